This design comes from an exercise in tuning for small area, a short achievable clock period and few clock cycles per item on the open sky130 flow, not from production work.
Where RTL was checked, it was by simulation tests only, not by an equivalence proof against the original.
Order is by start time. A run may have started before the one above it ended, and the first run may already hold edits.
The series may have gaps, and a smaller design here may also do less where the tests do not look.
No functional check of the RTL was part of runs 2, 3, 6, 11, 13 and 15.
No activity file was given, so power comes from the tool's default toggle rates.

===== design/flow/run.sh =====
#!/bin/bash
# synth_recipe.tcl (not shown) runs the flow's synth.tcl, then flattens the netlist and writes it again
# the make line also repeats each setting of config.mk as NAME=value (left out here)
make -C /OpenROAD-flow-scripts/flow DESIGN_CONFIG=/design/flow/config.mk WORK_HOME=/design/flow/orfs CLKGATE_MAP_FILE= SYNTH_SCRIPT=/design/flow/synth_recipe.tcl finish

===== design/flow/config.mk =====
export PLATFORM = sky130hd
export DESIGN_NAME = golay_codec
export DESIGN_NICKNAME = golay_codec
export VERILOG_FILES = /design/flow/design.v
export SDC_FILE = /design/flow/constraint.sdc
export NUM_CORES = 4
export LEC_CHECK = 0
export CAP_MARGIN = 20
export CORE_MARGIN = 2
export CORE_UTILIZATION = 40
export PLACE_DENSITY = 0.6
export SLEW_MARGIN = 20

===== design/flow/constraint.sdc =====
create_clock -name core_clock -period 14.0 [get_ports {clk}]
set_input_delay 2.8000 -clock core_clock [delete_from_list [all_inputs] [get_ports {clk}]]
set_output_delay 2.8000 -clock core_clock [all_outputs]
set_load 0.01 [all_outputs]

===== design/flow/design.v =====
`timescale 1ns/1ps
module golay_codec (
    input  wire        clk,
    input  wire        rst,         
    input  wire        in_valid,
    output wire        in_ready,
    input  wire        in_op,       
    input  wire [23:0] in_word,
    output reg         out_valid,
    input  wire        out_ready,
    output reg  [23:0] out_word,    
    output reg  [2:0]  out_nerr,    
    output reg         out_uncorr   
);
    function automatic [11:0] brow(input integer i);
        case (i)
            0:  brow = 12'hDC5;
            1:  brow = 12'hB8B;
            2:  brow = 12'h717;
            3:  brow = 12'hE2D;
            4:  brow = 12'hC5B;
            5:  brow = 12'h8B7;
            6:  brow = 12'h16F;
            7:  brow = 12'h2DD;
            8:  brow = 12'h5B9;
            9:  brow = 12'hB71;
            10: brow = 12'h6E3;
            default: brow = 12'hFFE;
        endcase
    endfunction
    function automatic [11:0] parity(input [11:0] d);
        integer i;
        begin
            parity = 12'h000;
            for (i = 0; i < 12; i = i + 1)
                if (d[11-i]) parity = parity ^ brow(i);
        end
    endfunction
    function automatic [3:0] weight(input [11:0] v);
        integer i;
        begin
            weight = 4'd0;
            for (i = 0; i < 12; i = i + 1)
                weight = weight + {3'b000, v[i]};
        end
    endfunction
    wire [23:0] enc_word = {in_word[11:0], parity(in_word[11:0])};
    reg [11:0] syn, syn2, err_hi, err_lo, t;
    reg        found;
    reg [11:0] dec_data;
    reg [2:0]  dec_nerr;
    reg        dec_uncorr;
    integer    i;
    always @* begin
        syn    = parity(in_word[23:12]) ^ in_word[11:0];
        syn2   = parity(syn);
        found  = 1'b0;
        err_hi = 12'h000;
        err_lo = 12'h000;
        t      = 12'h000;
        if (weight(syn) <= 4'd3) begin
            found  = 1'b1;
            err_lo = syn;
        end
        for (i = 0; i < 12; i = i + 1) begin
            t = syn ^ brow(i);
            if (!found && weight(t) <= 4'd2) begin
                found  = 1'b1;
                err_hi = 12'h800 >> i;
                err_lo = t;
            end
        end
        if (!found && weight(syn2) <= 4'd3) begin
            found  = 1'b1;
            err_hi = syn2;
        end
        for (i = 0; i < 12; i = i + 1) begin
            t = syn2 ^ brow(i);
            if (!found && weight(t) <= 4'd2) begin
                found  = 1'b1;
                err_hi = t;
                err_lo = 12'h800 >> i;
            end
        end
        if (found) begin
            dec_data   = in_word[23:12] ^ err_hi;
            dec_nerr   = weight(err_hi) + weight(err_lo);
            dec_uncorr = 1'b0;
        end else begin
            dec_data   = in_word[23:12];
            dec_nerr   = 3'd4;
            dec_uncorr = 1'b1;
        end
    end
    assign in_ready = !out_valid || out_ready;
    always @(posedge clk) begin
        if (rst) begin
            out_valid  <= 1'b0;
            out_word   <= 24'h000000;
            out_nerr   <= 3'd0;
            out_uncorr <= 1'b0;
        end else if (in_ready) begin
            out_valid <= in_valid;
            if (in_valid) begin
                if (in_op) begin
                    out_word   <= {12'h000, dec_data};
                    out_nerr   <= dec_nerr;
                    out_uncorr <= dec_uncorr;
                end else begin
                    out_word   <= enc_word;
                    out_nerr   <= 3'd0;
                    out_uncorr <= 1'b0;
                end
            end
        end
    end
endmodule

==> out/qor.yml, run 1 <==
drt:
  drc: 0
  viasPerCell: 5.23
  antenna_left: 0
  dr.first_iter.drc_count: 567
  drt_pass1_iterations: 5
  drt_wl_total_um: 34300
  route.vias.total: 9250
  wl_per_cell_um: 19.4
yosys:
  synthArstFlopShare_pct: 0
  yosys.cell_types.count: 80
  synth_seq_area_share_pct: 5.07
  ys_ff_latch: 29
  yosys_warnings: 1
  yosysMostFrequentCell: "inv_1"
  synthesis.area_um2: 11500
  synthFlopType: "dfxtp_1"
  synthCells: 1210
  synth_enable_flop_cells: 0
  synth_common_cells: "212 x inv_1, 193 x fa_1, 104 x ha_1"
  synthTopCellsByArea: "fa_1 34%, ha_1 11%, inv_1 6.9%"
  syn_nets: 1536
  synth.avg_cell_area_um2: 9.47
  yosys.area.top_type_share_pct: 33.7
  synth_top_area_cell: "fa_1"
critical_path:
  path_class: "in -> reg"
  critical_path.slowest_cell: "clkdlybuf4s50_1"
  crit_buf_inv: 8
  slowest_delay_ps: 650
  start_kind: "input port"
  critical_path_arrival_ps: 13660
  crit_fanout: 10
  cp.required_ps: 14130
  crit_top_cell: "fa_1"
  critical-path-top-delay-family: "adder cells"
  critPathCaptureType: "flip-flop"
final_layout:
  area_growth_pct: 21.5
  drive_above_1_share_pct: 17.1
  design_area_um2: 13900
  insertedDiodeCount: 0
  nNetsFinal: 1718
  utilization_pct: 49.7
timing:
  post-route-period-util_pct: 96.6
  hold_violations: 0
  fin_ws_ps: 476
  skew_ps: 2.87
  tightest_slew_ps: 907
  finalMaxSlewViolations: 0
  hold_ws_ps: 447
  setup_viol: 0
  timing.fmax_mhz: 73.9
  relSlewSlack_pct: 39.5
  fin_crit_ps: 13520
  rsz0062_at_grt: "no"
global_routing:
  grt_max_degree: 30
  grt_pass1_wl_um: 55100
  grt_usage_pct: 23.4
  grt_pass1_vias: 9848
  overflow: 0
  grt_antenna_before_repair: 0
placement:
  place_ws_ps: -226
  place.port_buffers: 58
  dpl_cell_area_um2: 13600
  gp_congestion: 0.977
  dpl.hpwl_um: 29100
clock_network:
  clockBufferDepth: 2
  cts.sinks: 29
  clock_latency_ps: 270
  cts-buffers-inserted: 5
  root_buffer: "clkbuf_16"
  h-tree-depth: 2
  hold_buffers: 0
  path_clk_slew_ps: 50
  cts_tree: "built"
floorplanning:
  fp-row-count: 61
  start_util_pct: 40.9
  die-area_um2: 30000
  die-height_um: 173
  dieWidth_um: 173
  core_area_um2: 28000
  ios: 59
worst_hold_path:
  hp-class: "reg -> reg"
outcome:
  status: "finished clean"
job:
  max-cap-violations: 0
## area by class of cell
class | count | area (um^2)
inverter | 215 | 807
multi-input combinational | 928 | 10100
timing repair buffer | 213 | 1820
fill | 2675 | 14100
tap | 378 | 473
sequential | 29 | 581
clock buffer | 7 | 143
## cells in the final DEF, fill, tap and decap left out, drive strengths merged, types with 9 or more instances in the layout
cell type      count
buf              156
xnor2            102
nand2             52
nand3             31
dfxtp             29
a211oi            11
xor2              39
nand3b            20
nor4              12
clkdlybuf4s50     46
nand4             18
inv              215
nor2              67
a21oi             63
fa               193
o21ai             24
and3              15
dlymetal6s2s      10
and2              20
nor3              24
xnor3             20
ha               104
o22ai              9
## repair_timing
item | 4_1_cts | 5_1_grt
resized for setup | 0 | 46
endpoints found under the setup margin | 0 | 2
endpoints found under the hold margin | 0 | 0
setup buffers | 0 | 1
## worst paths after layout
check | startpoint | to | slack, ps | cells after the start
hold reg to reg | out_word[22]$_SDFFE_PP0P_ | out_word[22]$_SDFFE_PP0P_ | 450 | 2
setup / recovery | in_word[13] | out_nerr[2]$_SDFFE_PP0P_ | 480 | 38
setup reg to reg | out_valid$_SDFFE_PP0N_ | out_word[8]$_SDFFE_PP0P_ | 12000 | 6
hold / removal | out_word[22]$_SDFFE_PP0P_ | out_word[22]$_SDFFE_PP0P_ | 450 | 2
## routing by layer
| layer | wire length (um) | vias to the layer above | GRT usage (%) |
|---|---|---|---|
| met4 | 1160 | 0 | 7.42 |
| li1 | - | 4327 | - |
| met2 | 16600 | 271 | 40.4 |
| met3 | 1660 | 73 | 2.96 |
| met5 | 0 | - | 0 |
| met1 | 14900 | 4579 | 30.6 |
## cell families (layout without fill, tap and decap cells)
| kind of cell | Yosys count | in the layout | share of synthesized area [%] |
|---|---|---|---|
| fa+ha+maj | 297 | 297 | 45.1 |
| flops | 29 | 29 | 5.07 |
| simple gates | 299 | 299 | 13.9 |
| buf+inv | 253 | 435 | 8.80 |
| compound gates | 162 | 162 | 9.53 |
| xor+xnor | 167 | 167 | 17.4 |
| mux | 3 | 3 | 0.262 |
## flip-flops by register name (all words and copies together) (netlist names)
register	flops
out_uncorr	1
out_nerr	3
out_valid	1
out_word	24
## worst reg2reg max path, stage by stage, from the launching register on
cell and delay (ps):
dfxtp_1 310, nand2b_1 130, nand2_1 510, nor2_1 600, nand2_1 130, o21ai_0 110
a211oi_1 70
## through the flow
step | setup TNS (ps) | std cells
floorplan | 0 | 1210
global placement | -84.0 | 1762
detailed placement | -316 | 1762
CTS | 0 | 1769
global route | 0 | 1770
finish | 0 | 1770
Testbench counts, summed over its fixed seeds: cycles 32,008, items 32,000.
Power of run 1 is not shown: default switching activity piles up to over one toggle a cycle in this logic, so the estimate is an artifact.
==> inputs of run 2 (changes only) <==
==> design/flow/design.v (replaced) <==
`timescale 1ns/1ps
module golay_codec (
    input  wire        clk,
    input  wire        rst,         
    input  wire        in_valid,
    output reg         in_ready,
    input  wire        in_op,       
    input  wire [23:0] in_word,
    output reg         out_valid,
    input  wire        out_ready,
    output reg  [23:0] out_word,    
    output reg  [2:0]  out_nerr,    
    output reg         out_uncorr   
);
    function automatic [11:0] brow(input integer i);
        case (i)
            0:  brow = 12'hDC5;
            1:  brow = 12'hB8B;
            2:  brow = 12'h717;
            3:  brow = 12'hE2D;
            4:  brow = 12'hC5B;
            5:  brow = 12'h8B7;
            6:  brow = 12'h16F;
            7:  brow = 12'h2DD;
            8:  brow = 12'h5B9;
            9:  brow = 12'hB71;
            10: brow = 12'h6E3;
            default: brow = 12'hFFE;
        endcase
    endfunction
    function automatic [11:0] parity(input [11:0] d);
        integer i;
        begin
            parity = 12'h000;
            for (i = 0; i < 12; i = i + 1)
                if (d[11-i]) parity = parity ^ brow(i);
        end
    endfunction
    function automatic [2:0] th3(input [2:0] g);
        th3 = {&g, (g[0] & g[1]) | (g[0] & g[2]) | (g[1] & g[2]), |g};
    endfunction
    function automatic [3:0] th6(input [5:0] v);
        reg [2:0] a, b;
        begin
            a = th3(v[5:3]);
            b = th3(v[2:0]);
            th6[0] = a[0] | b[0];
            th6[1] = a[1] | b[1] | (a[0] & b[0]);
            th6[2] = a[2] | b[2] | (a[1] & b[0]) | (a[0] & b[1]);
            th6[3] = (a[2] & b[0]) | (a[1] & b[1]) | (a[0] & b[2]);
        end
    endfunction
    function automatic [3:0] th12(input [11:0] v);
        reg [3:0] a, b;
        begin
            a = th6(v[11:6]);
            b = th6(v[5:0]);
            th12[0] = a[0] | b[0];
            th12[1] = a[1] | b[1] | (a[0] & b[0]);
            th12[2] = a[2] | b[2] | (a[1] & b[0]) | (a[0] & b[1]);
            th12[3] = a[3] | b[3] | (a[2] & b[0]) | (a[1] & b[1]) | (a[0] & b[2]);
        end
    endfunction
    reg        sk_op, r_op, r_valid;
    reg [23:0] sk_word, r_word;
    wire       adv    = !out_valid || out_ready;    
    wire       accept = in_valid && in_ready;
    always @(posedge clk) begin
        if (in_ready) begin
            sk_op   <= in_op;
            sk_word <= in_word;
        end
        if (adv) begin
            r_op   <= in_ready ? in_op   : sk_op;
            r_word <= in_ready ? in_word : sk_word;
        end
        if (rst) begin
            in_ready <= 1'b1;
            r_valid  <= 1'b0;
        end else begin
            if (adv) r_valid <= accept || !in_ready;
            in_ready <= adv || (in_ready && !in_valid);
        end
    end
    wire [11:0] r_hi = r_word[23:12];
    wire [11:0] r_lo = r_word[11:0];
    wire [11:0] u    = parity(r_lo);        
    wire [11:0] s    = parity(r_hi) ^ r_lo;
    wire [11:0] q    = r_hi ^ u;
    reg  [11:0] ms, mq, e_hi;
    reg         s0, q0, qany, found, lowerr;
    integer     i, k;
    reg  [3:0]  ts, tq;
    always @* begin
        ts     = th12(s);
        tq     = th12(q);
        s0     = !ts[3];
        q0     = !tq[3];
        lowerr = !ts[1];
        for (i = 0; i < 12; i = i + 1) begin
            ts    = th12(s ^ brow(i));
            tq    = th12(q ^ brow(i));
            ms[i] = !ts[2];
            mq[i] = !tq[2];
            if (!ts[0]) lowerr = 1'b1;
        end
        qany = q0 | (|mq);
        for (k = 0; k < 12; k = k + 1) begin
            e_hi[k] = 1'b0;
            for (i = 0; i < 12; i = i + 1)
                if (brow(i) >> k & 1) e_hi[k] = e_hi[k] | mq[i];
            e_hi[k] = ms[11-k] | ((q[k] & qany) ^ e_hi[k]);
        end
        found = s0 | (|ms) | qany;
    end
    wire [11:0] dec_data = r_hi ^ e_hi;
    wire        par      = ^s;              
    always @(posedge clk) begin
        if (adv) begin
            if (r_op) begin
                out_word   <= {12'h000, dec_data};
                out_nerr   <= found ? {1'b0, !lowerr, par} : 3'd4;
                out_uncorr <= !found;
            end else begin
                out_word   <= {r_lo, u};
                out_nerr   <= 3'd0;
                out_uncorr <= 1'b0;
            end
        end
        if (rst)      out_valid <= 1'b0;
        else if (adv) out_valid <= r_valid;
    end
endmodule
==> run 2 against run 1 <==
Compared with the run above: still clean; synthesized cell count grew 0.91%; critical path depth shrank 25; non-clock buffer count shrank 130; synthesized area shrank 12%; global-route usage grew 4.9 points; via count grew 11%; critical path type is now reg -> reg; critical endpoint is now out_word[4]$_DFFE_PP_.
==> out/qor.yml, run 2 <==
yosys:
  synth_top_area_cell: "edfxtp_1"
  ys_ff_latch: 80  # +180%
  synth_seq_area_share_pct: 21.1  # +16 points
  syn_nets: 1266  # -18%
  yosys.area_share.adder_pct: 5.01  # -40 points
  yosys.cell_types.count: 93  # +16%
  synth_enable_flop_cells: 52  # +52
  yosys.area.top_type_share_pct: 15.6  # -18 points
  synthesis.area_um2: 10000  # -12%
  synthTopCellsByArea: "edfxtp_1 16%, xnor2_1 6.7%, dfxtp_1 5.6%"
  yosys_warnings: 1  # unchanged
  synth_comb_area_leader: "compound AO/OA/AOI/OAI gates"
  synth.avg_cell_area_um2: 8.22  # -13%
  synthSimpleGateAreaFrac_pct: 20.1  # +6.2 points
  synthArstFlopShare_pct: 0  # unchanged
  synth_mux_area_share_pct: 3.00  # +2.7 points
  synth_common_cells: "118 x nand2_1, 104 x a21oi_1, 98 x nor2_1"
  synth-compound-area-share_pct: 26.8  # +17 points
  synth-xor-area-share_pct: 18.8  # +1.4 points
  synthCells: 1221  # +0.91%
  synthFlopType: "edfxtp_1"
  yosysMostFrequentCell: "nand2_1"
drt:
  wl_per_cell_um: 24.3  # +25%
  drt_wl_total_um: 37700  # +9.8%
  drc: 0  # unchanged
  route.vias.total: 10227  # +11%
  drt_pass1_iterations: 6  # +1
  dr.first_iter.drc_count: 1143  # +100%
  antenna_left: 0  # unchanged
  viasPerCell: 6.59  # +26%
critical_path:
  crit_path_start: "r_word[4]$_DFFE_PP_"
  critical-path-top-delay-family: "XOR/XNOR gates"
  critPathCaptureType: "flip-flop"
  slowest_delay_ps: 780  # +130 ps
  path_class: "reg -> reg"
  crit_cells: 13  # -66%
  cp.required_ps: 14090  # -40 ps
  critical_path_arrival_ps: 5620  # -8040 ps
  critical_path.slowest_cell: "xnor2_4"
  crit_buf_inv: 0  # -8
  crit_chain: "xnor2_2, xnor3_2, xnor2_4, nand2_1, a221oi_1, a311oi_1, nand3_1, o21ai_2, nor4_4, and3_1, a21oi_1, o21a_1, o221a_1"
  start_kind: "flip-flop"
  crit_fanout: 32  # +22
  timing.rr.end: "out_word[4]$_DFFE_PP_"
  reg2reg_from: "r_word[4]$_DFFE_PP_"
  rrSetupSlack_ps: 8470  # -3530 ps
  r2r_cells: 13  # +7
  endpoint: "out_word[4]$_DFFE_PP_"
clock_network:
  root_buffer: "clkbuf_16"
  clock_latency_ps: 340  # +70 ps
  hold_buffers: 0  # unchanged
  h-tree-depth: 3  # +1
  cts.sinks: 80  # +180%
  ctsResizeCount: 0  # unchanged
  clockBufferDepth: 2  # unchanged
  path_clk_slew_ps: 60  # about the same
  cts_setup_buffers: 0  # unchanged
  cts-buffers-inserted: 9  # +4
  cts_tree: "built"
final_layout:
  fillCellCount: 2415  # -9.7%
  layout_common_cells: "118 x nand2_1, 104 x a21oi_1, 98 x nor2_1"
  insertedDiodeCount: 0  # unchanged
  area_growth_pct: 10.9
  final_common_cell: "nand2_1"
  seq_area_um2: 2120  # +270%
  multi_input_area_um2: 7430  # -26%
  largest_registers: "out_word (24), r_word (24), sk_word (24)"
  nNetsFinal: 1269  # -26%
  drive_above_1_share_pct: 10.2  # -6.9 points
placement:
  gp_congestion: 0.980  # +0.29%
  dpl.hpwl_um: 28200  # -2.8%
  place.port_buffers: 58  # unchanged
global_routing:
  grt_pass1_vias: 9473  # -3.8%
  grt_pass1_wl_um: 57800  # +4.9%
  grt_antenna_before_repair: 0  # unchanged
  grt_usage_pct: 28.3  # +4.9 points
  grt_max_degree: 57  # +90%
  overflow: 0  # unchanged
timing:
  setup_viol: 0  # unchanged
  tightest_slew_ps: 1070  # +162 ps
  finalMaxSlewViolations: 0  # unchanged
  timing.fmax_mhz: 181  # +140%
  skew_ps: 7.56  # +4.68 ps
  rsz0062_at_grt: "no"
  relSlewSlack_pct: 28.0  # -12 points
  post-route-period-util_pct: 39.5  # -57 points
  fin_crit_ps: 5530  # -7990 ps
  hold_violations: 0  # unchanged
  setup_tns_ps: 0  # unchanged
outcome:
  status: "finished clean"
floorplanning:
  dieWidth_um: 162  # -6.3%
  die-area_um2: 26400  # -12%
  ios: 59  # unchanged
  core_area_um2: 24500  # -13%
  start_util_pct: 41.0  # +0.11 points
  die-height_um: 162  # -6.3%
  fp-row-count: 57  # -6.6%
worst_hold_path:
  hp-class: "reg -> reg"
  holdPathStages: 2  # unchanged
  worstHoldStart: "r_valid$_SDFFE_PP0P_"
job:
  max-cap-violations: 0  # unchanged
## run 2: cell type report
cell class              count  area share [%]
clock inverters             4           0.337
repair buffers             83            6.90
multi-input cells        1029            66.7
clock buffers              12            2.60
well taps                 324            3.64
inverters                  21           0.708
flip-flops and latches     80            19.1
## run 2: logic make-up after synthesis
| logic type | Yosys count |
|---|---|
| AO/OA/AOI/OAI | 396 |
| XOR/XNOR | 146 |
| adder cells (fa/ha/maj) | 46 |
| buffers and inverters | 112 |
| flip-flops | 80 |
| multiplexers | 27 |
| AND/OR/NAND/NOR | 414 |
## run 2: tightest hold or removal path: stages (launching register included)
cell	delay, ps
dfxtp_1	310
inv_1	50
a21oi_1	50
## run 2: stage by stage
stage | cell area (um^2) | setup WS [ps] | utilization, % | hold slack [ps] | instances
2_1_floorplan | 10000 | 9380 | - | 420 | 1221
3_3_place_gp | 10800 | 8290 | 44.1 | 437 | 1537
3_5_place_dp | 10800 | 8290 | 44.1 | 441 | 1537
4_1_cts | 11100 | 8240 | 45.5 | 451 | 1553
5_1_grt | 11100 | 8200 | 45.5 | 475 | 1553
6_report | 11100 | 8470 | 45.5 | 446 | 1553
## run 2: worst min path at each step
stage / to / slack [ps]
finish: out_valid$_SDFFE_PP0P_ / 450
global route: out_valid$_SDFFE_PP0P_ / 480
detailed placement: out_valid$_SDFFE_PP0P_ / 440
CTS: out_valid$_SDFFE_PP0P_ / 450
global placement: out_valid$_SDFFE_PP0P_ / 440
floorplan: out_valid$_SDFFE_PP0P_ / 420
## run 2: metal layers
layer  vias to the layer above  part of all wire [%]  global-route usage (%)
met5                         -                     0                       0
met4                         0                   3.5                    10.1
met3                        82                   7.7                    3.72
met2                       543                    45                    44.0
met1                      4943                    44                    40.4
li1                       4659                     -                       -
Power of run 2 is not shown: the default activity estimate is doubtful for this run.
==> inputs of run 3 (changes only) <==
==> design/flow/design.v (replaced) <==
`timescale 1ns/1ps
module golay_codec (
    input  wire        clk,
    input  wire        rst,         
    input  wire        in_valid,
    output reg         in_ready,
    input  wire        in_op,       
    input  wire [23:0] in_word,
    output reg         out_valid,
    input  wire        out_ready,
    output reg  [23:0] out_word,    
    output reg  [2:0]  out_nerr,    
    output reg         out_uncorr   
);
    reg        sk_op, r_op, r_valid;
    reg [23:0] sk_word, r_word;
    wire       adv    = !out_valid || out_ready;    
    wire       accept = in_valid && in_ready;
    always @(posedge clk) begin
        if (in_ready) begin
            sk_op   <= in_op;
            sk_word <= in_word;
        end
        if (adv) begin
            r_op   <= in_ready ? in_op   : sk_op;
            r_word <= in_ready ? in_word : sk_word;
        end
        if (rst) begin
            in_ready <= 1'b1;
            r_valid  <= 1'b0;
        end else begin
            if (adv) r_valid <= accept || !in_ready;
            in_ready <= adv || (in_ready && !in_valid);
        end
    end
    wire [11:0] r_hi = r_word[23:12];
    wire [11:0] r_lo = r_word[11:0];
    wire [11:0] v, u, s, q, ms, mq, e_hi;
    wire        s0, q0, lowerr;
    golay_par par_hi (.x(r_hi), .y(v));
    golay_par par_lo (.x(r_lo), .y(u));
    assign s = v ^ r_lo;
    assign q = u ^ (r_hi & {12{r_op}});
    golay_ck_s ck_s (.x(s), .m(ms), .le3(s0), .low(lowerr));
    golay_ck_q ck_q (.x(q), .m(mq), .le3(q0));
    golay_fix  fix  (.ms(ms), .mq(mq), .q0(q0), .q(q), .e(e_hi));
    wire found = s0 | (|ms) | q0 | (|mq);
    wire par   = ^s;                    
    always @(posedge clk) begin
        if (adv) begin
            out_word   <= r_op ? {12'h000, r_hi ^ e_hi} : {r_lo, q};
            out_nerr   <= r_op ? (found ? {1'b0, !lowerr, par} : 3'd4) : 3'd0;
            out_uncorr <= r_op & !found;
        end
        if (rst)      out_valid <= 1'b0;
        else if (adv) out_valid <= r_valid;
    end
endmodule
module golay_par (input wire [11:0] x, output wire [11:0] y);
    wire t00 = x[0] ^ x[7];
    wire t01 = x[3] ^ x[6];
    wire t02 = x[1] ^ x[8];
    wire t03 = x[5] ^ x[11];
    wire t04 = x[4] ^ x[9];
    wire t05 = x[2] ^ x[10];
    wire t06 = x[5] ^ x[10];
    wire t07 = x[6] ^ x[8];
    wire t08 = x[1] ^ x[4];
    wire t09 = x[3] ^ x[9];
    wire t10 = t01 ^ x[0];
    wire t11 = t04 ^ x[0];
    wire t12 = t03 ^ t05;
    wire t13 = t01 ^ t04;
    wire t14 = t00 ^ t06;
    wire t15 = t00 ^ x[11];
    wire t16 = t00 ^ x[2];
    assign y[0] = x[7] ^ t02 ^ t12 ^ t13;
    assign y[1] = x[1] ^ x[6] ^ x[9] ^ t14;
    assign y[2] = t03 ^ t07 ^ t11;
    assign y[3] = x[3] ^ x[4] ^ x[8] ^ t14;
    assign y[4] = t13 ^ t16;
    assign y[5] = x[2] ^ x[5] ^ t02 ^ t10;
    assign y[6] = t03 ^ t08 ^ t16;
    assign y[7] = x[10] ^ x[11] ^ t08 ^ t10;
    assign y[8] = x[0] ^ t09 ^ t12;
    assign y[9] = t02 ^ t05 ^ t11;
    assign y[10] = t02 ^ t09 ^ t15;
    assign y[11] = t05 ^ t07 ^ t15;
endmodule
module golay_fix (input wire [11:0] ms, input wire [11:0] mq, input wire q0,
                  input wire [11:0] q, output wire [11:0] e);
    assign e[0] = ms[11] | (q[0] ? (q0 | mq[11]) : (mq[0] | mq[1] | mq[2] | mq[3] | mq[4] | mq[5] | mq[6] | mq[7] | mq[8] | mq[9] | mq[10]));
    assign e[1] = ms[10] | (q[1] ? (q0 | mq[0] | mq[3] | mq[7] | mq[8] | mq[9]) : (mq[1] | mq[2] | mq[4] | mq[5] | mq[6] | mq[10] | mq[11]));
    assign e[2] = ms[9] | (q[2] ? (q0 | mq[1] | mq[4] | mq[8] | mq[9] | mq[10]) : (mq[0] | mq[2] | mq[3] | mq[5] | mq[6] | mq[7] | mq[11]));
    assign e[3] = ms[8] | (q[3] ? (q0 | mq[0] | mq[2] | mq[5] | mq[9] | mq[10]) : (mq[1] | mq[3] | mq[4] | mq[6] | mq[7] | mq[8] | mq[11]));
    assign e[4] = ms[7] | (q[4] ? (q0 | mq[0] | mq[1] | mq[3] | mq[6] | mq[10]) : (mq[2] | mq[4] | mq[5] | mq[7] | mq[8] | mq[9] | mq[11]));
    assign e[5] = ms[6] | (q[5] ? (q0 | mq[0] | mq[1] | mq[2] | mq[4] | mq[7]) : (mq[3] | mq[5] | mq[6] | mq[8] | mq[9] | mq[10] | mq[11]));
    assign e[6] = ms[5] | (q[6] ? (q0 | mq[1] | mq[2] | mq[3] | mq[5] | mq[8]) : (mq[0] | mq[4] | mq[6] | mq[7] | mq[9] | mq[10] | mq[11]));
    assign e[7] = ms[4] | (q[7] ? (q0 | mq[2] | mq[3] | mq[4] | mq[6] | mq[9]) : (mq[0] | mq[1] | mq[5] | mq[7] | mq[8] | mq[10] | mq[11]));
    assign e[8] = ms[3] | (q[8] ? (q0 | mq[3] | mq[4] | mq[5] | mq[7] | mq[10]) : (mq[0] | mq[1] | mq[2] | mq[6] | mq[8] | mq[9] | mq[11]));
    assign e[9] = ms[2] | (q[9] ? (q0 | mq[0] | mq[4] | mq[5] | mq[6] | mq[8]) : (mq[1] | mq[2] | mq[3] | mq[7] | mq[9] | mq[10] | mq[11]));
    assign e[10] = ms[1] | (q[10] ? (q0 | mq[1] | mq[5] | mq[6] | mq[7] | mq[9]) : (mq[0] | mq[2] | mq[3] | mq[4] | mq[8] | mq[10] | mq[11]));
    assign e[11] = ms[0] | (q[11] ? (q0 | mq[2] | mq[6] | mq[7] | mq[8] | mq[10]) : (mq[0] | mq[1] | mq[3] | mq[4] | mq[5] | mq[9] | mq[11]));
endmodule
module golay_pre3 (input wire [2:0] g, output wire [7:0] eq, output wire [3:0] le1);
    genvar m;
    generate for (m = 0; m < 8; m = m + 1) begin : e
        assign eq[m] = (g == m);
    end endgenerate
    generate for (m = 0; m < 4; m = m + 1) begin : l
        wire [2:0] d = g ^ m;
        assign le1[m] = !((d[0] & d[1]) | (d[0] & d[2]) | (d[1] & d[2]));
    end endgenerate
endmodule
module golay_half (input wire a0, a1, a2, b0, b1, b2, output wire h0, h1, h2);
    assign h0 = a0 & b0;
    assign h1 = (a0 & b1) | (a1 & b0);
    assign h2 = (a0 & b2) | (a1 & b1) | (a2 & b0);
endmodule
module golay_le2 (input wire a0, a1, a2, b0, b1, b2, output wire m);
    assign m = (a0 & b2) | (a1 & b1) | (a2 & b0);
endmodule
module golay_ck_s (input wire [11:0] x, output wire [11:0] m, output wire le3, output wire low);
    wire [7:0] c_e0; wire [3:0] c_l0;
    golay_pre3 c_p0 (.g({x[11], x[10], x[9]}), .eq(c_e0), .le1(c_l0));
    wire [7:0] c_e1; wire [3:0] c_l1;
    golay_pre3 c_p1 (.g({x[8], x[7], x[6]}), .eq(c_e1), .le1(c_l1));
    wire [7:0] c_e2; wire [3:0] c_l2;
    golay_pre3 c_p2 (.g({x[5], x[4], x[3]}), .eq(c_e2), .le1(c_l2));
    wire [7:0] c_e3; wire [3:0] c_l3;
    golay_pre3 c_p3 (.g({x[2], x[1], x[0]}), .eq(c_e3), .le1(c_l3));
    wire c_h0_67_0, c_h0_67_1, c_h0_67_2;
    golay_half c_h0_67_i (.a0(c_e0[6]), .a1(~c_l0[1]), .a2(~c_e0[1]), .b0(c_e1[7]), .b1(~c_l1[0]), .b2(~c_e1[0]), .h0(c_h0_67_0), .h1(c_h0_67_1), .h2(c_h0_67_2));
    wire c_h0_56_0, c_h0_56_1, c_h0_56_2;
    golay_half c_h0_56_i (.a0(c_e0[5]), .a1(~c_l0[2]), .a2(~c_e0[2]), .b0(c_e1[6]), .b1(~c_l1[1]), .b2(~c_e1[1]), .h0(c_h0_56_0), .h1(c_h0_56_1), .h2(c_h0_56_2));
    wire c_h0_34_0, c_h0_34_1, c_h0_34_2;
    golay_half c_h0_34_i (.a0(c_e0[3]), .a1(c_l0[3]), .a2(~c_e0[4]), .b0(c_e1[4]), .b1(~c_l1[3]), .b2(~c_e1[3]), .h0(c_h0_34_0), .h1(c_h0_34_1), .h2(c_h0_34_2));
    wire c_h0_70_0, c_h0_70_1, c_h0_70_2;
    golay_half c_h0_70_i (.a0(c_e0[7]), .a1(~c_l0[0]), .a2(~c_e0[0]), .b0(c_e1[0]), .b1(c_l1[0]), .b2(~c_e1[7]), .h0(c_h0_70_0), .h1(c_h0_70_1), .h2(c_h0_70_2));
    wire c_h0_61_0, c_h0_61_1, c_h0_61_2;
    golay_half c_h0_61_i (.a0(c_e0[6]), .a1(~c_l0[1]), .a2(~c_e0[1]), .b0(c_e1[1]), .b1(c_l1[1]), .b2(~c_e1[6]), .h0(c_h0_61_0), .h1(c_h0_61_1), .h2(c_h0_61_2));
    wire c_h0_42_0, c_h0_42_1, c_h0_42_2;
    golay_half c_h0_42_i (.a0(c_e0[4]), .a1(~c_l0[3]), .a2(~c_e0[3]), .b0(c_e1[2]), .b1(c_l1[2]), .b2(~c_e1[5]), .h0(c_h0_42_0), .h1(c_h0_42_1), .h2(c_h0_42_2));
    wire c_h0_05_0, c_h0_05_1, c_h0_05_2;
    golay_half c_h0_05_i (.a0(c_e0[0]), .a1(c_l0[0]), .a2(~c_e0[7]), .b0(c_e1[5]), .b1(~c_l1[2]), .b2(~c_e1[2]), .h0(c_h0_05_0), .h1(c_h0_05_1), .h2(c_h0_05_2));
    wire c_h0_13_0, c_h0_13_1, c_h0_13_2;
    golay_half c_h0_13_i (.a0(c_e0[1]), .a1(c_l0[1]), .a2(~c_e0[6]), .b0(c_e1[3]), .b1(c_l1[3]), .b2(~c_e1[4]), .h0(c_h0_13_0), .h1(c_h0_13_1), .h2(c_h0_13_2));
    wire c_h0_26_0, c_h0_26_1, c_h0_26_2;
    golay_half c_h0_26_i (.a0(c_e0[2]), .a1(c_l0[2]), .a2(~c_e0[5]), .b0(c_e1[6]), .b1(~c_l1[1]), .b2(~c_e1[1]), .h0(c_h0_26_0), .h1(c_h0_26_1), .h2(c_h0_26_2));
    wire c_h0_55_0, c_h0_55_1, c_h0_55_2;
    golay_half c_h0_55_i (.a0(c_e0[5]), .a1(~c_l0[2]), .a2(~c_e0[2]), .b0(c_e1[5]), .b1(~c_l1[2]), .b2(~c_e1[2]), .h0(c_h0_55_0), .h1(c_h0_55_1), .h2(c_h0_55_2));
    wire c_h0_33_0, c_h0_33_1, c_h0_33_2;
    golay_half c_h0_33_i (.a0(c_e0[3]), .a1(c_l0[3]), .a2(~c_e0[4]), .b0(c_e1[3]), .b1(c_l1[3]), .b2(~c_e1[4]), .h0(c_h0_33_0), .h1(c_h0_33_1), .h2(c_h0_33_2));
    wire c_h0_77_0, c_h0_77_1, c_h0_77_2;
    golay_half c_h0_77_i (.a0(c_e0[7]), .a1(~c_l0[0]), .a2(~c_e0[0]), .b0(c_e1[7]), .b1(~c_l1[0]), .b2(~c_e1[0]), .h0(c_h0_77_0), .h1(c_h0_77_1), .h2(c_h0_77_2));
    wire c_h0_00_0, c_h0_00_1, c_h0_00_2;
    golay_half c_h0_00_i (.a0(c_e0[0]), .a1(c_l0[0]), .a2(~c_e0[7]), .b0(c_e1[0]), .b1(c_l1[0]), .b2(~c_e1[7]), .h0(c_h0_00_0), .h1(c_h0_00_1), .h2(c_h0_00_2));
    wire c_h1_05_0, c_h1_05_1, c_h1_05_2;
    golay_half c_h1_05_i (.a0(c_e2[0]), .a1(c_l2[0]), .a2(~c_e2[7]), .b0(c_e3[5]), .b1(~c_l3[2]), .b2(~c_e3[2]), .h0(c_h1_05_0), .h1(c_h1_05_1), .h2(c_h1_05_2));
    wire c_h1_13_0, c_h1_13_1, c_h1_13_2;
    golay_half c_h1_13_i (.a0(c_e2[1]), .a1(c_l2[1]), .a2(~c_e2[6]), .b0(c_e3[3]), .b1(c_l3[3]), .b2(~c_e3[4]), .h0(c_h1_13_0), .h1(c_h1_13_1), .h2(c_h1_13_2));
    wire c_h1_27_0, c_h1_27_1, c_h1_27_2;
    golay_half c_h1_27_i (.a0(c_e2[2]), .a1(c_l2[2]), .a2(~c_e2[5]), .b0(c_e3[7]), .b1(~c_l3[0]), .b2(~c_e3[0]), .h0(c_h1_27_0), .h1(c_h1_27_1), .h2(c_h1_27_2));
    wire c_h1_55_0, c_h1_55_1, c_h1_55_2;
    golay_half c_h1_55_i (.a0(c_e2[5]), .a1(~c_l2[2]), .a2(~c_e2[2]), .b0(c_e3[5]), .b1(~c_l3[2]), .b2(~c_e3[2]), .h0(c_h1_55_0), .h1(c_h1_55_1), .h2(c_h1_55_2));
    wire c_h1_33_0, c_h1_33_1, c_h1_33_2;
    golay_half c_h1_33_i (.a0(c_e2[3]), .a1(c_l2[3]), .a2(~c_e2[4]), .b0(c_e3[3]), .b1(c_l3[3]), .b2(~c_e3[4]), .h0(c_h1_33_0), .h1(c_h1_33_1), .h2(c_h1_33_2));
    wire c_h1_67_0, c_h1_67_1, c_h1_67_2;
    golay_half c_h1_67_i (.a0(c_e2[6]), .a1(~c_l2[1]), .a2(~c_e2[1]), .b0(c_e3[7]), .b1(~c_l3[0]), .b2(~c_e3[0]), .h0(c_h1_67_0), .h1(c_h1_67_1), .h2(c_h1_67_2));
    wire c_h1_57_0, c_h1_57_1, c_h1_57_2;
    golay_half c_h1_57_i (.a0(c_e2[5]), .a1(~c_l2[2]), .a2(~c_e2[2]), .b0(c_e3[7]), .b1(~c_l3[0]), .b2(~c_e3[0]), .h0(c_h1_57_0), .h1(c_h1_57_1), .h2(c_h1_57_2));
    wire c_h1_35_0, c_h1_35_1, c_h1_35_2;
    golay_half c_h1_35_i (.a0(c_e2[3]), .a1(c_l2[3]), .a2(~c_e2[4]), .b0(c_e3[5]), .b1(~c_l3[2]), .b2(~c_e3[2]), .h0(c_h1_35_0), .h1(c_h1_35_1), .h2(c_h1_35_2));
    wire c_h1_71_0, c_h1_71_1, c_h1_71_2;
    golay_half c_h1_71_i (.a0(c_e2[7]), .a1(~c_l2[0]), .a2(~c_e2[0]), .b0(c_e3[1]), .b1(c_l3[1]), .b2(~c_e3[6]), .h0(c_h1_71_0), .h1(c_h1_71_1), .h2(c_h1_71_2));
    wire c_h1_61_0, c_h1_61_1, c_h1_61_2;
    golay_half c_h1_61_i (.a0(c_e2[6]), .a1(~c_l2[1]), .a2(~c_e2[1]), .b0(c_e3[1]), .b1(c_l3[1]), .b2(~c_e3[6]), .h0(c_h1_61_0), .h1(c_h1_61_1), .h2(c_h1_61_2));
    wire c_h1_43_0, c_h1_43_1, c_h1_43_2;
    golay_half c_h1_43_i (.a0(c_e2[4]), .a1(~c_l2[3]), .a2(~c_e2[3]), .b0(c_e3[3]), .b1(c_l3[3]), .b2(~c_e3[4]), .h0(c_h1_43_0), .h1(c_h1_43_1), .h2(c_h1_43_2));
    wire c_h1_76_0, c_h1_76_1, c_h1_76_2;
    golay_half c_h1_76_i (.a0(c_e2[7]), .a1(~c_l2[0]), .a2(~c_e2[0]), .b0(c_e3[6]), .b1(~c_l3[1]), .b2(~c_e3[1]), .h0(c_h1_76_0), .h1(c_h1_76_1), .h2(c_h1_76_2));
    wire c_h1_00_0, c_h1_00_1, c_h1_00_2;
    golay_half c_h1_00_i (.a0(c_e2[0]), .a1(c_l2[0]), .a2(~c_e2[7]), .b0(c_e3[0]), .b1(c_l3[0]), .b2(~c_e3[7]), .h0(c_h1_00_0), .h1(c_h1_00_1), .h2(c_h1_00_2));
    wire [11:0] c_m;
    golay_le2 c_f0 (.a0(c_h0_67_0), .a1(c_h0_67_1), .a2(c_h0_67_2), .b0(c_h1_05_0), .b1(c_h1_05_1), .b2(c_h1_05_2), .m(c_m[0]));
    golay_le2 c_f1 (.a0(c_h0_56_0), .a1(c_h0_56_1), .a2(c_h0_56_2), .b0(c_h1_13_0), .b1(c_h1_13_1), .b2(c_h1_13_2), .m(c_m[1]));
    golay_le2 c_f2 (.a0(c_h0_34_0), .a1(c_h0_34_1), .a2(c_h0_34_2), .b0(c_h1_27_0), .b1(c_h1_27_1), .b2(c_h1_27_2), .m(c_m[2]));
    golay_le2 c_f3 (.a0(c_h0_70_0), .a1(c_h0_70_1), .a2(c_h0_70_2), .b0(c_h1_55_0), .b1(c_h1_55_1), .b2(c_h1_55_2), .m(c_m[3]));
    golay_le2 c_f4 (.a0(c_h0_61_0), .a1(c_h0_61_1), .a2(c_h0_61_2), .b0(c_h1_33_0), .b1(c_h1_33_1), .b2(c_h1_33_2), .m(c_m[4]));
    golay_le2 c_f5 (.a0(c_h0_42_0), .a1(c_h0_42_1), .a2(c_h0_42_2), .b0(c_h1_67_0), .b1(c_h1_67_1), .b2(c_h1_67_2), .m(c_m[5]));
    golay_le2 c_f6 (.a0(c_h0_05_0), .a1(c_h0_05_1), .a2(c_h0_05_2), .b0(c_h1_57_0), .b1(c_h1_57_1), .b2(c_h1_57_2), .m(c_m[6]));
    golay_le2 c_f7 (.a0(c_h0_13_0), .a1(c_h0_13_1), .a2(c_h0_13_2), .b0(c_h1_35_0), .b1(c_h1_35_1), .b2(c_h1_35_2), .m(c_m[7]));
    golay_le2 c_f8 (.a0(c_h0_26_0), .a1(c_h0_26_1), .a2(c_h0_26_2), .b0(c_h1_71_0), .b1(c_h1_71_1), .b2(c_h1_71_2), .m(c_m[8]));
    golay_le2 c_f9 (.a0(c_h0_55_0), .a1(c_h0_55_1), .a2(c_h0_55_2), .b0(c_h1_61_0), .b1(c_h1_61_1), .b2(c_h1_61_2), .m(c_m[9]));
    golay_le2 c_f10 (.a0(c_h0_33_0), .a1(c_h0_33_1), .a2(c_h0_33_2), .b0(c_h1_43_0), .b1(c_h1_43_1), .b2(c_h1_43_2), .m(c_m[10]));
    golay_le2 c_f11 (.a0(c_h0_77_0), .a1(c_h0_77_1), .a2(c_h0_77_2), .b0(c_h1_76_0), .b1(c_h1_76_1), .b2(c_h1_76_2), .m(c_m[11]));
    wire c_h0_00_3 = c_e0[0] | c_e1[0] | (c_l0[0] & ~c_e1[7]) | (~c_e0[7] & c_l1[0]);
    wire c_h1_00_3 = c_e2[0] | c_e3[0] | (c_l2[0] & ~c_e3[7]) | (~c_e2[7] & c_l3[0]);
    assign le3 = (c_h0_00_0 & c_h1_00_3) | (c_h0_00_1 & c_h1_00_2) | (c_h0_00_2 & c_h1_00_1) | (c_h0_00_3 & c_h1_00_0);
    assign m = {c_m[11], c_m[10], c_m[9], c_m[8], c_m[7], c_m[6], c_m[5], c_m[4], c_m[3], c_m[2], c_m[1], c_m[0]};
    assign low = (c_h0_00_0 & c_h1_00_1) | (c_h0_00_1 & c_h1_00_0) | (c_h0_67_0 & c_h1_05_0) | (c_h0_56_0 & c_h1_13_0) | (c_h0_34_0 & c_h1_27_0) | (c_h0_70_0 & c_h1_55_0) | (c_h0_61_0 & c_h1_33_0) | (c_h0_42_0 & c_h1_67_0) | (c_h0_05_0 & c_h1_57_0) | (c_h0_13_0 & c_h1_35_0) | (c_h0_26_0 & c_h1_71_0) | (c_h0_55_0 & c_h1_61_0) | (c_h0_33_0 & c_h1_43_0) | (c_h0_77_0 & c_h1_76_0);
endmodule
module golay_ck_q (input wire [11:0] x, output wire [11:0] m, output wire le3);
    wire [7:0] c_e0; wire [3:0] c_l0;
    golay_pre3 c_p0 (.g({x[11], x[10], x[9]}), .eq(c_e0), .le1(c_l0));
    wire [7:0] c_e1; wire [3:0] c_l1;
    golay_pre3 c_p1 (.g({x[8], x[7], x[6]}), .eq(c_e1), .le1(c_l1));
    wire [7:0] c_e2; wire [3:0] c_l2;
    golay_pre3 c_p2 (.g({x[5], x[4], x[3]}), .eq(c_e2), .le1(c_l2));
    wire [7:0] c_e3; wire [3:0] c_l3;
    golay_pre3 c_p3 (.g({x[2], x[1], x[0]}), .eq(c_e3), .le1(c_l3));
    wire c_h0_67_0, c_h0_67_1, c_h0_67_2;
    golay_half c_h0_67_i (.a0(c_e0[6]), .a1(~c_l0[1]), .a2(~c_e0[1]), .b0(c_e1[7]), .b1(~c_l1[0]), .b2(~c_e1[0]), .h0(c_h0_67_0), .h1(c_h0_67_1), .h2(c_h0_67_2));
    wire c_h0_56_0, c_h0_56_1, c_h0_56_2;
    golay_half c_h0_56_i (.a0(c_e0[5]), .a1(~c_l0[2]), .a2(~c_e0[2]), .b0(c_e1[6]), .b1(~c_l1[1]), .b2(~c_e1[1]), .h0(c_h0_56_0), .h1(c_h0_56_1), .h2(c_h0_56_2));
    wire c_h0_34_0, c_h0_34_1, c_h0_34_2;
    golay_half c_h0_34_i (.a0(c_e0[3]), .a1(c_l0[3]), .a2(~c_e0[4]), .b0(c_e1[4]), .b1(~c_l1[3]), .b2(~c_e1[3]), .h0(c_h0_34_0), .h1(c_h0_34_1), .h2(c_h0_34_2));
    wire c_h0_70_0, c_h0_70_1, c_h0_70_2;
    golay_half c_h0_70_i (.a0(c_e0[7]), .a1(~c_l0[0]), .a2(~c_e0[0]), .b0(c_e1[0]), .b1(c_l1[0]), .b2(~c_e1[7]), .h0(c_h0_70_0), .h1(c_h0_70_1), .h2(c_h0_70_2));
    wire c_h0_61_0, c_h0_61_1, c_h0_61_2;
    golay_half c_h0_61_i (.a0(c_e0[6]), .a1(~c_l0[1]), .a2(~c_e0[1]), .b0(c_e1[1]), .b1(c_l1[1]), .b2(~c_e1[6]), .h0(c_h0_61_0), .h1(c_h0_61_1), .h2(c_h0_61_2));
    wire c_h0_42_0, c_h0_42_1, c_h0_42_2;
    golay_half c_h0_42_i (.a0(c_e0[4]), .a1(~c_l0[3]), .a2(~c_e0[3]), .b0(c_e1[2]), .b1(c_l1[2]), .b2(~c_e1[5]), .h0(c_h0_42_0), .h1(c_h0_42_1), .h2(c_h0_42_2));
    wire c_h0_05_0, c_h0_05_1, c_h0_05_2;
    golay_half c_h0_05_i (.a0(c_e0[0]), .a1(c_l0[0]), .a2(~c_e0[7]), .b0(c_e1[5]), .b1(~c_l1[2]), .b2(~c_e1[2]), .h0(c_h0_05_0), .h1(c_h0_05_1), .h2(c_h0_05_2));
    wire c_h0_13_0, c_h0_13_1, c_h0_13_2;
    golay_half c_h0_13_i (.a0(c_e0[1]), .a1(c_l0[1]), .a2(~c_e0[6]), .b0(c_e1[3]), .b1(c_l1[3]), .b2(~c_e1[4]), .h0(c_h0_13_0), .h1(c_h0_13_1), .h2(c_h0_13_2));
    wire c_h0_26_0, c_h0_26_1, c_h0_26_2;
    golay_half c_h0_26_i (.a0(c_e0[2]), .a1(c_l0[2]), .a2(~c_e0[5]), .b0(c_e1[6]), .b1(~c_l1[1]), .b2(~c_e1[1]), .h0(c_h0_26_0), .h1(c_h0_26_1), .h2(c_h0_26_2));
    wire c_h0_55_0, c_h0_55_1, c_h0_55_2;
    golay_half c_h0_55_i (.a0(c_e0[5]), .a1(~c_l0[2]), .a2(~c_e0[2]), .b0(c_e1[5]), .b1(~c_l1[2]), .b2(~c_e1[2]), .h0(c_h0_55_0), .h1(c_h0_55_1), .h2(c_h0_55_2));
    wire c_h0_33_0, c_h0_33_1, c_h0_33_2;
    golay_half c_h0_33_i (.a0(c_e0[3]), .a1(c_l0[3]), .a2(~c_e0[4]), .b0(c_e1[3]), .b1(c_l1[3]), .b2(~c_e1[4]), .h0(c_h0_33_0), .h1(c_h0_33_1), .h2(c_h0_33_2));
    wire c_h0_77_0, c_h0_77_1, c_h0_77_2;
    golay_half c_h0_77_i (.a0(c_e0[7]), .a1(~c_l0[0]), .a2(~c_e0[0]), .b0(c_e1[7]), .b1(~c_l1[0]), .b2(~c_e1[0]), .h0(c_h0_77_0), .h1(c_h0_77_1), .h2(c_h0_77_2));
    wire c_h0_00_0, c_h0_00_1, c_h0_00_2;
    golay_half c_h0_00_i (.a0(c_e0[0]), .a1(c_l0[0]), .a2(~c_e0[7]), .b0(c_e1[0]), .b1(c_l1[0]), .b2(~c_e1[7]), .h0(c_h0_00_0), .h1(c_h0_00_1), .h2(c_h0_00_2));
    wire c_h1_05_0, c_h1_05_1, c_h1_05_2;
    golay_half c_h1_05_i (.a0(c_e2[0]), .a1(c_l2[0]), .a2(~c_e2[7]), .b0(c_e3[5]), .b1(~c_l3[2]), .b2(~c_e3[2]), .h0(c_h1_05_0), .h1(c_h1_05_1), .h2(c_h1_05_2));
    wire c_h1_13_0, c_h1_13_1, c_h1_13_2;
    golay_half c_h1_13_i (.a0(c_e2[1]), .a1(c_l2[1]), .a2(~c_e2[6]), .b0(c_e3[3]), .b1(c_l3[3]), .b2(~c_e3[4]), .h0(c_h1_13_0), .h1(c_h1_13_1), .h2(c_h1_13_2));
    wire c_h1_27_0, c_h1_27_1, c_h1_27_2;
    golay_half c_h1_27_i (.a0(c_e2[2]), .a1(c_l2[2]), .a2(~c_e2[5]), .b0(c_e3[7]), .b1(~c_l3[0]), .b2(~c_e3[0]), .h0(c_h1_27_0), .h1(c_h1_27_1), .h2(c_h1_27_2));
    wire c_h1_55_0, c_h1_55_1, c_h1_55_2;
    golay_half c_h1_55_i (.a0(c_e2[5]), .a1(~c_l2[2]), .a2(~c_e2[2]), .b0(c_e3[5]), .b1(~c_l3[2]), .b2(~c_e3[2]), .h0(c_h1_55_0), .h1(c_h1_55_1), .h2(c_h1_55_2));
    wire c_h1_33_0, c_h1_33_1, c_h1_33_2;
    golay_half c_h1_33_i (.a0(c_e2[3]), .a1(c_l2[3]), .a2(~c_e2[4]), .b0(c_e3[3]), .b1(c_l3[3]), .b2(~c_e3[4]), .h0(c_h1_33_0), .h1(c_h1_33_1), .h2(c_h1_33_2));
    wire c_h1_67_0, c_h1_67_1, c_h1_67_2;
    golay_half c_h1_67_i (.a0(c_e2[6]), .a1(~c_l2[1]), .a2(~c_e2[1]), .b0(c_e3[7]), .b1(~c_l3[0]), .b2(~c_e3[0]), .h0(c_h1_67_0), .h1(c_h1_67_1), .h2(c_h1_67_2));
    wire c_h1_57_0, c_h1_57_1, c_h1_57_2;
    golay_half c_h1_57_i (.a0(c_e2[5]), .a1(~c_l2[2]), .a2(~c_e2[2]), .b0(c_e3[7]), .b1(~c_l3[0]), .b2(~c_e3[0]), .h0(c_h1_57_0), .h1(c_h1_57_1), .h2(c_h1_57_2));
    wire c_h1_35_0, c_h1_35_1, c_h1_35_2;
    golay_half c_h1_35_i (.a0(c_e2[3]), .a1(c_l2[3]), .a2(~c_e2[4]), .b0(c_e3[5]), .b1(~c_l3[2]), .b2(~c_e3[2]), .h0(c_h1_35_0), .h1(c_h1_35_1), .h2(c_h1_35_2));
    wire c_h1_71_0, c_h1_71_1, c_h1_71_2;
    golay_half c_h1_71_i (.a0(c_e2[7]), .a1(~c_l2[0]), .a2(~c_e2[0]), .b0(c_e3[1]), .b1(c_l3[1]), .b2(~c_e3[6]), .h0(c_h1_71_0), .h1(c_h1_71_1), .h2(c_h1_71_2));
    wire c_h1_61_0, c_h1_61_1, c_h1_61_2;
    golay_half c_h1_61_i (.a0(c_e2[6]), .a1(~c_l2[1]), .a2(~c_e2[1]), .b0(c_e3[1]), .b1(c_l3[1]), .b2(~c_e3[6]), .h0(c_h1_61_0), .h1(c_h1_61_1), .h2(c_h1_61_2));
    wire c_h1_43_0, c_h1_43_1, c_h1_43_2;
    golay_half c_h1_43_i (.a0(c_e2[4]), .a1(~c_l2[3]), .a2(~c_e2[3]), .b0(c_e3[3]), .b1(c_l3[3]), .b2(~c_e3[4]), .h0(c_h1_43_0), .h1(c_h1_43_1), .h2(c_h1_43_2));
    wire c_h1_76_0, c_h1_76_1, c_h1_76_2;
    golay_half c_h1_76_i (.a0(c_e2[7]), .a1(~c_l2[0]), .a2(~c_e2[0]), .b0(c_e3[6]), .b1(~c_l3[1]), .b2(~c_e3[1]), .h0(c_h1_76_0), .h1(c_h1_76_1), .h2(c_h1_76_2));
    wire c_h1_00_0, c_h1_00_1, c_h1_00_2;
    golay_half c_h1_00_i (.a0(c_e2[0]), .a1(c_l2[0]), .a2(~c_e2[7]), .b0(c_e3[0]), .b1(c_l3[0]), .b2(~c_e3[7]), .h0(c_h1_00_0), .h1(c_h1_00_1), .h2(c_h1_00_2));
    wire [11:0] c_m;
    golay_le2 c_f0 (.a0(c_h0_67_0), .a1(c_h0_67_1), .a2(c_h0_67_2), .b0(c_h1_05_0), .b1(c_h1_05_1), .b2(c_h1_05_2), .m(c_m[0]));
    golay_le2 c_f1 (.a0(c_h0_56_0), .a1(c_h0_56_1), .a2(c_h0_56_2), .b0(c_h1_13_0), .b1(c_h1_13_1), .b2(c_h1_13_2), .m(c_m[1]));
    golay_le2 c_f2 (.a0(c_h0_34_0), .a1(c_h0_34_1), .a2(c_h0_34_2), .b0(c_h1_27_0), .b1(c_h1_27_1), .b2(c_h1_27_2), .m(c_m[2]));
    golay_le2 c_f3 (.a0(c_h0_70_0), .a1(c_h0_70_1), .a2(c_h0_70_2), .b0(c_h1_55_0), .b1(c_h1_55_1), .b2(c_h1_55_2), .m(c_m[3]));
    golay_le2 c_f4 (.a0(c_h0_61_0), .a1(c_h0_61_1), .a2(c_h0_61_2), .b0(c_h1_33_0), .b1(c_h1_33_1), .b2(c_h1_33_2), .m(c_m[4]));
    golay_le2 c_f5 (.a0(c_h0_42_0), .a1(c_h0_42_1), .a2(c_h0_42_2), .b0(c_h1_67_0), .b1(c_h1_67_1), .b2(c_h1_67_2), .m(c_m[5]));
    golay_le2 c_f6 (.a0(c_h0_05_0), .a1(c_h0_05_1), .a2(c_h0_05_2), .b0(c_h1_57_0), .b1(c_h1_57_1), .b2(c_h1_57_2), .m(c_m[6]));
    golay_le2 c_f7 (.a0(c_h0_13_0), .a1(c_h0_13_1), .a2(c_h0_13_2), .b0(c_h1_35_0), .b1(c_h1_35_1), .b2(c_h1_35_2), .m(c_m[7]));
    golay_le2 c_f8 (.a0(c_h0_26_0), .a1(c_h0_26_1), .a2(c_h0_26_2), .b0(c_h1_71_0), .b1(c_h1_71_1), .b2(c_h1_71_2), .m(c_m[8]));
    golay_le2 c_f9 (.a0(c_h0_55_0), .a1(c_h0_55_1), .a2(c_h0_55_2), .b0(c_h1_61_0), .b1(c_h1_61_1), .b2(c_h1_61_2), .m(c_m[9]));
    golay_le2 c_f10 (.a0(c_h0_33_0), .a1(c_h0_33_1), .a2(c_h0_33_2), .b0(c_h1_43_0), .b1(c_h1_43_1), .b2(c_h1_43_2), .m(c_m[10]));
    golay_le2 c_f11 (.a0(c_h0_77_0), .a1(c_h0_77_1), .a2(c_h0_77_2), .b0(c_h1_76_0), .b1(c_h1_76_1), .b2(c_h1_76_2), .m(c_m[11]));
    wire c_h0_00_3 = c_e0[0] | c_e1[0] | (c_l0[0] & ~c_e1[7]) | (~c_e0[7] & c_l1[0]);
    wire c_h1_00_3 = c_e2[0] | c_e3[0] | (c_l2[0] & ~c_e3[7]) | (~c_e2[7] & c_l3[0]);
    assign le3 = (c_h0_00_0 & c_h1_00_3) | (c_h0_00_1 & c_h1_00_2) | (c_h0_00_2 & c_h1_00_1) | (c_h0_00_3 & c_h1_00_0);
    assign m = {c_m[11], c_m[10], c_m[9], c_m[8], c_m[7], c_m[6], c_m[5], c_m[4], c_m[3], c_m[2], c_m[1], c_m[0]};
endmodule
--- a/design/flow/config.mk
+++ b/design/flow/config.mk
@@ -11,2 +11,3 @@
 export PLACE_DENSITY = 0.6
 export SLEW_MARGIN = 20
+export SYNTH_HIERARCHICAL = 1
==> run 3 against run 2 <==
Compared with the run above: utilization rose by 0.97 points; critical path depth rose by 3; hold slack better by 7.5 ps; fmax down 0.55%; first-iteration DRC count fell by 14%; critical path type unchanged; final cell count shrank 21%; die area fell by 21%.
==> out/qor.yml, run 3 <==
outcome:
  status: "finished clean"
yosys:
  synth.avg_cell_area_um2: 8.69  # +5.7%
  synth_seq_area_share_pct: 27.5  # +6.3 points
  yosys_warnings: 7  # +6
  ys_ff_latch: 81  # +1.3%
  synthesis.area_um2: 7840  # -22%
  yosysMostFrequentCell: "inv_1"
  syn_nets: 931  # -26%
  synth_top_area_cell: "edfxtp_1"
  synth_enable_flop_cells: 53  # +1.9%
  synthFlopType: "edfxtp_1"
  yosys.cell_types.count: 56  # -40%
  synth_common_cells: "166 x inv_1, 81 x nor2_1, 81 x xnor2_1"
  yosys.area.top_type_share_pct: 20.3  # +4.8 points
  synthCells: 902  # -26%
  synthArstFlopShare_pct: 0  # unchanged
  synthTopCellsByArea: "edfxtp_1 20%, a222oi_1 9.7%, xnor2_1 9.1%"
drt:
  route.vias.total: 6870  # -33%
  drt_pass1_iterations: 6  # unchanged
  dr.first_iter.drc_count: 987  # -14%
  viasPerCell: 5.60  # -15%
  wl_per_cell_um: 17.5  # -28%
  drc: 0  # unchanged
  drt_wl_total_um: 21400  # -43%
  antenna_left: 0  # unchanged
global_routing:
  overflow: 0  # unchanged
  grt_pass1_vias: 6397  # -32%
  grt_max_degree: 58  # +1.8%
  grt_pass1_wl_um: 34100  # -41%
  grt_antenna_before_repair: 0  # unchanged
  grt_usage_pct: 21.0  # -7.3 points
floorplanning:
  dieWidth_um: 144  # -11%
  fp-row-count: 51  # -11%
  core_area_um2: 19300  # -21%
  die-area_um2: 20700  # -21%
  ios: 59  # unchanged
  die-height_um: 144  # -11%
  start_util_pct: 40.5  # -0.51 points
critical_path:
  crit_chain: "xor2_1, xnor2_1, xnor3_1, xnor2_1, nand2_1, nor2_1, inv_1, a222oi_1, inv_1, a222oi_1, inv_1, or4_1, or3_1, a21o_1, xnor2_1, a21oi_1"
  reg2reg_from: "r_word[3]$_DFFE_PP_"
  start_kind: "flip-flop"
  crit_buf_inv: 3  # +3
  crit_path_start: "r_word[3]$_DFFE_PP_"
  slowest_delay_ps: 700  # -80 ps
  cp.required_ps: 14070  # -20 ps
  critical_path.slowest_cell: "xnor2_1"
  critical-path-top-delay-family: "XOR/XNOR gates"
  path_class: "reg -> reg"
  r2r_cells: 16  # +3
  crit_fanout: 8  # -75%
  timing.rr.end: "out_word[11]$_DFFE_PP_"
  rrSetupSlack_ps: 8440  # -30 ps
  critical_path_arrival_ps: 5630  # about the same
  crit_cells: 16  # +3
  critPathCaptureType: "flip-flop"
timing:
  fin_crit_ps: 5560  # +30.8 ps
  relSlewSlack_pct: 35.6  # +7.6 points
  rsz0062_at_grt: "no"
  setup_viol: 0  # unchanged
  timing.fmax_mhz: 180  # -0.55%
  hold_violations: 0  # unchanged
  post-route-period-util_pct: 39.7  # +0.22 points
  tightest_slew_ps: 960  # -109 ps
  setup_tns_ps: 0  # unchanged
  hold_ws_ps: 453  # +7.45 ps
  skew_ps: 3.99  # -3.56 ps
  finalMaxSlewViolations: 0  # unchanged
clock_network:
  cts_tree: "built"
  h-tree-depth: 3  # unchanged
  hold_buffers: 0  # unchanged
  clock_latency_ps: 340  # about the same
  cts_setup_buffers: 0  # unchanged
  path_clk_slew_ps: 60  # about the same
  ctsResizeCount: 0  # unchanged
  cts.sinks: 81  # +1.3%
  root_buffer: "clkbuf_16"
  cts-buffers-inserted: 9  # unchanged
  clockBufferDepth: 2  # unchanged
job:
  max-cap-violations: 0  # unchanged
placement:
  gp_congestion: 0.943  # -3.8%
  dpl.hpwl_um: 16900  # -40%
  place.port_buffers: 58  # unchanged
  dp_cells: 1210  # -21%
final_layout:
  seq_area_um2: 2150  # +1.4%
  nNetsFinal: 985  # -22%
  insertedDiodeCount: 0  # unchanged
  drive_above_1_share_pct: 17.1  # +6.9 points
  layout_common_cells: "166 x inv_1, 81 x xnor2_1, 81 x nor2_1"
  multi_input_area_um2: 4930  # -34%
  final_common_cell: "inv_1"
  fillCellCount: 1856  # -23%
  fin_cells: 1226  # -21%
  area_growth_pct: 14.7
  largest_registers: "out_word (24), r_word (24), sk_word (24)"
worst_hold_path:
  worstHoldStart: "r_valid$_SDFFE_PP0P_"
  hold_end: "out_valid$_SDFFE_PP0P_"
  holdPathStages: 2  # unchanged
  hp-class: "reg -> reg"
run 3: cell count changes in the layout (fill, tap and decap cells not counted), moves of 52 or more:
cell      previous run  this run
inv_1               18       166
nand2_1            118        24
a21oi_1            104        14
a222oi_1             4        76
a22o_2               0        52
and2_2               0        52
o21ai_0             60         8
run 3: through the flow:
stage,utilization (%),area [um^2],setup slack (ps)
3_3_place_gp,44.9,8690,8560
2_1_floorplan,-,7840,9360
5_1_grt,46.5,8990,8110
3_5_place_dp,44.9,8690,8580
4_1_cts,46.5,8990,8550
6_report,46.5,8990,8440
run 3: layout make-up:
cell class	instances	area share, %
Sequential cell	81	23.9
Tap cell	265	3.69
Clock buffer	11	2.83
Inverter	176	7.35
Clock inverter	5	0.487
Multi-Input combinational cell	626	54.9
Timing Repair Buffer	62	6.79
run 3: how the worst max path moves through the flow:
stage | to | slack (ps)
6_report | out_word[11]$_DFFE_PP_ | 8440
5_1_grt | out_word[11]$_DFFE_PP_ | 8110
4_1_cts | out_word[11]$_DFFE_PP_ | 8550
3_5_place_dp | out_word[11]$_DFFE_PP_ | 8580
3_3_place_gp | out_word[11]$_DFFE_PP_ | 8560
2_1_floorplan | in_ready$_SDFF_PP1_ | 9360
run 3: per-layer routing:
| layer | wire (um) | vias up | part of all wire, % | global-route usage, % |
|---|---|---|---|---|
| met1 | 9650 | 3214 | 45 | 28.3 |
| met3 | 1080 | 42 | 5.1 | 1.80 |
| met4 | 670 | 0 | 3.1 | 7.79 |
| met5 | 0 | - | 0 | 0 |
| li1 | - | 3355 | - | - |
| met2 | 10000 | 259 | 47 | 35.0 |
run 3: per-module statistics from Yosys, one instance, submodules excluded:
module,cells,flops+latches
golay_le2,2,0
golay_pre3,17,0
golay_ck_s,62,0
golay_ck_q,52,0
golay_fix,74,0
golay_half,4,0
golay_par,47,0
golay_codec,228,81
run 3: worst reg2reg max path: stages (launching register included):
cell and delay (ps):
edfxtp_1 540, xor2_1 410, xnor2_1 180, xnor3_1 300
xnor2_1 700, nand2_1 250, nor2_1 510, inv_1 120
a222oi_1 350, inv_1 80, a222oi_1 390, inv_1 220
or4_1 530, or3_1 310, a21o_1 190, xnor2_1 130
a21oi_1 80
run 3: logic make-up after synthesis:
group | share of synthesized area (%)
buffers and inverters | 9.60
AND/OR/NAND/NOR | 18.7
flip-flops | 27.5
multiplexers | 3.59
AO/OA/AOI/OAI | 22.9
XOR/XNOR | 17.8
Power of run 3 is not shown: the default activity estimate is doubtful for this run.
==> inputs of run 4 (changes only) <==
==> design/flow/design.v (replaced) <==
`timescale 1ns/1ps
module golay_codec (
    input  wire        clk,
    input  wire        rst,         
    input  wire        in_valid,
    output reg         in_ready,
    input  wire        in_op,       
    input  wire [23:0] in_word,
    output reg         out_valid,
    input  wire        out_ready,
    output reg  [23:0] out_word,    
    output reg  [2:0]  out_nerr,    
    output reg         out_uncorr   
);
    reg        sk_op, r_op, r_valid;
    reg [23:0] sk_word, r_word;
    wire       adv    = !out_valid || out_ready;    
    wire       accept = in_valid && in_ready;
    always @(posedge clk) begin
        if (in_ready) begin
            sk_op   <= in_op;
            sk_word <= in_word;
        end
        if (adv) begin
            r_op   <= in_ready ? in_op   : sk_op;
            r_word <= in_ready ? in_word : sk_word;
        end
        if (rst) begin
            in_ready <= 1'b1;
            r_valid  <= 1'b0;
        end else begin
            if (adv) r_valid <= accept || !in_ready;
            in_ready <= adv || (in_ready && !in_valid);
        end
    end
    wire [11:0] r_hi = r_word[23:12];
    wire [11:0] r_lo = r_word[11:0];
    wire [11:0] v, u;
    golay_par par_hi (.x(r_hi), .y(v));
    golay_par par_lo (.x(r_lo), .y(u));
    reg         m_op, m_valid;
    reg  [11:0] m_a, m_s, m_q;
    always @(posedge clk) begin
        if (adv) begin
            m_op <= r_op;
            m_a  <= r_op ? r_hi : r_lo;
            m_s  <= v ^ r_lo;
            m_q  <= u ^ (r_hi & {12{r_op}});
        end
        if (rst)      m_valid <= 1'b0;
        else if (adv) m_valid <= r_valid;
    end
    wire [11:0] ms_n, mq_n, e_hi;
    wire        s0, q0, lowerr;
    golay_ck_s ck_s (.x(m_s), .mn(ms_n), .le3(s0), .low(lowerr));
    golay_ck_q ck_q (.x(m_q), .mn(mq_n), .le3(q0));
    golay_fix  fix  (.ms_n(ms_n), .mq_n(mq_n), .q0(q0), .q(m_q), .e(e_hi));
    wire found = s0 | q0 | !(&ms_n) | !(&mq_n);
    wire par   = ^m_s;                  
    always @(posedge clk) begin
        if (adv) begin
            out_word   <= m_op ? {12'h000, m_a ^ e_hi} : {m_a, m_q};
            out_nerr   <= m_op ? (found ? {1'b0, !lowerr, par} : 3'd4) : 3'd0;
            out_uncorr <= m_op & !found;
        end
        if (rst)      out_valid <= 1'b0;
        else if (adv) out_valid <= m_valid;
    end
endmodule
module golay_par (input wire [11:0] x, output wire [11:0] y);
    wire t00 = x[0] ^ x[7];
    wire t01 = x[3] ^ x[6];
    wire t02 = x[1] ^ x[8];
    wire t03 = x[5] ^ x[11];
    wire t04 = x[4] ^ x[9];
    wire t05 = x[2] ^ x[10];
    wire t06 = x[5] ^ x[10];
    wire t07 = x[6] ^ x[8];
    wire t08 = x[1] ^ x[4];
    wire t09 = x[3] ^ x[9];
    wire t10 = t01 ^ x[0];
    wire t11 = t04 ^ x[0];
    wire t12 = t03 ^ t05;
    wire t13 = t01 ^ t04;
    wire t14 = t00 ^ t06;
    wire t15 = t00 ^ x[11];
    wire t16 = t00 ^ x[2];
    assign y[0] = x[7] ^ t02 ^ t12 ^ t13;
    assign y[1] = x[1] ^ x[6] ^ x[9] ^ t14;
    assign y[2] = t03 ^ t07 ^ t11;
    assign y[3] = x[3] ^ x[4] ^ x[8] ^ t14;
    assign y[4] = t13 ^ t16;
    assign y[5] = x[2] ^ x[5] ^ t02 ^ t10;
    assign y[6] = t03 ^ t08 ^ t16;
    assign y[7] = x[10] ^ x[11] ^ t08 ^ t10;
    assign y[8] = x[0] ^ t09 ^ t12;
    assign y[9] = t02 ^ t05 ^ t11;
    assign y[10] = t02 ^ t09 ^ t15;
    assign y[11] = t05 ^ t07 ^ t15;
endmodule
module golay_fix (input wire [11:0] ms_n, input wire [11:0] mq_n, input wire q0,
                  input wire [11:0] q, output wire [11:0] e);
    assign e[0] = !ms_n[11] | (q[0] ? (q0 | !(mq_n[11])) : !(mq_n[0] & mq_n[1] & mq_n[2] & mq_n[3] & mq_n[4] & mq_n[5] & mq_n[6] & mq_n[7] & mq_n[8] & mq_n[9] & mq_n[10]));
    assign e[1] = !ms_n[10] | (q[1] ? (q0 | !(mq_n[0] & mq_n[3] & mq_n[7] & mq_n[8] & mq_n[9])) : !(mq_n[1] & mq_n[2] & mq_n[4] & mq_n[5] & mq_n[6] & mq_n[10] & mq_n[11]));
    assign e[2] = !ms_n[9] | (q[2] ? (q0 | !(mq_n[1] & mq_n[4] & mq_n[8] & mq_n[9] & mq_n[10])) : !(mq_n[0] & mq_n[2] & mq_n[3] & mq_n[5] & mq_n[6] & mq_n[7] & mq_n[11]));
    assign e[3] = !ms_n[8] | (q[3] ? (q0 | !(mq_n[0] & mq_n[2] & mq_n[5] & mq_n[9] & mq_n[10])) : !(mq_n[1] & mq_n[3] & mq_n[4] & mq_n[6] & mq_n[7] & mq_n[8] & mq_n[11]));
    assign e[4] = !ms_n[7] | (q[4] ? (q0 | !(mq_n[0] & mq_n[1] & mq_n[3] & mq_n[6] & mq_n[10])) : !(mq_n[2] & mq_n[4] & mq_n[5] & mq_n[7] & mq_n[8] & mq_n[9] & mq_n[11]));
    assign e[5] = !ms_n[6] | (q[5] ? (q0 | !(mq_n[0] & mq_n[1] & mq_n[2] & mq_n[4] & mq_n[7])) : !(mq_n[3] & mq_n[5] & mq_n[6] & mq_n[8] & mq_n[9] & mq_n[10] & mq_n[11]));
    assign e[6] = !ms_n[5] | (q[6] ? (q0 | !(mq_n[1] & mq_n[2] & mq_n[3] & mq_n[5] & mq_n[8])) : !(mq_n[0] & mq_n[4] & mq_n[6] & mq_n[7] & mq_n[9] & mq_n[10] & mq_n[11]));
    assign e[7] = !ms_n[4] | (q[7] ? (q0 | !(mq_n[2] & mq_n[3] & mq_n[4] & mq_n[6] & mq_n[9])) : !(mq_n[0] & mq_n[1] & mq_n[5] & mq_n[7] & mq_n[8] & mq_n[10] & mq_n[11]));
    assign e[8] = !ms_n[3] | (q[8] ? (q0 | !(mq_n[3] & mq_n[4] & mq_n[5] & mq_n[7] & mq_n[10])) : !(mq_n[0] & mq_n[1] & mq_n[2] & mq_n[6] & mq_n[8] & mq_n[9] & mq_n[11]));
    assign e[9] = !ms_n[2] | (q[9] ? (q0 | !(mq_n[0] & mq_n[4] & mq_n[5] & mq_n[6] & mq_n[8])) : !(mq_n[1] & mq_n[2] & mq_n[3] & mq_n[7] & mq_n[9] & mq_n[10] & mq_n[11]));
    assign e[10] = !ms_n[1] | (q[10] ? (q0 | !(mq_n[1] & mq_n[5] & mq_n[6] & mq_n[7] & mq_n[9])) : !(mq_n[0] & mq_n[2] & mq_n[3] & mq_n[4] & mq_n[8] & mq_n[10] & mq_n[11]));
    assign e[11] = !ms_n[0] | (q[11] ? (q0 | !(mq_n[2] & mq_n[6] & mq_n[7] & mq_n[8] & mq_n[10])) : !(mq_n[0] & mq_n[1] & mq_n[3] & mq_n[4] & mq_n[5] & mq_n[9] & mq_n[11]));
endmodule
module golay_pre3 (input wire [2:0] g, output wire [7:0] eq, output wire [7:0] ne,
                   output wire [7:0] l1);
    genvar m;
    generate for (m = 0; m < 8; m = m + 1) begin : p
        wire [2:0] d = g ^ m;
        assign eq[m] = (d == 3'd0);
        assign ne[m] = (d != 3'd0);
        assign l1[m] = !((d[0] & d[1]) | (d[0] & d[2]) | (d[1] & d[2]));
    end endgenerate
endmodule
module golay_half (input wire a0, a1, a2, b0, b1, b2, output wire h0n, h1n, h2n);
    assign h0n = !(a0 & b0);
    assign h1n = !((a0 & b1) | (a1 & b0));
    assign h2n = !((a0 & b2) | (a1 & b1) | (a2 & b0));
endmodule
module golay_le2 (input wire a0n, a1n, a2n, b0n, b1n, b2n, output wire mn);
    assign mn = (a0n | b2n) & (a1n | b1n) & (a2n | b0n);
endmodule
module golay_ck_s (input wire [11:0] x, output wire [11:0] mn, output wire le3, output wire low);
    wire [7:0] e0, n0, l0;
    golay_pre3 p0 (.g({x[11], x[10], x[9]}), .eq(e0), .ne(n0), .l1(l0));
    wire [7:0] e1, n1, l1;
    golay_pre3 p1 (.g({x[8], x[7], x[6]}), .eq(e1), .ne(n1), .l1(l1));
    wire [7:0] e2, n2, l2;
    golay_pre3 p2 (.g({x[5], x[4], x[3]}), .eq(e2), .ne(n2), .l1(l2));
    wire [7:0] e3, n3, l3;
    golay_pre3 p3 (.g({x[2], x[1], x[0]}), .eq(e3), .ne(n3), .l1(l3));
    wire h0_67_0n, h0_67_1n, h0_67_2n;
    golay_half h0_67_i (.a0(e0[6]), .a1(l0[6]), .a2(n0[1]), .b0(e1[7]), .b1(l1[7]), .b2(n1[0]), .h0n(h0_67_0n), .h1n(h0_67_1n), .h2n(h0_67_2n));
    wire h0_56_0n, h0_56_1n, h0_56_2n;
    golay_half h0_56_i (.a0(e0[5]), .a1(l0[5]), .a2(n0[2]), .b0(e1[6]), .b1(l1[6]), .b2(n1[1]), .h0n(h0_56_0n), .h1n(h0_56_1n), .h2n(h0_56_2n));
    wire h0_34_0n, h0_34_1n, h0_34_2n;
    golay_half h0_34_i (.a0(e0[3]), .a1(l0[3]), .a2(n0[4]), .b0(e1[4]), .b1(l1[4]), .b2(n1[3]), .h0n(h0_34_0n), .h1n(h0_34_1n), .h2n(h0_34_2n));
    wire h0_70_0n, h0_70_1n, h0_70_2n;
    golay_half h0_70_i (.a0(e0[7]), .a1(l0[7]), .a2(n0[0]), .b0(e1[0]), .b1(l1[0]), .b2(n1[7]), .h0n(h0_70_0n), .h1n(h0_70_1n), .h2n(h0_70_2n));
    wire h0_61_0n, h0_61_1n, h0_61_2n;
    golay_half h0_61_i (.a0(e0[6]), .a1(l0[6]), .a2(n0[1]), .b0(e1[1]), .b1(l1[1]), .b2(n1[6]), .h0n(h0_61_0n), .h1n(h0_61_1n), .h2n(h0_61_2n));
    wire h0_42_0n, h0_42_1n, h0_42_2n;
    golay_half h0_42_i (.a0(e0[4]), .a1(l0[4]), .a2(n0[3]), .b0(e1[2]), .b1(l1[2]), .b2(n1[5]), .h0n(h0_42_0n), .h1n(h0_42_1n), .h2n(h0_42_2n));
    wire h0_05_0n, h0_05_1n, h0_05_2n;
    golay_half h0_05_i (.a0(e0[0]), .a1(l0[0]), .a2(n0[7]), .b0(e1[5]), .b1(l1[5]), .b2(n1[2]), .h0n(h0_05_0n), .h1n(h0_05_1n), .h2n(h0_05_2n));
    wire h0_13_0n, h0_13_1n, h0_13_2n;
    golay_half h0_13_i (.a0(e0[1]), .a1(l0[1]), .a2(n0[6]), .b0(e1[3]), .b1(l1[3]), .b2(n1[4]), .h0n(h0_13_0n), .h1n(h0_13_1n), .h2n(h0_13_2n));
    wire h0_26_0n, h0_26_1n, h0_26_2n;
    golay_half h0_26_i (.a0(e0[2]), .a1(l0[2]), .a2(n0[5]), .b0(e1[6]), .b1(l1[6]), .b2(n1[1]), .h0n(h0_26_0n), .h1n(h0_26_1n), .h2n(h0_26_2n));
    wire h0_55_0n, h0_55_1n, h0_55_2n;
    golay_half h0_55_i (.a0(e0[5]), .a1(l0[5]), .a2(n0[2]), .b0(e1[5]), .b1(l1[5]), .b2(n1[2]), .h0n(h0_55_0n), .h1n(h0_55_1n), .h2n(h0_55_2n));
    wire h0_33_0n, h0_33_1n, h0_33_2n;
    golay_half h0_33_i (.a0(e0[3]), .a1(l0[3]), .a2(n0[4]), .b0(e1[3]), .b1(l1[3]), .b2(n1[4]), .h0n(h0_33_0n), .h1n(h0_33_1n), .h2n(h0_33_2n));
    wire h0_77_0n, h0_77_1n, h0_77_2n;
    golay_half h0_77_i (.a0(e0[7]), .a1(l0[7]), .a2(n0[0]), .b0(e1[7]), .b1(l1[7]), .b2(n1[0]), .h0n(h0_77_0n), .h1n(h0_77_1n), .h2n(h0_77_2n));
    wire h0_00_0n, h0_00_1n, h0_00_2n;
    golay_half h0_00_i (.a0(e0[0]), .a1(l0[0]), .a2(n0[7]), .b0(e1[0]), .b1(l1[0]), .b2(n1[7]), .h0n(h0_00_0n), .h1n(h0_00_1n), .h2n(h0_00_2n));
    wire h1_05_0n, h1_05_1n, h1_05_2n;
    golay_half h1_05_i (.a0(e2[0]), .a1(l2[0]), .a2(n2[7]), .b0(e3[5]), .b1(l3[5]), .b2(n3[2]), .h0n(h1_05_0n), .h1n(h1_05_1n), .h2n(h1_05_2n));
    wire h1_13_0n, h1_13_1n, h1_13_2n;
    golay_half h1_13_i (.a0(e2[1]), .a1(l2[1]), .a2(n2[6]), .b0(e3[3]), .b1(l3[3]), .b2(n3[4]), .h0n(h1_13_0n), .h1n(h1_13_1n), .h2n(h1_13_2n));
    wire h1_27_0n, h1_27_1n, h1_27_2n;
    golay_half h1_27_i (.a0(e2[2]), .a1(l2[2]), .a2(n2[5]), .b0(e3[7]), .b1(l3[7]), .b2(n3[0]), .h0n(h1_27_0n), .h1n(h1_27_1n), .h2n(h1_27_2n));
    wire h1_55_0n, h1_55_1n, h1_55_2n;
    golay_half h1_55_i (.a0(e2[5]), .a1(l2[5]), .a2(n2[2]), .b0(e3[5]), .b1(l3[5]), .b2(n3[2]), .h0n(h1_55_0n), .h1n(h1_55_1n), .h2n(h1_55_2n));
    wire h1_33_0n, h1_33_1n, h1_33_2n;
    golay_half h1_33_i (.a0(e2[3]), .a1(l2[3]), .a2(n2[4]), .b0(e3[3]), .b1(l3[3]), .b2(n3[4]), .h0n(h1_33_0n), .h1n(h1_33_1n), .h2n(h1_33_2n));
    wire h1_67_0n, h1_67_1n, h1_67_2n;
    golay_half h1_67_i (.a0(e2[6]), .a1(l2[6]), .a2(n2[1]), .b0(e3[7]), .b1(l3[7]), .b2(n3[0]), .h0n(h1_67_0n), .h1n(h1_67_1n), .h2n(h1_67_2n));
    wire h1_57_0n, h1_57_1n, h1_57_2n;
    golay_half h1_57_i (.a0(e2[5]), .a1(l2[5]), .a2(n2[2]), .b0(e3[7]), .b1(l3[7]), .b2(n3[0]), .h0n(h1_57_0n), .h1n(h1_57_1n), .h2n(h1_57_2n));
    wire h1_35_0n, h1_35_1n, h1_35_2n;
    golay_half h1_35_i (.a0(e2[3]), .a1(l2[3]), .a2(n2[4]), .b0(e3[5]), .b1(l3[5]), .b2(n3[2]), .h0n(h1_35_0n), .h1n(h1_35_1n), .h2n(h1_35_2n));
    wire h1_71_0n, h1_71_1n, h1_71_2n;
    golay_half h1_71_i (.a0(e2[7]), .a1(l2[7]), .a2(n2[0]), .b0(e3[1]), .b1(l3[1]), .b2(n3[6]), .h0n(h1_71_0n), .h1n(h1_71_1n), .h2n(h1_71_2n));
    wire h1_61_0n, h1_61_1n, h1_61_2n;
    golay_half h1_61_i (.a0(e2[6]), .a1(l2[6]), .a2(n2[1]), .b0(e3[1]), .b1(l3[1]), .b2(n3[6]), .h0n(h1_61_0n), .h1n(h1_61_1n), .h2n(h1_61_2n));
    wire h1_43_0n, h1_43_1n, h1_43_2n;
    golay_half h1_43_i (.a0(e2[4]), .a1(l2[4]), .a2(n2[3]), .b0(e3[3]), .b1(l3[3]), .b2(n3[4]), .h0n(h1_43_0n), .h1n(h1_43_1n), .h2n(h1_43_2n));
    wire h1_76_0n, h1_76_1n, h1_76_2n;
    golay_half h1_76_i (.a0(e2[7]), .a1(l2[7]), .a2(n2[0]), .b0(e3[6]), .b1(l3[6]), .b2(n3[1]), .h0n(h1_76_0n), .h1n(h1_76_1n), .h2n(h1_76_2n));
    wire h1_00_0n, h1_00_1n, h1_00_2n;
    golay_half h1_00_i (.a0(e2[0]), .a1(l2[0]), .a2(n2[7]), .b0(e3[0]), .b1(l3[0]), .b2(n3[7]), .h0n(h1_00_0n), .h1n(h1_00_1n), .h2n(h1_00_2n));
    golay_le2 f0 (.a0n(h0_67_0n), .a1n(h0_67_1n), .a2n(h0_67_2n), .b0n(h1_05_0n), .b1n(h1_05_1n), .b2n(h1_05_2n), .mn(mn[0]));
    golay_le2 f1 (.a0n(h0_56_0n), .a1n(h0_56_1n), .a2n(h0_56_2n), .b0n(h1_13_0n), .b1n(h1_13_1n), .b2n(h1_13_2n), .mn(mn[1]));
    golay_le2 f2 (.a0n(h0_34_0n), .a1n(h0_34_1n), .a2n(h0_34_2n), .b0n(h1_27_0n), .b1n(h1_27_1n), .b2n(h1_27_2n), .mn(mn[2]));
    golay_le2 f3 (.a0n(h0_70_0n), .a1n(h0_70_1n), .a2n(h0_70_2n), .b0n(h1_55_0n), .b1n(h1_55_1n), .b2n(h1_55_2n), .mn(mn[3]));
    golay_le2 f4 (.a0n(h0_61_0n), .a1n(h0_61_1n), .a2n(h0_61_2n), .b0n(h1_33_0n), .b1n(h1_33_1n), .b2n(h1_33_2n), .mn(mn[4]));
    golay_le2 f5 (.a0n(h0_42_0n), .a1n(h0_42_1n), .a2n(h0_42_2n), .b0n(h1_67_0n), .b1n(h1_67_1n), .b2n(h1_67_2n), .mn(mn[5]));
    golay_le2 f6 (.a0n(h0_05_0n), .a1n(h0_05_1n), .a2n(h0_05_2n), .b0n(h1_57_0n), .b1n(h1_57_1n), .b2n(h1_57_2n), .mn(mn[6]));
    golay_le2 f7 (.a0n(h0_13_0n), .a1n(h0_13_1n), .a2n(h0_13_2n), .b0n(h1_35_0n), .b1n(h1_35_1n), .b2n(h1_35_2n), .mn(mn[7]));
    golay_le2 f8 (.a0n(h0_26_0n), .a1n(h0_26_1n), .a2n(h0_26_2n), .b0n(h1_71_0n), .b1n(h1_71_1n), .b2n(h1_71_2n), .mn(mn[8]));
    golay_le2 f9 (.a0n(h0_55_0n), .a1n(h0_55_1n), .a2n(h0_55_2n), .b0n(h1_61_0n), .b1n(h1_61_1n), .b2n(h1_61_2n), .mn(mn[9]));
    golay_le2 f10 (.a0n(h0_33_0n), .a1n(h0_33_1n), .a2n(h0_33_2n), .b0n(h1_43_0n), .b1n(h1_43_1n), .b2n(h1_43_2n), .mn(mn[10]));
    golay_le2 f11 (.a0n(h0_77_0n), .a1n(h0_77_1n), .a2n(h0_77_2n), .b0n(h1_76_0n), .b1n(h1_76_1n), .b2n(h1_76_2n), .mn(mn[11]));
    wire a3 = e0[0] | e1[0] | (l0[0] & n1[7]) | (n0[7] & l1[0]);
    wire b3 = e2[0] | e3[0] | (l2[0] & n3[7]) | (n2[7] & l3[0]);
    assign le3 = (!h0_00_0n & b3) | (!h0_00_1n & !h1_00_2n) | (!h0_00_2n & !h1_00_1n) | (a3 & !h1_00_0n);
    assign low = !(h0_00_0n | h1_00_1n) | !(h0_00_1n | h1_00_0n) | !(h0_67_0n | h1_05_0n) | !(h0_56_0n | h1_13_0n) | !(h0_34_0n | h1_27_0n) | !(h0_70_0n | h1_55_0n) | !(h0_61_0n | h1_33_0n) | !(h0_42_0n | h1_67_0n) | !(h0_05_0n | h1_57_0n) | !(h0_13_0n | h1_35_0n) | !(h0_26_0n | h1_71_0n) | !(h0_55_0n | h1_61_0n) | !(h0_33_0n | h1_43_0n) | !(h0_77_0n | h1_76_0n);
endmodule
module golay_ck_q (input wire [11:0] x, output wire [11:0] mn, output wire le3);
    wire [7:0] e0, n0, l0;
    golay_pre3 p0 (.g({x[11], x[10], x[9]}), .eq(e0), .ne(n0), .l1(l0));
    wire [7:0] e1, n1, l1;
    golay_pre3 p1 (.g({x[8], x[7], x[6]}), .eq(e1), .ne(n1), .l1(l1));
    wire [7:0] e2, n2, l2;
    golay_pre3 p2 (.g({x[5], x[4], x[3]}), .eq(e2), .ne(n2), .l1(l2));
    wire [7:0] e3, n3, l3;
    golay_pre3 p3 (.g({x[2], x[1], x[0]}), .eq(e3), .ne(n3), .l1(l3));
    wire h0_67_0n, h0_67_1n, h0_67_2n;
    golay_half h0_67_i (.a0(e0[6]), .a1(l0[6]), .a2(n0[1]), .b0(e1[7]), .b1(l1[7]), .b2(n1[0]), .h0n(h0_67_0n), .h1n(h0_67_1n), .h2n(h0_67_2n));
    wire h0_56_0n, h0_56_1n, h0_56_2n;
    golay_half h0_56_i (.a0(e0[5]), .a1(l0[5]), .a2(n0[2]), .b0(e1[6]), .b1(l1[6]), .b2(n1[1]), .h0n(h0_56_0n), .h1n(h0_56_1n), .h2n(h0_56_2n));
    wire h0_34_0n, h0_34_1n, h0_34_2n;
    golay_half h0_34_i (.a0(e0[3]), .a1(l0[3]), .a2(n0[4]), .b0(e1[4]), .b1(l1[4]), .b2(n1[3]), .h0n(h0_34_0n), .h1n(h0_34_1n), .h2n(h0_34_2n));
    wire h0_70_0n, h0_70_1n, h0_70_2n;
    golay_half h0_70_i (.a0(e0[7]), .a1(l0[7]), .a2(n0[0]), .b0(e1[0]), .b1(l1[0]), .b2(n1[7]), .h0n(h0_70_0n), .h1n(h0_70_1n), .h2n(h0_70_2n));
    wire h0_61_0n, h0_61_1n, h0_61_2n;
    golay_half h0_61_i (.a0(e0[6]), .a1(l0[6]), .a2(n0[1]), .b0(e1[1]), .b1(l1[1]), .b2(n1[6]), .h0n(h0_61_0n), .h1n(h0_61_1n), .h2n(h0_61_2n));
    wire h0_42_0n, h0_42_1n, h0_42_2n;
    golay_half h0_42_i (.a0(e0[4]), .a1(l0[4]), .a2(n0[3]), .b0(e1[2]), .b1(l1[2]), .b2(n1[5]), .h0n(h0_42_0n), .h1n(h0_42_1n), .h2n(h0_42_2n));
    wire h0_05_0n, h0_05_1n, h0_05_2n;
    golay_half h0_05_i (.a0(e0[0]), .a1(l0[0]), .a2(n0[7]), .b0(e1[5]), .b1(l1[5]), .b2(n1[2]), .h0n(h0_05_0n), .h1n(h0_05_1n), .h2n(h0_05_2n));
    wire h0_13_0n, h0_13_1n, h0_13_2n;
    golay_half h0_13_i (.a0(e0[1]), .a1(l0[1]), .a2(n0[6]), .b0(e1[3]), .b1(l1[3]), .b2(n1[4]), .h0n(h0_13_0n), .h1n(h0_13_1n), .h2n(h0_13_2n));
    wire h0_26_0n, h0_26_1n, h0_26_2n;
    golay_half h0_26_i (.a0(e0[2]), .a1(l0[2]), .a2(n0[5]), .b0(e1[6]), .b1(l1[6]), .b2(n1[1]), .h0n(h0_26_0n), .h1n(h0_26_1n), .h2n(h0_26_2n));
    wire h0_55_0n, h0_55_1n, h0_55_2n;
    golay_half h0_55_i (.a0(e0[5]), .a1(l0[5]), .a2(n0[2]), .b0(e1[5]), .b1(l1[5]), .b2(n1[2]), .h0n(h0_55_0n), .h1n(h0_55_1n), .h2n(h0_55_2n));
    wire h0_33_0n, h0_33_1n, h0_33_2n;
    golay_half h0_33_i (.a0(e0[3]), .a1(l0[3]), .a2(n0[4]), .b0(e1[3]), .b1(l1[3]), .b2(n1[4]), .h0n(h0_33_0n), .h1n(h0_33_1n), .h2n(h0_33_2n));
    wire h0_77_0n, h0_77_1n, h0_77_2n;
    golay_half h0_77_i (.a0(e0[7]), .a1(l0[7]), .a2(n0[0]), .b0(e1[7]), .b1(l1[7]), .b2(n1[0]), .h0n(h0_77_0n), .h1n(h0_77_1n), .h2n(h0_77_2n));
    wire h0_00_0n, h0_00_1n, h0_00_2n;
    golay_half h0_00_i (.a0(e0[0]), .a1(l0[0]), .a2(n0[7]), .b0(e1[0]), .b1(l1[0]), .b2(n1[7]), .h0n(h0_00_0n), .h1n(h0_00_1n), .h2n(h0_00_2n));
    wire h1_05_0n, h1_05_1n, h1_05_2n;
    golay_half h1_05_i (.a0(e2[0]), .a1(l2[0]), .a2(n2[7]), .b0(e3[5]), .b1(l3[5]), .b2(n3[2]), .h0n(h1_05_0n), .h1n(h1_05_1n), .h2n(h1_05_2n));
    wire h1_13_0n, h1_13_1n, h1_13_2n;
    golay_half h1_13_i (.a0(e2[1]), .a1(l2[1]), .a2(n2[6]), .b0(e3[3]), .b1(l3[3]), .b2(n3[4]), .h0n(h1_13_0n), .h1n(h1_13_1n), .h2n(h1_13_2n));
    wire h1_27_0n, h1_27_1n, h1_27_2n;
    golay_half h1_27_i (.a0(e2[2]), .a1(l2[2]), .a2(n2[5]), .b0(e3[7]), .b1(l3[7]), .b2(n3[0]), .h0n(h1_27_0n), .h1n(h1_27_1n), .h2n(h1_27_2n));
    wire h1_55_0n, h1_55_1n, h1_55_2n;
    golay_half h1_55_i (.a0(e2[5]), .a1(l2[5]), .a2(n2[2]), .b0(e3[5]), .b1(l3[5]), .b2(n3[2]), .h0n(h1_55_0n), .h1n(h1_55_1n), .h2n(h1_55_2n));
    wire h1_33_0n, h1_33_1n, h1_33_2n;
    golay_half h1_33_i (.a0(e2[3]), .a1(l2[3]), .a2(n2[4]), .b0(e3[3]), .b1(l3[3]), .b2(n3[4]), .h0n(h1_33_0n), .h1n(h1_33_1n), .h2n(h1_33_2n));
    wire h1_67_0n, h1_67_1n, h1_67_2n;
    golay_half h1_67_i (.a0(e2[6]), .a1(l2[6]), .a2(n2[1]), .b0(e3[7]), .b1(l3[7]), .b2(n3[0]), .h0n(h1_67_0n), .h1n(h1_67_1n), .h2n(h1_67_2n));
    wire h1_57_0n, h1_57_1n, h1_57_2n;
    golay_half h1_57_i (.a0(e2[5]), .a1(l2[5]), .a2(n2[2]), .b0(e3[7]), .b1(l3[7]), .b2(n3[0]), .h0n(h1_57_0n), .h1n(h1_57_1n), .h2n(h1_57_2n));
    wire h1_35_0n, h1_35_1n, h1_35_2n;
    golay_half h1_35_i (.a0(e2[3]), .a1(l2[3]), .a2(n2[4]), .b0(e3[5]), .b1(l3[5]), .b2(n3[2]), .h0n(h1_35_0n), .h1n(h1_35_1n), .h2n(h1_35_2n));
    wire h1_71_0n, h1_71_1n, h1_71_2n;
    golay_half h1_71_i (.a0(e2[7]), .a1(l2[7]), .a2(n2[0]), .b0(e3[1]), .b1(l3[1]), .b2(n3[6]), .h0n(h1_71_0n), .h1n(h1_71_1n), .h2n(h1_71_2n));
    wire h1_61_0n, h1_61_1n, h1_61_2n;
    golay_half h1_61_i (.a0(e2[6]), .a1(l2[6]), .a2(n2[1]), .b0(e3[1]), .b1(l3[1]), .b2(n3[6]), .h0n(h1_61_0n), .h1n(h1_61_1n), .h2n(h1_61_2n));
    wire h1_43_0n, h1_43_1n, h1_43_2n;
    golay_half h1_43_i (.a0(e2[4]), .a1(l2[4]), .a2(n2[3]), .b0(e3[3]), .b1(l3[3]), .b2(n3[4]), .h0n(h1_43_0n), .h1n(h1_43_1n), .h2n(h1_43_2n));
    wire h1_76_0n, h1_76_1n, h1_76_2n;
    golay_half h1_76_i (.a0(e2[7]), .a1(l2[7]), .a2(n2[0]), .b0(e3[6]), .b1(l3[6]), .b2(n3[1]), .h0n(h1_76_0n), .h1n(h1_76_1n), .h2n(h1_76_2n));
    wire h1_00_0n, h1_00_1n, h1_00_2n;
    golay_half h1_00_i (.a0(e2[0]), .a1(l2[0]), .a2(n2[7]), .b0(e3[0]), .b1(l3[0]), .b2(n3[7]), .h0n(h1_00_0n), .h1n(h1_00_1n), .h2n(h1_00_2n));
    golay_le2 f0 (.a0n(h0_67_0n), .a1n(h0_67_1n), .a2n(h0_67_2n), .b0n(h1_05_0n), .b1n(h1_05_1n), .b2n(h1_05_2n), .mn(mn[0]));
    golay_le2 f1 (.a0n(h0_56_0n), .a1n(h0_56_1n), .a2n(h0_56_2n), .b0n(h1_13_0n), .b1n(h1_13_1n), .b2n(h1_13_2n), .mn(mn[1]));
    golay_le2 f2 (.a0n(h0_34_0n), .a1n(h0_34_1n), .a2n(h0_34_2n), .b0n(h1_27_0n), .b1n(h1_27_1n), .b2n(h1_27_2n), .mn(mn[2]));
    golay_le2 f3 (.a0n(h0_70_0n), .a1n(h0_70_1n), .a2n(h0_70_2n), .b0n(h1_55_0n), .b1n(h1_55_1n), .b2n(h1_55_2n), .mn(mn[3]));
    golay_le2 f4 (.a0n(h0_61_0n), .a1n(h0_61_1n), .a2n(h0_61_2n), .b0n(h1_33_0n), .b1n(h1_33_1n), .b2n(h1_33_2n), .mn(mn[4]));
    golay_le2 f5 (.a0n(h0_42_0n), .a1n(h0_42_1n), .a2n(h0_42_2n), .b0n(h1_67_0n), .b1n(h1_67_1n), .b2n(h1_67_2n), .mn(mn[5]));
    golay_le2 f6 (.a0n(h0_05_0n), .a1n(h0_05_1n), .a2n(h0_05_2n), .b0n(h1_57_0n), .b1n(h1_57_1n), .b2n(h1_57_2n), .mn(mn[6]));
    golay_le2 f7 (.a0n(h0_13_0n), .a1n(h0_13_1n), .a2n(h0_13_2n), .b0n(h1_35_0n), .b1n(h1_35_1n), .b2n(h1_35_2n), .mn(mn[7]));
    golay_le2 f8 (.a0n(h0_26_0n), .a1n(h0_26_1n), .a2n(h0_26_2n), .b0n(h1_71_0n), .b1n(h1_71_1n), .b2n(h1_71_2n), .mn(mn[8]));
    golay_le2 f9 (.a0n(h0_55_0n), .a1n(h0_55_1n), .a2n(h0_55_2n), .b0n(h1_61_0n), .b1n(h1_61_1n), .b2n(h1_61_2n), .mn(mn[9]));
    golay_le2 f10 (.a0n(h0_33_0n), .a1n(h0_33_1n), .a2n(h0_33_2n), .b0n(h1_43_0n), .b1n(h1_43_1n), .b2n(h1_43_2n), .mn(mn[10]));
    golay_le2 f11 (.a0n(h0_77_0n), .a1n(h0_77_1n), .a2n(h0_77_2n), .b0n(h1_76_0n), .b1n(h1_76_1n), .b2n(h1_76_2n), .mn(mn[11]));
    wire a3 = e0[0] | e1[0] | (l0[0] & n1[7]) | (n0[7] & l1[0]);
    wire b3 = e2[0] | e3[0] | (l2[0] & n3[7]) | (n2[7] & l3[0]);
    assign le3 = (!h0_00_0n & b3) | (!h0_00_1n & !h1_00_2n) | (!h0_00_2n & !h1_00_1n) | (a3 & !h1_00_0n);
endmodule
==> run 4 against run 3 <==
Compared with the run above: fmax increased by 26%; synthesized cell count increased by 8.0%; non-clock buffer count decreased by 1; via count increased by 11%; final area increased by 14%; sequential share of layout area increased by 8.1 points; critical path type is now in -> reg; critical endpoint is now m_valid$_SDFFE_PP0P_.
==> out/qor.yml, run 4 <==
outcome:
  status: "finished clean"
timing:
  hold_violations: 0  # unchanged
  finalMaxSlewViolations: 0  # unchanged
  timing.fmax_mhz: 227  # +26%
  fin_ws_ps: 9600  # +1160 ps
  setup_tns_ps: 0  # unchanged
  fin_crit_ps: 4400  # -1160 ps
  rsz0062_at_grt: "no"
  relSlewSlack_pct: 41.3  # +5.7 points
  post-route-period-util_pct: 31.4  # -8.3 points
  setup_viol: 0  # unchanged
  skew_ps: 9.63  # +5.63 ps
  tightest_slew_ps: 874  # -85.4 ps
  hold_ws_ps: 456  # +2.39 ps
global_routing:
  grt_usage_pct: 20.0  # -1.0 points
  overflow: 0  # unchanged
  grt_pass1_vias: 7038  # +10%
  grt_antenna_before_repair: 0  # unchanged
  grt_pass1_wl_um: 37400  # +9.7%
  grt_max_degree: 59  # +1.7%
critical_path:
  cp.required_ps: 14300  # +230 ps
  path_class: "in -> reg"
  start_kind: "input port"
  crit_fanout: 58  # +50
  critical_path_arrival_ps: 4700  # -930 ps
  critPathCaptureType: "flip-flop"
  critical_path.slowest_cell: "buf_4"
  slowest_delay_ps: 680  # -20 ps
  crit_chain: "clkdlybuf4s50_1, nand2b_4, buf_4, mux2i_1, nor2_1"
yosys:
  synthesis.area_um2: 8840  # +13%
  synthCells: 974  # +8.0%
  yosys_warnings: 7  # unchanged
  synth.avg_cell_area_um2: 9.07  # +4.4%
  syn_nets: 1003  # +7.7%
drt:
  drt_pass1_iterations: 7  # +1
  antenna_left: 0  # unchanged
  route.vias.total: 7646  # +11%
  dr.first_iter.drc_count: 888  # -10%
  drc: 0  # unchanged
  drt_wl_total_um: 23800  # +11%
  viasPerCell: 5.81  # +3.7%
  wl_per_cell_um: 18.1  # +3.6%
job:
  max-cap-violations: 0  # unchanged
placement:
  place.port_buffers: 58  # unchanged
  place_ws_ps: 9150  # +567 ps
  gp_congestion: 0.939  # -0.45%
  dpl.hpwl_um: 17900  # +6.4%
  dpl_cell_area_um2: 9660  # +11%
clock_network:
  cts_tree: "built"
  root_buffer: "clkbuf_16"
  cts-buffers-inserted: 17  # +8
  clock_latency_ps: 410  # +70 ps
  h-tree-depth: 4  # +1
  clockBufferDepth: 2  # unchanged
  cts.sinks: 119  # +47%
  ctsResizeCount: 0  # unchanged
  hold_buffers: 0  # unchanged
  cts_setup_buffers: 0  # unchanged
  path_clk_slew_ps: 60  # about the same
final_layout:
  fillCellCount: 2106  # +13%
  layout_common_cells: "111 x nand2_1, 107 x nor2_1, 90 x edfxtp_1"
  nNetsFinal: 1052  # +6.8%
  area_growth_pct: 15.9
  drive_above_1_share_pct: 8.01  # -9.1 points
  utilization_pct: 47.1  # +0.58 points
  final_common_cell: "nand2_1"
  design_area_um2: 10200  # +14%
  insertedDiodeCount: 0  # unchanged
  largest_registers: "out_word (24), r_word (24), sk_word (24)"
floorplanning:
  core_area_um2: 21800  # +13%
  ios: 59  # unchanged
  fp-row-count: 54  # +5.9%
  die-height_um: 153  # +6.0%
  dieWidth_um: 153  # +6.0%
  die-area_um2: 23300  # +12%
  start_util_pct: 40.6  # +0.091 points
pwr:
  peakVddDrop_mv: 0.0902
  powerDensity_nw_per_um2: 247
  p_leak_nw: 3.83
worst_hold_path:
  hp-class: "reg -> reg"
[run 4: per-stage QoR]
stage	cells	total power, mW
final	1316	2.53
after global routing	1316	2.70
after CTS	1316	2.52
after detailed placement	1284	2.09
after global placement	1284	2.08
after floorplan	974	1.71
[run 4: worst max-delay path, delay by kind of cell]
| kind | cells | cell delay, ps |
|---|---|---|
| simple gates | 2 | 470 |
| buf+inv | 2 | 1130 |
| mux | 1 | 280 |
[run 4: worst paths after layout]
check	depth (start not counted)	to	slack [ps]	from
hold reg to reg	2	out_valid$_SDFFE_PP0P_	460	m_valid$_SDFFE_PP0P_
setup reg to reg	10	out_word[1]$_DFFE_PP_	10020	m_q[8]$_DFFE_PP_
setup / recovery	5	m_valid$_SDFFE_PP0P_	9600	out_ready
hold / removal	2	out_valid$_SDFFE_PP0P_	460	m_valid$_SDFFE_PP0P_
[run 4: layer usage]
metal | wire length, um | global-route usage [%] | part of all wire (%) | vias up
met5 | 0 | 0 | 0 | -
met2 | 11300 | 32.7 | 47 | 299
met3 | 1390 | 2.39 | 5.8 | 41
li1 | - | - | - | 3712
met1 | 10600 | 27.3 | 45 | 3594
met4 | 528 | 7.32 | 2.2 | 0
[run 4: report_power, final]
group          switching, mW  internal (mW)
logic                  0.794          0.637
registers              0.190          0.493
clock network          0.155          0.262
total                   1.14           1.39
[run 4: cell type report]
type	instances	area, um^2	area share (%)
tap	280	350	3.42
sequential	119	3280	32.1
multi-input combinational	787	5280	51.6
timing repair buffer	61	603	5.89
clock buffer	17	425	4.16
inverter	37	139	1.36
clock inverter	15	153	1.49
Testbench counts for the RTL of run 4, summed over its fixed seeds: cycles 32,024, items 32,000.
==> inputs of run 5 (changes only) <==
==> design/flow/flow/run.sh (new file) <==
#!/bin/bash
# Layout flow: the standard flow, with the port buffers made from
# sky130_fd_sc_hd__buf_1 instead of the cell the resizer picks by default.
set -o pipefail
cp standard.sh standard.sh.log_copy 2>/dev/null
export BUFFER_PORTS_ARGS="-buffer_cell sky130_fd_sc_hd__buf_1"
bash standard.sh finish 2>&1 | tee standard_flow.log
==> design/flow/standard.sh (new file) <==
#!/bin/bash
# synth_recipe.tcl (not shown) runs the flow's synth.tcl, then flattens the netlist and writes it again
# the make line also repeats each setting of config.mk as NAME=value (left out here)
make -C /OpenROAD-flow-scripts/flow DESIGN_CONFIG=/design/flow/config.mk WORK_HOME=/design/flow/orfs CLKGATE_MAP_FILE= SYNTH_SCRIPT=/design/flow/synth_recipe.tcl "${@:-finish}"
removed: design/flow/run.sh
==> run 5 against run 4 <==
Compared with the run above: synthesized area stayed put; utilization is 1.5 points lower; die area stayed put; clock-buffer cell count is 2 higher; via count is 1.1% lower; critical path type is now reg -> out.
==> out/qor.yml, run 5 <==
outcome:
  status: "finished clean"
drt:
  drc: 0  # unchanged
  drt_pass1_iterations: 9  # +2
  dr.first_iter.drc_count: 801  # -9.8%
  antenna_left: 0  # unchanged
  drt_wl_total_um: 23500  # -1.6%
  wl_per_cell_um: 17.8  # -1.6%
  route.vias.total: 7565  # -1.1%
  viasPerCell: 5.75  # -1.1%
critical_path:
  start_kind: "flip-flop"
  critical_path_arrival_ps: 1310  # -3390 ps
  critical-path-top-delay-family: "flip-flops"
  crit_fanout: 27  # -53%
  crit_chain: "buf_1"
  critPathCaptureType: "output pin"
  path_class: "reg -> out"
  critical_path.slowest_cell: "dfxtp_2"
  slowest_delay_ps: 700  # +20 ps
  cp.required_ps: 11200  # -3100 ps
  crit_buf_inv: 1  # -1
timing:
  setup_tns_ps: 0  # unchanged
  timing.fmax_mhz: 243  # +7.0%
  fin_crit_ps: 4110  # -287 ps
  skew_ps: 11.9  # +2.30 ps
  hold_violations: 0  # unchanged
  setup_viol: 0  # unchanged
  post-route-period-util_pct: 29.4  # -2.0 points
  relSlewSlack_pct: 44.7  # +3.5 points
  rsz0062_at_grt: "no"
  finalMaxSlewViolations: 0  # unchanged
  fin_ws_ps: 9890  # +287 ps
  tightest_slew_ps: 823  # -51.6 ps
floorplanning:
  die-area_um2: 23300  # unchanged
  fp-row-count: 54  # unchanged
  core_area_um2: 21800  # unchanged
  die-height_um: 153  # unchanged
  dieWidth_um: 153  # unchanged
  ios: 59  # unchanged
  start_util_pct: 40.6  # unchanged
placement:
  place_ws_ps: 9570  # +425 ps
  gp_congestion: 0.957  # +1.9%
  dpl.hpwl_um: 17700  # -1.3%
  place.port_buffers: 58  # unchanged
clock_network:
  cts-buffers-inserted: 17  # unchanged
  path_clk_slew_ps: 60  # about the same
  root_buffer: "clkbuf_16"
  h-tree-depth: 4  # unchanged
  ctsResizeCount: 0  # unchanged
  hold_buffers: 0  # unchanged
  cts_tree: "built"
  clockBufferDepth: 2  # unchanged
  clock_latency_ps: 410  # about the same
  cts.sinks: 119  # unchanged
  cts_setup_buffers: 0  # unchanged
global_routing:
  grt_antenna_before_repair: 0  # unchanged
  use_met3_pct: 2.16  # -0.23 points
  use_met1_pct: 26.6  # -0.73 points
  busiest_layer: "met2"
  grt_max_degree: 56  # -5.1%
  overflow: 0  # unchanged
  grt_pass1_vias: 6914  # -1.8%
  grt_pass1_wl_um: 36500  # -2.3%
  use_met2_pct: 31.8  # -0.85 points
  grt_usage_pct: 19.5  # -0.43 points
pwr:
  clock_power_share_pct: 17.6  # +1.1 points
  powerDensity_nw_per_um2: 253  # +2.2%
  power.switching_mw: 1.13  # -1.1%
  p_sw_share_pct: 45.0  # about the same
  power.internal_mw: 1.38  # -1.1%
  p_comb_share_pct: 55.7  # -0.8 points
  pwr-share-seq_pct: 26.7  # -0.3 points
  peakVddDrop_mv: 0.0879  # -2.5%
  p_leak_nw: 3.68  # -3.9%
final_layout:
  area_growth_pct: 12.1
  final_common_cell: "nand2_1"
  layout_common_cells: "111 x nand2_1, 107 x nor2_1, 90 x edfxtp_1"
  insertedDiodeCount: 0  # unchanged
  nNetsFinal: 1052  # unchanged
  largest_registers: "out_word (24), r_word (24), sk_word (24)"
  drive_above_1_share_pct: 8.11  # +0.097 points
yosys:
  syn_nets: 1003  # unchanged
  synthCells: 974  # unchanged
  yosys_warnings: 7  # unchanged
  synth.avg_cell_area_um2: 9.07  # unchanged
  synthesis.area_um2: 8840  # unchanged
job:
  max-cap-violations: 0  # unchanged
worst_hold_path:
  hp-class: "reg -> reg"
[run 5: power groups by stage]
stage	clock (mW)	sequential [mW]	combinational [mW]
floorplan	0	0.590	1.12
global placement	0	0.671	1.36
detailed placement	0	0.671	1.37
CTS	0.447	0.664	1.37
global route	0.460	0.686	1.53
finish	0.440	0.668	1.39
[run 5: stage by stage]
step / cells / utilization (%) / hold WS, ps / cell area (um^2) / power, mW
6_report: 1316 / 45.5 / 459 / 9910 / 2.50
5_1_grt: 1316 / 45.5 / 491 / 9910 / 2.67
4_1_cts: 1316 / 45.5 / 464 / 9910 / 2.49
3_5_place_dp: 1284 / 42.8 / 445 / 9300 / 2.04
3_3_place_gp: 1283 / 42.7 / 455 / 9290 / 2.03
2_1_floorplan: 974 / - / 419 / 8840 / 1.71
[run 5: final timing paths]
check | start | to | slack (ps) | depth (start not counted)
worst max-delay path | in_ready$_SDFF_PP1_ | in_ready | 9890 | 1
worst min-delay path | m_valid$_SDFFE_PP0P_ | out_valid$_SDFFE_PP0P_ | 460 | 2
worst max register to register | m_q[11]$_DFFE_PP_ | out_word[5]$_DFFE_PP_ | 10080 | 10
worst min register to register | m_valid$_SDFFE_PP0P_ | out_valid$_SDFFE_PP0P_ | 460 | 2
[run 5: per-layer routing]
metal,up-vias,wire length (um)
li1,3706,-
met1,3544,10600
met2,270,10900
met3,45,1210
met4,0,716
met5,-,0
[run 5: final cells by class]
cell class / count / area (um^2)
Clock buffer: 19 / 433
Clock inverter: 13 / 171
Fill cell: 2136 / 11800
Inverter: 37 / 139
Multi-Input combinational cell: 787 / 5280
Sequential cell: 119 / 3280
Tap cell: 280 / 350
Timing Repair Buffer: 61 / 248
==> inputs of run 6 (changes only) <==
--- a/design/flow/design.v
+++ b/design/flow/design.v
@@ -13,26 +13,32 @@
     output reg         out_uncorr   
 );
-    reg        sk_op, r_op, r_valid;
+    reg        sk_op, r_op, r_valid, sk_full;
     reg [23:0] sk_word, r_word;
-    wire       adv    = !out_valid || out_ready;    
-    wire       accept = in_valid && in_ready;
+    wire       adv_r, adv_m1, adv_m2, adv_o;
+    golay_adv a_r  (.busy(out_valid), .ready(out_ready), .adv(adv_r));
+    golay_adv a_m1 (.busy(out_valid), .ready(out_ready), .adv(adv_m1));
+    golay_adv a_m2 (.busy(out_valid), .ready(out_ready), .adv(adv_m2));
+    golay_adv a_o  (.busy(out_valid), .ready(out_ready), .adv(adv_o));
+    wire       accept = in_valid && !sk_full;
     always @(posedge clk) begin
-        if (in_ready) begin
+        if (!sk_full) begin
             sk_op   <= in_op;
             sk_word <= in_word;
         end
-        if (adv) begin
-            r_op   <= in_ready ? in_op   : sk_op;
-            r_word <= in_ready ? in_word : sk_word;
+        if (adv_r) begin
+            r_op   <= sk_full ? sk_op   : in_op;
+            r_word <= sk_full ? sk_word : in_word;
         end
         if (rst) begin
             in_ready <= 1'b1;
+            sk_full  <= 1'b0;
             r_valid  <= 1'b0;
         end else begin
-            if (adv) r_valid <= accept || !in_ready;
-            in_ready <= adv || (in_ready && !in_valid);
+            if (adv_r) r_valid <= accept || sk_full;
+            in_ready <= adv_r || (!sk_full && !in_valid);
+            sk_full  <= !adv_r && (sk_full || in_valid);
         end
     end
-    wire [11:0] r_hi = r_word[23:12];
+    wire [11:0] r_hi = r_word[23:12] & {12{r_op}};
     wire [11:0] r_lo = r_word[11:0];
     wire [11:0] v, u;
@@ -42,29 +48,38 @@
     reg  [11:0] m_a, m_s, m_q;
     always @(posedge clk) begin
-        if (adv) begin
+        if (adv_m1) begin
             m_op <= r_op;
-            m_a  <= r_op ? r_hi : r_lo;
+            m_a  <= r_hi;
             m_s  <= v ^ r_lo;
-            m_q  <= u ^ (r_hi & {12{r_op}});
-        end
-        if (rst)      m_valid <= 1'b0;
-        else if (adv) m_valid <= r_valid;
+        end
+        if (adv_m2)
+            m_q  <= u ^ r_hi;
+        if (rst)         m_valid <= 1'b0;
+        else if (adv_m2) m_valid <= r_valid;
     end
-    wire [11:0] ms_n, mq_n, e_hi;
-    wire        s0, q0, lowerr;
+    wire [11:0] ms_n, mq_n, y, ms;
+    wire        s0, q0, lowerr, qany;
     golay_ck_s ck_s (.x(m_s), .mn(ms_n), .le3(s0), .low(lowerr));
     golay_ck_q ck_q (.x(m_q), .mn(mq_n), .le3(q0));
-    golay_fix  fix  (.ms_n(ms_n), .mq_n(mq_n), .q0(q0), .q(m_q), .e(e_hi));
-    wire found = s0 | q0 | !(&ms_n) | !(&mq_n);
+    golay_fix  fix  (.mq_n(mq_n), .q0(q0), .qany(qany), .y(y));
+    genvar gk;
+    generate for (gk = 0; gk < 12; gk = gk + 1) begin : rev
+        assign ms[gk] = !ms_n[11-gk];
+    end endgenerate
+    wire [11:0] data = m_a ^ (ms | ({12{qany}} & (m_q ^ y)));
+    wire found = s0 | qany | !(&ms_n);
     wire par   = ^m_s;                  
     always @(posedge clk) begin
-        if (adv) begin
-            out_word   <= m_op ? {12'h000, m_a ^ e_hi} : {m_a, m_q};
+        if (adv_o) begin
+            out_word   <= m_op ? {12'h000, data} : {m_s, m_q};
             out_nerr   <= m_op ? (found ? {1'b0, !lowerr, par} : 3'd4) : 3'd0;
             out_uncorr <= m_op & !found;
         end
-        if (rst)      out_valid <= 1'b0;
-        else if (adv) out_valid <= m_valid;
+        if (rst)        out_valid <= 1'b0;
+        else if (adv_o) out_valid <= m_valid;
     end
+endmodule
+module golay_adv (input wire busy, input wire ready, output wire adv);
+    assign adv = !busy || ready;
 endmodule
 module golay_par (input wire [11:0] x, output wire [11:0] y);
@@ -99,18 +114,19 @@
     assign y[11] = t05 ^ t07 ^ t15;
 endmodule
-module golay_fix (input wire [11:0] ms_n, input wire [11:0] mq_n, input wire q0,
-                  input wire [11:0] q, output wire [11:0] e);
-    assign e[0] = !ms_n[11] | (q[0] ? (q0 | !(mq_n[11])) : !(mq_n[0] & mq_n[1] & mq_n[2] & mq_n[3] & mq_n[4] & mq_n[5] & mq_n[6] & mq_n[7] & mq_n[8] & mq_n[9] & mq_n[10]));
-    assign e[1] = !ms_n[10] | (q[1] ? (q0 | !(mq_n[0] & mq_n[3] & mq_n[7] & mq_n[8] & mq_n[9])) : !(mq_n[1] & mq_n[2] & mq_n[4] & mq_n[5] & mq_n[6] & mq_n[10] & mq_n[11]));
-    assign e[2] = !ms_n[9] | (q[2] ? (q0 | !(mq_n[1] & mq_n[4] & mq_n[8] & mq_n[9] & mq_n[10])) : !(mq_n[0] & mq_n[2] & mq_n[3] & mq_n[5] & mq_n[6] & mq_n[7] & mq_n[11]));
-    assign e[3] = !ms_n[8] | (q[3] ? (q0 | !(mq_n[0] & mq_n[2] & mq_n[5] & mq_n[9] & mq_n[10])) : !(mq_n[1] & mq_n[3] & mq_n[4] & mq_n[6] & mq_n[7] & mq_n[8] & mq_n[11]));
-    assign e[4] = !ms_n[7] | (q[4] ? (q0 | !(mq_n[0] & mq_n[1] & mq_n[3] & mq_n[6] & mq_n[10])) : !(mq_n[2] & mq_n[4] & mq_n[5] & mq_n[7] & mq_n[8] & mq_n[9] & mq_n[11]));
-    assign e[5] = !ms_n[6] | (q[5] ? (q0 | !(mq_n[0] & mq_n[1] & mq_n[2] & mq_n[4] & mq_n[7])) : !(mq_n[3] & mq_n[5] & mq_n[6] & mq_n[8] & mq_n[9] & mq_n[10] & mq_n[11]));
-    assign e[6] = !ms_n[5] | (q[6] ? (q0 | !(mq_n[1] & mq_n[2] & mq_n[3] & mq_n[5] & mq_n[8])) : !(mq_n[0] & mq_n[4] & mq_n[6] & mq_n[7] & mq_n[9] & mq_n[10] & mq_n[11]));
-    assign e[7] = !ms_n[4] | (q[7] ? (q0 | !(mq_n[2] & mq_n[3] & mq_n[4] & mq_n[6] & mq_n[9])) : !(mq_n[0] & mq_n[1] & mq_n[5] & mq_n[7] & mq_n[8] & mq_n[10] & mq_n[11]));
-    assign e[8] = !ms_n[3] | (q[8] ? (q0 | !(mq_n[3] & mq_n[4] & mq_n[5] & mq_n[7] & mq_n[10])) : !(mq_n[0] & mq_n[1] & mq_n[2] & mq_n[6] & mq_n[8] & mq_n[9] & mq_n[11]));
-    assign e[9] = !ms_n[2] | (q[9] ? (q0 | !(mq_n[0] & mq_n[4] & mq_n[5] & mq_n[6] & mq_n[8])) : !(mq_n[1] & mq_n[2] & mq_n[3] & mq_n[7] & mq_n[9] & mq_n[10] & mq_n[11]));
-    assign e[10] = !ms_n[1] | (q[10] ? (q0 | !(mq_n[1] & mq_n[5] & mq_n[6] & mq_n[7] & mq_n[9])) : !(mq_n[0] & mq_n[2] & mq_n[3] & mq_n[4] & mq_n[8] & mq_n[10] & mq_n[11]));
-    assign e[11] = !ms_n[0] | (q[11] ? (q0 | !(mq_n[2] & mq_n[6] & mq_n[7] & mq_n[8] & mq_n[10])) : !(mq_n[0] & mq_n[1] & mq_n[3] & mq_n[4] & mq_n[5] & mq_n[9] & mq_n[11]));
+module golay_fix (input wire [11:0] mq_n, input wire q0, output wire qany,
+                  output wire [11:0] y);
+    assign qany = q0 | !(&mq_n);
+    assign y[0] = !(mq_n[0] & mq_n[1] & mq_n[2] & mq_n[3] & mq_n[4] & mq_n[5] & mq_n[6] & mq_n[7] & mq_n[8] & mq_n[9] & mq_n[10]);
+    assign y[1] = !(mq_n[1] & mq_n[2] & mq_n[4] & mq_n[5] & mq_n[6] & mq_n[10] & mq_n[11]);
+    assign y[2] = !(mq_n[0] & mq_n[2] & mq_n[3] & mq_n[5] & mq_n[6] & mq_n[7] & mq_n[11]);
+    assign y[3] = !(mq_n[1] & mq_n[3] & mq_n[4] & mq_n[6] & mq_n[7] & mq_n[8] & mq_n[11]);
+    assign y[4] = !(mq_n[2] & mq_n[4] & mq_n[5] & mq_n[7] & mq_n[8] & mq_n[9] & mq_n[11]);
+    assign y[5] = !(mq_n[3] & mq_n[5] & mq_n[6] & mq_n[8] & mq_n[9] & mq_n[10] & mq_n[11]);
+    assign y[6] = !(mq_n[0] & mq_n[4] & mq_n[6] & mq_n[7] & mq_n[9] & mq_n[10] & mq_n[11]);
+    assign y[7] = !(mq_n[0] & mq_n[1] & mq_n[5] & mq_n[7] & mq_n[8] & mq_n[10] & mq_n[11]);
+    assign y[8] = !(mq_n[0] & mq_n[1] & mq_n[2] & mq_n[6] & mq_n[8] & mq_n[9] & mq_n[11]);
+    assign y[9] = !(mq_n[1] & mq_n[2] & mq_n[3] & mq_n[7] & mq_n[9] & mq_n[10] & mq_n[11]);
+    assign y[10] = !(mq_n[0] & mq_n[2] & mq_n[3] & mq_n[4] & mq_n[8] & mq_n[10] & mq_n[11]);
+    assign y[11] = !(mq_n[0] & mq_n[1] & mq_n[3] & mq_n[4] & mq_n[5] & mq_n[9] & mq_n[11]);
 endmodule
 module golay_pre3 (input wire [2:0] g, output wire [7:0] eq, output wire [7:0] ne,
==> run 6 against run 5 <==
Compared with the run above: first-iteration DRC count is 31% higher; register-to-register slack got worse by 730 ps; clock skew is 6.8 ps higher; still clean on timing, DRC and antenna; sequential cell count grew 1; largest cell class unchanged; sequential share of layout area decreased by 0.11 points; synthesized area up 1.4%; utilization is 0.12 points higher; synthesized cell count fell by 0.72%; critical endpoint is now out_nerr[0]$_SDFFCE_PN0P_.
==> out/qor.yml, run 6 <==
critical_path:
  crit_top_cell: "nor2_1"
  r2r_cells: 11  # +1
  critical-path-top-delay-family: "simple AND/OR/NAND/NOR gates"
  path_class: "reg -> reg"
  crit_buf_inv: 1  # unchanged
  critical_path_arrival_ps: 4810  # +3500 ps
  crit_chain: "nor3_1, inv_1, a222oi_1, o22ai_1, nor2_1, and4_1, nand4bb_2, nand4b_1, nor4_2, nand2b_1, nor2_1"
  rrSetupSlack_ps: 9350  # -730 ps
  crit_fanout: 36  # +33%
  cp.required_ps: 14170  # +2970 ps
  critical_path.slowest_cell: "nor3_1"
  slowest_delay_ps: 720  # +20 ps
  start_kind: "flip-flop"
  critPathCaptureType: "flip-flop"
  crit_cells: 11  # +10
global_routing:
  grt_pass1_wl_um: 36200  # -0.94%
  use_met2_pct: 29.6  # -2.2 points
  grt_max_degree: 41  # -27%
  use_met1_pct: 27.6  # +1.1 points
  overflow: 0  # unchanged
  grt_antenna_before_repair: 0  # unchanged
  grt_usage_pct: 19.4  # -0.16 points
  busiest_layer: "met2"
  grt_pass1_vias: 6801  # -1.6%
  use_met3_pct: 3.44  # +1.3 points
timing:
  fin_crit_ps: 4650  # +532 ps
  setup_viol: 0  # unchanged
  hold_violations: 0  # unchanged
  setup_tns_ps: 0  # unchanged
  relSlewSlack_pct: 30.1  # -15 points
  tightest_slew_ps: 1050  # +224 ps
  rsz0062_at_grt: "no"
  fin_ws_ps: 9350  # -532 ps
  skew_ps: 18.7  # +6.82 ps
  timing.fmax_mhz: 215  # -11%
  post-route-period-util_pct: 33.2  # +3.8 points
  finalMaxSlewViolations: 0  # unchanged
clock_network:
  clock_latency_ps: 420  # about the same
  cts.sinks: 120  # +0.84%
  ctsResizeCount: 0  # unchanged
  hold_buffers: 0  # unchanged
  clockBufferDepth: 2  # unchanged
  path_clk_slew_ps: 60  # about the same
  root_buffer: "clkbuf_16"
  cts-buffers-inserted: 17  # unchanged
  cts_tree: "built"
  h-tree-depth: 4  # unchanged
  cts_setup_buffers: 0  # unchanged
final_layout:
  final_common_cell: "nand2_1"
  seq_area_um2: 3300  # +0.57%
  drive_above_1_share_pct: 8.95  # +0.84 points
  fin_cells: 1308  # -0.61%
  nNetsFinal: 1044  # -0.76%
  largest_registers: "out_word (24), r_word (24), sk_word (24)"
  layout_common_cells: "103 x nand2_1, 94 x nor2_1, 90 x edfxtp_1"
  fillCellCount: 2152  # +0.75%
  area_growth_pct: 11.6
  multi_input_area_um2: 5400  # +2.3%
  insertedDiodeCount: 0  # unchanged
worst_hold_path:
  holdPathStages: 1  # -1
  hp-class: "reg -> reg"
drt:
  antenna_left: 0  # unchanged
  drc: 0  # unchanged
  dr.first_iter.drc_count: 1051  # +31%
  route.vias.total: 7646  # +1.1%
  wl_per_cell_um: 17.7  # -0.49%
  viasPerCell: 5.85  # +1.7%
  drt_pass1_iterations: 8  # -1
  drt_wl_total_um: 23200  # -1.1%
floorplanning:
  core_area_um2: 21900  # +0.62%
  dieWidth_um: 154  # +0.67%
  die-area_um2: 23600  # +1.3%
  fp-row-count: 54  # unchanged
  die-height_um: 154  # +0.67%
  start_util_pct: 40.9  # +0.30 points
  ios: 59  # unchanged
yosys:
  synthesis.area_um2: 8960  # +1.4%
  synthCells: 967  # -0.72%
  synth.avg_cell_area_um2: 9.26  # +2.1%
  yosys_warnings: 7  # unchanged
  syn_nets: 996  # -0.70%
placement:
  dpl.hpwl_um: 17600  # -0.40%
  place_ws_ps: 9510  # -67.0 ps
  dp_cells: 1276  # -0.62%
  place.port_buffers: 58  # unchanged
  gp_congestion: 0.914  # -4.4%
job:
  max-cap-violations: 0  # unchanged
outcome:
  status: "finished clean"
==> run 6: worst paths after layout <==
path                                         start                        end
worst max-delay path              m_q[8]$_DFFE_PP_  out_nerr[0]$_SDFFCE_PN0P_
worst max register to register    m_q[8]$_DFFE_PP_  out_nerr[0]$_SDFFCE_PN0P_
worst min register to register  sk_word[4]$_DFF_P_         sk_word[4]$_DFF_P_
worst min-delay path            sk_word[4]$_DFF_P_         sk_word[4]$_DFF_P_
==> run 6: cell type report <==
type,count,area share [%]
Multi-Input combinational cell,786,54.0
Timing Repair Buffer,60,2.33
Tap cell,280,3.50
Sequential cell,120,33.0
Inverter,30,1.13
Clock buffer,19,4.64
Clock inverter,13,1.31
==> run 6: stage by stage <==
| stage | area (um^2) | utilization [%] | hold slack [ps] |
|---|---|---|---|
| floorplan | 8960 | - | 446 |
| global placement | 9400 | 42.9 | 457 |
| detailed placement | 9400 | 42.9 | 462 |
| CTS | 9990 | 45.7 | 476 |
| global route | 10000 | 45.7 | 482 |
| finish | 10000 | 45.7 | 472 |
==> run 6: layer usage <==
| layer | wire length, um | part of all wire, % |
|---|---|---|
| met2 | 10200 | 44 |
| met4 | 497 | 2.1 |
| met3 | 1660 | 7.1 |
| met1 | 10800 | 47 |
| met5 | 0 | 0 |
Power of run 6 is not shown: the default activity estimate is doubtful for this run.
==> inputs of run 7 (changes only) <==
--- a/design/flow/design.v
+++ b/design/flow/design.v
@@ -58,19 +58,14 @@
         else if (adv_m2) m_valid <= r_valid;
     end
-    wire [11:0] ms_n, mq_n, y, ms;
-    wire        s0, q0, lowerr, qany;
+    wire [11:0] ms_n, mq_n, e_hi;
+    wire        s0, q0, lowerr;
     golay_ck_s ck_s (.x(m_s), .mn(ms_n), .le3(s0), .low(lowerr));
     golay_ck_q ck_q (.x(m_q), .mn(mq_n), .le3(q0));
-    golay_fix  fix  (.mq_n(mq_n), .q0(q0), .qany(qany), .y(y));
-    genvar gk;
-    generate for (gk = 0; gk < 12; gk = gk + 1) begin : rev
-        assign ms[gk] = !ms_n[11-gk];
-    end endgenerate
-    wire [11:0] data = m_a ^ (ms | ({12{qany}} & (m_q ^ y)));
-    wire found = s0 | qany | !(&ms_n);
+    golay_fix  fix  (.ms_n(ms_n), .mq_n(mq_n), .q0(q0), .q(m_q), .e(e_hi));
+    wire found = s0 | q0 | !(&ms_n) | !(&mq_n);
     wire par   = ^m_s;                  
     always @(posedge clk) begin
         if (adv_o) begin
-            out_word   <= m_op ? {12'h000, data} : {m_s, m_q};
+            out_word   <= m_op ? {12'h000, m_a ^ e_hi} : {m_s, m_q};
             out_nerr   <= m_op ? (found ? {1'b0, !lowerr, par} : 3'd4) : 3'd0;
             out_uncorr <= m_op & !found;
@@ -114,19 +109,18 @@
     assign y[11] = t05 ^ t07 ^ t15;
 endmodule
-module golay_fix (input wire [11:0] mq_n, input wire q0, output wire qany,
-                  output wire [11:0] y);
-    assign qany = q0 | !(&mq_n);
-    assign y[0] = !(mq_n[0] & mq_n[1] & mq_n[2] & mq_n[3] & mq_n[4] & mq_n[5] & mq_n[6] & mq_n[7] & mq_n[8] & mq_n[9] & mq_n[10]);
-    assign y[1] = !(mq_n[1] & mq_n[2] & mq_n[4] & mq_n[5] & mq_n[6] & mq_n[10] & mq_n[11]);
-    assign y[2] = !(mq_n[0] & mq_n[2] & mq_n[3] & mq_n[5] & mq_n[6] & mq_n[7] & mq_n[11]);
-    assign y[3] = !(mq_n[1] & mq_n[3] & mq_n[4] & mq_n[6] & mq_n[7] & mq_n[8] & mq_n[11]);
-    assign y[4] = !(mq_n[2] & mq_n[4] & mq_n[5] & mq_n[7] & mq_n[8] & mq_n[9] & mq_n[11]);
-    assign y[5] = !(mq_n[3] & mq_n[5] & mq_n[6] & mq_n[8] & mq_n[9] & mq_n[10] & mq_n[11]);
-    assign y[6] = !(mq_n[0] & mq_n[4] & mq_n[6] & mq_n[7] & mq_n[9] & mq_n[10] & mq_n[11]);
-    assign y[7] = !(mq_n[0] & mq_n[1] & mq_n[5] & mq_n[7] & mq_n[8] & mq_n[10] & mq_n[11]);
-    assign y[8] = !(mq_n[0] & mq_n[1] & mq_n[2] & mq_n[6] & mq_n[8] & mq_n[9] & mq_n[11]);
-    assign y[9] = !(mq_n[1] & mq_n[2] & mq_n[3] & mq_n[7] & mq_n[9] & mq_n[10] & mq_n[11]);
-    assign y[10] = !(mq_n[0] & mq_n[2] & mq_n[3] & mq_n[4] & mq_n[8] & mq_n[10] & mq_n[11]);
-    assign y[11] = !(mq_n[0] & mq_n[1] & mq_n[3] & mq_n[4] & mq_n[5] & mq_n[9] & mq_n[11]);
+module golay_fix (input wire [11:0] ms_n, input wire [11:0] mq_n, input wire q0,
+                  input wire [11:0] q, output wire [11:0] e);
+    assign e[0] = !ms_n[11] | (q[0] ? (q0 | !(mq_n[11])) : !(mq_n[0] & mq_n[1] & mq_n[2] & mq_n[3] & mq_n[4] & mq_n[5] & mq_n[6] & mq_n[7] & mq_n[8] & mq_n[9] & mq_n[10]));
+    assign e[1] = !ms_n[10] | (q[1] ? (q0 | !(mq_n[0] & mq_n[3] & mq_n[7] & mq_n[8] & mq_n[9])) : !(mq_n[1] & mq_n[2] & mq_n[4] & mq_n[5] & mq_n[6] & mq_n[10] & mq_n[11]));
+    assign e[2] = !ms_n[9] | (q[2] ? (q0 | !(mq_n[1] & mq_n[4] & mq_n[8] & mq_n[9] & mq_n[10])) : !(mq_n[0] & mq_n[2] & mq_n[3] & mq_n[5] & mq_n[6] & mq_n[7] & mq_n[11]));
+    assign e[3] = !ms_n[8] | (q[3] ? (q0 | !(mq_n[0] & mq_n[2] & mq_n[5] & mq_n[9] & mq_n[10])) : !(mq_n[1] & mq_n[3] & mq_n[4] & mq_n[6] & mq_n[7] & mq_n[8] & mq_n[11]));
+    assign e[4] = !ms_n[7] | (q[4] ? (q0 | !(mq_n[0] & mq_n[1] & mq_n[3] & mq_n[6] & mq_n[10])) : !(mq_n[2] & mq_n[4] & mq_n[5] & mq_n[7] & mq_n[8] & mq_n[9] & mq_n[11]));
+    assign e[5] = !ms_n[6] | (q[5] ? (q0 | !(mq_n[0] & mq_n[1] & mq_n[2] & mq_n[4] & mq_n[7])) : !(mq_n[3] & mq_n[5] & mq_n[6] & mq_n[8] & mq_n[9] & mq_n[10] & mq_n[11]));
+    assign e[6] = !ms_n[5] | (q[6] ? (q0 | !(mq_n[1] & mq_n[2] & mq_n[3] & mq_n[5] & mq_n[8])) : !(mq_n[0] & mq_n[4] & mq_n[6] & mq_n[7] & mq_n[9] & mq_n[10] & mq_n[11]));
+    assign e[7] = !ms_n[4] | (q[7] ? (q0 | !(mq_n[2] & mq_n[3] & mq_n[4] & mq_n[6] & mq_n[9])) : !(mq_n[0] & mq_n[1] & mq_n[5] & mq_n[7] & mq_n[8] & mq_n[10] & mq_n[11]));
+    assign e[8] = !ms_n[3] | (q[8] ? (q0 | !(mq_n[3] & mq_n[4] & mq_n[5] & mq_n[7] & mq_n[10])) : !(mq_n[0] & mq_n[1] & mq_n[2] & mq_n[6] & mq_n[8] & mq_n[9] & mq_n[11]));
+    assign e[9] = !ms_n[2] | (q[9] ? (q0 | !(mq_n[0] & mq_n[4] & mq_n[5] & mq_n[6] & mq_n[8])) : !(mq_n[1] & mq_n[2] & mq_n[3] & mq_n[7] & mq_n[9] & mq_n[10] & mq_n[11]));
+    assign e[10] = !ms_n[1] | (q[10] ? (q0 | !(mq_n[1] & mq_n[5] & mq_n[6] & mq_n[7] & mq_n[9])) : !(mq_n[0] & mq_n[2] & mq_n[3] & mq_n[4] & mq_n[8] & mq_n[10] & mq_n[11]));
+    assign e[11] = !ms_n[0] | (q[11] ? (q0 | !(mq_n[2] & mq_n[6] & mq_n[7] & mq_n[8] & mq_n[10])) : !(mq_n[0] & mq_n[1] & mq_n[3] & mq_n[4] & mq_n[5] & mq_n[9] & mq_n[11]));
 endmodule
 module golay_pre3 (input wire [2:0] g, output wire [7:0] eq, output wire [7:0] ne,
==> run 7 against run 6 <==
Compared with the run above: non-clock buffer count increased by 1; synthesized cell count shrank 1.2%; clock-buffer cell count up 1; critical path type is now reg -> out; largest cell class unchanged; fmax rose by 21%; synthesized area shrank 2.9%; sequential share of layout area increased by 0.90 points.
==> out/qor.yml, run 7 <==
timing:
  timing.fmax_mhz: 260  # +21%
  tightest_slew_ps: 866  # -181 ps
  hold_violations: 0  # unchanged
  fin_ws_ps: 10150  # +793 ps
  relSlewSlack_pct: 41.8  # +12 points
  rsz0062_at_grt: "no"
  skew_ps: 8.02  # -10.7 ps
  post-route-period-util_pct: 27.5  # -5.7 points
  finalMaxSlewViolations: 0  # unchanged
  setup_tns_ps: 0  # unchanged
  setup_viol: 0  # unchanged
  fin_crit_ps: 3850  # -793 ps
floorplanning:
  die-area_um2: 22900  # -2.8%
  core_area_um2: 21200  # -3.4%
  start_util_pct: 41.1  # +0.21 points
  fp-row-count: 53  # -1.9%
  ios: 59  # unchanged
  die-height_um: 151  # -1.4%
  dieWidth_um: 151  # -1.4%
global_routing:
  grt_antenna_before_repair: 0  # unchanged
  grt_max_degree: 39  # -4.9%
  overflow: 0  # unchanged
  grt_usage_pct: 20.9  # +1.5 points
  busiest_layer: "met2"
  use_met1_pct: 28.0  # +0.40 points
  use_met2_pct: 33.7  # +4.1 points
  grt_pass1_wl_um: 36400  # +0.59%
  grt_pass1_vias: 6870  # +1.0%
  use_met3_pct: 3.56  # +0.12 points
critical_path:
  crit_fanout: 6  # -83%
  cp.required_ps: 11200  # -2970 ps
  critical_path_arrival_ps: 1050  # -3760 ps
  critPathCaptureType: "output pin"
  timing.rr.end: "out_word[0]$_DFFE_PP_"
  crit_chain: "buf_1"
  path_class: "reg -> out"
  reg2reg_from: "m_q[11]$_DFFE_PP_"
  critical-path-top-delay-family: "flip-flops"
  critical_path.slowest_cell: "dfxtp_1"
  start_kind: "flip-flop"
  r2r_cells: 10  # -1
  crit_buf_inv: 1  # unchanged
  slowest_delay_ps: 460  # -260 ps
  rrSetupSlack_ps: 10160  # +810 ps
final_layout:
  drive_above_1_share_pct: 8.13  # -0.82 points
  seq_area_um2: 3300  # about the same
  fillCellCount: 2027  # -5.8%
  insertedDiodeCount: 0  # unchanged
  multi_input_area_um2: 5190  # -4.0%
  area_growth_pct: 11.9
  fin_cells: 1296  # -0.92%
  layout_common_cells: "109 x nor2_1, 99 x nand2_1, 91 x xnor2_1"
  final_common_cell: "nor2_1"
  largest_registers: "out_word (24), r_word (24), sk_word (24)"
  utilization_pct: 46.0  # +0.35 points
  nNetsFinal: 1037  # -0.67%
pwr:
  p_total_mw: 2.39
  powerDensity_nw_per_um2: 245
  power.switching_mw: 1.08
  p_comb_share_pct: 54.8
  clock_power_share_pct: 17.2
  peakVddDrop_mv: 0.106
  power.internal_mw: 1.30
  p_sw_share_pct: 45.4
  p_leak_nw: 3.55
  pwr-share-seq_pct: 28.0
placement:
  gp_congestion: 0.914  # unchanged
  dp_cells: 1264  # -0.94%
  dpl.hpwl_um: 17400  # -1.3%
  place.port_buffers: 58  # unchanged
  place_ws_ps: 9760  # +251 ps
clock_network:
  hold_buffers: 0  # unchanged
  ctsResizeCount: 0  # unchanged
  clockBufferDepth: 2  # unchanged
  cts_tree: "built"
  clock_latency_ps: 420  # about the same
  cts_setup_buffers: 0  # unchanged
  cts-buffers-inserted: 17  # unchanged
  path_clk_slew_ps: 60  # about the same
  h-tree-depth: 4  # unchanged
  cts.sinks: 120  # unchanged
  root_buffer: "clkbuf_16"
worst_hold_path:
  holdPathStages: 1  # unchanged
  hold_end: "sk_word[13]$_DFF_P_"
  worstHoldStart: "sk_word[13]$_DFF_P_"
  hp-class: "reg -> reg"
yosys:
  yosys_warnings: 7  # unchanged
  synthCells: 955  # -1.2%
  syn_nets: 984  # -1.2%
  synthesis.area_um2: 8700  # -2.9%
  synth.avg_cell_area_um2: 9.11  # -1.6%
drt:
  drt_pass1_iterations: 12  # +4
  route.vias.total: 7451  # -2.6%
  dr.first_iter.drc_count: 1135  # +8.0%
  drt_wl_total_um: 23200  # about the same
  viasPerCell: 5.75  # -1.6%
  drc: 0  # unchanged
  wl_per_cell_um: 17.9  # +0.97%
  antenna_left: 0  # unchanged
job:
  max-cap-violations: 0  # unchanged
outcome:
  status: "finished clean"
## run 7: cell count changes in the layout (fill, tap and decap cells not counted), sizes merged, moves of 5 or more
cell    change
a22o       -11
nand3       +5
a32oi      -22
xnor2      +23
a21oi      +13
nor3       +12
nor4        +9
and2        -5
inv         -6
xor2        -7
o21ai      -27
nand3b      +6
nor2       +15
## run 7: how the worst max path moves through the flow
stage	start	end	slack, ps	cells after the start
after global routing	m_q[8]$_DFFE_PP_	out_word[9]$_DFFE_PP_	9850	10
after global placement	out_ready	in_ready$_SDFF_PP1_	9620	3
after detailed placement	out_ready	m_a[9]$_DFFE_PP_	9760	2
after CTS	out_valid$_SDFFE_PP0P_	out_valid	10140	1
after floorplan	out_ready	in_ready$_SDFF_PP1_	9970	2
final	out_valid$_SDFFE_PP0P_	out_valid	10150	1
## run 7: layout make-up
class / instances / share of cell area, %
inverters: 25 / 0.964
clock inverters: 12 / 0.874
clock buffers: 20 / 4.92
well taps: 275 / 3.53
flip-flops and latches: 120 / 33.9
repair buffers: 61 / 2.47
multi-input cells: 783 / 53.3
## run 7: power by group through the flow
stage                     combinational [mW]  clock, mW  sequential (mW)
after global routing                    1.44      0.433            0.684
after global placement                  1.27          0            0.670
after detailed placement                1.28          0            0.671
after floorplan                         1.05          0            0.591
after CTS                               1.28      0.418            0.665
final                                   1.31      0.412            0.669
## run 7: per-layer routing
metal | routed length [um] | share of wire (%)
met3 | 1620 | 7.0
met1 | 10200 | 44
met5 | 0 | 0
met4 | 544 | 2.3
met2 | 10800 | 47
## run 7: metrics by stage
stage	hold slack, ps	area, um^2
2_1_floorplan	435	8700
3_3_place_gp	450	9170
3_5_place_dp	455	9170
4_1_cts	470	9730
5_1_grt	482	9740
6_report	466	9740
Testbench counts for the RTL of run 7, summed over its fixed seeds: cycles 32,024, items 32,000.
==> inputs of run 8 (changes only) <==
--- a/design/flow/config.mk
+++ b/design/flow/config.mk
@@ -9,4 +9,5 @@
 export CORE_MARGIN = 2
 export CORE_UTILIZATION = 40
+export CTS_BUF_LIST = sky130_fd_sc_hd__clkbuf_8
 export PLACE_DENSITY = 0.6
 export SLEW_MARGIN = 20
==> run 8 against run 7 <==
Compared with the run above: still clean; register-to-register slack lost 50 ps; clock skew grew 2.8 ps; fmax shrank 1.1%; highest routed layer unchanged.
==> out/qor.yml, run 8 <==
placement:
  place.port_buffers: 58  # unchanged
  gp_congestion: 0.914  # unchanged
  dpl.hpwl_um: 17400  # unchanged
  dpl_cell_area_um2: 9170  # unchanged
  dp_cells: 1264  # unchanged
timing:
  rsz0062_at_grt: "no"
  timing.fmax_mhz: 257  # -1.1%
  fin_crit_ps: 3890  # +41.7 ps
  skew_ps: 10.8  # +2.75 ps
  hold_violations: 0  # unchanged
  finalMaxSlewViolations: 0  # unchanged
  tightest_slew_ps: 874  # +8.59 ps
  post-route-period-util_pct: 27.8  # +0.30 points
  relSlewSlack_pct: 41.3  # -0.58 points
  setup_tns_ps: 0  # unchanged
  setup_viol: 0  # unchanged
critical_path:
  crit_fanout: 24  # +18
  critical_path.slowest_cell: "nor3_1"
  path_class: "reg -> reg"
  critical-path-top-delay-family: "simple AND/OR/NAND/NOR gates"
  slowest_delay_ps: 840  # +380 ps
  critical_path_arrival_ps: 4050  # +3000 ps
  cp.required_ps: 14160  # +2960 ps
  start_kind: "flip-flop"
  critPathCaptureType: "flip-flop"
  crit_chain: "nor3_1, inv_1, a222oi_1, o22ai_1, nor2_1, nand2_1, nor4_1, o21ai_0, xnor2_1, a21oi_1"
  crit_buf_inv: 1  # unchanged
job:
  max-cap-violations: 0  # unchanged
final_layout:
  drive_above_1_share_pct: 8.13  # unchanged
  layout_common_cells: "109 x nor2_1, 99 x nand2_1, 91 x xnor2_1"
  area_growth_pct: 9.81
  design_area_um2: 9550  # -1.9%
  insertedDiodeCount: 0  # unchanged
  largest_registers: "out_word (24), r_word (24), sk_word (24)"
  final_common_cell: "nor2_1"
  fin_cells: 1296  # unchanged
  nNetsFinal: 1037  # unchanged
  utilization_pct: 45.2  # -0.86 points
global_routing:
  grt_antenna_before_repair: 0  # unchanged
  use_met1_pct: 27.7  # -0.29 points
  grt_max_degree: 39  # unchanged
  grt_pass1_vias: 6857  # -0.19%
  overflow: 0  # unchanged
  use_met2_pct: 33.7  # unchanged
  busiest_layer: "met2"
  grt_usage_pct: 20.7  # -0.22 points
  grt_pass1_wl_um: 36200  # -0.57%
  use_met3_pct: 4.16  # +0.60 points
floorplanning:
  die-height_um: 151  # unchanged
  start_util_pct: 41.1  # unchanged
  ios: 59  # unchanged
  fp-row-count: 53  # unchanged
  dieWidth_um: 151  # unchanged
  core_area_um2: 21200  # unchanged
  die-area_um2: 22900  # unchanged
clock_network:
  hold_buffers: 0  # unchanged
  ctsResizeCount: 0  # unchanged
  cts_tree: "built"
  cts_setup_buffers: 0  # unchanged
  path_clk_slew_ps: 70  # about the same
  clock_latency_ps: 430  # about the same
  h-tree-depth: 4  # unchanged
  cts-buffers-inserted: 17  # unchanged
  cts.sinks: 120  # unchanged
  clockBufferDepth: 2  # unchanged
  root_buffer: "clkbuf_8"
drt:
  drc: 0  # unchanged
  antenna_left: 0  # unchanged
  dr.first_iter.drc_count: 1151  # +1.4%
  drt_pass1_iterations: 9  # -3
  drt_wl_total_um: 23100  # -0.53%
  route.vias.total: 7464  # +0.17%
  wl_per_cell_um: 17.8  # -0.53%
  viasPerCell: 5.76  # +0.17%
outcome:
  status: "finished clean"
yosys:
  synthCells: 955  # unchanged
  synthesis.area_um2: 8700  # unchanged
  syn_nets: 984  # unchanged
  yosys_warnings: 7  # unchanged
  synth.avg_cell_area_um2: 9.11  # unchanged
worst_hold_path:
  hp-class: "reg -> reg"
pwr:
  peakVddDrop_mv: 0.0838  # -21%
  p_total_mw: 2.28  # -4.6%
  p_leak_nw: 3.47  # -2.2%
  powerDensity_nw_per_um2: 238  # -2.8%
run 8: worst paths after layout:
kind | slack, ps | endpoint | cells past startpoint | start
max | 10110 | out_word[0]$_DFFE_PP_ | 10 | m_q[11]$_DFFE_PP_
min | 470 | sk_word[13]$_DFF_P_ | 1 | sk_word[13]$_DFF_P_
max reg2reg | 10110 | out_word[0]$_DFFE_PP_ | 10 | m_q[11]$_DFFE_PP_
min reg2reg | 470 | sk_word[13]$_DFF_P_ | 1 | sk_word[13]$_DFF_P_
run 8: cell type report:
cell class,count,area (um^2)
fill,2048,11600
multi-input combinational,783,5190
timing repair buffer,61,240
clock inverter,15,149
tap,275,344
inverter,25,93.8
sequential,120,3300
clock buffer,17,234
run 8: worst register-to-register path, cell delays in order, from the launching register on:
cell and delay (ps):
edfxtp_1 720, nor3_1 840, inv_1 170, a222oi_1 310
o22ai_1 130, nor2_1 500, nand2_1 160, nor4_1 310
o21ai_0 200, xnor2_1 200, a21oi_1 90
run 8: through the flow:
| step | setup WS [ps] | hold WS (ps) |
|---|---|---|
| 2_1_floorplan | 9970 | 435 |
| 3_3_place_gp | 9620 | 450 |
| 3_5_place_dp | 9760 | 455 |
| 4_1_cts | 10110 | 473 |
| 5_1_grt | 9850 | 486 |
| 6_report | 10110 | 469 |
run 8: power by group:
| part | internal (mW) | leakage, nW | switching [mW] | total [mW] |
|---|---|---|---|---|
| registers | 0.494 | 1.23 | 0.173 | 0.667 |
| logic | 0.559 | 2.04 | 0.749 | 1.31 |
| clock network | 0.159 | 0.203 | 0.144 | 0.303 |
run 8: metal layers:
layer | wire, um | vias to the layer above
met4 | 352 | 0
met2 | 10900 | 323
met1 | 10100 | 3453
met5 | 0 | -
li1 | - | 3662
met3 | 1780 | 26
==> inputs of run 9 (changes only) <==
--- a/design/flow/design.v
+++ b/design/flow/design.v
@@ -42,7 +42,8 @@
     wire [11:0] r_hi = r_word[23:12] & {12{r_op}};
     wire [11:0] r_lo = r_word[11:0];
-    wire [11:0] v, u;
-    golay_par par_hi (.x(r_hi), .y(v));
-    golay_par par_lo (.x(r_lo), .y(u));
+    wire [11:0] v, s, q;
+    golay_par par_s (.x(r_hi), .y(v));
+    golay_par par_q (.x(s), .y(q));
+    assign s = v ^ r_lo;
     reg         m_op, m_valid;
     reg  [11:0] m_a, m_s, m_q;
@@ -51,8 +52,8 @@
             m_op <= r_op;
             m_a  <= r_hi;
-            m_s  <= v ^ r_lo;
+            m_s  <= s;
         end
         if (adv_m2)
-            m_q  <= u ^ r_hi;
+            m_q  <= q;
         if (rst)         m_valid <= 1'b0;
         else if (adv_m2) m_valid <= r_valid;
==> run 9 against run 8 <==
Compared with the run above: still clean on timing, DRC and antenna; fmax increased by 0.87%; final cell count decreased by 1.0%; clock skew increased by 5.7 ps; global-route usage decreased by 0.18 points; die area decreased by 1.2%; critical path type unchanged.
==> out/qor.yml, run 9 <==
floorplanning:
  start_util_pct: 40.8  # -0.36 points
  die-area_um2: 22700  # -1.2%
  die-height_um: 151  # -0.58%
  dieWidth_um: 151  # -0.58%
  fp-row-count: 53  # unchanged
  core_area_um2: 21100  # -0.31%
  ios: 59  # unchanged
global_routing:
  grt_pass1_wl_um: 35900  # -0.78%
  grt_antenna_before_repair: 0  # unchanged
  grt_pass1_vias: 6937  # +1.2%
  grt_usage_pct: 20.5  # -0.18 points
  grt_max_degree: 39  # unchanged
  overflow: 0  # unchanged
placement:
  place.port_buffers: 58  # unchanged
  gp_congestion: 0.914  # unchanged
  dpl.hpwl_um: 17200  # -1.1%
timing:
  timing.fmax_mhz: 259  # +0.87%
  relSlewSlack_pct: 41.8  # +0.57 points
  tightest_slew_ps: 866  # -8.52 ps
  setup_viol: 0  # unchanged
  fin_crit_ps: 3860  # -33.6 ps
  post-route-period-util_pct: 27.6  # -0.24 points
  rsz0062_at_grt: "no"
  finalMaxSlewViolations: 0  # unchanged
  setup_tns_ps: 0  # unchanged
  skew_ps: 16.5  # +5.71 ps
  hold_violations: 0  # unchanged
clock_network:
  path_clk_slew_ps: 90  # +20 ps
  clock_latency_ps: 440  # about the same
  root_buffer: "clkbuf_8"
  cts_setup_buffers: 0  # unchanged
  clockBufferDepth: 2  # unchanged
  ctsResizeCount: 0  # unchanged
  cts.sinks: 120  # unchanged
  hold_buffers: 0  # unchanged
  cts-buffers-inserted: 17  # unchanged
  h-tree-depth: 4  # unchanged
  cts_tree: "built"
critical_path:
  cp.required_ps: 14180  # +20 ps
  timing.rr.end: "out_word[1]$_DFFE_PP_"
  reg2reg_from: "m_q[7]$_DFFE_PP_"
  r2r_cells: 10  # unchanged
  critPathCaptureType: "flip-flop"
  critical_path_arrival_ps: 4040  # about the same
  path_class: "reg -> reg"
  crit_fanout: 12  # -50%
  rrSetupSlack_ps: 10140  # +30 ps
  start_kind: "flip-flop"
yosys:
  syn_nets: 968  # -1.6%
  synthCells: 939  # -1.7%
  synthesis.area_um2: 8600  # -1.2%
  yosys_warnings: 7  # unchanged
  synth.avg_cell_area_um2: 9.16  # +0.49%
drt:
  dr.first_iter.drc_count: 1003  # -13%
  drc: 0  # unchanged
  antenna_left: 0  # unchanged
  drt_wl_total_um: 22900  # -0.69%
  drt_pass1_iterations: 10  # +1
  route.vias.total: 7386  # -1.0%
  wl_per_cell_um: 17.9  # +0.32%
  viasPerCell: 5.76  # about the same
worst_hold_path:
  holdPathStages: 1  # unchanged
  worstHoldStart: "sk_word[3]$_DFF_P_"
  hp-class: "reg -> reg"
  hold_end: "sk_word[3]$_DFF_P_"
job:
  max-cap-violations: 0  # unchanged
outcome:
  status: "finished clean"
final_layout:
  drive_above_1_share_pct: 7.94  # -0.19 points
  fillCellCount: 2050  # +0.098%
  nNetsFinal: 1024  # -1.3%
  insertedDiodeCount: 0  # unchanged
  final_common_cell: "nor2_1"
  area_growth_pct: 10.4
  largest_registers: "out_word (24), r_word (24), sk_word (24)"
  layout_common_cells: "109 x nor2_1, 99 x nand2_1, 90 x edfxtp_1"
-- run 9: final cells by class --
| class | instances | area, um^2 | area share (%) |
|---|---|---|---|
| multi-input combinational | 769 | 5100 | 53.7 |
| sequential | 120 | 3300 | 34.8 |
| tap | 275 | 344 | 3.63 |
| timing repair buffer | 62 | 248 | 2.61 |
| clock buffer | 17 | 234 | 2.47 |
| clock inverter | 15 | 170 | 1.79 |
| inverter | 25 | 93.8 | 0.989 |
-- run 9: worst max-delay path by stage --
stage / from / to / depth (start not counted)
finish: m_q[7]$_DFFE_PP_ / out_word[1]$_DFFE_PP_ / 10
global route: m_q[7]$_DFFE_PP_ / out_word[1]$_DFFE_PP_ / 10
CTS: out_valid$_SDFFE_PP0P_ / out_valid / 1
detailed placement: out_ready / m_s[6]$_DFFE_PP_ / 2
global placement: out_ready / in_ready$_SDFF_PP1_ / 3
floorplan: out_ready / in_ready$_SDFF_PP1_ / 2
-- run 9: layer usage --
metal  vias up  track usage [%]  share of wire, %
li1       3618                -                 -
met1      3401             27.3                44
met2       309             32.4                46
met3        58             3.94               6.6
met4         0             8.88               3.9
met5         -                0                 0
-- run 9: critical path, cell delays in order, from the launching register on --
cell	delay, ps
edfxtp_1	660
nor3_1	800
inv_1	130
a222oi_1	430
o22ai_1	130
nor2_1	460
nand3_1	230
nor4_1	280
a31oi_1	180
xnor2_1	230
a21oi_1	80
-- run 9: through the flow --
| step | setup slack, ps | instances | area, um^2 | util, % | hold WS [ps] |
|---|---|---|---|---|---|
| after floorplan | 9970 | 939 | 8600 | - | 435 |
| after global placement | 9630 | 1251 | 9080 | 43.1 | 449 |
| after detailed placement | 9760 | 1251 | 9080 | 43.1 | 454 |
| after CTS | 10140 | 1283 | 9490 | 45.0 | 478 |
| after global routing | 9810 | 1283 | 9490 | 45.0 | 490 |
| final | 10140 | 1283 | 9490 | 45.0 | 473 |
Testbench counts for the RTL of run 9, summed over its fixed seeds: cycles 32,024, items 32,000.
Power of run 9 is not shown: the default activity estimate is doubtful for this run.
==> inputs of run 10 (changes only) <==
--- a/design/flow/design.v
+++ b/design/flow/design.v
@@ -80,33 +80,85 @@
 endmodule
 module golay_par (input wire [11:0] x, output wire [11:0] y);
-    wire t00 = x[0] ^ x[7];
-    wire t01 = x[3] ^ x[6];
-    wire t02 = x[1] ^ x[8];
-    wire t03 = x[5] ^ x[11];
-    wire t04 = x[4] ^ x[9];
-    wire t05 = x[2] ^ x[10];
-    wire t06 = x[5] ^ x[10];
-    wire t07 = x[6] ^ x[8];
-    wire t08 = x[1] ^ x[4];
-    wire t09 = x[3] ^ x[9];
-    wire t10 = t01 ^ x[0];
-    wire t11 = t04 ^ x[0];
-    wire t12 = t03 ^ t05;
-    wire t13 = t01 ^ t04;
-    wire t14 = t00 ^ t06;
-    wire t15 = t00 ^ x[11];
-    wire t16 = t00 ^ x[2];
-    assign y[0] = x[7] ^ t02 ^ t12 ^ t13;
-    assign y[1] = x[1] ^ x[6] ^ x[9] ^ t14;
-    assign y[2] = t03 ^ t07 ^ t11;
-    assign y[3] = x[3] ^ x[4] ^ x[8] ^ t14;
-    assign y[4] = t13 ^ t16;
-    assign y[5] = x[2] ^ x[5] ^ t02 ^ t10;
-    assign y[6] = t03 ^ t08 ^ t16;
-    assign y[7] = x[10] ^ x[11] ^ t08 ^ t10;
-    assign y[8] = x[0] ^ t09 ^ t12;
-    assign y[9] = t02 ^ t05 ^ t11;
-    assign y[10] = t02 ^ t09 ^ t15;
-    assign y[11] = t05 ^ t07 ^ t15;
+    wire t00;
+    golay_xor2 x00 (.a(x[0]), .b(x[7]), .y(t00));
+    wire t01;
+    golay_xor2 x01 (.a(x[3]), .b(x[6]), .y(t01));
+    wire t02;
+    golay_xor2 x02 (.a(x[1]), .b(x[8]), .y(t02));
+    wire t03;
+    golay_xor2 x03 (.a(x[5]), .b(x[11]), .y(t03));
+    wire t04;
+    golay_xor2 x04 (.a(x[4]), .b(x[9]), .y(t04));
+    wire t05;
+    golay_xor2 x05 (.a(x[2]), .b(x[10]), .y(t05));
+    wire t06;
+    golay_xor2 x06 (.a(x[5]), .b(x[10]), .y(t06));
+    wire t07;
+    golay_xor2 x07 (.a(x[6]), .b(x[8]), .y(t07));
+    wire t08;
+    golay_xor2 x08 (.a(x[1]), .b(x[4]), .y(t08));
+    wire t09;
+    golay_xor2 x09 (.a(x[3]), .b(x[9]), .y(t09));
+    wire t10;
+    golay_xor2 x10 (.a(t01), .b(x[0]), .y(t10));
+    wire t11;
+    golay_xor2 x11 (.a(t04), .b(x[0]), .y(t11));
+    wire t12;
+    golay_xor2 x12 (.a(t03), .b(t05), .y(t12));
+    wire t13;
+    golay_xor2 x13 (.a(t01), .b(t04), .y(t13));
+    wire t14;
+    golay_xor2 x14 (.a(t00), .b(t06), .y(t14));
+    wire t15;
+    golay_xor2 x15 (.a(t00), .b(x[11]), .y(t15));
+    wire t16;
+    golay_xor2 x16 (.a(t00), .b(x[2]), .y(t16));
+    wire y0_0;
+    golay_xor2 x17 (.a(x[7]), .b(t02), .y(y0_0));
+    wire y0_1;
+    golay_xor2 x18 (.a(t12), .b(t13), .y(y0_1));
+    golay_xor2 x19 (.a(y0_0), .b(y0_1), .y(y[0]));
+    wire y1_0;
+    golay_xor2 x20 (.a(x[1]), .b(x[6]), .y(y1_0));
+    wire y1_1;
+    golay_xor2 x21 (.a(x[9]), .b(t14), .y(y1_1));
+    golay_xor2 x22 (.a(y1_0), .b(y1_1), .y(y[1]));
+    wire y2_0;
+    golay_xor2 x23 (.a(t03), .b(t07), .y(y2_0));
+    golay_xor2 x24 (.a(t11), .b(y2_0), .y(y[2]));
+    wire y3_0;
+    golay_xor2 x25 (.a(x[3]), .b(x[4]), .y(y3_0));
+    wire y3_1;
+    golay_xor2 x26 (.a(x[8]), .b(t14), .y(y3_1));
+    golay_xor2 x27 (.a(y3_0), .b(y3_1), .y(y[3]));
+    golay_xor2 x28 (.a(t13), .b(t16), .y(y[4]));
+    wire y5_0;
+    golay_xor2 x29 (.a(x[2]), .b(x[5]), .y(y5_0));
+    wire y5_1;
+    golay_xor2 x30 (.a(t02), .b(t10), .y(y5_1));
+    golay_xor2 x31 (.a(y5_0), .b(y5_1), .y(y[5]));
+    wire y6_0;
+    golay_xor2 x32 (.a(t03), .b(t08), .y(y6_0));
+    golay_xor2 x33 (.a(t16), .b(y6_0), .y(y[6]));
+    wire y7_0;
+    golay_xor2 x34 (.a(x[10]), .b(x[11]), .y(y7_0));
+    wire y7_1;
+    golay_xor2 x35 (.a(t08), .b(t10), .y(y7_1));
+    golay_xor2 x36 (.a(y7_0), .b(y7_1), .y(y[7]));
+    wire y8_0;
+    golay_xor2 x37 (.a(x[0]), .b(t09), .y(y8_0));
+    golay_xor2 x38 (.a(t12), .b(y8_0), .y(y[8]));
+    wire y9_0;
+    golay_xor2 x39 (.a(t02), .b(t05), .y(y9_0));
+    golay_xor2 x40 (.a(t11), .b(y9_0), .y(y[9]));
+    wire y10_0;
+    golay_xor2 x41 (.a(t02), .b(t09), .y(y10_0));
+    golay_xor2 x42 (.a(t15), .b(y10_0), .y(y[10]));
+    wire y11_0;
+    golay_xor2 x43 (.a(t05), .b(t07), .y(y11_0));
+    golay_xor2 x44 (.a(t15), .b(y11_0), .y(y[11]));
+endmodule
+module golay_xor2 (input wire a, input wire b, output wire y);
+    assign y = a ^ b;
 endmodule
 module golay_fix (input wire [11:0] ms_n, input wire [11:0] mq_n, input wire q0,
==> run 10 against run 9 <==
Compared with the run above: still clean; die area fell by 1.0%; global-route usage fell by 0.47 points; sequential cell count did not move; critical endpoint is now out_valid; largest cell class unchanged; highest routed layer unchanged.
==> out/qor.yml, run 10 <==
timing:
  skew_ps: 15.2  # -1.33 ps
  tightest_slew_ps: 831  # -34.5 ps
  rsz0062_at_grt: "no"
  post-route-period-util_pct: 27.4  # -0.13 points
  setup_tns_ps: 0  # unchanged
  fin_crit_ps: 3840  # -18.3 ps
  finalMaxSlewViolations: 0  # unchanged
  hold_ws_ps: 466  # -6.90 ps
  hold_violations: 0  # unchanged
  relSlewSlack_pct: 44.1  # +2.3 points
  timing.fmax_mhz: 260  # +0.48%
  setup_viol: 0  # unchanged
drt:
  route.vias.total: 7365  # -0.28%
  drc: 0  # unchanged
  viasPerCell: 5.75  # about the same
  drt_wl_total_um: 22500  # -2.0%
  antenna_left: 0  # unchanged
  drt_pass1_iterations: 7  # -3
  wl_per_cell_um: 17.6  # -1.8%
  dr.first_iter.drc_count: 884  # -12%
yosys:
  syn_nets: 966  # -0.21%
  synth.avg_cell_area_um2: 9.08  # -0.84%
  yosys_warnings: 7  # unchanged
  synthesis.area_um2: 8510  # -1.0%
  synthCells: 937  # -0.21%
floorplanning:
  dieWidth_um: 150  # -0.51%
  core_area_um2: 21000  # -0.63%
  die-height_um: 150  # -0.51%
  die-area_um2: 22500  # -1.0%
  start_util_pct: 40.6  # -0.17 points
  fp-row-count: 53  # unchanged
  ios: 59  # unchanged
clock_network:
  cts.sinks: 120  # unchanged
  path_clk_slew_ps: 70  # -20 ps
  hold_buffers: 0  # unchanged
  root_buffer: "clkbuf_8"
  clockBufferDepth: 2  # unchanged
  clock_latency_ps: 430  # about the same
  cts_tree: "built"
  cts_setup_buffers: 0  # unchanged
  h-tree-depth: 4  # unchanged
  cts-buffers-inserted: 17  # unchanged
  ctsResizeCount: 0  # unchanged
critical_path:
  path_class: "reg -> out"
  crit_buf_inv: 1  # unchanged
  critical_path_arrival_ps: 1040  # -3000 ps
  critical_path.slowest_cell: "dfxtp_1"
  crit_chain: "buf_1"
  crit_path_start: "out_valid$_SDFFE_PP0P_"
  start_kind: "flip-flop"
  slowest_delay_ps: 440  # -360 ps
  r2r_cells: 10  # unchanged
  critPathCaptureType: "output pin"
  reg2reg_from: "m_q[8]$_DFFE_PP_"
  rrSetupSlack_ps: 10170  # +30 ps
  critical-path-top-delay-family: "flip-flops"
  timing.rr.end: "out_word[5]$_DFFE_PP_"
  endpoint: "out_valid"
  crit_cells: 1  # -9
  cp.required_ps: 11200  # -2980 ps
  crit_fanout: 6  # -6
placement:
  gp_congestion: 0.960  # +5.0%
  place.port_buffers: 58  # unchanged
  dpl.hpwl_um: 16600  # -3.4%
outcome:
  status: "finished clean"
final_layout:
  area_growth_pct: 11.0
  nNetsFinal: 1021  # -0.29%
  multi_input_area_um2: 5000  # -1.8%
  insertedDiodeCount: 0  # unchanged
  layout_common_cells: "109 x nor2_1, 102 x xor2_1, 99 x nand2_1"
  largest_registers: "out_word (24), r_word (24), sk_word (24)"
  final_common_cell: "nor2_1"
  drive_above_1_share_pct: 7.46  # -0.47 points
  utilization_pct: 45.1  # +0.064 points
  seq_area_um2: 3300  # unchanged
  fillCellCount: 2106  # +2.7%
global_routing:
  grt_max_degree: 39  # unchanged
  grt_pass1_wl_um: 35100  # -2.4%
  overflow: 0  # unchanged
  grt_usage_pct: 20.0  # -0.47 points
  grt_pass1_vias: 6596  # -4.9%
  grt_antenna_before_repair: 0  # unchanged
worst_hold_path:
  hp-class: "reg -> reg"
job:
  max-cap-violations: 0  # unchanged
-- run 10: how the worst min path moves through the flow --
stage	from	to	slack, ps	depth (start not counted)
2_1_floorplan	sk_word[19]$_DFF_P_	sk_word[19]$_DFF_P_	430	1
3_3_place_gp	sk_word[19]$_DFF_P_	sk_word[19]$_DFF_P_	440	1
3_5_place_dp	sk_word[19]$_DFF_P_	sk_word[19]$_DFF_P_	460	1
4_1_cts	sk_word[6]$_DFF_P_	sk_word[6]$_DFF_P_	470	1
5_1_grt	sk_word[11]$_DFF_P_	sk_word[11]$_DFF_P_	490	1
6_report	sk_word[3]$_DFF_P_	sk_word[3]$_DFF_P_	470	1
-- run 10: metrics by stage --
step	worst slack [ps]	area, um^2	std cells
2_1_floorplan	9970	8510	937
3_3_place_gp	9750	8980	1248
3_5_place_dp	9710	8980	1248
4_1_cts	10140	9440	1280
5_1_grt	9820	9440	1280
6_report	10160	9440	1280
-- run 10: per-layer routing --
metal	track usage [%]	routed length, um	vias up
met5	0	0	-
met4	7.78	725	0
met3	3.29	1460	51
met2	32.6	10600	291
met1	26.5	9690	3416
li1	-	-	3607
-- run 10: final cells by class --
class | count | area share [%]
sequential | 120 | 35.0
inverter | 25 | 0.994
tap | 275 | 3.64
clock inverter | 15 | 2.37
clock buffer | 17 | 2.48
multi-input combinational | 767 | 53.0
timing repair buffer | 61 | 2.54
Testbench counts for the RTL of run 10, summed over its fixed seeds: cycles 32,024, items 32,000.
Power of run 10 is not shown: the default activity estimate is doubtful for this run.
==> inputs of run 11 (changes only) <==
--- a/design/flow/design.v
+++ b/design/flow/design.v
@@ -63,12 +63,13 @@
     golay_ck_s ck_s (.x(m_s), .mn(ms_n), .le3(s0), .low(lowerr));
     golay_ck_q ck_q (.x(m_q), .mn(mq_n), .le3(q0));
-    golay_fix  fix  (.ms_n(ms_n), .mq_n(mq_n), .q0(q0), .q(m_q), .e(e_hi));
+    golay_fix  fix  (.op(m_op), .ms_n(ms_n), .mq_n(mq_n), .q0(q0), .q(m_q), .e(e_hi));
     wire found = s0 | q0 | !(&ms_n) | !(&mq_n);
+    wire uncorr = m_op & !found;
     wire par   = ^m_s;                  
     always @(posedge clk) begin
         if (adv_o) begin
-            out_word   <= m_op ? {12'h000, m_a ^ e_hi} : {m_s, m_q};
-            out_nerr   <= m_op ? (found ? {1'b0, !lowerr, par} : 3'd4) : 3'd0;
-            out_uncorr <= m_op & !found;
+            out_word   <= {m_s & {12{!m_op}}, m_a ^ e_hi};
+            out_nerr   <= {uncorr, m_op & found & !lowerr, m_op & found & par};
+            out_uncorr <= uncorr;
         end
         if (rst)        out_valid <= 1'b0;
@@ -162,18 +163,18 @@
     assign y = a ^ b;
 endmodule
-module golay_fix (input wire [11:0] ms_n, input wire [11:0] mq_n, input wire q0,
-                  input wire [11:0] q, output wire [11:0] e);
-    assign e[0] = !ms_n[11] | (q[0] ? (q0 | !(mq_n[11])) : !(mq_n[0] & mq_n[1] & mq_n[2] & mq_n[3] & mq_n[4] & mq_n[5] & mq_n[6] & mq_n[7] & mq_n[8] & mq_n[9] & mq_n[10]));
-    assign e[1] = !ms_n[10] | (q[1] ? (q0 | !(mq_n[0] & mq_n[3] & mq_n[7] & mq_n[8] & mq_n[9])) : !(mq_n[1] & mq_n[2] & mq_n[4] & mq_n[5] & mq_n[6] & mq_n[10] & mq_n[11]));
-    assign e[2] = !ms_n[9] | (q[2] ? (q0 | !(mq_n[1] & mq_n[4] & mq_n[8] & mq_n[9] & mq_n[10])) : !(mq_n[0] & mq_n[2] & mq_n[3] & mq_n[5] & mq_n[6] & mq_n[7] & mq_n[11]));
-    assign e[3] = !ms_n[8] | (q[3] ? (q0 | !(mq_n[0] & mq_n[2] & mq_n[5] & mq_n[9] & mq_n[10])) : !(mq_n[1] & mq_n[3] & mq_n[4] & mq_n[6] & mq_n[7] & mq_n[8] & mq_n[11]));
-    assign e[4] = !ms_n[7] | (q[4] ? (q0 | !(mq_n[0] & mq_n[1] & mq_n[3] & mq_n[6] & mq_n[10])) : !(mq_n[2] & mq_n[4] & mq_n[5] & mq_n[7] & mq_n[8] & mq_n[9] & mq_n[11]));
-    assign e[5] = !ms_n[6] | (q[5] ? (q0 | !(mq_n[0] & mq_n[1] & mq_n[2] & mq_n[4] & mq_n[7])) : !(mq_n[3] & mq_n[5] & mq_n[6] & mq_n[8] & mq_n[9] & mq_n[10] & mq_n[11]));
-    assign e[6] = !ms_n[5] | (q[6] ? (q0 | !(mq_n[1] & mq_n[2] & mq_n[3] & mq_n[5] & mq_n[8])) : !(mq_n[0] & mq_n[4] & mq_n[6] & mq_n[7] & mq_n[9] & mq_n[10] & mq_n[11]));
-    assign e[7] = !ms_n[4] | (q[7] ? (q0 | !(mq_n[2] & mq_n[3] & mq_n[4] & mq_n[6] & mq_n[9])) : !(mq_n[0] & mq_n[1] & mq_n[5] & mq_n[7] & mq_n[8] & mq_n[10] & mq_n[11]));
-    assign e[8] = !ms_n[3] | (q[8] ? (q0 | !(mq_n[3] & mq_n[4] & mq_n[5] & mq_n[7] & mq_n[10])) : !(mq_n[0] & mq_n[1] & mq_n[2] & mq_n[6] & mq_n[8] & mq_n[9] & mq_n[11]));
-    assign e[9] = !ms_n[2] | (q[9] ? (q0 | !(mq_n[0] & mq_n[4] & mq_n[5] & mq_n[6] & mq_n[8])) : !(mq_n[1] & mq_n[2] & mq_n[3] & mq_n[7] & mq_n[9] & mq_n[10] & mq_n[11]));
-    assign e[10] = !ms_n[1] | (q[10] ? (q0 | !(mq_n[1] & mq_n[5] & mq_n[6] & mq_n[7] & mq_n[9])) : !(mq_n[0] & mq_n[2] & mq_n[3] & mq_n[4] & mq_n[8] & mq_n[10] & mq_n[11]));
-    assign e[11] = !ms_n[0] | (q[11] ? (q0 | !(mq_n[2] & mq_n[6] & mq_n[7] & mq_n[8] & mq_n[10])) : !(mq_n[0] & mq_n[1] & mq_n[3] & mq_n[4] & mq_n[5] & mq_n[9] & mq_n[11]));
+module golay_fix (input wire op, input wire [11:0] ms_n, input wire [11:0] mq_n,
+                  input wire q0, input wire [11:0] q, output wire [11:0] e);
+    assign e[0] = (op & !ms_n[11]) | (q[0] ? (!op | q0 | !(mq_n[11])) : (op & !(mq_n[0] & mq_n[1] & mq_n[2] & mq_n[3] & mq_n[4] & mq_n[5] & mq_n[6] & mq_n[7] & mq_n[8] & mq_n[9] & mq_n[10])));
+    assign e[1] = (op & !ms_n[10]) | (q[1] ? (!op | q0 | !(mq_n[0] & mq_n[3] & mq_n[7] & mq_n[8] & mq_n[9])) : (op & !(mq_n[1] & mq_n[2] & mq_n[4] & mq_n[5] & mq_n[6] & mq_n[10] & mq_n[11])));
+    assign e[2] = (op & !ms_n[9]) | (q[2] ? (!op | q0 | !(mq_n[1] & mq_n[4] & mq_n[8] & mq_n[9] & mq_n[10])) : (op & !(mq_n[0] & mq_n[2] & mq_n[3] & mq_n[5] & mq_n[6] & mq_n[7] & mq_n[11])));
+    assign e[3] = (op & !ms_n[8]) | (q[3] ? (!op | q0 | !(mq_n[0] & mq_n[2] & mq_n[5] & mq_n[9] & mq_n[10])) : (op & !(mq_n[1] & mq_n[3] & mq_n[4] & mq_n[6] & mq_n[7] & mq_n[8] & mq_n[11])));
+    assign e[4] = (op & !ms_n[7]) | (q[4] ? (!op | q0 | !(mq_n[0] & mq_n[1] & mq_n[3] & mq_n[6] & mq_n[10])) : (op & !(mq_n[2] & mq_n[4] & mq_n[5] & mq_n[7] & mq_n[8] & mq_n[9] & mq_n[11])));
+    assign e[5] = (op & !ms_n[6]) | (q[5] ? (!op | q0 | !(mq_n[0] & mq_n[1] & mq_n[2] & mq_n[4] & mq_n[7])) : (op & !(mq_n[3] & mq_n[5] & mq_n[6] & mq_n[8] & mq_n[9] & mq_n[10] & mq_n[11])));
+    assign e[6] = (op & !ms_n[5]) | (q[6] ? (!op | q0 | !(mq_n[1] & mq_n[2] & mq_n[3] & mq_n[5] & mq_n[8])) : (op & !(mq_n[0] & mq_n[4] & mq_n[6] & mq_n[7] & mq_n[9] & mq_n[10] & mq_n[11])));
+    assign e[7] = (op & !ms_n[4]) | (q[7] ? (!op | q0 | !(mq_n[2] & mq_n[3] & mq_n[4] & mq_n[6] & mq_n[9])) : (op & !(mq_n[0] & mq_n[1] & mq_n[5] & mq_n[7] & mq_n[8] & mq_n[10] & mq_n[11])));
+    assign e[8] = (op & !ms_n[3]) | (q[8] ? (!op | q0 | !(mq_n[3] & mq_n[4] & mq_n[5] & mq_n[7] & mq_n[10])) : (op & !(mq_n[0] & mq_n[1] & mq_n[2] & mq_n[6] & mq_n[8] & mq_n[9] & mq_n[11])));
+    assign e[9] = (op & !ms_n[2]) | (q[9] ? (!op | q0 | !(mq_n[0] & mq_n[4] & mq_n[5] & mq_n[6] & mq_n[8])) : (op & !(mq_n[1] & mq_n[2] & mq_n[3] & mq_n[7] & mq_n[9] & mq_n[10] & mq_n[11])));
+    assign e[10] = (op & !ms_n[1]) | (q[10] ? (!op | q0 | !(mq_n[1] & mq_n[5] & mq_n[6] & mq_n[7] & mq_n[9])) : (op & !(mq_n[0] & mq_n[2] & mq_n[3] & mq_n[4] & mq_n[8] & mq_n[10] & mq_n[11])));
+    assign e[11] = (op & !ms_n[0]) | (q[11] ? (!op | q0 | !(mq_n[2] & mq_n[6] & mq_n[7] & mq_n[8] & mq_n[10])) : (op & !(mq_n[0] & mq_n[1] & mq_n[3] & mq_n[4] & mq_n[5] & mq_n[9] & mq_n[11])));
 endmodule
 module golay_pre3 (input wire [2:0] g, output wire [7:0] eq, output wire [7:0] ne,
==> run 11 against run 10 <==
Compared with the run above: hold slack got worse by 0.80 ps; die area fell by 0.51%; synthesized cell count shrank 0.75%; final area is 1.9% lower; still clean; first-iteration DRC count up 4.2%; fmax down 0.21%; synthesized area fell by 0.51%.
==> out/qor.yml, run 11 <==
clock_network:
  clockBufferDepth: 2  # unchanged
  cts-buffers-inserted: 17  # unchanged
  root_buffer: "clkbuf_8"
  cts_tree: "built"
  cts.sinks: 119  # -0.83%
  clock_latency_ps: 430  # about the same
  ctsResizeCount: 0  # unchanged
  hold_buffers: 0  # unchanged
  path_clk_slew_ps: 70  # about the same
  h-tree-depth: 4  # unchanged
  cts_setup_buffers: 0  # unchanged
yosys:
  syn_nets: 959  # -0.72%
  synthesis.area_um2: 8460  # -0.51%
  synth.avg_cell_area_um2: 9.10  # +0.23%
  synthCells: 930  # -0.75%
  yosys_warnings: 7  # unchanged
global_routing:
  grt_pass1_vias: 6723  # +1.9%
  grt_usage_pct: 19.8  # -0.24 points
  grt_max_degree: 32  # -18%
  grt_antenna_before_repair: 0  # unchanged
  overflow: 0  # unchanged
  grt_pass1_wl_um: 34700  # -1.1%
final_layout:
  fin_cells: 1268  # -0.94%
  drive_above_1_share_pct: 7.65  # +0.19 points
  area_growth_pct: 9.49
  largest_registers: "out_word (24), r_word (24), sk_word (24)"
  final_common_cell: "nand2_1"
  utilization_pct: 44.4  # -0.71 points
  layout_common_cells: "115 x nand2_1, 114 x xor2_1, 96 x nor2_1"
  nNetsFinal: 1009  # -1.2%
  insertedDiodeCount: 0  # unchanged
  design_area_um2: 9270  # -1.9%
timing:
  finalMaxSlewViolations: 0  # unchanged
  rsz0062_at_grt: "no"
  skew_ps: 10.6  # -4.51 ps
  setup_tns_ps: 0  # unchanged
  timing.fmax_mhz: 260  # -0.21%
  post-route-period-util_pct: 27.5  # +0.059 points
  tightest_slew_ps: 894  # +62.3 ps
  relSlewSlack_pct: 40.0  # -4.2 points
  hold_violations: 0  # unchanged
  setup_viol: 0  # unchanged
  fin_crit_ps: 3850  # +8.20 ps
floorplanning:
  core_area_um2: 20900  # -0.32%
  ios: 59  # unchanged
  die-area_um2: 22300  # -0.51%
  dieWidth_um: 149  # -0.25%
  start_util_pct: 40.5  # -0.081 points
  die-height_um: 149  # -0.25%
  fp-row-count: 53  # unchanged
critical_path:
  critical_path.slowest_cell: "dfxtp_1"
  path_class: "reg -> out"
  critical_path_arrival_ps: 1050  # about the same
  start_kind: "flip-flop"
  cp.required_ps: 11200  # about the same
  critPathCaptureType: "output pin"
  crit_buf_inv: 1  # unchanged
  slowest_delay_ps: 450  # about the same
  crit_chain: "buf_1"
  critical-path-top-delay-family: "flip-flops"
  crit_fanout: 6  # unchanged
placement:
  dp_cells: 1236  # -0.96%
  gp_congestion: 0.954  # -0.59%
  place.port_buffers: 58  # unchanged
  dpl_cell_area_um2: 8910  # -0.85%
  dpl.hpwl_um: 16600  # +0.13%
outcome:
  status: "finished clean"
job:
  max-cap-violations: 0  # unchanged
drt:
  antenna_left: 0  # unchanged
  wl_per_cell_um: 17.6  # about the same
  dr.first_iter.drc_count: 921  # +4.2%
  drc: 0  # unchanged
  drt_wl_total_um: 22300  # -0.93%
  route.vias.total: 7286  # -1.1%
  viasPerCell: 5.75  # -0.14%
  drt_pass1_iterations: 10  # +3
worst_hold_path:
  hp-class: "reg -> reg"
-- run 11: cell type report --
cell class / instances / area (um^2)
clock buffers: 17 / 234
clock inverters: 15 / 123
flip-flops and latches: 119 / 3270
fillers: 2075 / 11600
repair buffers: 60 / 233
well taps: 275 / 344
multi-input cells: 762 / 4980
inverters: 20 / 75.1
-- run 11: worst paths after layout --
path / to / depth (start not counted) / from / slack, ps
setup / recovery: out_valid / 1 / out_valid$_SDFFE_PP0P_ / 10150
hold / removal: sk_word[13]$_DFF_P_ / 1 / sk_word[13]$_DFF_P_ / 470
setup reg to reg: out_nerr[0]$_DFFE_PP_ / 9 / m_q[8]$_DFFE_PP_ / 10160
hold reg to reg: sk_word[13]$_DFF_P_ / 1 / sk_word[13]$_DFF_P_ / 470
-- run 11: per-stage QoR --
step | hold slack (ps) | setup slack (ps)
2_1_floorplan | 435 | 9970
3_3_place_gp | 449 | 9640
3_5_place_dp | 456 | 9750
4_1_cts | 472 | 10130
5_1_grt | 489 | 9960
6_report | 465 | 10150
-- run 11: metal layers --
metal | wire (um) | up-vias | GRT usage [%] | share of wire (%)
li1 | - | 3570 | - | -
met4 | 915 | 0 | 9.81 | 4.1
met2 | 10300 | 309 | 32.1 | 46
met3 | 1460 | 51 | 3.38 | 6.6
met1 | 9590 | 3356 | 25.4 | 43
met5 | 0 | - | 0 | 0
Power of run 11 is not shown: the default activity estimate is doubtful for this run.
==> inputs of run 12 (changes only) <==
--- a/design/flow/design.v
+++ b/design/flow/design.v
@@ -65,11 +65,10 @@
     golay_fix  fix  (.op(m_op), .ms_n(ms_n), .mq_n(mq_n), .q0(q0), .q(m_q), .e(e_hi));
     wire found = s0 | q0 | !(&ms_n) | !(&mq_n);
-    wire uncorr = m_op & !found;
     wire par   = ^m_s;                  
     always @(posedge clk) begin
         if (adv_o) begin
             out_word   <= {m_s & {12{!m_op}}, m_a ^ e_hi};
-            out_nerr   <= {uncorr, m_op & found & !lowerr, m_op & found & par};
-            out_uncorr <= uncorr;
+            out_nerr   <= m_op ? (found ? {1'b0, !lowerr, par} : 3'd4) : 3'd0;
+            out_uncorr <= m_op & !found;
         end
         if (rst)        out_valid <= 1'b0;
==> run 12 against run 11 <==
Compared with the run above: first-iteration DRC count increased by 16%; largest cell class unchanged; still clean on timing, DRC and antenna; die area rose by 0.32%; final cell count rose by 0.32%; utilization is 0.58 points higher.
==> out/qor.yml, run 12 <==
floorplanning:
  core_area_um2: 21000  # +0.32%
  start_util_pct: 40.5  # about the same
  die-height_um: 150  # +0.16%
  ios: 59  # unchanged
  die-area_um2: 22400  # +0.32%
  dieWidth_um: 150  # +0.16%
  fp-row-count: 53  # unchanged
worst_hold_path:
  hp-class: "reg -> reg"
timing:
  skew_ps: 16.3  # +5.62 ps
  finalMaxSlewViolations: 0  # unchanged
  rsz0062_at_grt: "no"
  hold_violations: 0  # unchanged
  relSlewSlack_pct: 42.2  # +2.2 points
  fin_crit_ps: 3840  # -11.5 ps
  timing.fmax_mhz: 261  # +0.30%
  post-route-period-util_pct: 27.4  # -0.082 points
  tightest_slew_ps: 860  # -33.5 ps
  setup_tns_ps: 0  # unchanged
  setup_viol: 0  # unchanged
critical_path:
  critPathCaptureType: "output pin"
  crit_fanout: 6  # unchanged
  crit_chain: "buf_1"
  critical_path_arrival_ps: 1040  # about the same
  start_kind: "flip-flop"
  crit_buf_inv: 1  # unchanged
  critical_path.slowest_cell: "dfxtp_1"
  slowest_delay_ps: 430  # -20 ps
  critical-path-top-delay-family: "flip-flops"
  path_class: "reg -> out"
  cp.required_ps: 11200  # about the same
clock_network:
  cts_tree: "built"
  clockBufferDepth: 2  # unchanged
  path_clk_slew_ps: 70  # about the same
  h-tree-depth: 4  # unchanged
  root_buffer: "clkbuf_8"
  cts_setup_buffers: 0  # unchanged
  cts-buffers-inserted: 17  # unchanged
  ctsResizeCount: 0  # unchanged
  clock_latency_ps: 430  # about the same
  cts.sinks: 120  # +0.84%
  hold_buffers: 0  # unchanged
final_layout:
  final_common_cell: "nand2_1"
  layout_common_cells: "115 x nand2_1, 114 x xor2_1, 97 x nor2_1"
  area_growth_pct: 10.9
  drive_above_1_share_pct: 5.72  # -1.9 points
  insertedDiodeCount: 0  # unchanged
  largest_registers: "out_word (24), r_word (24), sk_word (24)"
  fillCellCount: 2091  # +0.77%
  multi_input_area_um2: 4980  # about the same
  seq_area_um2: 3300  # +0.92%
  design_area_um2: 9420  # +1.6%
  nNetsFinal: 1013  # +0.40%
placement:
  dpl.hpwl_um: 16400  # -1.2%
  dpl_cell_area_um2: 8950  # +0.55%
  place.port_buffers: 58  # unchanged
  gp_congestion: 0.930  # -2.5%
global_routing:
  grt_pass1_vias: 6589  # -2.0%
  grt_pass1_wl_um: 34500  # -0.58%
  overflow: 0  # unchanged
  grt_usage_pct: 19.6  # -0.14 points
  grt_antenna_before_repair: 0  # unchanged
  grt_max_degree: 32  # unchanged
drt:
  drt_wl_total_um: 22000  # -1.1%
  drt_pass1_iterations: 7  # -3
  antenna_left: 0  # unchanged
  wl_per_cell_um: 17.3  # -1.4%
  dr.first_iter.drc_count: 1066  # +16%
  route.vias.total: 7312  # +0.36%
  drc: 0  # unchanged
  viasPerCell: 5.75  # about the same
yosys:
  syn_nets: 960  # +0.10%
  synth.avg_cell_area_um2: 9.12  # +0.22%
  yosys_warnings: 7  # unchanged
  synthCells: 931  # +0.11%
  synthesis.area_um2: 8490  # +0.33%
job:
  max-cap-violations: 0  # unchanged
outcome:
  status: "finished clean"
==> run 12: layout make-up <==
cell class                      instances  share of cell area [%]
Inverter                               20                   0.797
Tap cell                              275                    3.65
Timing Repair Buffer                   62                    2.63
Multi-Input combinational cell        763                    52.9
Clock inverter                         15                    2.40
Sequential cell                       120                    35.1
Clock buffer                           17                    2.48
==> run 12: routing by layer <==
layer | up-vias | wire (um) | track usage [%]
li1 | 3580 | - | -
met4 | 0 | 474 | 6.51
met1 | 3363 | 9640 | 26.6
met3 | 34 | 1450 | 3.35
met2 | 335 | 10500 | 31.9
met5 | - | 0 | 0
==> run 12: worst paths after layout <==
check	start	endpoint	slack, ps	cells after the start
max	out_valid$_SDFFE_PP0P_	out_valid	10160	1
min	sk_word[3]$_DFF_P_	sk_word[3]$_DFF_P_	470	1
max reg2reg	m_q[5]$_DFFE_PP_	out_nerr[0]$_SDFFCE_PN0P_	10320	9
min reg2reg	sk_word[3]$_DFF_P_	sk_word[3]$_DFF_P_	470	1
==> run 12: stage by stage <==
| step | instances | utilization (%) | setup slack (ps) | hold WS (ps) |
|---|---|---|---|---|
| floorplan | 931 | - | 9950 | 435 |
| global placement | 1240 | 42.7 | 9610 | 444 |
| detailed placement | 1240 | 42.7 | 9940 | 453 |
| CTS | 1272 | 44.9 | 10130 | 472 |
| global route | 1272 | 44.9 | 9960 | 488 |
| finish | 1272 | 44.9 | 10160 | 467 |
Testbench counts for the RTL of run 12, summed over its fixed seeds: cycles 32,024, items 32,000.
Power of run 12 is not shown: the default activity estimate is doubtful for this run.
==> inputs of run 13 (changes only) <==
--- a/design/flow/design.v
+++ b/design/flow/design.v
@@ -15,9 +15,10 @@
     reg        sk_op, r_op, r_valid, sk_full;
     reg [23:0] sk_word, r_word;
+    reg        out_idle;
     wire       adv_r, adv_m1, adv_m2, adv_o;
-    golay_adv a_r  (.busy(out_valid), .ready(out_ready), .adv(adv_r));
-    golay_adv a_m1 (.busy(out_valid), .ready(out_ready), .adv(adv_m1));
-    golay_adv a_m2 (.busy(out_valid), .ready(out_ready), .adv(adv_m2));
-    golay_adv a_o  (.busy(out_valid), .ready(out_ready), .adv(adv_o));
+    golay_adv a_r  (.idle(out_idle), .ready(out_ready), .adv(adv_r));
+    golay_adv a_m1 (.idle(out_idle), .ready(out_ready), .adv(adv_m1));
+    golay_adv a_m2 (.idle(out_idle), .ready(out_ready), .adv(adv_m2));
+    golay_adv a_o  (.idle(out_idle), .ready(out_ready), .adv(adv_o));
     wire       accept = in_valid && !sk_full;
     always @(posedge clk) begin
@@ -63,19 +64,27 @@
     golay_ck_s ck_s (.x(m_s), .mn(ms_n), .le3(s0), .low(lowerr));
     golay_ck_q ck_q (.x(m_q), .mn(mq_n), .le3(q0));
-    golay_fix  fix  (.op(m_op), .ms_n(ms_n), .mq_n(mq_n), .q0(q0), .q(m_q), .e(e_hi));
-    wire found = s0 | q0 | !(&ms_n) | !(&mq_n);
+    wire        qany;
+    golay_fix  fix  (.op(m_op), .ms_n(ms_n), .mq_n(mq_n), .q0(q0), .q(m_q), .e(e_hi),
+                     .qany(qany));
+    wire found = s0 | !(&ms_n) | qany;
+    wire uncorr = m_op & !found;
     wire par   = ^m_s;                  
     always @(posedge clk) begin
         if (adv_o) begin
             out_word   <= {m_s & {12{!m_op}}, m_a ^ e_hi};
-            out_nerr   <= m_op ? (found ? {1'b0, !lowerr, par} : 3'd4) : 3'd0;
-            out_uncorr <= m_op & !found;
+            out_nerr   <= {uncorr, m_op & found & !lowerr, m_op & found & par};
+            out_uncorr <= uncorr;
+        end
+        if (rst) begin
+            out_valid <= 1'b0;
+            out_idle  <= 1'b1;
+        end else if (adv_o) begin
+            out_valid <= m_valid;
+            out_idle  <= !m_valid;
         end
-        if (rst)        out_valid <= 1'b0;
-        else if (adv_o) out_valid <= m_valid;
     end
 endmodule
-module golay_adv (input wire busy, input wire ready, output wire adv);
-    assign adv = !busy || ready;
+module golay_adv (input wire idle, input wire ready, output wire adv);
+    assign adv = idle || ready;
 endmodule
 module golay_par (input wire [11:0] x, output wire [11:0] y);
@@ -163,17 +172,44 @@
 endmodule
 module golay_fix (input wire op, input wire [11:0] ms_n, input wire [11:0] mq_n,
-                  input wire q0, input wire [11:0] q, output wire [11:0] e);
-    assign e[0] = (op & !ms_n[11]) | (q[0] ? (!op | q0 | !(mq_n[11])) : (op & !(mq_n[0] & mq_n[1] & mq_n[2] & mq_n[3] & mq_n[4] & mq_n[5] & mq_n[6] & mq_n[7] & mq_n[8] & mq_n[9] & mq_n[10])));
-    assign e[1] = (op & !ms_n[10]) | (q[1] ? (!op | q0 | !(mq_n[0] & mq_n[3] & mq_n[7] & mq_n[8] & mq_n[9])) : (op & !(mq_n[1] & mq_n[2] & mq_n[4] & mq_n[5] & mq_n[6] & mq_n[10] & mq_n[11])));
-    assign e[2] = (op & !ms_n[9]) | (q[2] ? (!op | q0 | !(mq_n[1] & mq_n[4] & mq_n[8] & mq_n[9] & mq_n[10])) : (op & !(mq_n[0] & mq_n[2] & mq_n[3] & mq_n[5] & mq_n[6] & mq_n[7] & mq_n[11])));
-    assign e[3] = (op & !ms_n[8]) | (q[3] ? (!op | q0 | !(mq_n[0] & mq_n[2] & mq_n[5] & mq_n[9] & mq_n[10])) : (op & !(mq_n[1] & mq_n[3] & mq_n[4] & mq_n[6] & mq_n[7] & mq_n[8] & mq_n[11])));
-    assign e[4] = (op & !ms_n[7]) | (q[4] ? (!op | q0 | !(mq_n[0] & mq_n[1] & mq_n[3] & mq_n[6] & mq_n[10])) : (op & !(mq_n[2] & mq_n[4] & mq_n[5] & mq_n[7] & mq_n[8] & mq_n[9] & mq_n[11])));
-    assign e[5] = (op & !ms_n[6]) | (q[5] ? (!op | q0 | !(mq_n[0] & mq_n[1] & mq_n[2] & mq_n[4] & mq_n[7])) : (op & !(mq_n[3] & mq_n[5] & mq_n[6] & mq_n[8] & mq_n[9] & mq_n[10] & mq_n[11])));
-    assign e[6] = (op & !ms_n[5]) | (q[6] ? (!op | q0 | !(mq_n[1] & mq_n[2] & mq_n[3] & mq_n[5] & mq_n[8])) : (op & !(mq_n[0] & mq_n[4] & mq_n[6] & mq_n[7] & mq_n[9] & mq_n[10] & mq_n[11])));
-    assign e[7] = (op & !ms_n[4]) | (q[7] ? (!op | q0 | !(mq_n[2] & mq_n[3] & mq_n[4] & mq_n[6] & mq_n[9])) : (op & !(mq_n[0] & mq_n[1] & mq_n[5] & mq_n[7] & mq_n[8] & mq_n[10] & mq_n[11])));
-    assign e[8] = (op & !ms_n[3]) | (q[8] ? (!op | q0 | !(mq_n[3] & mq_n[4] & mq_n[5] & mq_n[7] & mq_n[10])) : (op & !(mq_n[0] & mq_n[1] & mq_n[2] & mq_n[6] & mq_n[8] & mq_n[9] & mq_n[11])));
-    assign e[9] = (op & !ms_n[2]) | (q[9] ? (!op | q0 | !(mq_n[0] & mq_n[4] & mq_n[5] & mq_n[6] & mq_n[8])) : (op & !(mq_n[1] & mq_n[2] & mq_n[3] & mq_n[7] & mq_n[9] & mq_n[10] & mq_n[11])));
-    assign e[10] = (op & !ms_n[1]) | (q[10] ? (!op | q0 | !(mq_n[1] & mq_n[5] & mq_n[6] & mq_n[7] & mq_n[9])) : (op & !(mq_n[0] & mq_n[2] & mq_n[3] & mq_n[4] & mq_n[8] & mq_n[10] & mq_n[11])));
-    assign e[11] = (op & !ms_n[0]) | (q[11] ? (!op | q0 | !(mq_n[2] & mq_n[6] & mq_n[7] & mq_n[8] & mq_n[10])) : (op & !(mq_n[0] & mq_n[1] & mq_n[3] & mq_n[4] & mq_n[5] & mq_n[9] & mq_n[11])));
+                  input wire q0, input wire [11:0] q, output wire [11:0] e,
+                  output wire qany);
+    wire [11:0] x0, x1;    
+    assign x0[0] = !(mq_n[11]);
+    assign x1[0] = !(mq_n[0] & mq_n[1] & mq_n[2] & mq_n[3] & mq_n[4] & mq_n[5] & mq_n[6] & mq_n[7] & mq_n[8] & mq_n[9] & mq_n[10]);
+    assign e[0] = (op & !ms_n[11]) | (q[0] ? (!op | q0 | x0[0]) : (op & x1[0]));
+    assign x0[1] = !(mq_n[0] & mq_n[3] & mq_n[7] & mq_n[8] & mq_n[9]);
+    assign x1[1] = !(mq_n[1] & mq_n[2] & mq_n[4] & mq_n[5] & mq_n[6] & mq_n[10] & mq_n[11]);
+    assign e[1] = (op & !ms_n[10]) | (q[1] ? (!op | q0 | x0[1]) : (op & x1[1]));
+    assign x0[2] = !(mq_n[1] & mq_n[4] & mq_n[8] & mq_n[9] & mq_n[10]);
+    assign x1[2] = !(mq_n[0] & mq_n[2] & mq_n[3] & mq_n[5] & mq_n[6] & mq_n[7] & mq_n[11]);
+    assign e[2] = (op & !ms_n[9]) | (q[2] ? (!op | q0 | x0[2]) : (op & x1[2]));
+    assign x0[3] = !(mq_n[0] & mq_n[2] & mq_n[5] & mq_n[9] & mq_n[10]);
+    assign x1[3] = !(mq_n[1] & mq_n[3] & mq_n[4] & mq_n[6] & mq_n[7] & mq_n[8] & mq_n[11]);
+    assign e[3] = (op & !ms_n[8]) | (q[3] ? (!op | q0 | x0[3]) : (op & x1[3]));
+    assign x0[4] = !(mq_n[0] & mq_n[1] & mq_n[3] & mq_n[6] & mq_n[10]);
+    assign x1[4] = !(mq_n[2] & mq_n[4] & mq_n[5] & mq_n[7] & mq_n[8] & mq_n[9] & mq_n[11]);
+    assign e[4] = (op & !ms_n[7]) | (q[4] ? (!op | q0 | x0[4]) : (op & x1[4]));
+    assign x0[5] = !(mq_n[0] & mq_n[1] & mq_n[2] & mq_n[4] & mq_n[7]);
+    assign x1[5] = !(mq_n[3] & mq_n[5] & mq_n[6] & mq_n[8] & mq_n[9] & mq_n[10] & mq_n[11]);
+    assign e[5] = (op & !ms_n[6]) | (q[5] ? (!op | q0 | x0[5]) : (op & x1[5]));
+    assign x0[6] = !(mq_n[1] & mq_n[2] & mq_n[3] & mq_n[5] & mq_n[8]);
+    assign x1[6] = !(mq_n[0] & mq_n[4] & mq_n[6] & mq_n[7] & mq_n[9] & mq_n[10] & mq_n[11]);
+    assign e[6] = (op & !ms_n[5]) | (q[6] ? (!op | q0 | x0[6]) : (op & x1[6]));
+    assign x0[7] = !(mq_n[2] & mq_n[3] & mq_n[4] & mq_n[6] & mq_n[9]);
+    assign x1[7] = !(mq_n[0] & mq_n[1] & mq_n[5] & mq_n[7] & mq_n[8] & mq_n[10] & mq_n[11]);
+    assign e[7] = (op & !ms_n[4]) | (q[7] ? (!op | q0 | x0[7]) : (op & x1[7]));
+    assign x0[8] = !(mq_n[3] & mq_n[4] & mq_n[5] & mq_n[7] & mq_n[10]);
+    assign x1[8] = !(mq_n[0] & mq_n[1] & mq_n[2] & mq_n[6] & mq_n[8] & mq_n[9] & mq_n[11]);
+    assign e[8] = (op & !ms_n[3]) | (q[8] ? (!op | q0 | x0[8]) : (op & x1[8]));
+    assign x0[9] = !(mq_n[0] & mq_n[4] & mq_n[5] & mq_n[6] & mq_n[8]);
+    assign x1[9] = !(mq_n[1] & mq_n[2] & mq_n[3] & mq_n[7] & mq_n[9] & mq_n[10] & mq_n[11]);
+    assign e[9] = (op & !ms_n[2]) | (q[9] ? (!op | q0 | x0[9]) : (op & x1[9]));
+    assign x0[10] = !(mq_n[1] & mq_n[5] & mq_n[6] & mq_n[7] & mq_n[9]);
+    assign x1[10] = !(mq_n[0] & mq_n[2] & mq_n[3] & mq_n[4] & mq_n[8] & mq_n[10] & mq_n[11]);
+    assign e[10] = (op & !ms_n[1]) | (q[10] ? (!op | q0 | x0[10]) : (op & x1[10]));
+    assign x0[11] = !(mq_n[2] & mq_n[6] & mq_n[7] & mq_n[8] & mq_n[10]);
+    assign x1[11] = !(mq_n[0] & mq_n[1] & mq_n[3] & mq_n[4] & mq_n[5] & mq_n[9] & mq_n[11]);
+    assign e[11] = (op & !ms_n[0]) | (q[11] ? (!op | q0 | x0[11]) : (op & x1[11]));
+    assign qany = q0 | x0[0] | x1[0];
 endmodule
 module golay_pre3 (input wire [2:0] g, output wire [7:0] eq, output wire [7:0] ne,
==> run 13 against run 12 <==
Compared with the run above: still clean; final area fell by 1.3%; synthesized area fell by 0.41%; wire length rose by 2.2%; clock skew fell by 1.8 ps; first-iteration DRC count fell by 6.5%; clock-buffer cell count rose by 2; non-clock buffer count fell by 1; final cell count fell by 0.94%; sequential cell count did not move; critical path depth rose by 11; largest cell class unchanged.
==> out/qor.yml, run 13 <==
clock_network:
  ctsResizeCount: 0  # unchanged
  clock_latency_ps: 420  # about the same
  cts_tree: "built"
  root_buffer: "clkbuf_8"
  path_clk_slew_ps: 80  # about the same
  cts.sinks: 120  # unchanged
  clockBufferDepth: 2  # unchanged
  h-tree-depth: 4  # unchanged
  cts_setup_buffers: 0  # unchanged
  cts-buffers-inserted: 17  # unchanged
  hold_buffers: 0  # unchanged
global_routing:
  overflow: 0  # unchanged
  grt_antenna_before_repair: 0  # unchanged
  grt_usage_pct: 20.2  # +0.62 points
  grt_max_degree: 32  # unchanged
  grt_pass1_wl_um: 35100  # +1.9%
  grt_pass1_vias: 6691  # +1.5%
critical_path:
  crit_top_cell: "nor2_1"
  slowest_delay_ps: 710  # +280 ps
  start_kind: "flip-flop"
  crit_buf_inv: 1  # unchanged
  critical-path-top-delay-family: "simple AND/OR/NAND/NOR gates"
  cp.required_ps: 14190  # +2990 ps
  critPathCaptureType: "flip-flop"
  critical_path_arrival_ps: 4180  # +3140 ps
  path_class: "reg -> reg"
  critical_path.slowest_cell: "nor3_1"
  crit_fanout: 23  # +17
  crit_chain: "nor3_1, inv_1, a222oi_1, o22ai_1, nor2_1, nand4_1, nor4_2, nand3b_1, nand4b_1, nor4_1, nand2b_1, nor2_1"
drt:
  wl_per_cell_um: 17.9  # +3.1%
  dr.first_iter.drc_count: 997  # -6.5%
  antenna_left: 0  # unchanged
  drt_wl_total_um: 22500  # +2.2%
  drc: 0  # unchanged
  viasPerCell: 5.72  # -0.58%
  route.vias.total: 7201  # -1.5%
  drt_pass1_iterations: 7  # unchanged
final_layout:
  area_growth_pct: 9.91
  insertedDiodeCount: 0  # unchanged
  seq_area_um2: 3290  # -0.30%
  nNetsFinal: 1001  # -1.2%
  multi_input_area_um2: 4940  # -0.95%
  fillCellCount: 2043  # -2.3%
  drive_above_1_share_pct: 5.69  # -0.032 points
  fin_cells: 1260  # -0.94%
  largest_registers: "out_word (24), r_word (24), sk_word (24)"
  layout_common_cells: "115 x xor2_1, 101 x nand2_1, 93 x nor2_1"
  final_common_cell: "xor2_1"
yosys:
  yosys_warnings: 7  # unchanged
  syn_nets: 945  # -1.6%
  synthCells: 916  # -1.6%
  synthesis.area_um2: 8460  # -0.41%
  synth.avg_cell_area_um2: 9.23  # +1.2%
timing:
  skew_ps: 14.5  # -1.77 ps
  finalMaxSlewViolations: 0  # unchanged
  rsz0062_at_grt: "no"
  post-route-period-util_pct: 28.5  # +1.1 points
  relSlewSlack_pct: 30.4  # -12 points
  tightest_slew_ps: 1040  # +184 ps
  setup_tns_ps: 0  # unchanged
  hold_ws_ps: 462  # -5.05 ps
  timing.fmax_mhz: 250  # -3.9%
  setup_viol: 0  # unchanged
  fin_crit_ps: 3990  # +156 ps
  hold_violations: 0  # unchanged
floorplanning:
  fp-row-count: 53  # unchanged
  core_area_um2: 20900  # -0.32%
  dieWidth_um: 149  # -0.20%
  die-area_um2: 22300  # -0.41%
  start_util_pct: 40.5  # about the same
  die-height_um: 149  # -0.20%
  ios: 59  # unchanged
job:
  max-cap-violations: 0  # unchanged
placement:
  dp_cells: 1228  # -0.97%
  gp_congestion: 0.908  # -2.4%
  dpl.hpwl_um: 17300  # +5.1%
  place.port_buffers: 58  # unchanged
outcome:
  status: "finished clean"
worst_hold_path:
  hp-class: "reg -> reg"
-- run 13: per-layer routing --
| layer | part of all wire [%] | track usage [%] | vias up |
|---|---|---|---|
| met5 | 0 | 0 | - |
| met4 | 2.4 | 6.52 | 0 |
| met3 | 5.3 | 3.30 | 36 |
| met2 | 48 | 34.2 | 306 |
| met1 | 44 | 26.4 | 3327 |
| li1 | - | - | 3532 |
-- run 13: final timing paths --
kind	slack, ps	startpoint	endpoint	cells past startpoint
worst max-delay path	10010	m_q[8]$_DFFE_PP_	out_nerr[0]$_DFFE_PP_	12
worst min-delay path	460	sk_word[7]$_DFF_P_	sk_word[7]$_DFF_P_	1
worst max register to register	10010	m_q[8]$_DFFE_PP_	out_nerr[0]$_DFFE_PP_	12
worst min register to register	460	sk_word[7]$_DFF_P_	sk_word[7]$_DFF_P_	1
-- run 13: metrics by stage --
stage	setup slack, ps	instance area [um^2]	utilization, %
floorplan	10040	8460	-
CTS	10040	9290	44.5
finish	10010	9290	44.5
detailed placement	9730	8920	42.7
global placement	9750	8920	42.7
global route	9570	9290	44.5
-- run 13: layout make-up --
class                           instances  area share [%]
Clock inverter                         13            1.16
Tap cell                              275            3.70
Multi-Input combinational cell        743            53.1
Timing Repair Buffer                   61            2.58
Sequential cell                       120            35.4
Inverter                               29            1.17
Clock buffer                           19            2.81
Power of run 13 is not shown: the default activity estimate is doubtful for this run.
==> inputs of run 14 (changes only) <==
--- a/design/flow/design.v
+++ b/design/flow/design.v
@@ -64,8 +64,6 @@
     golay_ck_s ck_s (.x(m_s), .mn(ms_n), .le3(s0), .low(lowerr));
     golay_ck_q ck_q (.x(m_q), .mn(mq_n), .le3(q0));
-    wire        qany;
-    golay_fix  fix  (.op(m_op), .ms_n(ms_n), .mq_n(mq_n), .q0(q0), .q(m_q), .e(e_hi),
-                     .qany(qany));
-    wire found = s0 | !(&ms_n) | qany;
+    golay_fix  fix  (.op(m_op), .ms_n(ms_n), .mq_n(mq_n), .q0(q0), .q(m_q), .e(e_hi));
+    wire found = s0 | q0 | !(&ms_n) | !(&mq_n);
     wire uncorr = m_op & !found;
     wire par   = ^m_s;                  
@@ -172,44 +170,17 @@
 endmodule
 module golay_fix (input wire op, input wire [11:0] ms_n, input wire [11:0] mq_n,
-                  input wire q0, input wire [11:0] q, output wire [11:0] e,
-                  output wire qany);
-    wire [11:0] x0, x1;    
-    assign x0[0] = !(mq_n[11]);
-    assign x1[0] = !(mq_n[0] & mq_n[1] & mq_n[2] & mq_n[3] & mq_n[4] & mq_n[5] & mq_n[6] & mq_n[7] & mq_n[8] & mq_n[9] & mq_n[10]);
-    assign e[0] = (op & !ms_n[11]) | (q[0] ? (!op | q0 | x0[0]) : (op & x1[0]));
-    assign x0[1] = !(mq_n[0] & mq_n[3] & mq_n[7] & mq_n[8] & mq_n[9]);
-    assign x1[1] = !(mq_n[1] & mq_n[2] & mq_n[4] & mq_n[5] & mq_n[6] & mq_n[10] & mq_n[11]);
-    assign e[1] = (op & !ms_n[10]) | (q[1] ? (!op | q0 | x0[1]) : (op & x1[1]));
-    assign x0[2] = !(mq_n[1] & mq_n[4] & mq_n[8] & mq_n[9] & mq_n[10]);
-    assign x1[2] = !(mq_n[0] & mq_n[2] & mq_n[3] & mq_n[5] & mq_n[6] & mq_n[7] & mq_n[11]);
-    assign e[2] = (op & !ms_n[9]) | (q[2] ? (!op | q0 | x0[2]) : (op & x1[2]));
-    assign x0[3] = !(mq_n[0] & mq_n[2] & mq_n[5] & mq_n[9] & mq_n[10]);
-    assign x1[3] = !(mq_n[1] & mq_n[3] & mq_n[4] & mq_n[6] & mq_n[7] & mq_n[8] & mq_n[11]);
-    assign e[3] = (op & !ms_n[8]) | (q[3] ? (!op | q0 | x0[3]) : (op & x1[3]));
-    assign x0[4] = !(mq_n[0] & mq_n[1] & mq_n[3] & mq_n[6] & mq_n[10]);
-    assign x1[4] = !(mq_n[2] & mq_n[4] & mq_n[5] & mq_n[7] & mq_n[8] & mq_n[9] & mq_n[11]);
-    assign e[4] = (op & !ms_n[7]) | (q[4] ? (!op | q0 | x0[4]) : (op & x1[4]));
-    assign x0[5] = !(mq_n[0] & mq_n[1] & mq_n[2] & mq_n[4] & mq_n[7]);
-    assign x1[5] = !(mq_n[3] & mq_n[5] & mq_n[6] & mq_n[8] & mq_n[9] & mq_n[10] & mq_n[11]);
-    assign e[5] = (op & !ms_n[6]) | (q[5] ? (!op | q0 | x0[5]) : (op & x1[5]));
-    assign x0[6] = !(mq_n[1] & mq_n[2] & mq_n[3] & mq_n[5] & mq_n[8]);
-    assign x1[6] = !(mq_n[0] & mq_n[4] & mq_n[6] & mq_n[7] & mq_n[9] & mq_n[10] & mq_n[11]);
-    assign e[6] = (op & !ms_n[5]) | (q[6] ? (!op | q0 | x0[6]) : (op & x1[6]));
-    assign x0[7] = !(mq_n[2] & mq_n[3] & mq_n[4] & mq_n[6] & mq_n[9]);
-    assign x1[7] = !(mq_n[0] & mq_n[1] & mq_n[5] & mq_n[7] & mq_n[8] & mq_n[10] & mq_n[11]);
-    assign e[7] = (op & !ms_n[4]) | (q[7] ? (!op | q0 | x0[7]) : (op & x1[7]));
-    assign x0[8] = !(mq_n[3] & mq_n[4] & mq_n[5] & mq_n[7] & mq_n[10]);
-    assign x1[8] = !(mq_n[0] & mq_n[1] & mq_n[2] & mq_n[6] & mq_n[8] & mq_n[9] & mq_n[11]);
-    assign e[8] = (op & !ms_n[3]) | (q[8] ? (!op | q0 | x0[8]) : (op & x1[8]));
-    assign x0[9] = !(mq_n[0] & mq_n[4] & mq_n[5] & mq_n[6] & mq_n[8]);
-    assign x1[9] = !(mq_n[1] & mq_n[2] & mq_n[3] & mq_n[7] & mq_n[9] & mq_n[10] & mq_n[11]);
-    assign e[9] = (op & !ms_n[2]) | (q[9] ? (!op | q0 | x0[9]) : (op & x1[9]));
-    assign x0[10] = !(mq_n[1] & mq_n[5] & mq_n[6] & mq_n[7] & mq_n[9]);
-    assign x1[10] = !(mq_n[0] & mq_n[2] & mq_n[3] & mq_n[4] & mq_n[8] & mq_n[10] & mq_n[11]);
-    assign e[10] = (op & !ms_n[1]) | (q[10] ? (!op | q0 | x0[10]) : (op & x1[10]));
-    assign x0[11] = !(mq_n[2] & mq_n[6] & mq_n[7] & mq_n[8] & mq_n[10]);
-    assign x1[11] = !(mq_n[0] & mq_n[1] & mq_n[3] & mq_n[4] & mq_n[5] & mq_n[9] & mq_n[11]);
-    assign e[11] = (op & !ms_n[0]) | (q[11] ? (!op | q0 | x0[11]) : (op & x1[11]));
-    assign qany = q0 | x0[0] | x1[0];
+                  input wire q0, input wire [11:0] q, output wire [11:0] e);
+    assign e[0] = (op & !ms_n[11]) | (q[0] ? (!op | q0 | !(mq_n[11])) : (op & !(mq_n[0] & mq_n[1] & mq_n[2] & mq_n[3] & mq_n[4] & mq_n[5] & mq_n[6] & mq_n[7] & mq_n[8] & mq_n[9] & mq_n[10])));
+    assign e[1] = (op & !ms_n[10]) | (q[1] ? (!op | q0 | !(mq_n[0] & mq_n[3] & mq_n[7] & mq_n[8] & mq_n[9])) : (op & !(mq_n[1] & mq_n[2] & mq_n[4] & mq_n[5] & mq_n[6] & mq_n[10] & mq_n[11])));
+    assign e[2] = (op & !ms_n[9]) | (q[2] ? (!op | q0 | !(mq_n[1] & mq_n[4] & mq_n[8] & mq_n[9] & mq_n[10])) : (op & !(mq_n[0] & mq_n[2] & mq_n[3] & mq_n[5] & mq_n[6] & mq_n[7] & mq_n[11])));
+    assign e[3] = (op & !ms_n[8]) | (q[3] ? (!op | q0 | !(mq_n[0] & mq_n[2] & mq_n[5] & mq_n[9] & mq_n[10])) : (op & !(mq_n[1] & mq_n[3] & mq_n[4] & mq_n[6] & mq_n[7] & mq_n[8] & mq_n[11])));
+    assign e[4] = (op & !ms_n[7]) | (q[4] ? (!op | q0 | !(mq_n[0] & mq_n[1] & mq_n[3] & mq_n[6] & mq_n[10])) : (op & !(mq_n[2] & mq_n[4] & mq_n[5] & mq_n[7] & mq_n[8] & mq_n[9] & mq_n[11])));
+    assign e[5] = (op & !ms_n[6]) | (q[5] ? (!op | q0 | !(mq_n[0] & mq_n[1] & mq_n[2] & mq_n[4] & mq_n[7])) : (op & !(mq_n[3] & mq_n[5] & mq_n[6] & mq_n[8] & mq_n[9] & mq_n[10] & mq_n[11])));
+    assign e[6] = (op & !ms_n[5]) | (q[6] ? (!op | q0 | !(mq_n[1] & mq_n[2] & mq_n[3] & mq_n[5] & mq_n[8])) : (op & !(mq_n[0] & mq_n[4] & mq_n[6] & mq_n[7] & mq_n[9] & mq_n[10] & mq_n[11])));
+    assign e[7] = (op & !ms_n[4]) | (q[7] ? (!op | q0 | !(mq_n[2] & mq_n[3] & mq_n[4] & mq_n[6] & mq_n[9])) : (op & !(mq_n[0] & mq_n[1] & mq_n[5] & mq_n[7] & mq_n[8] & mq_n[10] & mq_n[11])));
+    assign e[8] = (op & !ms_n[3]) | (q[8] ? (!op | q0 | !(mq_n[3] & mq_n[4] & mq_n[5] & mq_n[7] & mq_n[10])) : (op & !(mq_n[0] & mq_n[1] & mq_n[2] & mq_n[6] & mq_n[8] & mq_n[9] & mq_n[11])));
+    assign e[9] = (op & !ms_n[2]) | (q[9] ? (!op | q0 | !(mq_n[0] & mq_n[4] & mq_n[5] & mq_n[6] & mq_n[8])) : (op & !(mq_n[1] & mq_n[2] & mq_n[3] & mq_n[7] & mq_n[9] & mq_n[10] & mq_n[11])));
+    assign e[10] = (op & !ms_n[1]) | (q[10] ? (!op | q0 | !(mq_n[1] & mq_n[5] & mq_n[6] & mq_n[7] & mq_n[9])) : (op & !(mq_n[0] & mq_n[2] & mq_n[3] & mq_n[4] & mq_n[8] & mq_n[10] & mq_n[11])));
+    assign e[11] = (op & !ms_n[0]) | (q[11] ? (!op | q0 | !(mq_n[2] & mq_n[6] & mq_n[7] & mq_n[8] & mq_n[10])) : (op & !(mq_n[0] & mq_n[1] & mq_n[3] & mq_n[4] & mq_n[5] & mq_n[9] & mq_n[11])));
 endmodule
 module golay_pre3 (input wire [2:0] g, output wire [7:0] eq, output wire [7:0] ne,
==> run 14 against run 13 <==
Compared with the run above: worst setup slack improved by 230 ps; sequential cell count did not move; hold slack improved by 7.9 ps; final area rose by 1.3%; critical endpoint is now out_word[1]; largest cell class unchanged; highest routed layer unchanged.
==> out/qor.yml, run 14 <==
final_layout:
  area_growth_pct: 10.8
  seq_area_um2: 3290  # unchanged
  multi_input_area_um2: 4990  # +1.1%
  insertedDiodeCount: 0  # unchanged
  nNetsFinal: 1014  # +1.3%
  layout_common_cells: "116 x nand2_1, 114 x xor2_1, 95 x nor2_1"
  fillCellCount: 2081  # +1.9%
  utilization_pct: 44.9  # +0.43 points
  drive_above_1_share_pct: 7.72  # +2.0 points
  final_common_cell: "nand2_1"
  largest_registers: "out_word (24), r_word (24), sk_word (24)"
placement:
  place.port_buffers: 58  # unchanged
  dpl.hpwl_um: 16600  # -3.6%
  gp_congestion: 0.918  # +1.1%
global_routing:
  grt_antenna_before_repair: 0  # unchanged
  busiest_layer: "met2"
  use_met2_pct: 31.5  # -2.7 points
  use_met3_pct: 3.63  # +0.33 points
  grt_pass1_vias: 6781  # +1.3%
  overflow: 0  # unchanged
  use_met1_pct: 26.0  # -0.45 points
  grt_pass1_wl_um: 34900  # -0.75%
  grt_max_degree: 32  # unchanged
  grt_usage_pct: 19.7  # -0.51 points
clock_network:
  cts.sinks: 120  # unchanged
  cts_tree: "built"
  cts-buffers-inserted: 17  # unchanged
  clock_latency_ps: 420  # about the same
  root_buffer: "clkbuf_8"
  ctsResizeCount: 0  # unchanged
  hold_buffers: 0  # unchanged
  cts_setup_buffers: 0  # unchanged
  h-tree-depth: 4  # unchanged
  path_clk_slew_ps: 70  # about the same
  clockBufferDepth: 2  # unchanged
critical_path:
  critPathCaptureType: "output pin"
  critical_path.slowest_cell: "edfxtp_1"
  slowest_delay_ps: 400  # -310 ps
  crit_path_start: "out_word[1]$_DFFE_PP_"
  cp.required_ps: 11200  # -2990 ps
  crit_buf_inv: 1  # unchanged
  path_class: "reg -> out"
  start_kind: "flip-flop"
  critical_path_arrival_ps: 960  # -3220 ps
  critical-path-top-delay-family: "flip-flops"
  crit_fanout: 1  # -96%
  reg2reg_from: "m_q[11]$_DFFE_PP_"
  crit_chain: "buf_1"
floorplanning:
  die-area_um2: 22400  # +0.46%
  start_util_pct: 40.5  # +0.063 points
  die-height_um: 150  # +0.23%
  dieWidth_um: 150  # +0.23%
  fp-row-count: 53  # unchanged
  core_area_um2: 21000  # +0.32%
  ios: 59  # unchanged
timing:
  hold_ws_ps: 470  # +7.89 ps
  fin_crit_ps: 3760  # -233 ps
  rsz0062_at_grt: "no"
  setup_viol: 0  # unchanged
  tightest_slew_ps: 1050  # +0.953 ps
  finalMaxSlewViolations: 0  # unchanged
  hold_violations: 0  # unchanged
  timing.fmax_mhz: 266  # +6.2%
  relSlewSlack_pct: 30.3  # -0.063 points
  skew_ps: 14.8  # +0.269 ps
  setup_tns_ps: 0  # unchanged
  post-route-period-util_pct: 26.9  # -1.7 points
job:
  max-cap-violations: 0  # unchanged
outcome:
  status: "finished clean"
drt:
  viasPerCell: 5.68  # -0.55%
  antenna_left: 0  # unchanged
  route.vias.total: 7235  # +0.47%
  drt_wl_total_um: 22000  # -2.2%
  drt_pass1_iterations: 9  # +2
  wl_per_cell_um: 17.3  # -3.2%
  dr.first_iter.drc_count: 719  # -28%
  drc: 0  # unchanged
yosys:
  synthesis.area_um2: 8500  # +0.47%
  synth.avg_cell_area_um2: 9.10  # -1.5%
  yosys_warnings: 7  # unchanged
  syn_nets: 963  # +1.9%
  synthCells: 934  # +2.0%
worst_hold_path:
  worstHoldStart: "sk_word[4]$_DFF_P_"
  hp-class: "reg -> reg"
run 14: cell type report:
cell class                      count  area share [%]
Multi-Input combinational cell    765            53.0
Sequential cell                   120            35.0
Tap cell                          275            3.66
Clock buffer                       18            2.63
Timing Repair Buffer               61            2.55
Clock inverter                     14            2.34
Inverter                           20           0.798
run 14: routing by layer:
metal  wire (um)  vias to the layer above
met1        9820                     3319
met4         784                        0
met2       10100                      280
met5           0                        -
met3        1280                       50
li1            -                     3586
run 14: worst paths after layout:
check | to | slack [ps] | cells after the start
worst min-delay path | sk_word[4]$_DFF_P_ | 470 | 1
worst min register to register | sk_word[4]$_DFF_P_ | 470 | 1
worst max-delay path | out_word[1] | 10240 | 1
worst max register to register | out_nerr[0]$_DFFE_PP_ | 10310 | 9
run 14: metrics by stage:
| stage | area, um^2 | worst slack (ps) | instances |
|---|---|---|---|
| floorplan | 8500 | 10060 | 934 |
| global placement | 8940 | 9810 | 1241 |
| detailed placement | 8940 | 9750 | 1241 |
| CTS | 9410 | 10190 | 1273 |
| global route | 9410 | 9970 | 1273 |
| finish | 9410 | 10240 | 1273 |
Testbench counts for the RTL of run 14, summed over its fixed seeds: cycles 32,024, items 32,000.
Power of run 14 is not shown: the default activity estimate is doubtful for this run.
==> inputs of run 15 (changes only) <==
--- a/design/flow/design.v
+++ b/design/flow/design.v
@@ -184,14 +184,18 @@
     assign e[11] = (op & !ms_n[0]) | (q[11] ? (!op | q0 | !(mq_n[2] & mq_n[6] & mq_n[7] & mq_n[8] & mq_n[10])) : (op & !(mq_n[0] & mq_n[1] & mq_n[3] & mq_n[4] & mq_n[5] & mq_n[9] & mq_n[11])));
 endmodule
-module golay_pre3 (input wire [2:0] g, output wire [7:0] eq, output wire [7:0] ne,
-                   output wire [7:0] l1);
+module golay_pre3 (input wire [2:0] g, output wire [7:0] eq, output wire [7:0] l1);
     genvar m;
     generate for (m = 0; m < 8; m = m + 1) begin : p
         wire [2:0] d = g ^ m;
         assign eq[m] = (d == 3'd0);
-        assign ne[m] = (d != 3'd0);
         assign l1[m] = !((d[0] & d[1]) | (d[0] & d[2]) | (d[1] & d[2]));
     end endgenerate
 endmodule
+module golay_pre3n (input wire [2:0] g, output wire [7:0] ne);
+    genvar m;
+    generate for (m = 0; m < 8; m = m + 1) begin : p
+        assign ne[m] = (g != m);
+    end endgenerate
+endmodule
 module golay_half (input wire a0, a1, a2, b0, b1, b2, output wire h0n, h1n, h2n);
     assign h0n = !(a0 & b0);
@@ -204,11 +208,15 @@
 module golay_ck_s (input wire [11:0] x, output wire [11:0] mn, output wire le3, output wire low);
     wire [7:0] e0, n0, l0;
-    golay_pre3 p0 (.g({x[11], x[10], x[9]}), .eq(e0), .ne(n0), .l1(l0));
+    golay_pre3 p0 (.g({x[11], x[10], x[9]}), .eq(e0), .l1(l0));
+    golay_pre3n pn0 (.g({x[11], x[10], x[9]}), .ne(n0));
     wire [7:0] e1, n1, l1;
-    golay_pre3 p1 (.g({x[8], x[7], x[6]}), .eq(e1), .ne(n1), .l1(l1));
+    golay_pre3 p1 (.g({x[8], x[7], x[6]}), .eq(e1), .l1(l1));
+    golay_pre3n pn1 (.g({x[8], x[7], x[6]}), .ne(n1));
     wire [7:0] e2, n2, l2;
-    golay_pre3 p2 (.g({x[5], x[4], x[3]}), .eq(e2), .ne(n2), .l1(l2));
+    golay_pre3 p2 (.g({x[5], x[4], x[3]}), .eq(e2), .l1(l2));
+    golay_pre3n pn2 (.g({x[5], x[4], x[3]}), .ne(n2));
     wire [7:0] e3, n3, l3;
-    golay_pre3 p3 (.g({x[2], x[1], x[0]}), .eq(e3), .ne(n3), .l1(l3));
+    golay_pre3 p3 (.g({x[2], x[1], x[0]}), .eq(e3), .l1(l3));
+    golay_pre3n pn3 (.g({x[2], x[1], x[0]}), .ne(n3));
     wire h0_67_0n, h0_67_1n, h0_67_2n;
     golay_half h0_67_i (.a0(e0[6]), .a1(l0[6]), .a2(n0[1]), .b0(e1[7]), .b1(l1[7]), .b2(n1[0]), .h0n(h0_67_0n), .h1n(h0_67_1n), .h2n(h0_67_2n));
@@ -282,11 +290,15 @@
 module golay_ck_q (input wire [11:0] x, output wire [11:0] mn, output wire le3);
     wire [7:0] e0, n0, l0;
-    golay_pre3 p0 (.g({x[11], x[10], x[9]}), .eq(e0), .ne(n0), .l1(l0));
+    golay_pre3 p0 (.g({x[11], x[10], x[9]}), .eq(e0), .l1(l0));
+    golay_pre3n pn0 (.g({x[11], x[10], x[9]}), .ne(n0));
     wire [7:0] e1, n1, l1;
-    golay_pre3 p1 (.g({x[8], x[7], x[6]}), .eq(e1), .ne(n1), .l1(l1));
+    golay_pre3 p1 (.g({x[8], x[7], x[6]}), .eq(e1), .l1(l1));
+    golay_pre3n pn1 (.g({x[8], x[7], x[6]}), .ne(n1));
     wire [7:0] e2, n2, l2;
-    golay_pre3 p2 (.g({x[5], x[4], x[3]}), .eq(e2), .ne(n2), .l1(l2));
+    golay_pre3 p2 (.g({x[5], x[4], x[3]}), .eq(e2), .l1(l2));
+    golay_pre3n pn2 (.g({x[5], x[4], x[3]}), .ne(n2));
     wire [7:0] e3, n3, l3;
-    golay_pre3 p3 (.g({x[2], x[1], x[0]}), .eq(e3), .ne(n3), .l1(l3));
+    golay_pre3 p3 (.g({x[2], x[1], x[0]}), .eq(e3), .l1(l3));
+    golay_pre3n pn3 (.g({x[2], x[1], x[0]}), .ne(n3));
     wire h0_67_0n, h0_67_1n, h0_67_2n;
     golay_half h0_67_i (.a0(e0[6]), .a1(l0[6]), .a2(n0[1]), .b0(e1[7]), .b1(l1[7]), .b2(n1[0]), .h0n(h0_67_0n), .h1n(h0_67_1n), .h2n(h0_67_2n));
==> run 15 against run 14 <==
Compared with the run above: highest routed layer unchanged; non-clock buffer count increased by 1; critical path type unchanged; via count increased by 4.1%; fmax decreased by 0.94%.
==> out/qor.yml, run 15 <==
outcome:
  status: "finished clean"
placement:
  place.port_buffers: 58  # unchanged
  gp_congestion: 0.926  # +0.84%
  dp_cells: 1241  # unchanged
  place_ws_ps: 9750  # -6.75 ps
  dpl.hpwl_um: 16700  # +0.34%
clock_network:
  path_clk_slew_ps: 70  # about the same
  clockBufferDepth: 2  # unchanged
  clock_latency_ps: 420  # about the same
  hold_buffers: 0  # unchanged
  h-tree-depth: 4  # unchanged
  root_buffer: "clkbuf_8"
  cts-buffers-inserted: 17  # unchanged
  cts_setup_buffers: 0  # unchanged
  ctsResizeCount: 0  # unchanged
  cts_tree: "built"
  cts.sinks: 120  # unchanged
drt:
  wl_per_cell_um: 18.0  # +4.2%
  drt_wl_total_um: 22900  # +4.3%
  drt_pass1_iterations: 9  # unchanged
  drc: 0  # unchanged
  route.vias.total: 7532  # +4.1%
  antenna_left: 0  # unchanged
  viasPerCell: 5.91  # +4.0%
  dr.first_iter.drc_count: 990  # +38%
timing:
  post-route-period-util_pct: 27.1  # +0.26 points
  finalMaxSlewViolations: 0  # unchanged
  rsz0062_at_grt: "no"
  setup_tns_ps: 0  # unchanged
  setup_viol: 0  # unchanged
  tightest_slew_ps: 919  # -126 ps
  fin_ws_ps: 10200  # -35.8 ps
  hold_violations: 0  # unchanged
  skew_ps: 10.6  # -4.21 ps
  fin_crit_ps: 3800  # +35.8 ps
  timing.fmax_mhz: 263  # -0.94%
  relSlewSlack_pct: 38.5  # +8.2 points
critical_path:
  timing.rr.end: "out_nerr[0]$_DFFE_PP_"
  reg2reg_from: "m_q[10]$_DFFE_PP_"
  crit_fanout: 1  # unchanged
  crit_chain: "buf_1"
  slowest_delay_ps: 420  # +20 ps
  path_class: "reg -> out"
  critical_path_arrival_ps: 1000  # +40 ps
  crit_buf_inv: 1  # unchanged
  r2r_cells: 9  # unchanged
  critPathCaptureType: "output pin"
  crit_cells: 1  # unchanged
  cp.required_ps: 11200  # about the same
  start_kind: "flip-flop"
  critical_path.slowest_cell: "edfxtp_1"
  critical-path-top-delay-family: "flip-flops"
  rrSetupSlack_ps: 10290  # -20 ps
final_layout:
  fin_cells: 1274  # +0.079%
  fillCellCount: 2063  # -0.86%
  drive_above_1_share_pct: 6.11  # -1.6 points
  area_growth_pct: 10.5
  largest_registers: "out_word (24), r_word (24), sk_word (24)"
  nNetsFinal: 1015  # +0.099%
  final_common_cell: "xor2_1"
  insertedDiodeCount: 0  # unchanged
  layout_common_cells: "114 x xor2_1, 95 x nor2_1, 94 x nand2_1"
yosys:
  synthCells: 926  # -0.86%
  yosys_warnings: 7  # unchanged
  synthesis.area_um2: 8610  # +1.3%
  syn_nets: 955  # -0.83%
  synth.avg_cell_area_um2: 9.29  # +2.2%
worst_hold_path:
  hp-class: "reg -> reg"
  worstHoldStart: "sk_word[13]$_DFF_P_"
  holdPathStages: 1  # unchanged
  hold_end: "sk_word[13]$_DFF_P_"
global_routing:
  grt_max_degree: 32  # unchanged
  grt_usage_pct: 20.2  # +0.49 points
  grt_antenna_before_repair: 0  # unchanged
  overflow: 0  # unchanged
  grt_pass1_vias: 6922  # +2.1%
  grt_pass1_wl_um: 36100  # +3.6%
floorplanning:
  core_area_um2: 21100  # +0.63%
  ios: 59  # unchanged
  dieWidth_um: 151  # +0.63%
  fp-row-count: 53  # unchanged
  start_util_pct: 40.8  # +0.27 points
  die-area_um2: 22700  # +1.3%
  die-height_um: 151  # +0.63%
job:
  max-cap-violations: 0  # unchanged
==> run 15: worst max-delay path by stage <==
stage                                     start                   to  slack, ps
after detailed placement              out_ready  in_ready$_SDFF_PP1_       9750
after floorplan                       out_ready  in_ready$_SDFF_PP1_      10060
final                     out_word[2]$_DFFE_PP_          out_word[2]      10200
after global routing             r_op$_DFFE_PP_     m_q[3]$_DFFE_PP_      10110
after global placement                out_ready  in_ready$_SDFF_PP1_       9780
after CTS                 out_word[2]$_DFFE_PP_          out_word[2]      10170
==> run 15: through the flow <==
| step | cell area [um^2] | hold slack, ps | utilization (%) |
|---|---|---|---|
| 2_1_floorplan | 8610 | 435 | - |
| 5_1_grt | 9510 | 485 | 45.1 |
| 6_report | 9510 | 467 | 45.1 |
| 3_3_place_gp | 9080 | 450 | 43.1 |
| 4_1_cts | 9500 | 476 | 45.0 |
| 3_5_place_dp | 9080 | 456 | 43.1 |
==> run 15: cell type report <==
type	count	area (um^2)	share of cell area (%)
inverters	4	15.0	0.158
clock inverters	15	178	1.87
multi-input cells	781	5190	54.6
repair buffers	62	255	2.68
flip-flops and latches	120	3290	34.6
clock buffers	17	234	2.46
well taps	275	344	3.62
==> run 15: layer usage <==
| layer | part of all wire [%] | vias up | track usage, % |
|---|---|---|---|
| li1 | - | 3667 | - |
| met1 | 43 | 3477 | 26.9 |
| met5 | 0 | - | 0 |
| met3 | 6.4 | 47 | 2.97 |
| met2 | 48 | 341 | 34.0 |
| met4 | 2.5 | 0 | 6.31 |
Power of run 15 is not shown: the default activity estimate is doubtful for this run.
==> inputs of run 16 (changes only) <==
==> design/flow/design.v: back to that of run 14 <==
==> design/flow/flow/run.sh (replaced) <==
#!/bin/bash
# Layout flow: the standard flow, with two changes:
#  - the port buffers are sky130_fd_sc_hd__buf_1 instead of the cell the
#    resizer picks by default;
#  - clock tree synthesis does not add dummy load cells.
set -o pipefail
cp standard.sh standard.sh.log_copy 2>/dev/null
export BUFFER_PORTS_ARGS="-buffer_cell sky130_fd_sc_hd__buf_1"
export CTS_ARGS="-sink_clustering_enable -repair_clock_nets -buf_list sky130_fd_sc_hd__clkbuf_8 -dont_use_dummy_load"
bash standard.sh finish 2>&1 | tee standard_flow.log
--- a/design/flow/config.mk
+++ b/design/flow/config.mk
@@ -8,7 +8,7 @@
 export CAP_MARGIN = 20
 export CORE_MARGIN = 2
-export CORE_UTILIZATION = 40
+export CORE_UTILIZATION = 55
 export CTS_BUF_LIST = sky130_fd_sc_hd__clkbuf_8
-export PLACE_DENSITY = 0.6
+export PLACE_DENSITY = 0.75
 export SLEW_MARGIN = 20
 export SYNTH_HIERARCHICAL = 1
==> run 16 against run 15 <==
Compared with the run above: still clean on timing, DRC and antenna; die area decreased by 28%; first-iteration DRC count rose by 4.6%; clock-buffer cell count unchanged; synthesized cell count rose by 0.86%; non-clock buffer count down 2; critical path type is now in -> reg; largest cell class unchanged; highest routed layer unchanged.
==> out/qor.yml, run 16 <==
yosys:
  synthCells: 934  # +0.86%
  syn_nets: 963  # +0.84%
  yosys_warnings: 7  # unchanged
  synth.avg_cell_area_um2: 9.10  # -2.1%
  synthesis.area_um2: 8500  # -1.3%
drt:
  dr.first_iter.drc_count: 1036  # +4.6%
  drt_pass1_iterations: 7  # -2
  wl_per_cell_um: 18.1  # +0.57%
  viasPerCell: 6.28  # +6.3%
  antenna_left: 0  # unchanged
  wl_met2_um: 10100  # -9.1%
  route.vias.total: 7352  # -2.4%
  drc: 0  # unchanged
  wl_met1_um: 9040  # -8.1%
  drt_wl_total_um: 21200  # -7.6%
  wl_met3_um: 1520  # +3.0%
  topRoutingLayerUsed: "met4"
floorplanning:
  die-height_um: 128  # -15%
  fp-row-count: 45  # -15%
  die-area_um2: 16500  # -28%
  dieWidth_um: 128  # -15%
  start_util_pct: 56.1  # +15 points
  core_area_um2: 15100  # -28%
  ios: 59  # unchanged
timing:
  setup_viol: 0  # unchanged
  setup_tns_ps: 0  # unchanged
  timing.fmax_mhz: 264  # +0.38%
  finalMaxSlewViolations: 0  # unchanged
  rsz0062_at_grt: "no"
  fin_crit_ps: 3780  # -14.5 ps
  relSlewSlack_pct: 27.6  # -11 points
  skew_ps: 20.6  # +10.0 ps
  tightest_slew_ps: 1090  # +167 ps
  hold_violations: 0  # unchanged
  post-route-period-util_pct: 27.0  # -0.10 points
clock_network:
  h-tree-depth: 4  # unchanged
  hold_buffers: 0  # unchanged
  ctsResizeCount: 0  # unchanged
  clockBufferDepth: 2  # unchanged
  cts.sinks: 120  # unchanged
  cts_tree: "built"
  cts_setup_buffers: 0  # unchanged
  root_buffer: "clkbuf_8"
  clock_latency_ps: 420  # about the same
  cts-buffers-inserted: 17  # unchanged
  path_clk_slew_ps: 60  # about the same
critical_path:
  critical-path-top-delay-family: "simple AND/OR/NAND/NOR gates"
  timing.rr.end: "out_nerr[0]$_DFFE_PP_"
  critPathCaptureType: "flip-flop"
  reg2reg_from: "m_q[8]$_DFFE_PP_"
  path_class: "in -> reg"
  start_kind: "input port"
  critical_path.slowest_cell: "or2_1"
  crit_buf_inv: 2  # +1
  cp.required_ps: 14300  # +3100 ps
  critical_path_arrival_ps: 4080  # +3080 ps
  crit_fanout: 18  # +17
  crit_chain: "buf_1, or2_1, buf_4, nand2_1, o21ai_0, nand2b_1"
  rrSetupSlack_ps: 10230  # -60 ps
  r2r_cells: 9  # unchanged
  slowest_delay_ps: 540  # +120 ps
  crit_cells: 6  # +5
final_layout:
  layout_common_cells: "116 x nand2_1, 114 x xor2_1, 95 x nor2_1"
  fin_cells: 1170  # -8.2%
  largest_registers: "out_word (24), r_word (24), sk_word (24)"
  nNetsFinal: 1013  # -0.20%
  area_growth_pct: 6.66
  final_common_cell: "nand2_1"
  drive_above_1_share_pct: 6.11  # about the same
  insertedDiodeCount: 0  # unchanged
placement:
  dp_cells: 1153  # -7.1%
  place.port_buffers: 58  # unchanged
  dpl.hpwl_um: 16000  # -4.4%
  gp_congestion: 1.00  # +8.5%
worst_hold_path:
  worstHoldStart: "sk_word[19]$_DFF_P_"
  holdPathStages: 1  # unchanged
  hp-class: "reg -> reg"
  hold_end: "sk_word[19]$_DFF_P_"
global_routing:
  overflow: 0  # unchanged
  grt_antenna_before_repair: 0  # unchanged
  grt_usage_pct: 26.2  # +6.0 points
  grt_pass1_vias: 6758  # -2.4%
  grt_max_degree: 32  # unchanged
  grt_pass1_wl_um: 34000  # -6.0%
job:
  max-cap-violations: 0  # unchanged
outcome:
  status: "finished clean"
[run 16: per-stage QoR]
step	worst slack (ps)	hold slack [ps]	instance area (um^2)	util, %
after floorplan	10060	435	8500	-
after global placement	9830	454	8830	58.3
after detailed placement	9780	459	8830	58.3
after CTS	10210	473	9060	59.8
after global routing	9880	486	9060	59.8
final	10220	470	9060	59.8
[run 16: how the worst max path moves through the flow]
stage,from,to
global placement,out_ready,in_ready$_SDFF_PP1_
global route,m_q[8]$_DFFE_PP_,out_nerr[0]$_DFFE_PP_
floorplan,out_ready,in_ready$_SDFF_PP1_
detailed placement,out_ready,in_ready$_SDFF_PP1_
finish,out_ready,out_idle$_SDFFE_PP1P_
CTS,out_word[11]$_DFFE_PP_,out_word[11]
[run 16: per-layer routing]
| layer | vias to the layer above | track usage [%] |
|---|---|---|
| li1 | 3568 | - |
| met1 | 3383 | 34.2 |
| met2 | 360 | 43.4 |
| met3 | 41 | 4.84 |
| met4 | 0 | 10.1 |
| met5 | - | 0 |
[run 16: layout make-up]
type / count / area (um^2)
flip-flops and latches: 120 / 3290
multi-input cells: 765 / 4990
well taps: 188 / 235
fillers: 1294 / 6080
inverters: 20 / 75.1
clock buffers: 17 / 234
repair buffers: 60 / 233
Testbench counts for the RTL of run 16, summed over its fixed seeds: cycles 32,024, items 32,000.
Power of run 16 is not shown: the default activity estimate is doubtful for this run.
==> inputs of run 17 (changes only) <==
--- a/design/flow/config.mk
+++ b/design/flow/config.mk
@@ -8,7 +8,7 @@
 export CAP_MARGIN = 20
 export CORE_MARGIN = 2
-export CORE_UTILIZATION = 55
+export CORE_UTILIZATION = 40
 export CTS_BUF_LIST = sky130_fd_sc_hd__clkbuf_8
-export PLACE_DENSITY = 0.75
+export PLACE_DENSITY = 0.6
 export SLEW_MARGIN = 20
 export SYNTH_HIERARCHICAL = 1
==> run 17 against run 16 <==
Compared with the run above: fmax grew 0.18%; final area increased by 1.3%; synthesized area unchanged; synthesized cell count unchanged; clock-buffer cell count stayed put; critical path type unchanged; largest cell class unchanged.
==> out/qor.yml, run 17 <==
outcome:
  status: "finished clean"
clock_network:
  cts-buffers-inserted: 17  # unchanged
  h-tree-depth: 4  # unchanged
  cts_tree: "built"
  path_clk_slew_ps: 60  # about the same
  clockBufferDepth: 2  # unchanged
  ctsResizeCount: 0  # unchanged
  clock_latency_ps: 420  # about the same
  cts_setup_buffers: 0  # unchanged
  root_buffer: "clkbuf_8"
  cts.sinks: 120  # unchanged
  hold_buffers: 0  # unchanged
yosys:
  syn_nets: 963  # unchanged
  yosys_warnings: 7  # unchanged
  synth.avg_cell_area_um2: 9.10  # unchanged
  synthCells: 934  # unchanged
  synthesis.area_um2: 8500  # unchanged
drt:
  antenna_left: 0  # unchanged
  drt_pass1_iterations: 9  # +2
  viasPerCell: 5.74  # -8.6%
  route.vias.total: 7222  # -1.8%
  drc: 0  # unchanged
  drt_wl_total_um: 21900  # +3.4%
  dr.first_iter.drc_count: 772  # -25%
  wl_per_cell_um: 17.4  # -3.9%
job:
  max-cap-violations: 0  # unchanged
critical_path:
  path_class: "in -> reg"
  cp.required_ps: 14300  # about the same
  critical_path.slowest_cell: "or2_1"
  critical_path_arrival_ps: 4080  # about the same
  crit_fanout: 18  # unchanged
  slowest_delay_ps: 540  # about the same
  crit_chain: "buf_1, or2_1, buf_4, nand2_1, o21ai_0, nand2b_1"
  critPathCaptureType: "flip-flop"
  start_kind: "input port"
final_layout:
  area_growth_pct: 8.04
  nNetsFinal: 1014  # +0.099%
  insertedDiodeCount: 0  # unchanged
  drive_above_1_share_pct: 6.31  # +0.20 points
  largest_registers: "out_word (24), r_word (24), sk_word (24)"
  final_common_cell: "nand2_1"
  seq_area_um2: 3290  # about the same
  fillCellCount: 2111  # +63%
  design_area_um2: 9180  # +1.3%
  multi_input_area_um2: 4990  # unchanged
  layout_common_cells: "116 x nand2_1, 114 x xor2_1, 95 x nor2_1"
floorplanning:
  die-area_um2: 22400  # +36%
  start_util_pct: 40.5  # -16 points
  die-height_um: 150  # +17%
  ios: 59  # unchanged
  dieWidth_um: 150  # +17%
  fp-row-count: 53  # +18%
  core_area_um2: 21000  # +38%
global_routing:
  busiest_layer: "met2"
  grt_pass1_wl_um: 34700  # +2.2%
  grt_usage_pct: 19.6  # -6.6 points
  grt_max_degree: 32  # unchanged
  use_met1_pct: 25.9  # -8.3 points
  overflow: 0  # unchanged
  grt_pass1_vias: 6762  # +0.059%
  use_met3_pct: 3.35  # -1.5 points
  use_met2_pct: 31.3  # -12 points
  grt_antenna_before_repair: 0  # unchanged
timing:
  skew_ps: 24.4  # +3.76 ps
  timing.fmax_mhz: 265  # +0.18%
  post-route-period-util_pct: 27.0  # -0.048 points
  hold_violations: 0  # unchanged
  relSlewSlack_pct: 29.7  # +2.1 points
  setup_viol: 0  # unchanged
  fin_crit_ps: 3780  # -6.70 ps
  finalMaxSlewViolations: 0  # unchanged
  setup_tns_ps: 0  # unchanged
  rsz0062_at_grt: "no"
  tightest_slew_ps: 1050  # -31.9 ps
placement:
  gp_congestion: 0.918  # -8.6%
  place.port_buffers: 58  # unchanged
  dpl.hpwl_um: 16600  # +4.3%
  dpl_cell_area_um2: 8940  # +1.3%
worst_hold_path:
  hp-class: "reg -> reg"
==> run 17: through the flow <==
| stage | instances | utilization [%] | setup WS [ps] | hold slack (ps) |
|---|---|---|---|---|
| floorplan | 934 | - | 10060 | 435 |
| global placement | 1241 | 42.7 | 9810 | 452 |
| detailed placement | 1241 | 42.7 | 9750 | 456 |
| CTS | 1258 | 43.8 | 10200 | 472 |
| global route | 1258 | 43.8 | 9970 | 486 |
| finish | 1258 | 43.8 | 10220 | 463 |
==> run 17: path summary, 6_finish.rpt <==
kind	start	end	slack (ps)	cells after the start
worst min-delay path	sk_word[4]$_DFF_P_	sk_word[4]$_DFF_P_	460	1
worst max-delay path	out_ready	out_idle$_SDFFE_PP1P_	10220	6
worst min register to register	sk_word[4]$_DFF_P_	sk_word[4]$_DFF_P_	460	1
worst max register to register	m_q[11]$_DFFE_PP_	out_nerr[0]$_DFFE_PP_	10310	9
==> run 17: per-layer routing <==
layer / part of all wire [%] / vias up
met5: 0 / -
li1: - / 3566
met1: 44 / 3305
met3: 5.9 / 57
met4: 4.2 / 0
met2: 45 / 294
==> run 17: final cells by class <==
cell class / instances / share of cell area [%]
multi-input combinational: 765 / 54.4
tap: 275 / 3.75
inverter: 20 / 0.818
timing repair buffer: 61 / 2.62
clock buffer: 17 / 2.55
sequential: 120 / 35.9
==> run 17: worst max-delay path, delay by kind of cell <==
kind,cells,cell delay (ps)
AND/OR/NAND/NOR,3,700
buffers and inverters,2,480
AO/OA/AOI/OAI,1,80
Power of run 17 is not shown: the default activity estimate is doubtful for this run.
==> inputs of run 18 (changes only) <==
--- a/design/flow/design.v
+++ b/design/flow/design.v
@@ -22,12 +22,13 @@
     golay_adv a_o  (.idle(out_idle), .ready(out_ready), .adv(adv_o));
     wire       accept = in_valid && !sk_full;
+    wire [23:0] in_g  = {in_word[23:12] & {12{in_op}}, in_word[11:0]};
     always @(posedge clk) begin
         if (!sk_full) begin
             sk_op   <= in_op;
-            sk_word <= in_word;
+            sk_word <= in_g;
         end
         if (adv_r) begin
             r_op   <= sk_full ? sk_op   : in_op;
-            r_word <= sk_full ? sk_word : in_word;
+            r_word <= sk_full ? sk_word : in_g;
         end
         if (rst) begin
@@ -41,5 +42,5 @@
         end
     end
-    wire [11:0] r_hi = r_word[23:12] & {12{r_op}};
+    wire [11:0] r_hi = r_word[23:12];
     wire [11:0] r_lo = r_word[11:0];
     wire [11:0] v, s, q;
==> run 18 against run 17 <==
Compared with the run above: still clean on timing, DRC and antenna; utilization fell by 0.17 points; fmax rose by 0.22%; synthesized cell count fell by 0.96%; critical path depth decreased by 5; non-clock buffer count increased by 1; worst setup slack improved by 8.2 ps; synthesized area decreased by 1.1%; critical path type is now reg -> out; critical endpoint is now out_word[1]; highest routed layer unchanged.
==> out/qor.yml, run 18 <==
outcome:
  status: "finished clean"
clock_network:
  path_clk_slew_ps: 70  # about the same
  root_buffer: "clkbuf_8"
  cts.sinks: 120  # unchanged
  clockBufferDepth: 2  # unchanged
  h-tree-depth: 4  # unchanged
  clock_latency_ps: 430  # about the same
  ctsResizeCount: 0  # unchanged
  cts_setup_buffers: 0  # unchanged
  cts_tree: "built"
  cts-buffers-inserted: 17  # unchanged
  hold_buffers: 0  # unchanged
critical_path:
  timing.rr.end: "out_word[2]$_DFFE_PP_"
  critical_path.slowest_cell: "edfxtp_1"
  rrSetupSlack_ps: 10290  # -20 ps
  critical_path_arrival_ps: 970  # -3110 ps
  r2r_cells: 9  # unchanged
  path_class: "reg -> out"
  crit_buf_inv: 1  # -1
  crit_chain: "buf_1"
  critPathCaptureType: "output pin"
  critical-path-top-delay-family: "flip-flops"
  crit_fanout: 1  # -17
  cp.required_ps: 11200  # -3100 ps
  slowest_delay_ps: 400  # -140 ps
  reg2reg_from: "m_q[2]$_DFFE_PP_"
  crit_path_start: "out_word[1]$_DFFE_PP_"
  start_kind: "flip-flop"
worst_hold_path:
  worstHoldStart: "r_op$_DFFE_PP_"
  hp-class: "reg -> reg"
  hold_end: "m_op$_DFFE_PP_"
  holdPathStages: 0  # -1
global_routing:
  busiest_layer: "met2"
  use_met2_pct: 31.9  # +0.63 points
  grt_max_degree: 32  # unchanged
  grt_pass1_wl_um: 34000  # -2.1%
  use_met3_pct: 2.32  # -1.0 points
  grt_antenna_before_repair: 0  # unchanged
  use_met1_pct: 25.7  # -0.17 points
  grt_pass1_vias: 6569  # -2.9%
  grt_usage_pct: 19.4  # -0.21 points
  overflow: 0  # unchanged
final_layout:
  final_common_cell: "nand2_1"
  fin_cells: 1250  # -0.64%
  fillCellCount: 2076  # -1.7%
  multi_input_area_um2: 4890  # -2.0%
  drive_above_1_share_pct: 5.13  # -1.2 points
  layout_common_cells: "118 x nand2_1, 114 x xor2_1, 95 x nor2_1"
  seq_area_um2: 3290  # about the same
  largest_registers: "out_word (24), r_word (24), sk_word (24)"
  insertedDiodeCount: 0  # unchanged
  nNetsFinal: 1006  # -0.79%
  utilization_pct: 43.6  # -0.17 points
  design_area_um2: 9090  # -1.0%
  area_growth_pct: 8.19
timing:
  setup_tns_ps: 0  # unchanged
  relSlewSlack_pct: 30.3  # +0.60 points
  finalMaxSlewViolations: 0  # unchanged
  timing.fmax_mhz: 265  # +0.22%
  post-route-period-util_pct: 26.9  # -0.059 points
  skew_ps: 28.8  # +4.44 ps
  hold_violations: 0  # unchanged
  fin_crit_ps: 3770  # -8.20 ps
  tightest_slew_ps: 1050  # -8.93 ps
  rsz0062_at_grt: "no"
  setup_viol: 0  # unchanged
drt:
  antenna_left: 0  # unchanged
  drt_pass1_iterations: 9  # unchanged
  wl_per_cell_um: 17.6  # +1.3%
  drc: 0  # unchanged
  viasPerCell: 5.80  # +1.1%
  drt_wl_total_um: 22000  # +0.66%
  route.vias.total: 7254  # +0.44%
  dr.first_iter.drc_count: 888  # +15%
floorplanning:
  core_area_um2: 20800  # -0.63%
  fp-row-count: 53  # unchanged
  die-area_um2: 22200  # -1.1%
  start_util_pct: 40.3  # -0.21 points
  die-height_um: 149  # -0.56%
  ios: 59  # unchanged
  dieWidth_um: 149  # -0.56%
yosys:
  synth.avg_cell_area_um2: 9.08  # -0.19%
  synthesis.area_um2: 8400  # -1.1%
  yosys_warnings: 7  # unchanged
  synthCells: 925  # -0.96%
  syn_nets: 954  # -0.93%
placement:
  place.port_buffers: 58  # unchanged
  dpl_cell_area_um2: 8850  # -1.0%
  dp_cells: 1233  # -0.64%
  dpl.hpwl_um: 16500  # -1.2%
  gp_congestion: 0.957  # +4.3%
job:
  max-cap-violations: 0  # unchanged
==> run 18: worst max-delay path by stage <==
stage | to | slack [ps] | cells after the start
after floorplan | in_ready$_SDFF_PP1_ | 10040 | 2
after global placement | in_ready$_SDFF_PP1_ | 9720 | 3
after detailed placement | in_ready$_SDFF_PP1_ | 9720 | 3
after CTS | in_ready$_SDFF_PP1_ | 10180 | 3
after global routing | out_idle$_SDFFE_PP1P_ | 10050 | 6
final | out_word[1] | 10230 | 1
==> run 18: cell type report <==
cell class | count | area share (%)
Multi-Input combinational cell | 756 | 53.8
Sequential cell | 120 | 36.2
Tap cell | 275 | 3.79
Timing Repair Buffer | 62 | 2.73
Clock buffer | 17 | 2.58
Inverter | 20 | 0.826
==> run 18: through the flow <==
| stage | worst slack, ps | hold WS, ps |
|---|---|---|
| 5_1_grt | 10050 | 443 |
| 2_1_floorplan | 10040 | 400 |
| 6_report | 10230 | 425 |
| 4_1_cts | 10180 | 425 |
| 3_5_place_dp | 9720 | 407 |
| 3_3_place_gp | 9720 | 403 |
==> run 18: worst register-to-register path, stage by stage, from the launching register on <==
cell	delay (ps)
edfxtp_1	600
nor3_1	590
inv_1	200
a222oi_1	430
nor2_1	90
nor2_1	610
nand4_1	250
o311ai_1	340
nand2_1	170
xor2_1	200
==> run 18: routing by layer <==
layer,up-vias,share of wire (%)
li1,3566,-
met1,3333,44
met2,300,47
met3,55,5.3
met4,0,3.6
met5,-,0
Testbench counts for the RTL of run 18, summed over its fixed seeds: cycles 32,024, items 32,000.
Power of run 18 is not shown: the default activity estimate is doubtful for this run.
==> inputs of run 19 (changes only) <==
==> design/flow/flow/run.sh (replaced) <==
#!/bin/bash
# Layout flow: the standard flow, with two changes:
#  - the port buffers are sky130_fd_sc_hd__buf_1 instead of the cell the
#    resizer picks by default;
#  - clock tree synthesis uses clkbuf_8 at the root and clkbuf_4 at the
#    sinks, and adds no dummy load cells.
set -o pipefail
cp standard.sh standard.sh.log_copy 2>/dev/null
export BUFFER_PORTS_ARGS="-buffer_cell sky130_fd_sc_hd__buf_1"
export CTS_ARGS="-sink_clustering_enable -repair_clock_nets -root_buf sky130_fd_sc_hd__clkbuf_8 -buf_list sky130_fd_sc_hd__clkbuf_4 -dont_use_dummy_load"
bash standard.sh finish 2>&1 | tee standard_flow.log
==> run 19 against run 18 <==
Compared with the run above: first-iteration DRC count up 5.6%; final area is 1.1% lower; via count decreased by 0.54%.
==> out/qor.yml, run 19 <==
outcome:
  status: "finished clean"
critical_path:
  path_class: "in -> reg"
  crit_buf_inv: 2  # +1
  critical_path.slowest_cell: "or2_1"
  critical-path-top-delay-family: "simple AND/OR/NAND/NOR gates"
  crit_fanout: 18  # +17
  cp.required_ps: 14280  # +3080 ps
  critical_path_arrival_ps: 4060  # +3090 ps
  slowest_delay_ps: 540  # +140 ps
  crit_chain: "buf_1, or2_1, buf_4, nand2_1, o21ai_0, nand2b_1"
  start_kind: "input port"
  critPathCaptureType: "flip-flop"
yosys:
  synthesis.area_um2: 8400  # unchanged
  syn_nets: 954  # unchanged
  yosys_warnings: 7  # unchanged
  synth.avg_cell_area_um2: 9.08  # unchanged
  synthCells: 925  # unchanged
placement:
  place_ws_ps: 9720  # unchanged
  place.port_buffers: 58  # unchanged
  dpl.hpwl_um: 16500  # unchanged
  dpl_cell_area_um2: 8850  # unchanged
  gp_congestion: 0.957  # unchanged
global_routing:
  grt_usage_pct: 19.4  # -0.026 points
  overflow: 0  # unchanged
  grt_max_degree: 32  # unchanged
  grt_antenna_before_repair: 0  # unchanged
  grt_pass1_wl_um: 34000  # unchanged
  grt_pass1_vias: 6563  # -0.091%
timing:
  skew_ps: 41.1  # +12.3 ps
  fin_crit_ps: 3780  # +11.1 ps
  post-route-period-util_pct: 27.0  # +0.079 points
  timing.fmax_mhz: 265  # -0.29%
  setup_viol: 0  # unchanged
  tightest_slew_ps: 1040  # -9.88 ps
  finalMaxSlewViolations: 0  # unchanged
  setup_tns_ps: 0  # unchanged
  fin_ws_ps: 10220  # -11.1 ps
  hold_violations: 0  # unchanged
  rsz0062_at_grt: "no"
  relSlewSlack_pct: 31.0  # +0.66 points
floorplanning:
  die-area_um2: 22200  # unchanged
  core_area_um2: 20800  # unchanged
  die-height_um: 149  # unchanged
  dieWidth_um: 149  # unchanged
  fp-row-count: 53  # unchanged
  start_util_pct: 40.3  # unchanged
  ios: 59  # unchanged
final_layout:
  final_common_cell: "nand2_1"
  insertedDiodeCount: 0  # unchanged
  nNetsFinal: 1006  # unchanged
  layout_common_cells: "118 x nand2_1, 114 x xor2_1, 95 x nor2_1"
  design_area_um2: 8990  # -1.1%
  largest_registers: "out_word (24), r_word (24), sk_word (24)"
  area_growth_pct: 7.00
  drive_above_1_share_pct: 5.13  # unchanged
drt:
  dr.first_iter.drc_count: 938  # +5.6%
  route.vias.total: 7215  # -0.54%
  drt_pass1_iterations: 7  # -2
  antenna_left: 0  # unchanged
  viasPerCell: 5.77  # -0.54%
  wl_per_cell_um: 17.6  # -0.24%
  drt_wl_total_um: 22000  # -0.24%
  drc: 0  # unchanged
clock_network:
  hold_buffers: 0  # unchanged
  cts.sinks: 120  # unchanged
  cts_tree: "built"
  clock_latency_ps: 410  # -20 ps
  root_buffer: "clkbuf_8"
  path_clk_slew_ps: 110  # +40 ps
  cts-buffers-inserted: 17  # unchanged
  h-tree-depth: 4  # unchanged
  clockBufferDepth: 2  # unchanged
  ctsResizeCount: 0  # unchanged
  cts_setup_buffers: 0  # unchanged
job:
  max-cap-violations: 0  # unchanged
worst_hold_path:
  hp-class: "reg -> reg"
## run 19: per-layer routing
metal | up-vias | part of all wire, % | track usage (%)
met5 | - | 0 | 0
met4 | 0 | 3.0 | 7.38
met3 | 42 | 5.1 | 2.81
met2 | 282 | 47 | 31.9
met1 | 3315 | 45 | 25.9
li1 | 3576 | - | -
## run 19: worst paths after layout
kind | cells past startpoint | end | start | slack (ps)
max | 6 | out_idle$_SDFFE_PP1P_ | out_ready | 10220
min | 0 | m_op$_DFFE_PP_ | r_op$_DFFE_PP_ | 430
max reg2reg | 9 | out_word[2]$_DFFE_PP_ | m_q[2]$_DFFE_PP_ | 10270
min reg2reg | 0 | m_op$_DFFE_PP_ | r_op$_DFFE_PP_ | 430
## run 19: layout make-up
type | count | area, um^2
sequential | 120 | 3290
tap | 275 | 344
inverter | 20 | 75.1
timing repair buffer | 62 | 248
multi-input combinational | 756 | 4890
clock buffer | 17 | 134
fill | 2087 | 11800
## run 19: stage by stage
| step | std cells | util (%) | hold WS [ps] |
|---|---|---|---|
| final | 1250 | 43.2 | 433 |
| after global routing | 1250 | 43.2 | 453 |
| after CTS | 1250 | 43.2 | 434 |
| after detailed placement | 1233 | 42.5 | 407 |
| after global placement | 1233 | 42.5 | 403 |
| after floorplan | 925 | - | 400 |
Power of run 19 is not shown: the default activity estimate is doubtful for this run.

==> static timing again, ports no longer ideal <==
In the flow no input, the clock included, has a driving cell. The finished layouts below were timed again as built, in two steps.
Step 1 assumes that a clkbuf_16 drives the clock port and a buf_2 every other input.
Step 2 also shifts input and output timing later by t, the mid clock arrival at the registers, as if the neighbouring blocks saw the same clock.
Slacks: ideal ports / drivers / drivers and shift; pairs: ideal ports / drivers.
run | t (ns) | setup WS [ns] | clock arrival spread, ns | worst register clock-pin slew, ns
run 1 | 0.302 | 0.476 / 0.472 / 0.170 | 0.005 / 0.005 | 0.05 / 0.05
run 2 | 0.371 | 8.469 / 8.469 / 8.469 | 0.007 / 0.008 | 0.07 / 0.07
run 3 | 0.369 | 8.439 / 8.439 / 8.439 | 0.004 / 0.004 | 0.06 / 0.06
run 4 | 0.441 | 9.600 / 9.616 / 9.175 | 0.009 / 0.009 | 0.06 / 0.06
run 5 | 0.440 | 9.887 / 9.848 / 9.591 | 0.012 / 0.012 | 0.06 / 0.06
run 6 | 0.462 | 9.355 / 9.355 / 9.355 | 0.019 / 0.019 | 0.06 / 0.06
run 7 | 0.456 | 10.148 / 10.105 / 9.941 | 0.009 / 0.009 | 0.06 / 0.06
run 8 | 0.461 | 10.107 / 10.098 / 9.937 | 0.012 / 0.012 | 0.08 / 0.08
run 9 | 0.461 | 10.140 / 10.126 / 9.992 | 0.016 / 0.016 | 0.09 / 0.09
run 10 | 0.463 | 10.158 / 10.121 / 10.145 | 0.015 / 0.015 | 0.08 / 0.08
run 11 | 0.454 | 10.150 / 10.120 / 9.969 | 0.011 / 0.011 | 0.08 / 0.08
run 12 | 0.452 | 10.162 / 10.131 / 9.965 | 0.018 / 0.018 | 0.08 / 0.08
run 13 | 0.449 | 10.006 / 10.006 / 9.853 | 0.015 / 0.014 | 0.08 / 0.08
run 14 | 0.446 | 10.239 / 10.209 / 9.803 | 0.015 / 0.015 | 0.07 / 0.07
run 15 | 0.454 | 10.203 / 10.169 / 9.888 | 0.011 / 0.010 | 0.08 / 0.08
run 16 | 0.437 | 10.218 / 10.200 / 9.781 | 0.020 / 0.020 | 0.07 / 0.07
run 17 | 0.433 | 10.224 / 10.211 / 9.785 | 0.024 / 0.024 | 0.07 / 0.07
run 18 | 0.445 | 10.233 / 10.202 / 9.796 | 0.029 / 0.029 | 0.07 / 0.07
run 19 | 0.418 | 10.222 / 10.208 / 9.808 | 0.041 / 0.042 | 0.11 / 0.11
After both steps every run listed still meets setup and hold. For run 17, which loses most, drivers alone change the setup slack by -0.013 ns; drivers and shift together by -0.439 ns.
